What follows belongs to an exercise in optimizing a design on an open flow for small area; a production flow would make more cautious choices.
Where RTL was checked, it was by simulation tests only, not by an equivalence proof against the original.
The runs stand in the order in which they began. Some may have run side by side, so a run need not build on the results above it, and the first need not be the original design.
Not every run is shown, and edits may drop behaviour that the tests do not exercise.
Only the layout flow was run in runs 2 to 5; the RTL was not checked for function there.
The flow treats the clock pin as an ideal source, which a real chip does not have.

File: config.mk
export PLATFORM = sky130hd
export DESIGN_NAME = varint_codec
export DESIGN_NICKNAME = varint_codec
export VERILOG_FILES = /design/flow/design.v
export SDC_FILE = /design/flow/constraint.sdc
export NUM_CORES = 4
export LEC_CHECK = 0
export CAP_MARGIN = 20
export CORE_MARGIN = 2
export CORE_UTILIZATION = 40
export SLEW_MARGIN = 20
File: constraint.sdc
create_clock -name core_clock -period 5.0 [get_ports {clk}]
set_input_delay 1.0000 -clock core_clock [delete_from_list [all_inputs] [get_ports {clk}]]
set_output_delay 1.0000 -clock core_clock [all_outputs]
set_load 0.01 [all_outputs]
File: design.v
module varint_dec (
    input  wire        clk,
    input  wire        rst,
    input  wire        dcmd_valid,
    output wire        dcmd_ready,
    input  wire        dcmd_w,
    input  wire        src_valid,
    output wire        src_ready,
    input  wire        src_eos,
    input  wire [7:0]  src_data,
    output wire        drsp_valid,
    input  wire        drsp_ready,
    output wire [1:0]  drsp_status,
    output wire [63:0] drsp_data
);
    localparam [1:0] IDLE = 2'd0, RUN = 2'd1, RESP = 2'd2;
    localparam [1:0] ST_OK = 2'd0, ST_EOS = 2'd1, ST_MALFORMED = 2'd2;
    reg [1:0]  phase;
    reg        w;             
    reg [63:0] acc;           
    reg [3:0]  g;             
    reg [1:0]  rsp_status;
    reg [63:0] rsp_data;
    wire        cont    = src_data[7];
    wire [63:0] payload = {57'd0, src_data[6:0]};
    wire [63:0] merged  = acc | (payload << (7 * g));
    wire [63:0] unzz    = (merged >> 1) ^ {64{merged[0]}};
    wire [63:0] result  = w ? unzz : {{32{unzz[31]}}, unzz[31:0]};
    wire [3:0]  limit   = w ? 4'd10 : 4'd5;
    wire        at_limit = (g + 4'd1) == limit;
    always @(posedge clk) begin
        if (rst) begin
            phase      <= IDLE;
            w          <= 1'b0;
            acc        <= 64'd0;
            g          <= 4'd0;
            rsp_status <= ST_OK;
            rsp_data   <= 64'd0;
        end else begin
            case (phase)
                IDLE: if (dcmd_valid) begin
                    w     <= dcmd_w;
                    acc   <= 64'd0;
                    g     <= 4'd0;
                    phase <= RUN;
                end
                RUN: if (src_valid) begin
                    if (src_eos) begin
                        rsp_data   <= 64'd0;
                        rsp_status <= ST_EOS;
                        phase      <= RESP;
                    end else begin
                        acc <= merged;
                        g   <= g + 4'd1;
                        if (!cont) begin
                            rsp_data   <= result;
                            rsp_status <= ST_OK;
                            phase      <= RESP;
                        end else if (at_limit) begin
                            rsp_data   <= 64'd0;
                            rsp_status <= ST_MALFORMED;
                            phase      <= RESP;
                        end
                    end
                end
                RESP: if (drsp_ready) phase <= IDLE;
                default: phase <= IDLE;
            endcase
        end
    end
    assign dcmd_ready  = (phase == IDLE);
    assign src_ready   = (phase == RUN);
    assign drsp_valid  = (phase == RESP);
    assign drsp_status = rsp_status;
    assign drsp_data   = rsp_data;
endmodule
module varint_enc (
    input  wire        clk,
    input  wire        rst,
    input  wire        ecmd_valid,
    output wire        ecmd_ready,
    input  wire        ecmd_w,
    input  wire [63:0] ecmd_data,
    output wire        snk_valid,
    input  wire        snk_ready,
    input  wire        snk_err,
    output wire [7:0]  snk_data,
    output wire        ersp_valid,
    input  wire        ersp_ready,
    output wire [1:0]  ersp_status
);
    localparam [1:0] IDLE = 2'd0, RUN = 2'd1, RESP = 2'd2;
    localparam [1:0] ST_OK = 2'd0, ST_SINK_WRITE = 2'd3;
    reg [1:0]  phase;
    reg [63:0] n;             
    reg [1:0]  rsp_status;
    wire [63:0] v  = ecmd_w ? ecmd_data : {{32{ecmd_data[31]}}, ecmd_data[31:0]};
    wire [63:0] zz = {v[62:0], 1'b0} ^ {64{v[63]}};
    wire more = |n[63:7];
    always @(posedge clk) begin
        if (rst) begin
            phase      <= IDLE;
            n          <= 64'd0;
            rsp_status <= ST_OK;
        end else begin
            case (phase)
                IDLE: if (ecmd_valid) begin
                    n     <= zz;
                    phase <= RUN;
                end
                RUN: if (snk_ready) begin
                    if (snk_err) begin
                        rsp_status <= ST_SINK_WRITE;
                        phase      <= RESP;
                    end else if (more) begin
                        n <= n >> 7;
                    end else begin
                        rsp_status <= ST_OK;
                        phase      <= RESP;
                    end
                end
                RESP: if (ersp_ready) phase <= IDLE;
                default: phase <= IDLE;
            endcase
        end
    end
    assign ecmd_ready  = (phase == IDLE);
    assign snk_valid   = (phase == RUN);
    assign snk_data    = {more, n[6:0]};
    assign ersp_valid  = (phase == RESP);
    assign ersp_status = rsp_status;
endmodule
module varint_codec (
    input  wire        clk,
    input  wire        rst,
    input  wire        dcmd_valid,
    output wire        dcmd_ready,
    input  wire        dcmd_w,
    input  wire        src_valid,
    output wire        src_ready,
    input  wire        src_eos,
    input  wire [7:0]  src_data,
    output wire        drsp_valid,
    input  wire        drsp_ready,
    output wire [1:0]  drsp_status,
    output wire [63:0] drsp_data,
    input  wire        ecmd_valid,
    output wire        ecmd_ready,
    input  wire        ecmd_w,
    input  wire [63:0] ecmd_data,
    output wire        snk_valid,
    input  wire        snk_ready,
    input  wire        snk_err,
    output wire [7:0]  snk_data,
    output wire        ersp_valid,
    input  wire        ersp_ready,
    output wire [1:0]  ersp_status
);
    varint_dec u_dec (
        .clk(clk), .rst(rst),
        .dcmd_valid(dcmd_valid), .dcmd_ready(dcmd_ready), .dcmd_w(dcmd_w),
        .src_valid(src_valid), .src_ready(src_ready), .src_eos(src_eos), .src_data(src_data),
        .drsp_valid(drsp_valid), .drsp_ready(drsp_ready),
        .drsp_status(drsp_status), .drsp_data(drsp_data)
    );
    varint_enc u_enc (
        .clk(clk), .rst(rst),
        .ecmd_valid(ecmd_valid), .ecmd_ready(ecmd_ready), .ecmd_w(ecmd_w), .ecmd_data(ecmd_data),
        .snk_valid(snk_valid), .snk_ready(snk_ready), .snk_err(snk_err), .snk_data(snk_data),
        .ersp_valid(ersp_valid), .ersp_ready(ersp_ready), .ersp_status(ersp_status)
    );
endmodule
File: run.sh
#!/bin/bash
# synth_recipe.tcl (not shown) runs the flow's synth.tcl, then flattens the netlist and writes it again
# the make line also repeats each setting of config.mk as NAME=value (left out here)
make -C /OpenROAD-flow-scripts/flow DESIGN_CONFIG=/design/flow/config.mk WORK_HOME=/design/flow/orfs CLKGATE_MAP_FILE= SYNTH_SCRIPT=/design/flow/synth_recipe.tcl finish
==> results of run 1 <==
[logic make-up after synthesis]
logic type	after synthesis	share of synthesized area, %
muxes	1	0.1002
xor gates and xnor gates	128	11.22
and+or+nand+nor	418	19.05
AOI/OAI and AO/OA	323	22.19
DFF	204	40.88
buffers and inverters	126	6.437
adders and majority gates	1	0.1252
[metrics by stage]
step                std cells  hold slack [ps]  instance area [sq um]
floorplan                1201            444.1                   9991
global placement         1588            446.5                  11630
detailed placement       1588            450.3                  11630
CTS                      1629            458.5                  12450
global route             1629            491.0                  12450
finish                   1629            456.7                  12450
[cell type report]
class                   count  area [sq um]  area share (%)
clock buffers              34         709.4           5.698
clock inverters             7         110.1          0.8843
inverters                   4         15.01          0.1206
multi-input cells         871          5308           42.63
flip-flops and latches    204          4084           32.80
well taps                 324         405.4           3.256
repair buffers            185          1819           14.61
[layout by cell type (no fill, tap or decap), types with 2 or more instances in the layout]
cell,instances
nand2b_1,13
nand3_1,32
xnor2_1,38
a21oi_1,109
clkbuf_8,5
xor2_1,90
a211oi_1,21
nand2_1,133
buf_12,2
clkbuf_1,4
o21ai_0,44
nor2_1,147
a211oi_2,13
and3_1,2
nor2_2,2
a22o_1,32
bufinv_16,3
clkdlybuf4s50_1,163
nor4_4,3
nor2b_1,8
dfxtp_1,204
a222oi_1,25
nor3_1,50
o21ai_1,7
buf_4,19
nor4_1,14
clkinv_2,4
nor3_2,4
clkbuf_16,25
a22oi_1,63
inv_1,4
[worst max-delay path, cell delays in order (launching register included)]
cell	delay, ps
dfxtp_1	330
nor4_1	340
nand2_1	190
nor4_4	420
nand2_1	150
clkdlybuf4s50_1	500
[cells in the mapped netlist, types with 2 or more instances]
master,instances,area [sq um]
a211oi_2,13,162.7
nor3_2,3,30.03
a22o_1,32,280.3
buf_1,5,18.77
a211oi_1,21,157.7
buf_2,28,140.1
inv_1,4,15.01
nand2_1,134,503.0
and3_1,2,12.51
xnor2_1,38,332.8
nor2_1,148,555.5
clkbuf_1,65,244.0
nor4_4,3,63.81
a222oi_1,25,250.2
nand2b_1,14,87.58
a22oi_1,63,473.0
buf_6,12,135.1
nand3_1,32,160.2
nor4_1,14,87.58
nor3_1,51,255.2
a21oi_2,2,17.52
buf_4,12,90.09
nor2b_1,8,50.05
a21oi_1,109,545.5
xor2_1,90,788.3
o21ai_1,7,35.03
dfxtp_1,204,4084
o21ai_0,44,220.2
[registers in the layout (all words and copies together) (netlist names)]
| signal | cells |
|---|---|
| u_dec.acc | 64 |
| u_dec.rsp_data | 64 |
| u_enc.n | 64 |
| u_dec.g | 4 |
| u_dec.phase | 2 |
| u_dec.rsp_status | 2 |
| u_enc.phase | 2 |
| u_dec.w | 1 |
| u_enc.rsp_status | 1 |
[final timing paths]
path / endpoint / cells after the start
min: u_dec.rsp_status[0] / 2
min reg2reg: u_dec.rsp_status[0] / 2
max: snk_data[7] / 5
max reg2reg: u_dec.rsp_data[30] / 7
[layer usage]
layer  routed length, um  track usage, %  share of wire [%]  vias up
li1                    -               -                  -     4376
met1               13550           30.17                 49     4154
met2               12110           30.99                 44      244
met3                1395           3.039                5.1       41
met4                 541           4.787                2.0        2
met5                  13               0              0.047        -
==> key figures, run 1 <==
Outcome
  • Outcome: timing/DRC/antenna clean

STA
  • Worst relative slew slack: 30.32%
  • Final hold vios: 0
  • Tmin final: 3432 ps
  • Max Clk Rate: roughly 0.29 GHz
  • Setup ws final: about 1600 ps
  • Least-Margin Pin Slew: between 1000 and 1500 ps
  • Worst Clk Skew: 15.59 ps
  • Final period utilization: roughly 69%
  • TNS Setup: 0 ps
  • RSZ-0062 raised after global routing: no
  • Max Transition Viols Final: 0
  • Final setup fails: 0

Yosys
  • YS warnings: 2
  • Synth async-reset ratio: 0%
  • Syn Nets: around 1300
  • Post-Syn Area: between 0.009 and 0.01 sq mm
  • Sequential fraction of the synthesis area: about two fifths
  • Syn Inst Count: between 1000 and 1500
  • Synth unique cells: 46
  • Number of synthesized flops with an enable pin: 0
  • Post-synth top flop: dfxtp_1
  • Synth Register Bits: 204
  • Syn Area/Cell: ~8.3 sq um

Placed design
  • Pre-CTS setup slack: between 1500 and 2000 ps
  • DPL Wire Length: between 15000 and 20000 um
  • I/O Buffers: approximately 170
  • Placer Congestion: roughly 0.8

Clocking
  • Clk pin slew, worst setup/hold paths: about 60 ps
  • Clock Latency Late Sink: 520 ps
  • Post-CTS Setup Bufs: 0
  • CTS sink cnt: between 200 and 250
  • Post_cts resized: 0
  • H-tree depth: 1
  • CTS buffer count: 24
  • Clk buf depth: 3
  • Root buf cell: clkbuf_16
  • CTS tree: done
  • Cts hold-fix bufs: 0

Floorplanning
  • Die width: between 150 and 200 um
  • Die ar.: between 0.02 and 0.03 sq mm
  • Core Area: about 0.024 sq mm
  • Initial Util: between 40% and 50%
  • Io pins: ~170
  • Die height: about 160 um
  • Row Count: 57

Critical path
  • WP data arrival: 2430 ps
  • CP Capture Type: primary output
  • CP required: approximately 4000 ps
  • Max Fanout on Critical Path: 4
  • Worst flop-to-flop path startpoint: u_dec.g[0]
  • Crit start category: flop
  • Crit Path Class: reg2out
  • Critical path origin: u_enc.n[39]
  • FF-to-FF setup slack: between 2000 and 2500 ps

Drt
  • Vias per inst: roughly 5.4
  • Iter 0 DRT Violations: roughly 760
  • Detailed-router iteration count before antenna repair: 5
  • WL final: between 20000 and 30000 um
  • Post-DR wirelength/cell: roughly 17 um
  • Vias: about 9000
  • DR DRC count: 0
  • Post-route antenna net violation count: 0

Layout
  • Nets@finish: about 1400
  • Post-layout utilization of the core: approximately 51%
  • Share of cells above drive strength 1: under 10%
  • Fillers: approximately 2400
  • ANT cells: 0
  • Area grow syn2layout: 24.62%

Global routing
  • GRT Residual Overflow: 0
  • Largest net degree at the start of global routing: 89
  • Number of global-route vias before repair: just over 8000
  • First-pass GRT wire length: ~44000 um
  • Initial antenna violation count: 1
  • GRT Total Usage: between 20 and 25%

Worst hold path
  • Hold Crit Class: reg2reg
  • Hold_sp: u_dec.rsp_status[0]

Job
  • Max Cap Violations: 0
Power of run 1 is not shown: the default activity estimate is doubtful for this run.
==> run 2, diff against run 1 <==
==> design.v (replaced) <==
module varint_dec (
    input  wire        clk,
    input  wire        rst,
    input  wire        dcmd_valid,
    output wire        dcmd_ready,
    input  wire        dcmd_w,
    input  wire        src_valid,
    output wire        src_ready,
    input  wire        src_eos,
    input  wire [7:0]  src_data,
    output wire        drsp_valid,
    input  wire        drsp_ready,
    output wire [1:0]  drsp_status,
    output wire [63:0] drsp_data
);
    localparam [3:0] S_IDLE = 4'b1010, S_OK = 4'b1100, S_EOS = 4'b1101, S_MAL = 4'b1110;
    reg [3:0]  st;
    reg        w;             
    reg [63:0] r;             
    wire idle = st[3] & ~st[2] & st[1];
    wire run  = ~(st[3] & (st[2] | st[1]));
    wire resp = st[3] & st[2];
    wire fire  = run & src_valid;
    wire cont  = src_data[7];
    wire lim   = w ? (st == 4'd9) : (st == 4'd4);
    wire wr    = fire & ~src_eos;
    wire clr   = fire & (src_eos | (cont & lim));
    wire first = wr & (st == 4'd0);
    wire nar   = wr & ~w & (st == 4'd4);    
    wire [6:0] dj = src_data[6:0];
    wire       s  = r[63];
    wire [6:0] bus_a = {7{~clr}} & (first ? {7{dj[0]}} : (dj ^ {7{s}}));
    wire [6:0] dj_b  = w ? dj : {7{dj[4]}};
    wire [6:0] bus_b = {7{~clr}} & (first ? {7{dj[0]}} : (dj_b ^ {7{s}}));
    wire [5:0] bus_0 = {6{~clr}} & (dj[6:1] ^ {6{dj[0]}});
    wire [9:0] gen;
    genvar i;
    generate
        for (i = 0; i < 10; i = i + 1) begin : g_en
            assign gen[i] = first | clr | (wr & (st == i));
        end
    endgenerate
    wire en_hi = first | clr | nar;
    always @(posedge clk) begin
        if (rst)
            st <= S_IDLE;
        else if (idle) begin
            if (dcmd_valid) st <= 4'd0;
        end else if (resp) begin
            if (drsp_ready) st <= S_IDLE;
        end else if (src_valid) begin
            if (src_eos)   st <= S_EOS;
            else if (!cont) st <= S_OK;
            else if (lim)  st <= S_MAL;
            else           st <= st + 4'd1;
        end
    end
    always @(posedge clk)
        if (idle) w <= dcmd_w;
    integer k;
    always @(posedge clk) begin
        if (gen[0]) r[5:0] <= bus_0;
        for (k = 6; k < 63; k = k + 1) begin
            if (gen[(k + 1) / 7] | (k >= 34 && nar))
                r[k] <= (k >= 32) ? bus_b[(k + 1) % 7] : bus_a[(k + 1) % 7];
        end
        if (en_hi) r[63] <= bus_b[4];
    end
    assign dcmd_ready  = idle;
    assign src_ready   = run;
    assign drsp_valid  = resp;
    assign drsp_status = st[1:0];
    assign drsp_data   = r;
endmodule
module varint_enc (
    input  wire        clk,
    input  wire        rst,
    input  wire        ecmd_valid,
    output wire        ecmd_ready,
    input  wire        ecmd_w,
    input  wire [63:0] ecmd_data,
    output wire        snk_valid,
    input  wire        snk_ready,
    input  wire        snk_err,
    output wire [7:0]  snk_data,
    output wire        ersp_valid,
    input  wire        ersp_ready,
    output wire [1:0]  ersp_status
);
    localparam [3:0] S_IDLE = 4'b1010, S_OK = 4'b1100, S_ERR = 4'b1111;
    reg [3:0]  st;
    reg        w;
    reg [63:0] v;
    wire idle = st[3] & ~st[2] & st[1];
    wire run  = ~(st[3] & (st[2] | st[1]));
    wire resp = st[3] & st[2];
    wire s = w ? v[63] : v[31];
    wire [63:0] ve = {w ? v[63:32] : {32{v[31]}}, v[31:0]};
    wire [9:0] same;
    genvar g;
    generate
        for (g = 1; g < 10; g = g + 1) begin : g_same
            assign same[g] = (ve[63:7*g-1] == {(65-7*g){s}});
        end
    endgenerate
    assign same[0] = 1'b0;
    wire [69:0] vx = {{6{s}}, ve, 1'b0};    
    reg  [6:0]  grp;
    reg         more;
    always @(*) begin
        case (st)
            4'd0: begin grp = vx[6:0];   more = ~same[1]; end
            4'd1: begin grp = vx[13:7];  more = ~same[2]; end
            4'd2: begin grp = vx[20:14]; more = ~same[3]; end
            4'd3: begin grp = vx[27:21]; more = ~same[4]; end
            4'd4: begin grp = vx[34:28]; more = ~same[5]; end
            4'd5: begin grp = vx[41:35]; more = ~same[6]; end
            4'd6: begin grp = vx[48:42]; more = ~same[7]; end
            4'd7: begin grp = vx[55:49]; more = ~same[8]; end
            4'd8: begin grp = vx[62:56]; more = ~same[9]; end
            default: begin grp = vx[69:63]; more = 1'b0; end
        endcase
    end
    wire [6:0] byte_lo = grp ^ {7{s}};
    always @(posedge clk) begin
        if (rst)
            st <= S_IDLE;
        else if (idle) begin
            if (ecmd_valid) st <= 4'd0;
        end else if (resp) begin
            if (ersp_ready) st <= S_IDLE;
        end else if (snk_ready) begin
            if (snk_err)   st <= S_ERR;
            else if (more) st <= st + 4'd1;
            else           st <= S_OK;
        end
    end
    always @(posedge clk)
        if (idle) begin
            v <= ecmd_data;
            w <= ecmd_w;
        end
    assign ecmd_ready  = idle;
    assign snk_valid   = run;
    assign snk_data    = {more, byte_lo};
    assign ersp_valid  = resp;
    assign ersp_status = {st[0], st[0]};
endmodule
module varint_codec (
    input  wire        clk,
    input  wire        rst,
    input  wire        dcmd_valid,
    output wire        dcmd_ready,
    input  wire        dcmd_w,
    input  wire        src_valid,
    output wire        src_ready,
    input  wire        src_eos,
    input  wire [7:0]  src_data,
    output wire        drsp_valid,
    input  wire        drsp_ready,
    output wire [1:0]  drsp_status,
    output wire [63:0] drsp_data,
    input  wire        ecmd_valid,
    output wire        ecmd_ready,
    input  wire        ecmd_w,
    input  wire [63:0] ecmd_data,
    output wire        snk_valid,
    input  wire        snk_ready,
    input  wire        snk_err,
    output wire [7:0]  snk_data,
    output wire        ersp_valid,
    input  wire        ersp_ready,
    output wire [1:0]  ersp_status
);
    varint_dec u_dec (
        .clk(clk), .rst(rst),
        .dcmd_valid(dcmd_valid), .dcmd_ready(dcmd_ready), .dcmd_w(dcmd_w),
        .src_valid(src_valid), .src_ready(src_ready), .src_eos(src_eos), .src_data(src_data),
        .drsp_valid(drsp_valid), .drsp_ready(drsp_ready),
        .drsp_status(drsp_status), .drsp_data(drsp_data)
    );
    varint_enc u_enc (
        .clk(clk), .rst(rst),
        .ecmd_valid(ecmd_valid), .ecmd_ready(ecmd_ready), .ecmd_w(ecmd_w), .ecmd_data(ecmd_data),
        .snk_valid(snk_valid), .snk_ready(snk_ready), .snk_err(snk_err), .snk_data(snk_data),
        .ersp_valid(ersp_valid), .ersp_ready(ersp_ready), .ersp_status(ersp_status)
    );
endmodule
==> run 2 against run 1 <==
Count of clock-buffer cells in the layout decreased by 17. Setup slack worse by 900 ps. Hold slack improved by 200 ps. Sequential share of layout area up 14 points. Sequential cell count fell by 66. Synthesized cell count decreased by 58%. Utilization is 6.1 points higher. Maximum frequency decreased by 21%. Design area fell by 30%. Cell count fell by 46%. Clock skew is 5.3 ps lower. Area after synthesis decreased by 37%. Critical path type unchanged. Critical endpoint is now snk_data[6].
==> key figures, run 2 <==
Yosys
  • Post-synth top flop: edfxtp_1
  • Synth unique cells: 50
  • Top post-synthesis cells by area: edfxtp_1 62%, a21oi_1 3.8%, dfxtp_1 2.6%
  • Syn Nets: between 500 and 600
  • YS warnings: 2
  • Sequential fraction of the synthesis area: 64.79%
  • Number of synthesized flops with an enable pin: 130
  • Most frequent cells after synthesis: 130 x edfxtp_1, 48 x a21oi_1, 36 x nand2_1, 34 x nor2_1, 19 x clkbuf_1
  • Post-synth top area cell: edfxtp_1
  • Post-Syn Area: roughly 0.0063 sq mm
  • Syn Area/Cell: 12.52 sq um
  • Synth async-reset ratio: 0%
  • Most common cell in the netlist: edfxtp_1
  • Syn Inst Count: approximately 500
  • Synth Register Bits: approximately 140
  • Yosys top cell area share: between 60 and 70%

STA
  • Tmin final: between 4000 and 5000 ps
  • Max Clk Rate: 0.2310 GHz
  • TNS Setup: 0 ps
  • Max Transition Viols Final: 0
  • Least-Margin Pin Slew: approximately 900 ps
  • Worst relative slew slack: 37.87%
  • RSZ-0062 raised after global routing: no
  • Final period utilization: between 80% and 90%
  • Final hold vios: 0
  • WHS: around 650 ps
  • Final setup fails: 0
  • Worst Clk Skew: around 10 ps

Drt
  • Iter 0 DRT Violations: ~320
  • WL final: ~18000 um
  • Vias per inst: ~5.5
  • Vias: roughly 4900
  • DR DRC count: 0
  • Detailed-router iteration count before antenna repair: 6
  • Post-DR wirelength/cell: between 20 and 25 um
  • Post-route antenna net violation count: 0

Floorplanning
  • Die ar.: between 0.015 and 0.02 sq mm
  • Die width: ~130 um
  • Initial Util: 41.11%
  • Io pins: ~170
  • Die height: ~130 um
  • Row Count: 45
  • Core Area: roughly 0.015 sq mm

Placed design
  • I/O Buffers: ~170
  • Placer Congestion: around 0.85
  • DPL Wire Length: approximately 13000 um
  • Placed cells: between 800 and 900

Clocking
  • Post_cts resized: 0
  • Cts hold-fix bufs: 0
  • CTS buffer count: 17
  • CTS sink cnt: 138
  • H-tree depth: 4
  • Clk buf depth: 2
  • Post-CTS Setup Bufs: 0
  • Clk pin slew, worst setup/hold paths: about 60 ps
  • Root buf cell: clkbuf_16
  • CTS tree: done
  • Clock Latency Late Sink: between 400 and 500 ps

Worst hold path
  • Hold Crit Class: reg2reg
  • Hold path cells: 2

Critical path
  • Max Fanout on Critical Path: 7
  • Worst flop-to-flop path startpoint: u_dec.st[1]
  • CP Capture Type: primary output
  • Worst Setup EP: snk_data[6]
  • WP data arrival: between 3000 and 4000 ps
  • CP required: around 4000 ps
  • FF-to-FF setup slack: between 2000 and 2500 ps
  • Worst reg2reg path depth: 8
  • Worst R2R End: u_dec.r[36]
  • Crit Path Class: reg2out
  • Crit start category: flop
  • Critical path origin: u_enc.st[1]

Layout
  • Flip-flop and latch area: between 0.004 and 0.005 sq mm
  • Most common cell after layout, fill and taps aside: clkdlybuf4s50_1
  • Fillers: 1270
  • Area occupied by multi-input gates: ~0.002 sq mm
  • Nets@finish: between 700 and 800
  • Area grow syn2layout: 39.08%
  • ANT cells: 0
  • Share of cells above drive strength 1: 5.944%
  • Regs by FF count: u_dec.r (64), u_enc.v (64)
  • Most frequent cells in the layout: 165 x clkdlybuf4s50_1, 130 x edfxtp_1, 48 x a21oi_1, 36 x nand2_1, 34 x nor2_1
  • Finished Layout Cells: 884

Global routing
  • GRT Residual Overflow: 0
  • Number of global-route vias before repair: 4850
  • Initial antenna violation count: 0
  • First-pass GRT wire length: between 20000 and 30000 um
  • GRT Total Usage: a little over a fifth
  • Largest net degree at the start of global routing: between 60 and 70

Outcome
  • Outcome: timing/DRC/antenna clean

Job
  • Max Cap Violations: 0
[run 2: final cells by class]
| cell class | instances | share of cell area (%) |
|---|---|---|
| Clock buffer | 17 | 4.877 |
| Sequential cell | 138 | 46.59 |
| Timing Repair Buffer | 170 | 19.36 |
| Inverter | 11 | 0.4733 |
| Tap cell | 211 | 3.026 |
| Clock inverter | 15 | 2.266 |
| Multi-Input combinational cell | 322 | 23.41 |
[run 2: how the worst min path moves through the flow]
stage | start | endpoint
after detailed placement | u_dec.st[0] | u_dec.st[3]
after global placement | u_dec.st[2] | u_dec.st[3]
after floorplan | u_dec.st[0] | u_dec.st[3]
final | u_dec.st[2] | u_dec.st[3]
after CTS | u_dec.st[0] | u_dec.st[3]
after global routing | u_dec.st[2] | u_dec.st[2]
[run 2: metrics by stage]
stage          util (%)  setup WS, ps  instance area (sq um)
2_1_floorplan         -         621.3                   6277
3_3_place_gp      53.09          1131                   8100
3_5_place_dp      53.09         974.3                   8100
4_1_cts           57.17         661.5                   8723
5_1_grt           57.17         505.1                   8723
6_report          57.17         671.7                   8723
[run 2: critical path: stages (launching register included)]
cell and delay (ps):
dfxtp_1 370, inv_1 200, ha_1 270, inv_1 70, nor3_1 710, a22oi_1 320
nand3_1 140, a21oi_1 60, xnor2_1 130, nor2_1 90, clkdlybuf4s50_1 550
[run 2: per-layer routing]
layer  track usage (%)  part of all wire, %  vias to the layer above  wire length, um
li1                  -                    -                     2238                -
met1             30.46                   46                     2426             8121
met2             32.48                   46                      183             8227
met3             7.184                  6.9                       17             1236
met4             5.818                  1.3                        0              238
met5                 0                    0                        -                0
[run 2: kinds of logic (layout without fill, tap and decap cells)]
logic type / Yosys count / count (layout) / share of synthesized area (%)
AND/OR/NAND/NOR: 156 / 156 / 12.95
buffers and inverters: 41 / 213 / 2.832
flip-flops: 138 / 138 / 64.79
adder cells (fa/ha/maj): 8 / 8 / 1.596
AO/OA/AOI/OAI: 123 / 123 / 12.77
multiplexers: 9 / 9 / 1.436
XOR/XNOR: 26 / 26 / 3.630
Power of run 2 is not shown: the default activity estimate is doubtful for this run.
==> run 3, diff against run 2 <==
--- a/config.mk
+++ b/config.mk
@@ -5,6 +5,7 @@
 export SDC_FILE = /design/flow/constraint.sdc
 export NUM_CORES = 4
 export LEC_CHECK = 0
+export ABC_AREA = 1
 export CAP_MARGIN = 20
 export CORE_MARGIN = 2
 export CORE_UTILIZATION = 40
==> run 3 against run 2 <==
Synthesized cell count is 68% higher. Hold slack worse by 85 ps. Maximum frequency is 3.0% lower. Non-clock buffer count is 2 higher. Die area is 17% higher. Utilization is 3.0 points lower. Largest cell class unchanged. Still clean on timing, DRC and antenna. Via count is 32% higher. Sequential cell count stayed put. Count of clock-buffer cells in the layout stayed put. Sequential share of layout area is 5.0 points lower. First-iteration DRC count is 77% higher. Design area is 12% higher.
==> key figures, run 3 <==
Clocking
  • Post-CTS Setup Bufs: 0
  • Post_cts resized: 0
  • H-tree depth: 4
  • Clk buf depth: 2
  • CTS buffer count: 17
  • CTS tree: done
  • Root buf cell: clkbuf_16
  • Clk pin slew, worst setup/hold paths: 60 ps
  • CTS sink cnt: 138
  • Cts hold-fix bufs: 0
  • Clock Latency Late Sink: around 430 ps

Global routing
  • Largest net degree at the start of global routing: 68
  • GRT Total Usage: a little under a quarter
  • First-pass GRT wire length: 34480 um
  • GRT Residual Overflow: 0
  • Number of global-route vias before repair: just over 6000
  • Initial antenna violation count: 2

Layout
  • Regs by FF count: u_dec.r (64), u_enc.v (64)
  • Flip-flop and latch area: between 0.004 and 0.005 sq mm
  • Share of cells above drive strength 1: roughly 6.0%
  • Most common cell after layout, fill and taps aside: nand2_1
  • Nets@finish: ~1100
  • Fillers: 1642
  • Area occupied by multi-input gates: between 0.002 and 0.003 sq mm
  • Finished Layout Cells: 1240
  • Area grow syn2layout: 32.31%
  • Most frequent cells in the layout: 202 x nand2_1, 165 x clkdlybuf4s50_1, 130 x edfxtp_1, 115 x nor2_1, 86 x nand3_1

STA
  • Max Clk Rate: about 0.22 GHz
  • Final period utilization: approximately 90%
  • Tmin final: approximately 4500 ps
  • Final setup fails: 0
  • TNS Setup: 0 ps
  • RSZ-0062 raised after global routing: no
  • Worst relative slew slack: 35.48%
  • Least-Margin Pin Slew: approximately 960 ps
  • Setup ws final: roughly 540 ps
  • Final hold vios: 0
  • Worst Clk Skew: 11.63 ps
  • Max Transition Viols Final: 0

Floorplanning
  • Core Area: between 0.015 and 0.02 sq mm
  • Die height: 139.8 um
  • Io pins: 166
  • Initial Util: around 40%
  • Row Count: 49
  • Die width: roughly 140 um
  • Die ar.: about 0.020 sq mm

Critical path
  • Crit Path Class: reg2out
  • Max Fanout on Critical Path: 7
  • CP Capture Type: primary output
  • Crit-path slowest cell: a2111oi_0
  • Crit-path max cell delay: 800 ps
  • Worst flop-to-flop path startpoint: u_dec.st[2]
  • Crit start category: flop
  • FF-to-FF setup slack: 1960 ps
  • Most frequent cell on the critical path: inv_1
  • Critical path origin: u_enc.st[0]
  • WP data arrival: about 3500 ps
  • Sequence of cells on the critical path: inv_1, ha_1, inv_1, nor2_1, inv_1, a21oi_1, a2111oi_0, nand3_1, xor2_1, nor2_1, clkdlybuf4s50_1
  • CP required: about 4000 ps

Yosys
  • Top post-synthesis cells by area: edfxtp_1 53%, nand2_1 10%, nor2_1 5.9%
  • Syn Nets: just over 900
  • Syn Inst Count: around 840
  • Post-synth top flop: edfxtp_1
  • Most frequent cells after synthesis: 202 x nand2_1, 130 x edfxtp_1, 115 x nor2_1, 86 x nand3_1, 85 x inv_1
  • Post-synth top area cell: edfxtp_1
  • Synth Register Bits: 138
  • Yosys top cell area share: a little over half
  • Sequential fraction of the synthesis area: roughly 55%
  • Number of synthesized flops with an enable pin: 130
  • Post-Syn Area: about 0.0074 sq mm
  • Most common cell in the netlist: nand2_1
  • Synth async-reset ratio: 0%
  • YS warnings: 2
  • Synth unique cells: 41
  • Syn Area/Cell: 8.751 sq um

Worst hold path
  • Hold_sp: u_dec.st[0]
  • Hold Crit Class: reg2reg

Drt
  • Vias: about 6400
  • DR DRC count: 0
  • Post-DR wirelength/cell: about 18 um
  • Vias per inst: around 5.2
  • Max layer used: met4
  • WL met2: about 11000 um
  • Iter 0 DRT Violations: 573
  • Met3 WL: 1444 um
  • Detailed-router iteration count before antenna repair: 5
  • Post-route antenna net violation count: 0
  • Metal-1 WL: approximately 9500 um
  • WL final: 22150 um

Placed design
  • Placer Congestion: around 0.9
  • Pre-CTS setup slack: roughly 1000 ps
  • I/O Buffers: ~170
  • Placed cells: roughly 1200
  • DPL Wire Length: 16660 um

Job
  • Max Cap Violations: 0

Outcome
  • Outcome: timing/DRC/antenna clean
-- run 3: cell types whose count changed after synthesis, sizes merged, moves of 11 or more --
cell / change
nand2: +170
nor2: +83
inv: +78
nand3: +74
buf: +22
xnor2: -16
clkbuf: -15
o21ai: +13
nand4: -12
or4: -11
-- run 3: worst paths after layout --
path                      end  cells after the start
setup / recovery  snk_data[5]                     11
hold / removal    u_dec.st[0]                      2
setup reg to reg  u_dec.r[52]                     11
hold reg to reg   u_dec.st[0]                      2
-- run 3: final cells by class --
class / count / share of cell area (%)
multi-input cells: 579 / 28.37
flip-flops and latches: 138 / 41.64
well taps: 229 / 2.936
clock buffers: 17 / 4.358
clock inverters: 15 / 1.795
diodes: 1 / 0.02564
inverters: 89 / 3.423
repair buffers: 172 / 17.46
-- run 3: worst max-delay path, delay by kind of cell, from the launching register on --
| family | cells | cell delay (ps) |
|---|---|---|
| xor gates and xnor gates | 1 | 190 |
| DFF | 1 | 440 |
| buffers and inverters | 4 | 980 |
| adders and majority gates | 1 | 210 |
| and+or+nand+nor | 3 | 350 |
| AOI/OAI and AO/OA | 2 | 860 |
-- run 3: kinds of logic after synthesis --
family	after synthesis	synth area share [%]
XOR/XNOR	3	0.3562
flip-flops	138	55.09
buffers and inverters	126	7.666
AO/OA/AOI/OAI	122	9.787
adder cells (fa/ha/maj)	8	1.357
AND/OR/NAND/NOR	446	25.75
-- run 3: stage by stage --
stage          instance area, sq um  hold slack, ps  util [%]
2_1_floorplan                  7382           496.9         -
3_3_place_gp                   9158           545.5     50.81
3_5_place_dp                   9158           556.9     50.81
4_1_cts                        9758           569.0     54.14
5_1_grt                        9758           604.2     54.14
6_report                       9761           567.4     54.15
-- run 3: per-layer routing --
metal  GRT usage [%]  up-vias
li1                -     3177
met1           29.06     2985
met2           38.33      234
met3           5.988       31
met4           7.737        0
met5               0        -
Power of run 3 is not shown: the default activity estimate is doubtful for this run.
==> run 4, diff against run 3 <==
==> flow/run.sh (new file) <==
#!/bin/bash
# Standard layout, with the port buffers made the smallest buffer cell.
set -euo pipefail
bash standard.sh BUFFER_PORTS_ARGS="-buffer_cell sky130_fd_sc_hd__buf_1" finish > standard.log 2>&1
==> standard.sh (new file) <==
#!/bin/bash
# synth_recipe.tcl (not shown) runs the flow's synth.tcl, then flattens the netlist and writes it again
# the make line also repeats each setting of config.mk as NAME=value (left out here)
make -C /OpenROAD-flow-scripts/flow DESIGN_CONFIG=/design/flow/config.mk WORK_HOME=/design/flow/orfs CLKGATE_MAP_FILE= SYNTH_SCRIPT=/design/flow/synth_recipe.tcl "${@:-finish}"
--- a/config.mk
+++ b/config.mk
@@ -5,7 +5,6 @@
 export SDC_FILE = /design/flow/constraint.sdc
 export NUM_CORES = 4
 export LEC_CHECK = 0
-export ABC_AREA = 1
 export CAP_MARGIN = 20
 export CORE_MARGIN = 2
 export CORE_UTILIZATION = 40
removed: run.sh
==> run 4 against run 3 <==
Clock skew increased by 0.66 ps. Sequential cell count unchanged. Non-clock buffer count decreased by 3. Design area decreased by 21%. Largest cell class unchanged. Hold slack improved by 87 ps. Sequential share of layout area increased by 11 points. Wire length decreased by 27%. Via count decreased by 26%. Maximum frequency increased by 7.3%. Area after synthesis decreased by 15%. Die area decreased by 15%.
==> key figures, run 4 <==
Clocking
  • Clk pin slew, worst setup/hold paths: ~70 ps
  • Post-CTS Setup Bufs: 0
  • CTS sink cnt: ~140
  • Clk buf depth: 2
  • CTS tree: done
  • Cts hold-fix bufs: 0
  • CTS buffer count: 17
  • Root buf cell: clkbuf_16
  • H-tree depth: 4
  • Post_cts resized: 0
  • Clock Latency Late Sink: 420 ps

STA
  • Final period utilization: ~83%
  • Tmin final: roughly 4200 ps
  • Worst Clk Skew: 12.29 ps
  • Final hold vios: 0
  • Least-Margin Pin Slew: just under 900 ps
  • Worst relative slew slack: roughly two fifths
  • TNS Setup: 0 ps
  • RSZ-0062 raised after global routing: no
  • Final setup fails: 0
  • Max Clk Rate: around 0.24 GHz
  • Max Transition Viols Final: 0

Global routing
  • Initial antenna violation count: 0
  • Largest net degree at the start of global routing: 67
  • GRT Residual Overflow: 0
  • GRT Total Usage: 19.19%
  • First-pass GRT wire length: roughly 24000 um
  • Number of global-route vias before repair: roughly 4500

Floorplanning
  • Die width: around 130 um
  • Die height: 129.2 um
  • Io pins: approximately 170
  • Die ar.: 0.01670 sq mm
  • Row Count: 45
  • Core Area: around 0.015 sq mm
  • Initial Util: 41.11%

Drt
  • Vias: approximately 4800
  • DR DRC count: 0
  • Post-route antenna net violation count: 0
  • Metal-1 WL: approximately 7200 um
  • Max layer used: met4
  • Detailed-router iteration count before antenna repair: 5
  • WL met2: about 7600 um
  • Vias per inst: roughly 5.4
  • Met3 WL: 1055 um
  • Post-DR wirelength/cell: approximately 18 um
  • WL final: roughly 16000 um
  • Iter 0 DRT Violations: approximately 430

Placed design
  • I/O Buffers: 165
  • Placer Congestion: 0.8894
  • DPL Wire Length: about 12000 um

Critical path
  • Crit-path slowest cell: mux2i_1
  • Max Fanout on Critical Path: 15
  • Worst R2R End: u_enc.st[0]
  • Worst reg2reg path depth: 7
  • CP required: about 4000 ps
  • Crit-path max cell delay: between 700 and 800 ps
  • Most frequent cell on the critical path: mux2i_1
  • Worst flop-to-flop path startpoint: u_enc.v[63]
  • FF-to-FF setup slack: 1980 ps
  • Crit Path Class: reg2out
  • Sequence of cells on the critical path: mux2i_1, mux2i_1, o211ai_1, a211oi_2, o21bai_1, a211o_1, buf_1
  • Crit start category: flop
  • CP Capture Type: primary output
  • WP data arrival: 3160 ps

Yosys
  • Top post-synthesis cells by area: edfxtp_1 62%, a21oi_1 3.8%, dfxtp_1 2.6%
  • Most common cell in the netlist: edfxtp_1
  • Syn Nets: slightly below 600
  • YS warnings: 2
  • Post-synth top area cell: edfxtp_1
  • Most frequent cells after synthesis: 130 x edfxtp_1, 48 x a21oi_1, 36 x nand2_1, 34 x nor2_1, 19 x clkbuf_1
  • Post-synth top flop: edfxtp_1
  • Synth unique cells: 50
  • Sequential fraction of the synthesis area: roughly 65%
  • Syn Inst Count: between 500 and 600
  • Synth async-reset ratio: 0%
  • Post-Syn Area: 0.006272 sq mm
  • Synth Register Bits: 138
  • Number of synthesized flops with an enable pin: 130
  • Syn Area/Cell: 12.52 sq um
  • Yosys top cell area share: just over 60%

Layout
  • ANT cells: 0
  • Share of cells above drive strength 1: about 6.1%
  • Most frequent cells in the layout: 165 x buf_1, 130 x edfxtp_1, 48 x a21oi_1, 36 x nand2_1, 34 x nor2_1
  • Regs by FF count: u_dec.r (64), u_enc.v (64)
  • Most common cell after layout, fill and taps aside: buf_1
  • Area grow syn2layout: 22.48%
  • Nets@finish: between 700 and 800

Job
  • Max Cap Violations: 0

Worst hold path
  • Hold path cells: 2
  • Hold Crit Class: reg2reg
  • Worst Hold Path EP: u_dec.st[2]
  • Hold_sp: u_dec.st[2]

Outcome
  • Outcome: timing/DRC/antenna clean
==> run 4: cell types whose count changed in the layout (fill, tap and decap cells not counted), sizes merged, moves of 11 or more <==
| cell | previous run | this run |
|---|---|---|
| clkdlybuf4s50 | 165 | 0 |
| nand2 | 206 | 36 |
| xnor2 | 0 | 16 |
| nand4 | 6 | 18 |
| nor2 | 117 | 34 |
| or4 | 0 | 11 |
| nand3 | 86 | 12 |
| o21ai | 28 | 15 |
| inv | 97 | 18 |
| buf | 7 | 169 |
==> run 4: worst max-delay path by stage <==
stage	startpoint	slack (ps)	end
4_1_cts	u_enc.v[63]	840	snk_data[7]
3_3_place_gp	u_enc.v[63]	1390	snk_data[7]
6_report	u_enc.v[63]	840	snk_data[7]
5_1_grt	u_enc.v[63]	610	snk_data[7]
3_5_place_dp	u_enc.v[63]	1280	snk_data[7]
2_1_floorplan	u_enc.st[3]	620	ecmd_ready
==> run 4: logic make-up (layout without fill, tap and decap cells) <==
logic type      Yosys count  count (layout)  share of synthesized area [%]
compound gates          123             123                          12.77
xor+xnor                 26              26                          3.630
fa+ha+maj                 8               8                          1.596
buf+inv                  41             212                          2.832
flops                   138             138                          64.79
mux                       9               9                          1.436
simple gates            156             156                          12.95
==> run 4: final cells by class <==
type / count / area [sq um]
fill: 1407 / 7576
sequential: 138 / 4064
multi-input combinational: 322 / 2042
timing repair buffer: 169 / 649.4
clock buffer: 17 / 425.4
tap: 211 / 264.0
clock inverter: 15 / 196.4
inverter: 11 / 41.29
==> run 4: through the flow <==
step           util (%)  hold slack [ps]  instances  area [sq um]  setup slack (ps)
6_report          50.35            654.2        883          7682             842.1
5_1_grt           50.35            691.7        883          7682             611.4
4_1_cts           50.35            647.1        883          7682             838.1
3_5_place_dp      46.27            630.7        851          7061              1276
3_3_place_gp      46.27            627.6        851          7061              1392
2_1_floorplan         -            578.1        501          6277             621.3
==> run 4: routing by layer <==
metal,track usage (%),up-vias
li1,-,2244
met1,26.15,2324
met2,29.44,187
met3,5.326,25
met4,7.161,0
met5,0,-
==> run 4: worst max-delay path, delay by kind of cell, from the launching register on <==
kind	cells	cell delay [ps]
compound gates	4	870
buf+inv	1	160
flops	1	640
mux	2	1070
Power of run 4 is not shown: the default activity estimate is doubtful for this run.
==> run 5, diff against run 4 <==
--- a/design.v
+++ b/design.v
@@ -95,33 +95,48 @@
     wire run  = ~(st[3] & (st[2] | st[1]));
     wire resp = st[3] & st[2];
     wire s = w ? v[63] : v[31];
-    wire [63:0] ve = {w ? v[63:32] : {32{v[31]}}, v[31:0]};
-    wire [9:0] same;
-    genvar g;
+    wire [9:1] diff;
+    genvar h;
     generate
-        for (g = 1; g < 10; g = g + 1) begin : g_same
-            assign same[g] = (ve[63:7*g-1] == {(65-7*g){s}});
+        for (h = 1; h <= 3; h = h + 1) begin : g_lo
+            assign diff[h] = s ? ~&v[7*h+5:7*h-1] : |v[7*h+5:7*h-1];
+        end
+        for (h = 5; h <= 8; h = h + 1) begin : g_hi
+            assign diff[h] = w & (s ? ~&v[7*h+5:7*h-1] : |v[7*h+5:7*h-1]);
         end
     endgenerate
-    assign same[0] = 1'b0;
-    wire [69:0] vx = {{6{s}}, ve, 1'b0};    
-    reg  [6:0]  grp;
-    reg         more;
+    assign diff[4] = (s ? ~&v[31:27] : |v[31:27]) | (w & (s ? ~&v[33:32] : |v[33:32]));
+    assign diff[9] = w & (v[62] ^ v[63]);
+    reg more;
     always @(*) begin
         case (st)
-            4'd0: begin grp = vx[6:0];   more = ~same[1]; end
-            4'd1: begin grp = vx[13:7];  more = ~same[2]; end
-            4'd2: begin grp = vx[20:14]; more = ~same[3]; end
-            4'd3: begin grp = vx[27:21]; more = ~same[4]; end
-            4'd4: begin grp = vx[34:28]; more = ~same[5]; end
-            4'd5: begin grp = vx[41:35]; more = ~same[6]; end
-            4'd6: begin grp = vx[48:42]; more = ~same[7]; end
-            4'd7: begin grp = vx[55:49]; more = ~same[8]; end
-            4'd8: begin grp = vx[62:56]; more = ~same[9]; end
-            default: begin grp = vx[69:63]; more = 1'b0; end
+            4'd0: more = |diff[9:1];
+            4'd1: more = |diff[9:2];
+            4'd2: more = |diff[9:3];
+            4'd3: more = |diff[9:4];
+            4'd4: more = |diff[9:5];
+            4'd5: more = |diff[9:6];
+            4'd6: more = |diff[9:7];
+            4'd7: more = |diff[9:8];
+            4'd8: more = diff[9];
+            default: more = 1'b0;
         endcase
     end
-    wire [6:0] byte_lo = grp ^ {7{s}};
+    reg [6:0] grp;
+    always @(*) begin
+        case (st)
+            4'd0: grp = {v[5:0], 1'b0};
+            4'd1: grp = v[12:6];
+            4'd2: grp = v[19:13];
+            4'd3: grp = v[26:20];
+            4'd4: grp = {w ? v[33:32] : {2{s}}, v[31:27]};
+            4'd5: grp = v[40:34];
+            4'd6: grp = v[47:41];
+            4'd7: grp = v[54:48];
+            4'd8: grp = v[61:55];
+            default: grp = {{6{s}}, v[62]};
+        endcase
+    end
     always @(posedge clk) begin
         if (rst)
             st <= S_IDLE;
@@ -142,7 +157,7 @@
         end
     assign ecmd_ready  = idle;
     assign snk_valid   = run;
-    assign snk_data    = {more, byte_lo};
+    assign snk_data    = {more, grp ^ {7{s}}};
     assign ersp_valid  = resp;
     assign ersp_status = {st[0], st[0]};
 endmodule
==> flow/run.sh (replaced) <==
#!/bin/bash
# Standard layout (standard.sh) with three changes:
# - port buffers are the smallest buffer cell (buf_1),
# - the clock tree uses clkbuf_8 cells and no dummy loads,
# - a denser floorplan.
set -euo pipefail
bash standard.sh \
  BUFFER_PORTS_ARGS="-buffer_cell sky130_fd_sc_hd__buf_1" \
  CTS_ARGS="-sink_clustering_enable -repair_clock_nets -dont_use_dummy_load -buf_list sky130_fd_sc_hd__clkbuf_8" \
  CORE_UTILIZATION=70 PLACE_DENSITY=0.85 \
  finish > standard.log 2>&1
==> run 5 against run 4 <==
Non-clock buffer count down 3. Critical path depth up 2. Still clean. Maximum frequency up 5.7%. Sequential cell count unchanged. Die area down 42%. Count of clock-buffer cells in the layout unchanged. Hold slack worse by 37 ps. Largest cell class unchanged. Setup slack better by 220 ps. Clock skew up 18 ps.
==> key figures, run 5 <==
Outcome
  • Outcome: timing/DRC/antenna clean

Clocking
  • H-tree depth: 4
  • Root buf cell: clkbuf_8
  • Post_cts resized: 0
  • CTS sink cnt: about 140
  • Clk buf depth: 2
  • Post-CTS Setup Bufs: 0
  • Cts hold-fix bufs: 0
  • Clock Latency Late Sink: between 400 and 500 ps
  • Clk pin slew, worst setup/hold paths: about 70 ps
  • CTS tree: done
  • CTS buffer count: 17

Critical path
  • Max Fanout on Critical Path: 18
  • Worst flop-to-flop path startpoint: u_dec.st[1]
  • CP Capture Type: primary output
  • Crit Path Class: reg2out
  • Critical path origin: u_enc.st[1]
  • WP data arrival: roughly 2900 ps
  • Crit start category: flop
  • CP required: 4000 ps

Yosys
  • Synth unique cells: roughly 60
  • Number of synthesized flops with an enable pin: 130
  • Syn Nets: 581
  • Adder-Cell Fraction of Synth Area: under 10%
  • Simple-Gate Fraction of Synth Area: about an eighth
  • Synth Register Bits: between 100 and 150
  • Post-synth top area cell: edfxtp_1
  • Sequential fraction of the synthesis area: 65.52%
  • Post-synth top flop: edfxtp_1
  • Most common cell in the netlist: edfxtp_1
  • Syn Inst Count: a little under 500
  • XOR/XNOR Fraction of Synth Area: approximately 3.5%
  • Compound-cell area share of the yosys netlist: around 13%
  • Top post-synthesis cells by area: edfxtp_1 63%, a21oi_1 2.9%, dfxtp_1 2.6%
  • Syn Area/Cell: 12.68 sq um
  • Yosys top cell area share: 62.94%
  • Largest family of logic cells by synthesized area: compound AO/OA/AOI/OAI gates
  • Post-Syn Area: ~0.0062 sq mm
  • YS warnings: 2
  • Synth async-reset ratio: 0%
  • Most frequent cells after synthesis: 130 x edfxtp_1, 37 x nor2_1, 36 x a21oi_1, 25 x nand2_1, 19 x clkbuf_1
  • Post-synthesis mux area share: less than 1%

STA
  • Least-Margin Pin Slew: 1152 ps
  • Tmin final: ~4000 ps
  • Final period utilization: around four fifths
  • RSZ-0062 raised after global routing: no
  • Worst relative slew slack: between 20% and 30%
  • Max Clk Rate: 0.2541 GHz
  • Final setup fails: 0
  • Final hold vios: 0
  • Worst Clk Skew: 30.08 ps
  • TNS Setup: 0 ps
  • Max Transition Viols Final: 0

Placed design
  • I/O Buffers: roughly 170
  • DPL Wire Length: 10600 um
  • Placer Congestion: 0.9549
  • Post-DP Area: slightly below 0.007 sq mm

Worst hold path
  • Hold_sp: u_dec.st[0]
  • Hold Crit Class: reg2reg

Drt
  • Iter 0 DRT Violations: about 450
  • Detailed-router iteration count before antenna repair: 8
  • DR DRC count: 0
  • Metal-1 WL: 5280 um
  • Met3 WL: between 1000 and 1500 um
  • Post-route antenna net violation count: 0
  • WL final: ~15000 um
  • Vias per inst: roughly 6.5
  • Max layer used: met4
  • Vias: roughly 4900
  • WL met2: roughly 7800 um
  • Post-DR wirelength/cell: ~20 um

Global routing
  • GRT Total Usage: 31.96%
  • GRT Residual Overflow: 0
  • Number of global-route vias before repair: 4674
  • Largest net degree at the start of global routing: 67
  • First-pass GRT wire length: about 24000 um
  • Initial antenna violation count: 0

Floorplanning
  • Die height: approximately 98 um
  • Die ar.: 0.009630 sq mm
  • Initial Util: ~70%
  • Row Count: 34
  • Core Area: roughly 0.0086 sq mm
  • Io pins: 166
  • Die width: between 90 and 100 um

Layout
  • Fillers: roughly 470
  • Fin area: 0.007042 sq mm
  • Most frequent cells in the layout: 165 x buf_1, 130 x edfxtp_1, 37 x nor2_1, 36 x a21oi_1, 25 x nand2_1
  • Area grow syn2layout: 13.54%
  • Share of cells above drive strength 1: around 4.7%
  • Most common cell after layout, fill and taps aside: buf_1
  • Nets@finish: between 700 and 800
  • Regs by FF count: u_dec.r (64), u_enc.v (64)
  • ANT cells: 0

Job
  • Max Cap Violations: 0
[run 5: cell count changes after synthesis, sizes merged, moves of 6 or more]
cell,change
a21oi,-11
a222oi,+6
nand2,-11
or4,-7
nor3,+7
nand4,-6
[run 5: cells by family after synthesis]
family,Yosys count
XOR/XNOR,25
AND/OR/NAND/NOR,148
AO/OA/AOI/OAI,119
buffers and inverters,47
flip-flops,138
multiplexers,4
adder cells (fa/ha/maj),8
[run 5: worst paths after layout]
path	end	slack, ps	cells past startpoint
worst min-delay path	u_dec.st[0]	620	2
worst min register to register	u_dec.st[0]	620	2
worst max register to register	u_dec.r[10]	2100	7
worst max-delay path	snk_data[4]	1060	9
[run 5: worst max-delay path: stages (launching register included)]
cell and delay (ps):
dfxtp_1 490, inv_1 130, ha_1 430, a222oi_1 560, a31oi_1 150, a31oi_1 230
a21oi_1 80, xor2_1 160, nor2_1 130, buf_1 170
[run 5: area by class of cell]
type,instances,area [sq um],share of cell area [%]
clock buffer,17,234.0,3.323
inverter,15,56.30,0.7996
multi-input combinational,304,1926,27.35
sequential,138,4064,57.71
tap,108,135.1,1.919
timing repair buffer,166,626.9,8.902
[run 5: per-stage QoR]
step           utilization, %  hold slack [ps]  setup slack, ps  cells
6_report                81.54            617.6             1065    748
5_1_grt                 81.54            625.0            858.0    748
4_1_cts                 81.54            603.4             1119    748
3_5_place_dp            78.83            591.8             1560    731
3_3_place_gp            78.83            547.3             1565    731
2_1_floorplan               -            506.4             1483    489
[run 5: per-layer routing]
layer / GRT usage, % / vias to the layer above
li1: - / 2159
met1: 38.26 / 2272
met2: 55.32 / 366
met3: 5.798 / 70
met4: 17.18 / 0
met5: 0 / -
Power of run 5 is not shown: the default activity estimate is doubtful for this run.
==> run 6, diff against run 5 <==
--- a/design.v
+++ b/design.v
@@ -28,11 +28,11 @@
     wire first = wr & (st == 4'd0);
     wire nar   = wr & ~w & (st == 4'd4);    
     wire [6:0] dj = src_data[6:0];
-    wire       s  = r[63];
-    wire [6:0] bus_a = {7{~clr}} & (first ? {7{dj[0]}} : (dj ^ {7{s}}));
-    wire [6:0] dj_b  = w ? dj : {7{dj[4]}};
-    wire [6:0] bus_b = {7{~clr}} & (first ? {7{dj[0]}} : (dj_b ^ {7{s}}));
-    wire [5:0] bus_0 = {6{~clr}} & (dj[6:1] ^ {6{dj[0]}});
+    wire       s  = first ? dj[0] : r[63];
+    wire [6:0] x  = dj ^ {7{s}};
+    wire [5:0] bus_0 = {6{~clr}} & x[6:1];
+    wire [6:0] bus_a = {7{~clr}} & (first ? {7{s}} : x);
+    wire [6:0] bus_b = {7{~clr}} & (first ? {7{s}} : (w ? x : {7{x[4]}}));
     wire [9:0] gen;
     genvar i;
     generate
@@ -107,35 +107,40 @@
     endgenerate
     assign diff[4] = (s ? ~&v[31:27] : |v[31:27]) | (w & (s ? ~&v[33:32] : |v[33:32]));
     assign diff[9] = w & (v[62] ^ v[63]);
-    reg more;
+    wire [9:0] oh;
+    genvar i;
+    generate
+        for (i = 0; i < 8; i = i + 1) begin : g_oh
+            assign oh[i] = ~st[3] & (st[2:0] == i);
+        end
+    endgenerate
+    assign oh[8] = st[3] & ~st[0];
+    assign oh[9] = st[3] & st[0];
+    wire [9:1] sfx;
+    assign sfx[9] = diff[9];
+    generate
+        for (i = 8; i >= 1; i = i - 1) begin : g_sfx
+            assign sfx[i] = sfx[i+1] | diff[i];
+        end
+    endgenerate
+    wire more = |(oh[8:0] & sfx[9:1]);
+    wire [6:0] seg [0:9];
+    assign seg[0] = {v[5:0], 1'b0};
+    assign seg[1] = v[12:6];
+    assign seg[2] = v[19:13];
+    assign seg[3] = v[26:20];
+    assign seg[4] = {w ? v[33:32] : {2{s}}, v[31:27]};
+    assign seg[5] = v[40:34];
+    assign seg[6] = v[47:41];
+    assign seg[7] = v[54:48];
+    assign seg[8] = v[61:55];
+    assign seg[9] = {{6{s}}, v[62]};
+    reg [6:0] grp;
+    integer k;
     always @(*) begin
-        case (st)
-            4'd0: more = |diff[9:1];
-            4'd1: more = |diff[9:2];
-            4'd2: more = |diff[9:3];
-            4'd3: more = |diff[9:4];
-            4'd4: more = |diff[9:5];
-            4'd5: more = |diff[9:6];
-            4'd6: more = |diff[9:7];
-            4'd7: more = |diff[9:8];
-            4'd8: more = diff[9];
-            default: more = 1'b0;
-        endcase
-    end
-    reg [6:0] grp;
-    always @(*) begin
-        case (st)
-            4'd0: grp = {v[5:0], 1'b0};
-            4'd1: grp = v[12:6];
-            4'd2: grp = v[19:13];
-            4'd3: grp = v[26:20];
-            4'd4: grp = {w ? v[33:32] : {2{s}}, v[31:27]};
-            4'd5: grp = v[40:34];
-            4'd6: grp = v[47:41];
-            4'd7: grp = v[54:48];
-            4'd8: grp = v[61:55];
-            default: grp = {{6{s}}, v[62]};
-        endcase
+        grp = 7'd0;
+        for (k = 0; k < 10; k = k + 1)
+            grp = grp | ({7{oh[k]}} & seg[k]);
     end
     always @(posedge clk) begin
         if (rst)
==> flow/run.sh (replaced) <==
#!/bin/bash
# Standard layout (standard.sh) with these changes:
# - synthesis maps the logic with an area-oriented ABC script
#   (flow/abc_area.script) instead of ORFS's speed script; everything else
#   in synthesis is the standard flow's own script (synth_recipe.tcl), unchanged,
# - port buffers are the smallest buffer cell (buf_1),
# - the clock tree uses clkbuf_8 cells and no dummy loads.
set -euo pipefail
HERE=$PWD
{
  cat <<'TCL'
proc abc {args} {
  set i [lsearch -exact $args -script]
  if {$i >= 0} { set args [lreplace $args $i+1 $i+1 $::env(AREA_ABC_SCRIPT)] }
  yosys abc {*}$args
}
TCL
  cat "$HERE/synth_recipe.tcl"
} > "$HERE/area_synth.tcl"
bash standard.sh \
  SYNTH_SCRIPT="$HERE/area_synth.tcl" AREA_ABC_SCRIPT="$HERE/flow/abc_area.script" \
  BUFFER_PORTS_ARGS="-buffer_cell sky130_fd_sc_hd__buf_1" \
  CTS_ARGS="-sink_clustering_enable -repair_clock_nets -dont_use_dummy_load -buf_list sky130_fd_sc_hd__clkbuf_8" \
  finish > standard.log 2>&1
==> flow/abc_area.script (new file) <==
strash
ifraig
dc2
drw
dc2
&get -n
&dch -f
&nf -p -a
&put
==> run 6 against run 5 <==
Clock skew decreased by 9.0 ps. Setup slack got worse by 490 ps. Die area is 58% higher. Non-clock buffer count grew 2. Count of clock-buffer cells in the layout stayed put.
==> key figures, run 6 <==
Clocking
  • Post-CTS Setup Bufs: 0
  • Post_cts resized: 0
  • CTS sink cnt: approximately 140
  • H-tree depth: 4
  • Cts hold-fix bufs: 0
  • Clk buf depth: 2
  • CTS tree: done
  • Clock Latency Late Sink: ~450 ps
  • Root buf cell: clkbuf_8
  • CTS buffer count: 17
  • Clk pin slew, worst setup/hold paths: roughly 60 ps

Yosys
  • Synth async-reset ratio: 0%
  • Sequential fraction of the synthesis area: 71.21%
  • Yosys top cell area share: roughly two thirds
  • Post-Syn Area: between 0.005 and 0.006 sq mm
  • YS warnings: 2
  • Syn Nets: around 500
  • Most common cell in the netlist: edfxtp_1
  • Syn Inst Count: between 300 and 400
  • Most frequent cells after synthesis: 130 x edfxtp_1, 25 x a21oi_1, 24 x nand2_1, 21 x nor2_1, 17 x nand4_1
  • Syn Area/Cell: 14.45 sq um
  • Post-synth top flop: edfxtp_1
  • Synth Register Bits: 138
  • Post-synth top area cell: edfxtp_1
  • Top post-synthesis cells by area: edfxtp_1 68%, dfxtp_1 2.8%, a21oi_1 2.2%
  • Number of synthesized flops with an enable pin: between 100 and 150
  • Synth unique cells: 42

STA
  • Final period utilization: 88.46%
  • Worst Clk Skew: around 21 ps
  • Worst relative slew slack: between 40% and 50%
  • RSZ-0062 raised after global routing: no
  • TNS Setup: 0 ps
  • Least-Margin Pin Slew: 894.9 ps
  • Tmin final: 4423 ps
  • Max Clk Rate: about 0.23 GHz
  • Final hold vios: 0
  • Max Transition Viols Final: 0
  • Final setup fails: 0

Global routing
  • Initial antenna violation count: 0
  • Largest net degree at the start of global routing: 67
  • First-pass GRT wire length: 22270 um
  • GRT Residual Overflow: 0
  • GRT Total Usage: 20.10%
  • Number of global-route vias before repair: approximately 4000

Worst hold path
  • Hold path cells: 2
  • Worst Hold Path EP: u_dec.st[2]
  • Hold Crit Class: reg2reg
  • Hold_sp: u_dec.st[2]

Floorplanning
  • Io pins: 166
  • Die ar.: ~0.015 sq mm
  • Initial Util: between 40% and 50%
  • Die width: between 100 and 150 um
  • Core Area: 0.01393 sq mm
  • Row Count: between 40 and 50
  • Die height: approximately 120 um

Drt
  • DR DRC count: 0
  • Detailed-router iteration count before antenna repair: 6
  • WL final: approximately 15000 um
  • Post-DR wirelength/cell: slightly below 20 um
  • Vias: around 4200
  • Post-route antenna net violation count: 0
  • Iter 0 DRT Violations: between 500 and 600
  • Vias per inst: about 5.6

Critical path
  • CP required: around 4000 ps
  • Delay-heaviest family, CP: compound AO/OA/AOI/OAI gates
  • FF-to-FF setup slack: around 710 ps
  • Sequence of cells on the critical path: mux2i_2, buf_4, nand3_1, a311oi_1, nand4_1, a211oi_1, a21oi_1, buf_1
  • Worst reg2reg path depth: 10
  • Worst R2R End: u_dec.r[54]
  • Max Fanout on Critical Path: 18
  • Crit-path max cell delay: 610 ps
  • Crit Path Class: reg2out
  • WP data arrival: 3420 ps
  • Crit-path slowest cell: edfxtp_1
  • Crit start category: flop
  • Worst flop-to-flop path startpoint: u_dec.st[1]
  • Worst Path Buf+Inv: 2
  • CP Capture Type: primary output

Layout
  • Fin area: around 0.0068 sq mm
  • Share of cells above drive strength 1: about 3.8%
  • Regs by FF count: u_dec.r (64), u_enc.v (64)
  • Nets@finish: 671
  • Most frequent cells in the layout: 165 x buf_1, 130 x edfxtp_1, 25 x a21oi_1, 24 x nand2_1, 20 x nor2_1
  • Fillers: approximately 1300
  • ANT cells: 0
  • Most common cell after layout, fill and taps aside: buf_1
  • Area grow syn2layout: 18.83%

Placed design
  • Post-DP Area: roughly 0.0065 sq mm
  • DPL Wire Length: between 10000 and 15000 um
  • I/O Buffers: between 150 and 200
  • Placer Congestion: roughly 0.86

Job
  • Max Cap Violations: 0

Outcome
  • Outcome: timing/DRC/antenna clean
## run 6: cell count changes after synthesis, sizes merged, moves of 7 or more
cell / change
nor2: -17
o21ai: -8
clkbuf: -19
clkinv: +9
xnor2: -15
o22ai: -7
a21oi: -12
buf: -8
inv: -14
## run 6: worst max path at each step
stage / from / endpoint / slack (ps) / cells after the start
4_1_cts: u_enc.w / snk_data[7] / 580 / 8
3_5_place_dp: src_valid / u_dec.r[40] / 510 / 10
6_report: u_enc.w / snk_data[7] / 580 / 8
5_1_grt: u_dec.st[1] / u_dec.r[61] / 180 / 10
2_1_floorplan: u_enc.st[3] / ecmd_ready / 540 / 2
3_3_place_gp: src_valid / u_dec.r[47] / 740 / 10
## run 6: stage by stage
| step | util [%] | hold slack [ps] | cells | setup WS [ps] |
|---|---|---|---|---|
| after floorplan | - | 519.9 | 395 | 543.2 |
| after global placement | 46.99 | 571.9 | 738 | 736.0 |
| after detailed placement | 46.99 | 580.2 | 738 | 513.0 |
| after CTS | 48.67 | 591.3 | 755 | 584.5 |
| after global routing | 48.67 | 637.3 | 755 | 179.9 |
| final | 48.67 | 587.1 | 755 | 576.8 |
## run 6: per-layer routing
layer / wire [um] / part of all wire (%) / vias up / track usage [%]
met1: 6849 / 46 / 2007 / 29.19
met3: 1356 / 9.1 / 19 / 6.688
li1: - / - / 1939 / -
met4: 187 / 1.2 / 0 / 6.889
met2: 6577 / 44 / 248 / 28.13
met5: 0 / 0 / - / 0
## run 6: logic make-up after synthesis
| group | synth area share (%) |
|---|---|
| flops | 71.21 |
| simple gates | 10.15 |
| compound gates | 12.32 |
| xor+xnor | 2.456 |
| buf+inv | 1.316 |
| fa+ha+maj | 2.193 |
| mux | 0.3508 |
## run 6: final cells by class
type | instances | area, sq um | area share, %
multi-input cells | 242 | 1579 | 23.28
inverters | 10 | 37.54 | 0.5535
clock buffers | 17 | 234.0 | 3.450
repair buffers | 168 | 641.9 | 9.465
well taps | 180 | 225.2 | 3.321
flip-flops and latches | 138 | 4064 | 59.93
## run 6: worst register-to-register path: cells and delay by family, from the launching register on
family | cells | cell delay [ps]
xor gates and xnor gates | 1 | 160
AOI/OAI and AO/OA | 3 | 1460
and+or+nand+nor | 4 | 1630
DFF | 1 | 380
muxes | 1 | 230
buffers and inverters | 1 | 190
Power of run 6 is not shown: the default activity estimate is doubtful for this run.
==> run 7, diff against run 6 <==
--- a/design.v
+++ b/design.v
@@ -41,6 +41,8 @@
         end
     endgenerate
     wire en_hi = first | clr | nar;
+    wire [3:0] st_inc = {st[3] | (st[2] & st[1] & st[0]), st[2] ^ (st[1] & st[0]),
+                         st[1] ^ st[0], ~st[0]};
     always @(posedge clk) begin
         if (rst)
             st <= S_IDLE;
@@ -52,7 +54,7 @@
             if (src_eos)   st <= S_EOS;
             else if (!cont) st <= S_OK;
             else if (lim)  st <= S_MAL;
-            else           st <= st + 4'd1;
+            else           st <= st_inc;
         end
     end
     always @(posedge clk)
@@ -142,6 +144,8 @@
         for (k = 0; k < 10; k = k + 1)
             grp = grp | ({7{oh[k]}} & seg[k]);
     end
+    wire [3:0] st_inc = {st[3] | (st[2] & st[1] & st[0]), st[2] ^ (st[1] & st[0]),
+                         st[1] ^ st[0], ~st[0]};
     always @(posedge clk) begin
         if (rst)
             st <= S_IDLE;
@@ -151,7 +155,7 @@
             if (ersp_ready) st <= S_IDLE;
         end else if (snk_ready) begin
             if (snk_err)   st <= S_ERR;
-            else if (more) st <= st + 4'd1;
+            else if (more) st <= st_inc;
             else           st <= S_OK;
         end
     end
==> flow/run.sh (replaced) <==
#!/bin/bash
# Standard layout (standard.sh) with these changes:
# - synthesis maps the logic with an area-oriented ABC script
#   (flow/abc_area.script) instead of ORFS's speed script; everything else
#   in synthesis is the standard flow's own script (synth_recipe.tcl), unchanged, except
#   that half/full adders are left to ABC rather than mapped to adder cells,
# - port buffers are the smallest buffer cell (buf_1),
# - the clock tree uses clkbuf_8 cells and no dummy loads.
set -euo pipefail
HERE=$PWD
{
  cat <<'TCL'
proc abc {args} {
  set i [lsearch -exact $args -script]
  if {$i >= 0} { set args [lreplace $args $i+1 $i+1 $::env(AREA_ABC_SCRIPT)] }
  yosys abc {*}$args
}
TCL
  cat "$HERE/synth_recipe.tcl"
} > "$HERE/area_synth.tcl"
bash standard.sh \
  SYNTH_SCRIPT="$HERE/area_synth.tcl" AREA_ABC_SCRIPT="$HERE/flow/abc_area.script" ADDER_MAP_FILE= \
  BUFFER_PORTS_ARGS="-buffer_cell sky130_fd_sc_hd__buf_1" \
  CTS_ARGS="-sink_clustering_enable -repair_clock_nets -dont_use_dummy_load -buf_list sky130_fd_sc_hd__clkbuf_8" \
  finish > standard.log 2>&1
==> run 7 against run 6 <==
Wire length decreased by 6.4%. Sequential cell count unchanged. Maximum frequency increased by 5.2%. Non-clock buffer count increased by 2. Via count decreased by 2.4%.
==> key figures, run 7 <==
Outcome
  • Outcome: timing/DRC/antenna clean

Worst hold path
  • Hold_sp: u_dec.st[0]
  • Hold Crit Class: reg2reg
  • Worst Hold Path EP: u_dec.st[0]
  • Hold path cells: 2

STA
  • Max Clk Rate: 0.2378 GHz
  • Final period utilization: between 80% and 90%
  • Final setup fails: 0
  • Max Transition Viols Final: 0
  • Final hold vios: 0
  • Least-Margin Pin Slew: around 960 ps
  • TNS Setup: 0 ps
  • Worst relative slew slack: ~36%
  • RSZ-0062 raised after global routing: no
  • Worst Clk Skew: 17.85 ps
  • Tmin final: around 4200 ps

Global routing
  • GRT Total Usage: 18.87%
  • Number of global-route vias before repair: between 3000 and 4000
  • First-pass GRT wire length: about 21000 um
  • Initial antenna violation count: 0
  • Largest net degree at the start of global routing: 37
  • GRT Residual Overflow: 0

Drt
  • Detailed-router iteration count before antenna repair: 7
  • Post-route antenna net violation count: 0
  • Iter 0 DRT Violations: about 400
  • WL final: between 10000 and 15000 um
  • Vias: 4112
  • Vias per inst: roughly 5.4
  • DR DRC count: 0
  • Post-DR wirelength/cell: ~19 um

Clocking
  • H-tree depth: 4
  • Clock Latency Late Sink: 430 ps
  • Clk buf depth: 2
  • CTS sink cnt: approximately 140
  • CTS buffer count: 17
  • Cts hold-fix bufs: 0
  • Post-CTS Setup Bufs: 0
  • CTS tree: done
  • Root buf cell: clkbuf_8
  • Post_cts resized: 0
  • Clk pin slew, worst setup/hold paths: around 60 ps

Critical path
  • CP Capture Type: primary output
  • Worst R2R End: u_dec.r[32]
  • Crit Path Class: reg2out
  • Critical path origin: u_enc.w
  • WP data arrival: 3210 ps
  • Worst reg2reg path depth: 9
  • Max Fanout on Critical Path: 11
  • Worst flop-to-flop path startpoint: u_dec.st[1]
  • CP required: 4000 ps
  • FF-to-FF setup slack: between 1000 and 1500 ps
  • Crit start category: flop

Floorplanning
  • Die ar.: approximately 0.015 sq mm
  • Row Count: 43
  • Die height: between 100 and 150 um
  • Io pins: approximately 170
  • Core Area: 0.01377 sq mm
  • Initial Util: 40.73%
  • Die width: between 100 and 150 um

Yosys
  • Post-synth top area cell: edfxtp_1
  • Synth unique cells: 41
  • Most common cell in the netlist: edfxtp_1
  • Syn Area/Cell: about 14 sq um
  • Top post-synthesis cells by area: edfxtp_1 70%, dfxtp_1 2.9%, a21oi_1 2.6%
  • Synth async-reset ratio: 0%
  • Synth Register Bits: 138
  • YS warnings: 2
  • Yosys top cell area share: between 60% and 70%
  • Sequential fraction of the synthesis area: between 70 and 80%
  • Syn Nets: 477
  • Post-Syn Area: around 0.0056 sq mm
  • Post-synth top flop: edfxtp_1
  • Number of synthesized flops with an enable pin: 130
  • Most frequent cells after synthesis: 130 x edfxtp_1, 29 x a21oi_1, 25 x nor2_1, 19 x nand2_1
  • Syn Inst Count: 393

Placed design
  • DPL Wire Length: 10670 um
  • I/O Buffers: ~170
  • Placer Congestion: just over 0.9

Layout
  • Nets@finish: approximately 660
  • Area grow syn2layout: 19.60%
  • ANT cells: 0
  • Share of cells above drive strength 1: 4.522%
  • Most common cell after layout, fill and taps aside: buf_1
  • Regs by FF count: u_dec.r (64), u_enc.v (64)
  • Most frequent cells in the layout: 165 x buf_1, 130 x edfxtp_1, 29 x a21oi_1, 24 x nor2_1, 19 x nand2_1

Job
  • Max Cap Violations: 0
## run 7: cell types whose count changed after synthesis, sizes merged, moves of 5 or more
cell	before	now
a21o	8	3
ha	10	0
nand4	17	8
and2	7	1
o21ai	9	16
nand2	24	19
or2	0	6
## run 7: metal layers
layer | vias to the layer above | global-route usage (%) | share of wire [%]
li1 | 1946 | - | -
met1 | 1977 | 25.51 | 45
met2 | 176 | 29.13 | 47
met3 | 13 | 5.204 | 6.7
met4 | 0 | 7.184 | 1.5
met5 | - | 0 | 0
## run 7: cell type report
type	count	area (sq um)
fillers	1273	7063
inverters	9	33.78
repair buffers	170	656.9
well taps	180	225.2
clock buffers	17	234.0
multi-input cells	241	1496
flip-flops and latches	138	4064
## run 7: how the worst max path moves through the flow
stage,depth (start not counted),slack (ps),end
2_1_floorplan,2,500,ecmd_ready
3_3_place_gp,9,880,u_dec.r[60]
3_5_place_dp,9,740,u_dec.r[46]
4_1_cts,8,820,snk_data[7]
5_1_grt,9,580,snk_data[7]
6_report,8,790,snk_data[7]
## run 7: critical path, stage by stage (launching register included)
cell and delay (ps):
edfxtp_1 580, mux2i_2 240, or3_1 380, a31o_1 260, nor4_1 380, o21ai_0 240, a211oi_1 370, nor2_1 150
buf_1 180
## run 7: per-stage QoR
stage / setup slack [ps] / area [sq um] / util [%] / hold WS, ps / cells
2_1_floorplan: 496.4 / 5610 / - / 524.3 / 393
3_3_place_gp: 875.5 / 6466 / 46.95 / 599.8 / 738
3_5_place_dp: 743.4 / 6476 / 47.02 / 620.1 / 738
4_1_cts: 815.7 / 6710 / 48.72 / 628.4 / 755
5_1_grt: 575.2 / 6710 / 48.72 / 662.1 / 755
6_report: 794.8 / 6710 / 48.72 / 625.6 / 755
## run 7: logic make-up after synthesis
kind of cell / Yosys count / synth area share [%]
multiplexers: 2 / 0.3568
AND/OR/NAND/NOR: 120 / 10.97
flip-flops: 138 / 72.44
buffers and inverters: 14 / 1.271
XOR/XNOR: 16 / 2.498
AO/OA/AOI/OAI: 103 / 12.47
Power of run 7 is not shown: the default activity estimate is doubtful for this run.
==> run 8, diff against run 7 <==
--- a/flow/run.sh
+++ b/flow/run.sh
@@ -5,7 +5,8 @@
 #   in synthesis is the standard flow's own script (synth_recipe.tcl), unchanged, except
 #   that half/full adders are left to ABC rather than mapped to adder cells,
 # - port buffers are the smallest buffer cell (buf_1),
-# - the clock tree uses clkbuf_8 cells and no dummy loads.
+# - the clock tree is a small two-level tree built by flow/mantree_cts.tcl
+#   (k-means clusters of the flip-flops, one sized buffer per cluster).
 set -euo pipefail
 HERE=$PWD
 {
@@ -22,4 +23,5 @@
   SYNTH_SCRIPT="$HERE/area_synth.tcl" AREA_ABC_SCRIPT="$HERE/flow/abc_area.script" ADDER_MAP_FILE= \
   BUFFER_PORTS_ARGS="-buffer_cell sky130_fd_sc_hd__buf_1" \
   CTS_ARGS="-sink_clustering_enable -repair_clock_nets -dont_use_dummy_load -buf_list sky130_fd_sc_hd__clkbuf_8" \
+  PRE_CTS_TCL="$HERE/flow/mantree_cts.tcl" MANTREE_K=8 \
   finish > standard.log 2>&1
==> flow/mantree.tcl (new file) <==
# Manual two-level clock tree: k-means clusters of the clock sinks, one
# buffer per cluster at its centroid, one root buffer driving the cluster
# buffers. Expects the design loaded, placed, not yet clock-buffered.
proc mantree_build { K leafm rootm } {
  set block [ord::get_db_block]
  set db [ord::get_db]
  set clknet [$block findNet clk]
  set sinks {}
  foreach it [$clknet getITerms] {
    set b [[$it getInst] getBBox]
    lappend sinks [list $it [expr {([$b xMin] + [$b xMax]) / 2.0}] [expr {([$b yMin] + [$b yMax]) / 2.0}]]
  }
  set n [llength $sinks]
  # init centers: sinks sorted by x+y, evenly spaced picks
  set sorted [lsort -real -index 1 $sinks]
  set cx {}; set cy {}
  for {set k 0} {$k < $K} {incr k} {
    set s [lindex $sorted [expr {int(($k + 0.5) * $n / $K)}]]
    lappend cx [lindex $s 1]; lappend cy [lindex $s 2]
  }
  for {set iter 0} {$iter < 30} {incr iter} {
    set sx [lrepeat $K 0.0]; set sy [lrepeat $K 0.0]; set cnt [lrepeat $K 0]
    set assign {}
    foreach s $sinks {
      set best -1; set bd 1e30
      for {set k 0} {$k < $K} {incr k} {
        set d [expr {abs([lindex $s 1] - [lindex $cx $k]) + abs([lindex $s 2] - [lindex $cy $k])}]
        if {$d < $bd} { set bd $d; set best $k }
      }
      lappend assign $best
      lset sx $best [expr {[lindex $sx $best] + [lindex $s 1]}]
      lset sy $best [expr {[lindex $sy $best] + [lindex $s 2]}]
      lset cnt $best [expr {[lindex $cnt $best] + 1}]
    }
    for {set k 0} {$k < $K} {incr k} {
      if {[lindex $cnt $k] > 0} {
        lset cx $k [expr {[lindex $sx $k] / [lindex $cnt $k]}]
        lset cy $k [expr {[lindex $sy $k] / [lindex $cnt $k]}]
      }
    }
  }
  puts "mantree: cluster sizes $cnt"
  set rootnet [odb::dbNet_create $block clknet_root]
  $rootnet setSigType CLOCK
  set leafnets {}
  set rx 0.0; set ry 0.0; set nk 0
  for {set k 0} {$k < $K} {incr k} {
    if {[lindex $cnt $k] == 0} { lappend leafnets {}; continue }
    set inst [odb::dbInst_create $block [$db findMaster $leafm] clkbuf_leaf_$k]
    set net [odb::dbNet_create $block clknet_leaf_$k]
    $net setSigType CLOCK
    [$inst findITerm A] connect $rootnet
    [$inst findITerm X] connect $net
    $inst setLocation [expr {int([lindex $cx $k])}] [expr {int([lindex $cy $k])}]
    $inst setPlacementStatus PLACED
    lappend leafnets $net
    set rx [expr {$rx + [lindex $cx $k]}]; set ry [expr {$ry + [lindex $cy $k]}]; incr nk
  }
  foreach s $sinks a $assign {
    set it [lindex $s 0]
    $it disconnect
    $it connect [lindex $leafnets $a]
  }
  set root [odb::dbInst_create $block [$db findMaster $rootm] clkbuf_root]
  [$root findITerm A] connect $clknet
  [$root findITerm X] connect $rootnet
  $root setLocation [expr {int($rx / $nk)}] [expr {int($ry / $nk)}]
  $root setPlacementStatus PLACED
}

# Resize each leaf buffer (and then the root) to the smallest size in sizes
# that keeps the slew at its flip-flop clock pins under target.
proc mantree_size { K sizes target } {
  estimate_parasitics -placement
  for {set k 0} {$k < $K} {incr k} {
    set inst [get_cells -quiet clkbuf_leaf_$k]
    if {$inst == ""} { continue }
    set net [get_nets clknet_leaf_$k]
    foreach m $sizes {
      replace_cell $inst $m
      estimate_parasitics -placement
      set mx 0
      foreach pin [get_pins -of_objects $net -filter "direction == input"] {
        set s [get_property $pin slew_max]
        if {$s > $mx} { set mx $s }
      }
      if {$mx <= $target} { break }
    }
    puts "mantree: leaf $k [get_property $inst ref_name] slew $mx"
  }
}
==> flow/mantree_cts.tcl (new file) <==
# PRE_CTS hook: a small two-level clock tree in place of TritonCTS's H-tree.
# The flip-flops are split into MANTREE_K clusters by position (k-means); each
# cluster gets one buffer at its centroid, sized to the smallest clkbuf that
# keeps its clock pins' slew under 100 ps; one root buffer, driven by the
# clock port, drives the cluster buffers. TritonCTS is then told to skip
# these nets, and the rest of ORFS's CTS step (legalisation, timing repair)
# runs as usual.
source [file join [file dirname [info script]] mantree.tcl]
set mantree_k $::env(MANTREE_K)
mantree_build $mantree_k sky130_fd_sc_hd__clkbuf_8 sky130_fd_sc_hd__clkbuf_8
detailed_placement
set_propagated_clock [all_clocks]
mantree_size $mantree_k {sky130_fd_sc_hd__clkbuf_2 sky130_fd_sc_hd__clkbuf_4 sky130_fd_sc_hd__clkbuf_8 sky130_fd_sc_hd__clkbuf_16} 0.10
set skip {clk clknet_root}
for {set k 0} {$k < $mantree_k} {incr k} { lappend skip clknet_leaf_$k }
set_cts_config -skip_nets $skip
==> run 8 against run 7 <==
Still clean on timing, DRC and antenna. Utilization down 0.47 points. Sequential cell count unchanged. Hold slack better by 1.9 ps. Synthesized cell count unchanged. Die area unchanged. Cell count down 1.1%. Wire length down 0.84%. Critical path depth unchanged. Largest cell class unchanged.
==> key figures, run 8 <==
Floorplanning
  • Initial Util: around two fifths
  • Row Count: 43
  • Io pins: 166
  • Die height: ~120 um
  • Die width: 122.4 um
  • Core Area: between 0.01 and 0.015 sq mm
  • Die ar.: approximately 0.015 sq mm

Critical path
  • Worst reg2reg path depth: 9
  • FF-to-FF setup slack: approximately 1000 ps
  • Worst R2R End: u_dec.r[53]
  • Worst flop-to-flop path startpoint: u_dec.st[1]
  • WP data arrival: around 3200 ps
  • CP required: around 4000 ps
  • Max Fanout on Critical Path: 11
  • Crit start category: flop
  • Crit Path Class: reg2out
  • CP Capture Type: primary output

Layout
  • Post-layout utilization of the core: between 40% and 50%
  • ANT cells: 0
  • Area grow syn2layout: 18.44%
  • Regs by FF count: u_dec.r (64), u_enc.v (64)
  • Most common cell after layout, fill and taps aside: buf_1
  • Nets@finish: approximately 650
  • Most frequent cells in the layout: 165 x buf_1, 130 x edfxtp_1, 29 x a21oi_1, 24 x nor2_1, 19 x nand2_1
  • Share of cells above drive strength 1: 3.175%

Clocking
  • Cts hold-fix bufs: 0
  • Post-CTS Setup Bufs: 0
  • Post_cts resized: 0
  • Clock Latency Late Sink: a little over 400 ps
  • Clk pin slew, worst setup/hold paths: approximately 80 ps

Yosys
  • Top post-synthesis cells by area: edfxtp_1 70%, dfxtp_1 2.9%, a21oi_1 2.6%
  • Most common cell in the netlist: edfxtp_1
  • Post-Syn Area: 0.005610 sq mm
  • Syn Inst Count: ~390
  • Sequential fraction of the synthesis area: between 70 and 80%
  • Synth Register Bits: 138
  • Post-synth top area cell: edfxtp_1
  • Syn Nets: ~480
  • Syn Area/Cell: between 10 and 15 sq um
  • Number of synthesized flops with an enable pin: 130
  • Post-synth top flop: edfxtp_1
  • Synth async-reset ratio: 0%
  • Most frequent cells after synthesis: 130 x edfxtp_1, 29 x a21oi_1, 25 x nor2_1, 19 x nand2_1
  • Synth unique cells: between 40 and 50
  • Yosys top cell area share: between 60 and 70%
  • YS warnings: 2

Placed design
  • I/O Buffers: ~170
  • Pre-CTS setup slack: roughly 740 ps
  • DPL Wire Length: 10670 um
  • Placer Congestion: 0.9319

STA
  • Max Transition Viols Final: 0
  • Worst relative slew slack: around 36%
  • WHS: 627.5 ps
  • Setup ws final: about 800 ps
  • Max Clk Rate: 0.2393 GHz
  • Final setup fails: 0
  • Final hold vios: 0
  • Tmin final: 4179 ps
  • Worst Clk Skew: ~12 ps
  • Final period utilization: between 80% and 90%
  • Least-Margin Pin Slew: roughly 950 ps
  • RSZ-0062 raised after global routing: no
  • TNS Setup: 0 ps

Global routing
  • GRT Total Usage: between 15 and 20%
  • Number of global-route vias before repair: about 3800
  • GRT Residual Overflow: 0
  • First-pass GRT wire length: around 20000 um
  • Largest net degree at the start of global routing: 37
  • Initial antenna violation count: 0

Outcome
  • Outcome: timing/DRC/antenna clean

Worst hold path
  • Hold_sp: u_dec.st[0]
  • Hold path cells: 2
  • Hold Crit Class: reg2reg
  • Worst Hold Path EP: u_dec.st[0]

Job
  • Max Cap Violations: 0

Drt
  • Post-DR wirelength/cell: approximately 19 um
  • Detailed-router iteration count before antenna repair: 8
  • Post-route antenna net violation count: 0
  • Iter 0 DRT Violations: 435
  • DR DRC count: 0
  • Vias per inst: roughly 5.5
  • WL final: 13900 um
  • Vias: 4107
## run 8: cell counts after synthesis
Identical to the previous run, type by type.
## run 8: how the worst max path moves through the flow
| stage | from | to | slack (ps) | cells past startpoint |
|---|---|---|---|---|
| floorplan | u_enc.st[3] | ecmd_ready | 500 | 2 |
| global placement | src_valid | u_dec.r[60] | 880 | 9 |
| detailed placement | src_valid | u_dec.r[46] | 740 | 9 |
| CTS | u_enc.w | snk_data[7] | 860 | 8 |
| global route | u_dec.st[1] | u_dec.r[46] | 600 | 9 |
| finish | u_enc.w | snk_data[7] | 820 | 8 |
## run 8: critical path: stages (launching register included)
cell and delay [ps]:
edfxtp_1 590, mux2i_2 250, or3_1 380, a31o_1 260
nor4_1 360, o21ai_0 240, a211oi_1 370, nor2_1 150
buf_1 180
## run 8: logic make-up (layout without fill, tap and decap cells)
family	after synthesis	after routing	synth area share (%)
XOR/XNOR	16	16	2.498
multiplexers	2	2	0.3568
AO/OA/AOI/OAI	103	103	12.47
flip-flops	138	138	72.44
buffers and inverters	14	188	1.271
AND/OR/NAND/NOR	120	120	10.97
## run 8: routing by layer
layer  track usage, %  up-vias  routed length (um)
li1                 -     1932                   -
met1            25.48     1966                6098
met2            28.99      191                6505
met3            1.998       18                1019
met4            3.305        0                 278
met5                0        -                   0
## run 8: area by class of cell
type,count,area [sq um]
Multi-Input combinational cell,241,1496
Fill cell,1282,7128
Timing Repair Buffer,170,656.9
Buffer,9,168.9
Tap cell,180,225.2
Sequential cell,138,4064
Inverter,9,33.78
## run 8: stage by stage
step	area, sq um	cells
final	6645	747
after global routing	6645	747
after CTS	6645	747
after detailed placement	6476	738
after global placement	6466	738
after floorplan	5610	393
Power of run 8 is not shown: the default activity estimate is doubtful for this run.
==> run 9, diff against run 8 <==
--- a/design.v
+++ b/design.v
@@ -32,7 +32,7 @@
     wire [6:0] x  = dj ^ {7{s}};
     wire [5:0] bus_0 = {6{~clr}} & x[6:1];
     wire [6:0] bus_a = {7{~clr}} & (first ? {7{s}} : x);
-    wire [6:0] bus_b = {7{~clr}} & (first ? {7{s}} : (w ? x : {7{x[4]}}));
+    wire [6:0] bus_b = w ? bus_a : {7{bus_a[4]}};
     wire [9:0] gen;
     genvar i;
     generate
==> flow/run.sh (replaced) <==
#!/bin/bash
# Standard layout (standard.sh) with these changes:
# - synthesis maps the logic with several area-oriented ABC scripts
#   (flow/abc_*.script, see flow/best_abc.tcl) and keeps the smallest result,
#   instead of ORFS's speed script; everything else
#   in synthesis is the standard flow's own script (synth_recipe.tcl), unchanged, except
#   that half/full adders are left to ABC rather than mapped to adder cells,
# - port buffers are the smallest buffer cell (buf_1),
# - the clock tree is a small two-level tree built by flow/mantree_cts.tcl
#   (k-means clusters of the flip-flops, one sized buffer per cluster).
set -euo pipefail
HERE=$PWD
{
  cat "$HERE/flow/best_abc.tcl"
  cat "$HERE/synth_recipe.tcl"
} > "$HERE/area_synth.tcl"
bash standard.sh \
  SYNTH_SCRIPT="$HERE/area_synth.tcl" AREA_ABC_SCRIPTS="$(ls "$HERE"/flow/abc_*.script | tr '\n' ' ')" ADDER_MAP_FILE= \
  BUFFER_PORTS_ARGS="-buffer_cell sky130_fd_sc_hd__buf_1" \
  CTS_ARGS="-sink_clustering_enable -repair_clock_nets -dont_use_dummy_load -buf_list sky130_fd_sc_hd__clkbuf_8" \
  PRE_CTS_TCL="$HERE/flow/mantree_cts.tcl" MANTREE_K=8 \
  finish > standard.log 2>&1
==> flow/abc_b4.script (new file) <==
strash
dc2
&get -n
&dch -f
&nf -p -a
&put
==> flow/abc_c2.script (new file) <==
strash
dc2
&get -n
&dch -f
&nf -p -a -R 1000
&put
==> flow/abc_c6.script (new file) <==
strash
ifraig
dc2
drw
dc2
&get -n
&dch -f
&nf -p -a
&put
==> flow/abc_d2.script (new file) <==
strash
ifraig
dc2
drw
balance
dc2
drf
dc2
&get -n
&dch -f
&nf -p -a -R 1000
&put
==> flow/abc_ds1.script (new file) <==
strash
&get -n
&deepsyn -T 20 -S 1
&put
&get -n
&dch -f
&nf -p -a
&put
==> flow/abc_ds7.script (new file) <==
strash
&get -n
&deepsyn -T 20 -S 7
&put
&get -n
&dch -f
&nf -p -a
&put
==> flow/abc_e2.script (new file) <==
strash
ifraig
scorr
dc2
drw
dc2
if -K 4
mfs
strash
dc2
&get -n
&dch -f
&nf -p -a
&put
==> flow/best_abc.tcl (new file) <==
# Replaces yosys's abc command during synthesis: maps the logic once with
# each ABC script in $::env(AREA_ABC_SCRIPTS) and keeps the mapping with the
# smallest cell area. Flip-flops are mapped before abc and are untouched.
proc abc {args} {
  set i [lsearch -exact $args -script]
  set lib [lindex $args [expr {[lsearch -exact $args -liberty] + 1}]]
  set best_area 1e30
  set best ""
  yosys design -save pre_abc
  foreach script $::env(AREA_ABC_SCRIPTS) {
    yosys design -load pre_abc
    set a $args
    if {$i >= 0} { set a [lreplace $a $i+1 $i+1 $script] }
    yosys abc {*}$a
    set f $::env(OBJECTS_DIR)/abc_area_stat.txt
    yosys tee -q -o $f stat -liberty $lib
    set fh [open $f r]; set txt [read $fh]; close $fh
    regexp {Chip area for module [^:]*: ([0-9.]+)} $txt -> area
    puts "best_abc: [file tail $script] area $area"
    if {$area < $best_area} {
      set best_area $area
      set best $script
      yosys design -save best_abc
    }
  }
  yosys design -load best_abc
  puts "best_abc: chose [file tail $best] area $best_area"
}
removed: flow/abc_area.script
==> run 9 against run 8 <==
Area after synthesis down 1.4%. Global-route usage is 0.64 points lower. Wire length down 5.9%. Via count is 3.6% lower. Utilization rose by 0.78 points. Hold slack lost 14 ps. Critical path type unchanged. Die area is 1.4% lower. Setup slack better by 84 ps. Sequential share of layout area grew 0.95 points. Still clean on timing, DRC and antenna. Design area fell by 1.5%.
==> key figures, run 9 <==
STA
  • Worst relative slew slack: 28.75%
  • Final period utilization: about four fifths
  • TNS Setup: 0 ps
  • Least-Margin Pin Slew: 1059 ps
  • WHS: just over 600 ps
  • Max Transition Viols Final: 0
  • Worst Clk Skew: approximately 18 ps
  • RSZ-0062 raised after global routing: no
  • Max Clk Rate: about 0.24 GHz
  • Final setup fails: 0
  • Tmin final: roughly 4100 ps
  • Final hold vios: 0

Yosys
  • Yosys top cell area share: 70.60%
  • Post-Syn Area: 0.005529 sq mm
  • XOR/XNOR Fraction of Synth Area: ~1.4%
  • Syn Nets: between 400 and 500
  • Syn Area/Cell: between 10 and 15 sq um
  • Post-synthesis mux area share: less than 1%
  • YS warnings: 2
  • Largest family of logic cells by synthesized area: compound AO/OA/AOI/OAI gates
  • Top post-synthesis cells by area: edfxtp_1 71%, dfxtp_1 2.9%, o21ai_0 2.2%
  • Syn Inst Count: between 300 and 400
  • Most frequent cells after synthesis: 130 x edfxtp_1, 24 x nand2_1, 24 x o21ai_0, 19 x nor2_1, 18 x a21oi_1
  • Post-synth top area cell: edfxtp_1
  • Compound-cell area share of the yosys netlist: 12.17%
  • Most common cell in the netlist: edfxtp_1
  • Number of synthesized flops with an enable pin: 130
  • Adder-Cell Fraction of Synth Area: 0%
  • Synth async-reset ratio: 0%
  • Simple-Gate Fraction of Synth Area: 11.36%
  • Synth Register Bits: roughly 140
  • Synth unique cells: 44
  • Sequential fraction of the synthesis area: between 70% and 80%
  • Post-synth top flop: edfxtp_1

Global routing
  • Number of global-route vias before repair: about 3700
  • First-pass GRT wire length: approximately 20000 um
  • Initial antenna violation count: 0
  • Largest net degree at the start of global routing: 42
  • GRT Residual Overflow: 0
  • GRT Total Usage: 16.95%

Clocking
  • Post-CTS Setup Bufs: 0
  • Clk pin slew, worst setup/hold paths: approximately 80 ps
  • Clock Latency Late Sink: roughly 420 ps
  • Cts hold-fix bufs: 0
  • Post_cts resized: 0

Drt
  • Detailed-router iteration count before antenna repair: 6
  • Iter 0 DRT Violations: 349
  • Post-DR wirelength/cell: around 18 um
  • WL final: between 10000 and 15000 um
  • Post-route antenna net violation count: 0
  • Vias per inst: around 5.4
  • DR DRC count: 0
  • Vias: between 3000 and 4000

Layout
  • Regs by FF count: u_dec.r (64), u_enc.v (64)
  • Area grow syn2layout: 18.35%
  • ANT cells: 0
  • Nets@finish: around 640
  • Most frequent cells in the layout: 165 x buf_1, 130 x edfxtp_1, 24 x nand2_1, 20 x o21ai_0, 19 x nor2_1
  • Post-layout utilization of the core: a little under 50%
  • Most common cell after layout, fill and taps aside: buf_1
  • Share of cells above drive strength 1: slightly below 3%

Critical path
  • CP Capture Type: primary output
  • Worst Path Buf+Inv: 2
  • Max Fanout on Critical Path: 11
  • FF-to-FF setup slack: between 1000 and 1500 ps
  • Crit start category: flop
  • Sequence of cells on the critical path: mux2i_1, nand3_1, a22o_1, a22o_1, a22oi_1, clkinv_1, buf_1
  • Crit-path slowest cell: mux2i_1
  • Crit-path max cell delay: 760 ps
  • Most frequent cell on the critical path: a22o_1
  • Crit Path Class: reg2out
  • CP required: roughly 4000 ps
  • WP data arrival: slightly above 3000 ps
  • Delay-heaviest family, CP: compound AO/OA/AOI/OAI gates

Job
  • Max Cap Violations: 0

Floorplanning
  • Die width: about 120 um
  • Die height: about 120 um
  • Core Area: 0.01335 sq mm
  • Io pins: 166
  • Initial Util: 41.42%
  • Die ar.: 0.01478 sq mm
  • Row Count: 42

Outcome
  • Outcome: timing/DRC/antenna clean

Placed design
  • I/O Buffers: between 150 and 200
  • DPL Wire Length: between 10000 and 15000 um
  • Placer Congestion: 0.9525

Worst hold path
  • Hold Crit Class: reg2reg
==> run 9: layout make-up <==
class | instances | area [sq um]
fill | 1218 | 6804
inverter | 10 | 37.54
tap | 176 | 220.2
sequential | 138 | 4064
multi-input combinational | 224 | 1391
timing repair buffer | 171 | 661.9
buffer | 9 | 168.9
==> run 9: worst paths after layout <==
| check | from | endpoint | depth (start not counted) |
|---|---|---|---|
| hold / removal | u_enc.st[2] | u_enc.st[2] | 2 |
| setup / recovery | u_enc.v[63] | snk_data[7] | 7 |
| setup reg to reg | u_dec.w | u_dec.r[33] | 9 |
| hold reg to reg | u_enc.st[2] | u_enc.st[2] | 2 |
==> run 9: cell families (layout without fill, tap and decap cells) <==
logic type / count (synthesis) / in the layout
DFF: 138 / 138
and+or+nand+nor: 118 / 118
AOI/OAI and AO/OA: 96 / 96
buffers and inverters: 15 / 190
xor gates and xnor gates: 9 / 9
muxes: 1 / 1
==> run 9: per-layer routing <==
metal  vias up  GRT usage (%)  routed length (um)
li1       1880              -                   -
met1      1860          22.05                5459
met2       189          30.37                6344
met3        29          2.154                 931
met4         0          4.023                 344
met5         -              0                   0
==> run 9: stage by stage <==
stage / setup slack (ps) / std cells / instance area, sq um
after floorplan: 1118 / 377 / 5529
after global placement: 1096 / 718 / 6370
after detailed placement: 1141 / 718 / 6370
after CTS: 913.1 / 727 / 6539
after global routing: 670.0 / 728 / 6544
final: 905.6 / 728 / 6544
==> run 9: worst reg2reg max path: cells and delay by family, from the launching register on <==
kind	cells	cell delay [ps]
AO/OA/AOI/OAI	4	1250
AND/OR/NAND/NOR	4	1420
flip-flops	1	550
buffers and inverters	1	190
Power of run 9 is not shown: the default activity estimate is doubtful for this run.
==> run 10, diff against run 9 <==
--- a/flow/run.sh
+++ b/flow/run.sh
@@ -18,5 +18,5 @@
   SYNTH_SCRIPT="$HERE/area_synth.tcl" AREA_ABC_SCRIPTS="$(ls "$HERE"/flow/abc_*.script | tr '\n' ' ')" ADDER_MAP_FILE= \
   BUFFER_PORTS_ARGS="-buffer_cell sky130_fd_sc_hd__buf_1" \
   CTS_ARGS="-sink_clustering_enable -repair_clock_nets -dont_use_dummy_load -buf_list sky130_fd_sc_hd__clkbuf_8" \
-  PRE_CTS_TCL="$HERE/flow/mantree_cts.tcl" MANTREE_K=8 \
+  PRE_CTS_TCL="$HERE/flow/mantree_cts.tcl" MANTREE_K=12 MANTREE_SLEW=0.11 \
   finish > standard.log 2>&1
==> flow/abc_ds_i4.script (new file) <==
strash
ifraig
dc2
&get -n
&deepsyn -T 20 -S 1
&put
&get -n
&dch -f
&nf -p -a -R 1000
&put
==> flow/abc_ds_j2.script (new file) <==
strash
ifraig
dc2
&get -n
&deepsyn -T 20 -S 2
&put
&get -n
&dch -f
&nf -p -a -R 1000
&put
==> flow/abc_ds_j3.script (new file) <==
strash
ifraig
dc2
&get -n
&deepsyn -T 20 -S 3
&put
&get -n
&dch -f
&nf -p -a -R 1000
&put
==> flow/mantree_cts.tcl (replaced) <==
# PRE_CTS hook: a small two-level clock tree in place of TritonCTS's H-tree.
# The flip-flops are split into MANTREE_K clusters by position (k-means); each
# cluster gets one buffer at its centroid, sized to the smallest clkbuf that
# keeps its clock pins' slew under MANTREE_SLEW (ns); one root buffer, driven by the
# clock port, drives the cluster buffers. TritonCTS is then told to skip
# these nets, and the rest of ORFS's CTS step (legalisation, timing repair)
# runs as usual.
source [file join [file dirname [info script]] mantree.tcl]
set mantree_k $::env(MANTREE_K)
mantree_build $mantree_k sky130_fd_sc_hd__clkbuf_8 sky130_fd_sc_hd__clkbuf_8
detailed_placement
set_propagated_clock [all_clocks]
mantree_size $mantree_k {sky130_fd_sc_hd__clkbuf_2 sky130_fd_sc_hd__clkbuf_4 sky130_fd_sc_hd__clkbuf_8 sky130_fd_sc_hd__clkbuf_16} $::env(MANTREE_SLEW)
set skip {clk clknet_root}
for {set k 0} {$k < $mantree_k} {incr k} { lappend skip clknet_leaf_$k }
set_cts_config -skip_nets $skip
removed: flow/abc_b4.script
removed: flow/abc_c6.script
==> run 10 against run 9 <==
Still clean. Setup slack gained 220 ps. Synthesized cell count grew 4.8%. Cell count grew 3.0%. Wire length grew 9.1%. Critical path depth shrank 1. Register-to-register slack gained 70 ps. Sequential share of layout area grew 0.15 points. Global-route usage grew 1.6 points.
==> key figures, run 10 <==
STA
  • Worst relative slew slack: about a quarter
  • Least-Margin Pin Slew: roughly 1100 ps
  • RSZ-0062 raised after global routing: no
  • Final period utilization: between 70 and 80%
  • Max Clk Rate: between 0.2 and 0.3 GHz
  • Final setup fails: 0
  • Tmin final: around 3900 ps
  • Max Transition Viols Final: 0
  • Final hold vios: 0
  • TNS Setup: 0 ps
  • Worst Clk Skew: about 21 ps

Critical path
  • WP data arrival: 2880 ps
  • Crit start category: flop
  • Max Fanout on Critical Path: 10
  • CP Capture Type: primary output
  • CP required: roughly 4000 ps
  • Crit Path Class: reg2out

Outcome
  • Outcome: timing/DRC/antenna clean

Floorplanning
  • Core Area: 0.01335 sq mm
  • Die height: 121.5 um
  • Die width: 121.5 um
  • Row Count: 42
  • Initial Util: 41.39%
  • Die ar.: roughly 0.015 sq mm
  • Io pins: between 150 and 200

Clocking
  • Clk pin slew, worst setup/hold paths: approximately 90 ps
  • Clock Latency Late Sink: approximately 410 ps
  • Post_cts resized: 0
  • Post-CTS Setup Bufs: 0
  • Cts hold-fix bufs: 0

Drt
  • Detailed-router iteration count before antenna repair: 7
  • Vias: just over 4000
  • Iter 0 DRT Violations: between 400 and 500
  • Vias per inst: about 5.4
  • DR DRC count: 0
  • Post-route antenna net violation count: 0
  • Post-DR wirelength/cell: around 19 um
  • WL final: between 10000 and 15000 um

Placed design
  • Placer Congestion: between 0.8 and 0.9
  • DPL Wire Length: between 10000 and 15000 um
  • I/O Buffers: ~170

Layout
  • Nets@finish: 660
  • ANT cells: 0
  • Most common cell after layout, fill and taps aside: buf_1
  • Regs by FF count: u_dec.r (64), u_enc.v (64)
  • Share of cells above drive strength 1: 3.484%
  • Most frequent cells in the layout: 165 x buf_1, 130 x edfxtp_1, 36 x nand2_1, 30 x a21oi_1, 24 x nor2_1
  • Fillers: 1234
  • Area grow syn2layout: 18.14%

Yosys
  • Most common cell in the netlist: edfxtp_1
  • Most frequent cells after synthesis: 130 x edfxtp_1, 36 x nand2_1, 30 x a21oi_1, 25 x nor2_1, 21 x o21ai_0
  • Synth async-reset ratio: 0%
  • Yosys top cell area share: between 70 and 80%
  • Syn Inst Count: between 300 and 400
  • Post-synth top flop: edfxtp_1
  • Top post-synthesis cells by area: edfxtp_1 71%, dfxtp_1 2.9%, a21oi_1 2.7%
  • Sequential fraction of the synthesis area: roughly three quarters
  • Synth Register Bits: approximately 140
  • Post-synth top area cell: edfxtp_1
  • YS warnings: 2
  • Syn Nets: about 480
  • Synth unique cells: 36
  • Syn Area/Cell: roughly 14 sq um
  • Number of synthesized flops with an enable pin: 130
  • Post-Syn Area: ~0.0055 sq mm

Global routing
  • GRT Residual Overflow: 0
  • First-pass GRT wire length: 21310 um
  • Initial antenna violation count: 0
  • Gr busiest metal: met2
  • GRT Total Usage: between 10% and 20%
  • Grt met2 use: between 30% and 40%
  • Met3 track demand over resource: under 10%
  • Number of global-route vias before repair: between 3000 and 4000
  • Grt met1 use: 26.93%
  • Largest net degree at the start of global routing: 50

Job
  • Max Cap Violations: 0

Worst hold path
  • Hold Crit Class: reg2reg
==> run 10: changes by cell type after synthesis, moves of 3 or more <==
cell,before,now
a32oi_1,3,0
nor3_1,11,6
o21ai_0,24,21
or2_0,1,4
a221oi_1,7,1
a21oi_1,18,30
nor2_1,19,25
nand3_1,11,19
and2_0,2,5
nand2b_1,7,11
nand2_1,24,36
==> run 10: cells by family (layout without fill, tap and decap cells) <==
| family | count (synthesis) | count (layout) | synth area share (%) |
|---|---|---|---|
| xor+xnor | 9 | 9 | 1.427 |
| buf+inv | 13 | 192 | 1.223 |
| mux | 1 | 1 | 0.1812 |
| flops | 138 | 138 | 73.55 |
| simple gates | 144 | 144 | 13.13 |
| compound gates | 90 | 90 | 10.48 |
==> run 10: final cells by class <==
cell class                      count  area (sq um)  share of cell area (%)
Tap cell                          176         220.2                   3.374
Multi-Input combinational cell    244          1401                   21.47
Inverter                            8         30.03                  0.4600
Sequential cell                   138          4064                   62.26
Timing Repair Buffer              171         664.4                   10.18
Buffer                             13         147.6                   2.262
==> run 10: through the flow <==
stage	setup WS [ps]	utilization (%)	hold WS [ps]	std cells	area, sq um
floorplan	227.6	-	501.6	395	5525
global placement	1019	47.80	588.4	737	6380
detailed placement	905.0	47.80	590.9	737	6380
CTS	1166	48.90	605.0	750	6528
global route	877.8	48.90	632.4	750	6528
finish	1124	48.90	605.9	750	6528
==> run 10: metal layers <==
metal,share of wire [%],up-vias
met5,0,-
met4,1.7,0
met3,8.3,21
met2,47,174
met1,43,1964
li1,-,1901
==> run 10: critical path: stages (launching register included) <==
cell and delay [ps]:
edfxtp_1 570, mux2i_1 790, o311ai_0 290, nand2_1 120
a21oi_1 40, o21ai_0 420, buf_1 230
==> run 10: path summary, 6_finish.rpt <==
check | startpoint | end | slack (ps) | cells past startpoint
worst max-delay path | u_enc.v[63] | snk_data[7] | 1120 | 6
worst min-delay path | u_dec.st[2] | u_dec.st[2] | 610 | 2
worst max register to register | u_dec.w | u_dec.r[62] | 1500 | 12
worst min register to register | u_dec.st[2] | u_dec.st[2] | 610 | 2
Power of run 10 is not shown: the default activity estimate is doubtful for this run.
==> run 11, diff against run 10 <==
--- a/flow/run.sh
+++ b/flow/run.sh
@@ -18,5 +18,5 @@
   SYNTH_SCRIPT="$HERE/area_synth.tcl" AREA_ABC_SCRIPTS="$(ls "$HERE"/flow/abc_*.script | tr '\n' ' ')" ADDER_MAP_FILE= \
   BUFFER_PORTS_ARGS="-buffer_cell sky130_fd_sc_hd__buf_1" \
   CTS_ARGS="-sink_clustering_enable -repair_clock_nets -dont_use_dummy_load -buf_list sky130_fd_sc_hd__clkbuf_8" \
-  PRE_CTS_TCL="$HERE/flow/mantree_cts.tcl" MANTREE_K=12 MANTREE_SLEW=0.11 \
+  PRE_CTS_TCL="$HERE/flow/mantree_cts.tcl" MANTREE_KS="8 10 12 14 16" MANTREE_SLEW=0.12 \
   finish > standard.log 2>&1
==> flow/abc_ds_j13.script (new file) <==
strash
ifraig
dc2
&get -n
&deepsyn -T 20 -S 13
&put
&get -n
&dch -f
&nf -p -a -R 1000
&put
==> flow/abc_ds_k11.script (new file) <==
strash
dc2
drw
&get -n
&deepsyn -T 20 -S 11
&put
&get -n
&dch -f
&nf -p -a
&put
--- a/flow/mantree.tcl
+++ b/flow/mantree.tcl
@@ -89,3 +89,64 @@
     puts "mantree: leaf $k [get_property $inst ref_name] slew $mx"
   }
 }
+
+# Resize the root buffer to the smallest size in sizes that keeps every
+# flip-flop clock pin's slew under target.
+proc mantree_size_root { sizes target } {
+  set inst [get_cells clkbuf_root]
+  foreach m $sizes {
+    replace_cell $inst $m
+    estimate_parasitics -placement
+    set mx 0
+    foreach pin [get_pins -hierarchical */CLK] {
+      set s [get_property $pin slew_max]
+      if {$s > $mx} { set mx $s }
+    }
+    if {$mx <= $target} { break }
+  }
+  puts "mantree: root [get_property $inst ref_name] slew $mx"
+}
+
+# Total area of the tree's buffers.
+proc mantree_area {} {
+  set a 0
+  foreach inst [get_cells clkbuf_*] {
+    set a [expr {$a + [get_property [get_lib_cells */[get_property $inst ref_name]] area]}]
+  }
+  return $a
+}
+
+# Remove the tree again: every sink back on the clock net.
+proc mantree_undo { K } {
+  set block [ord::get_db_block]
+  set clknet [$block findNet clk]
+  for {set k 0} {$k < $K} {incr k} {
+    set net [$block findNet clknet_leaf_$k]
+    if {$net == "NULL" || $net == ""} { continue }
+    set inst [$block findInst clkbuf_leaf_$k]
+    foreach it [$net getITerms] {
+      if {[$it getInst] != $inst} { $it disconnect; $it connect $clknet }
+    }
+    odb::dbInst_destroy $inst
+    odb::dbNet_destroy $net
+  }
+  odb::dbInst_destroy [$block findInst clkbuf_root]
+  odb::dbNet_destroy [$block findNet clknet_root]
+}
+
+# Save / restore every instance's placement, so trials leave no trace.
+proc mantree_save_place {} {
+  set saved {}
+  foreach inst [[ord::get_db_block] getInsts] {
+    lappend saved [list $inst [$inst getLocation] [$inst getOrient] [$inst getPlacementStatus]]
+  }
+  return $saved
+}
+proc mantree_restore_place { saved } {
+  foreach s $saved {
+    lassign $s inst loc orient status
+    $inst setLocation [lindex $loc 0] [lindex $loc 1]
+    $inst setOrient $orient
+    $inst setPlacementStatus $status
+  }
+}
==> flow/mantree_cts.tcl (replaced) <==
# PRE_CTS hook: a small two-level clock tree in place of TritonCTS's H-tree.
# The flip-flops are split into K clusters by position (k-means); each
# cluster gets one buffer at its centroid, sized to the smallest clkbuf that
# keeps its clock pins' slew under MANTREE_SLEW (ns); one root buffer, driven
# by the clock port, drives the cluster buffers and is sized the same way
# (clkbuf_4 at least).
# Each K in MANTREE_KS is tried and the one with the least buffer area kept.
# TritonCTS is then told to skip these nets, and the rest of ORFS's CTS step
# (legalisation, timing repair) runs as usual.
source [file join [file dirname [info script]] mantree.tcl]
set sizes {sky130_fd_sc_hd__clkbuf_2 sky130_fd_sc_hd__clkbuf_4 sky130_fd_sc_hd__clkbuf_8 sky130_fd_sc_hd__clkbuf_16}
set target $::env(MANTREE_SLEW)
set_propagated_clock [all_clocks]
set saved [mantree_save_place]
set best_k 0
set best_a 1e30
foreach k $::env(MANTREE_KS) {
  mantree_build $k sky130_fd_sc_hd__clkbuf_8 sky130_fd_sc_hd__clkbuf_8
  detailed_placement
  mantree_size $k $sizes $target
  mantree_size_root [lrange $sizes 1 end] $target
  set a [mantree_area]
  puts "mantree: K $k area $a"
  if {$a < $best_a} { set best_a $a; set best_k $k }
  mantree_undo $k
  mantree_restore_place $saved
}
puts "mantree: chose K $best_k"
mantree_build $best_k sky130_fd_sc_hd__clkbuf_8 sky130_fd_sc_hd__clkbuf_8
detailed_placement
mantree_size $best_k $sizes $target
mantree_size_root [lrange $sizes 1 end] $target
set skip {clk clknet_root}
for {set k 0} {$k < $best_k} {incr k} { lappend skip clknet_leaf_$k }
set_cts_config -skip_nets $skip
==> run 11 against run 10 <==
Still clean on timing, DRC and antenna. Critical path depth unchanged. Utilization fell by 0.10 points. Via count rose by 2.2%. Clock skew grew 8.9 ps. Sequential share of layout area up 0.13 points. Die area unchanged.
==> key figures, run 11 <==
Outcome
  • Outcome: timing/DRC/antenna clean

Drt
  • Post-DR wirelength/cell: 19.86 um
  • WL final: roughly 15000 um
  • Post-route antenna net violation count: 0
  • Iter 0 DRT Violations: approximately 600
  • DR DRC count: 0
  • Vias per inst: about 5.5
  • Vias: 4151
  • Detailed-router iteration count before antenna repair: 5

Placed design
  • Placer Congestion: around 0.87
  • I/O Buffers: between 150 and 200
  • Placed cells: roughly 740
  • DPL Wire Length: roughly 11000 um

Yosys
  • Adder-Cell Fraction of Synth Area: 0%
  • Syn Nets: between 400 and 500
  • YS warnings: 2
  • Syn Inst Count: 395
  • Most frequent cells after synthesis: 130 x edfxtp_1, 36 x nand2_1, 30 x a21oi_1, 25 x nor2_1, 21 x o21ai_0
  • Largest family of logic cells by synthesized area: simple AND/OR/NAND/NOR gates
  • XOR/XNOR Fraction of Synth Area: ~1.4%
  • Synth Register Bits: around 140
  • Post-synth top flop: edfxtp_1
  • Post-synthesis mux area share: less than 1%
  • Synth unique cells: 36
  • Post-synth top area cell: edfxtp_1
  • Most common cell in the netlist: edfxtp_1
  • Top post-synthesis cells by area: edfxtp_1 71%, dfxtp_1 2.9%, a21oi_1 2.7%
  • Simple-Gate Fraction of Synth Area: roughly an eighth
  • Post-Syn Area: ~0.0055 sq mm
  • Compound-cell area share of the yosys netlist: around a tenth
  • Number of synthesized flops with an enable pin: 130
  • Sequential fraction of the synthesis area: about 74%
  • Yosys top cell area share: 70.65%
  • Synth async-reset ratio: 0%
  • Syn Area/Cell: 13.99 sq um

STA
  • Max Clk Rate: 0.2443 GHz
  • Max Transition Viols Final: 0
  • Worst Clk Skew: 30.19 ps
  • WHS: between 600 and 700 ps
  • Worst relative slew slack: between 30% and 40%
  • TNS Setup: 0 ps
  • RSZ-0062 raised after global routing: no
  • Final period utilization: just over 80%
  • Final hold vios: 0
  • Final setup fails: 0
  • Tmin final: approximately 4000 ps
  • Least-Margin Pin Slew: slightly above 1000 ps

Critical path
  • WP data arrival: roughly 3100 ps
  • Crit-path max cell delay: ~800 ps
  • CP Capture Type: primary output
  • CP required: approximately 4000 ps
  • Worst reg2reg path depth: 12
  • Max Fanout on Critical Path: 10
  • Crit Path Class: reg2out
  • Crit start category: flop
  • Crit-path slowest cell: mux2i_1
  • Sequence of cells on the critical path: mux2i_1, o311ai_0, nand2_1, a21oi_1, o21ai_0, buf_1

Floorplanning
  • Initial Util: 41.39%
  • Io pins: between 150 and 200
  • Core Area: about 0.013 sq mm
  • Die width: 121.5 um
  • Die height: between 100 and 150 um
  • Row Count: 42
  • Die ar.: between 0.01 and 0.015 sq mm

Global routing
  • Met3 track demand over resource: about 3.4%
  • Number of global-route vias before repair: 4007
  • First-pass GRT wire length: about 22000 um
  • GRT Residual Overflow: 0
  • Grt met2 use: between 30% and 40%
  • Initial antenna violation count: 1
  • Gr busiest metal: met2
  • GRT Total Usage: between 10% and 20%
  • Grt met1 use: 27.57%
  • Largest net degree at the start of global routing: 50

Clocking
  • Clock Latency Late Sink: around 560 ps
  • Clk pin slew, worst setup/hold paths: about 120 ps
  • Cts hold-fix bufs: 0
  • Post-CTS Setup Bufs: 0
  • Post_cts resized: 0

Layout
  • Share of cells above drive strength 1: about 4.0%
  • Area grow syn2layout: 17.89%
  • Finished Layout Cells: between 700 and 800
  • Post-layout utilization of the core: around 49%
  • Most common cell after layout, fill and taps aside: buf_1
  • Regs by FF count: u_dec.r (64), u_enc.v (64)
  • Most frequent cells in the layout: 165 x buf_1, 130 x edfxtp_1, 36 x nand2_1, 30 x a21oi_1, 24 x nor2_1
  • Nets@finish: around 660

Worst hold path
  • Hold Crit Class: in2reg
  • Hold path cells: 1

Job
  • Max Cap Violations: 0
## run 11: cell types whose count changed in the layout (fill, tap and decap cells not counted), sizes merged
cell | previous run | this run
clkbuf | 13 | 16
diode | 0 | 2
## run 11: path summary, 6_finish.rpt
check / from / end / slack [ps]
setup / recovery: u_enc.v[63] / snk_data[7] / 910
setup reg to reg: u_dec.w / u_dec.r[55] / 1460
hold reg to reg: u_dec.st[0] / u_dec.st[0] / 620
hold / removal: ecmd_data[33] / u_enc.v[33] / 600
## run 11: cell families (layout without fill, tap and decap cells)
logic type / count (synthesis) / count (layout)
flops: 138 / 138
other cells: 0 / 2
simple gates: 144 / 144
buf+inv: 13 / 195
mux: 1 / 1
xor+xnor: 9 / 9
compound gates: 90 / 90
## run 11: cell type report
class | instances | area (sq um)
multi-input combinational | 244 | 1401
antenna | 2 | 5.005
timing repair buffer | 172 | 669.4
fill | 1250 | 6834
tap | 176 | 220.2
buffer | 15 | 123.9
sequential | 138 | 4064
inverter | 8 | 30.03
## run 11: critical path, delay by kind of cell (launching register included)
family,cells,cell delay (ps)
AOI/OAI and AO/OA,3,820
muxes,1,800
DFF,1,590
buffers and inverters,1,240
and+or+nand+nor,1,130
## run 11: routing by layer
metal  vias to the layer above  share of wire (%)
li1                       1912                  -
met1                      2002                 42
met2                       218                 47
met3                        19                9.4
met4                         0                1.3
met5                         -                  0
## run 11: stage by stage
stage / worst slack, ps / instance area, sq um
floorplan: 227.6 / 5525
global placement: 1019 / 6380
detailed placement: 905.0 / 6380
CTS: 978.0 / 6504
global route: 725.5 / 6509
finish: 906.6 / 6514
Power of run 11 is not shown: the default activity estimate is doubtful for this run.
==> run 12, diff against run 11 <==
--- a/design.v
+++ b/design.v
@@ -97,18 +97,29 @@
     wire run  = ~(st[3] & (st[2] | st[1]));
     wire resp = st[3] & st[2];
     wire s = w ? v[63] : v[31];
-    wire [9:1] diff;
+    wire [9:1] a1, a0;
+    assign a1[9] = &v[63:62];
+    assign a0[9] = ~|v[63:62];
     genvar h;
     generate
-        for (h = 1; h <= 3; h = h + 1) begin : g_lo
-            assign diff[h] = s ? ~&v[7*h+5:7*h-1] : |v[7*h+5:7*h-1];
-        end
-        for (h = 5; h <= 8; h = h + 1) begin : g_hi
-            assign diff[h] = w & (s ? ~&v[7*h+5:7*h-1] : |v[7*h+5:7*h-1]);
-        end
-    endgenerate
-    assign diff[4] = (s ? ~&v[31:27] : |v[31:27]) | (w & (s ? ~&v[33:32] : |v[33:32]));
-    assign diff[9] = w & (v[62] ^ v[63]);
+        for (h = 8; h >= 5; h = h - 1) begin : g_hi
+            assign a1[h] = a1[h+1] & (&v[7*h+5:7*h-1]);
+            assign a0[h] = a0[h+1] & ~|v[7*h+5:7*h-1];
+        end
+    endgenerate
+    wire a1_up = ~w | (a1[5] & (&v[33:32]));
+    wire a0_up = ~w | (a0[5] & ~|v[33:32]);
+    assign a1[4] = a1_up & (&v[31:27]);
+    assign a0[4] = a0_up & ~|v[31:27];
+    generate
+        for (h = 3; h >= 1; h = h - 1) begin : g_lo
+            assign a1[h] = a1[h+1] & (&v[7*h+5:7*h-1]);
+            assign a0[h] = a0[h+1] & ~|v[7*h+5:7*h-1];
+        end
+    endgenerate
+    wire [9:1] sfx;
+    assign sfx[9:5] = {5{w}} & ~(a1[9:5] | a0[9:5]);
+    assign sfx[4:1] = ~(a1[4:1] | a0[4:1]);
     wire [9:0] oh;
     genvar i;
     generate
@@ -118,13 +129,6 @@
     endgenerate
     assign oh[8] = st[3] & ~st[0];
     assign oh[9] = st[3] & st[0];
-    wire [9:1] sfx;
-    assign sfx[9] = diff[9];
-    generate
-        for (i = 8; i >= 1; i = i - 1) begin : g_sfx
-            assign sfx[i] = sfx[i+1] | diff[i];
-        end
-    endgenerate
     wire more = |(oh[8:0] & sfx[9:1]);
     wire [6:0] seg [0:9];
     assign seg[0] = {v[5:0], 1'b0};
--- a/flow/run.sh
+++ b/flow/run.sh
@@ -18,5 +18,5 @@
   SYNTH_SCRIPT="$HERE/area_synth.tcl" AREA_ABC_SCRIPTS="$(ls "$HERE"/flow/abc_*.script | tr '\n' ' ')" ADDER_MAP_FILE= \
   BUFFER_PORTS_ARGS="-buffer_cell sky130_fd_sc_hd__buf_1" \
   CTS_ARGS="-sink_clustering_enable -repair_clock_nets -dont_use_dummy_load -buf_list sky130_fd_sc_hd__clkbuf_8" \
-  PRE_CTS_TCL="$HERE/flow/mantree_cts.tcl" MANTREE_KS="8 10 12 14 16" MANTREE_SLEW=0.12 \
+  PRE_CTS_TCL="$HERE/flow/mantree_cts.tcl" MANTREE_KS="8 10 12 14 16" MANTREE_SLEW=0.11 \
   finish > standard.log 2>&1
==> run 12 against run 11 <==
Still clean on timing, DRC and antenna. First-iteration DRC count shrank 13%. Global-route usage down 1.0 points. Setup slack lost 430 ps. Utilization shrank 0.38 points. Die area decreased by 0.29%. Design area fell by 0.79%.
==> key figures, run 12 <==
Layout
  • Nets@finish: 651
  • Regs by FF count: u_dec.r (64), u_enc.v (64)
  • Area grow syn2layout: 17.31%
  • ANT cells: 0
  • Share of cells above drive strength 1: between 2 and 2.5%
  • Most frequent cells in the layout: 165 x buf_1, 130 x edfxtp_1, 43 x nand2_1, 33 x nor2_1, 23 x o21ai_0
  • Fillers: 1228
  • Most common cell after layout, fill and taps aside: buf_1
  • Flip-flop and latch area: 0.004064 sq mm
  • Area occupied by multi-input gates: 0.001389 sq mm

STA
  • RSZ-0062 raised after global routing: no
  • Worst relative slew slack: 31.78%
  • Max Transition Viols Final: 0
  • Tmin final: approximately 4500 ps
  • Final setup fails: 0
  • Max Clk Rate: roughly 0.22 GHz
  • Least-Margin Pin Slew: 1013 ps
  • Final hold vios: 0
  • Worst Clk Skew: approximately 26 ps
  • WHS: 607.8 ps
  • TNS Setup: 0 ps
  • Final period utilization: between 90% and 100%

Critical path
  • CP Capture Type: primary output
  • CP required: 4000 ps
  • WP data arrival: 3520 ps
  • Crit start category: flop
  • Max Fanout on Critical Path: 3
  • Crit Path Class: reg2out

Drt
  • DR DRC count: 0
  • Vias: 4094
  • Vias per inst: around 5.5
  • Post-DR wirelength/cell: 18.87 um
  • Post-route antenna net violation count: 0
  • Detailed-router iteration count before antenna repair: 9
  • Iter 0 DRT Violations: approximately 530
  • WL final: ~14000 um

Clocking
  • Clock Latency Late Sink: between 500 and 600 ps
  • Post-CTS Setup Bufs: 0
  • Cts hold-fix bufs: 0
  • Clk pin slew, worst setup/hold paths: ~110 ps
  • Post_cts resized: 0

Global routing
  • Largest net degree at the start of global routing: 37
  • Number of global-route vias before repair: roughly 3800
  • GRT Total Usage: 18.19%
  • GRT Residual Overflow: 0
  • First-pass GRT wire length: 21020 um
  • Initial antenna violation count: 1

Yosys
  • Syn Nets: 478
  • Sequential fraction of the synthesis area: between 70% and 80%
  • Post-synth top flop: edfxtp_1
  • Synth unique cells: 38
  • Most frequent cells after synthesis: 130 x edfxtp_1, 43 x nand2_1, 34 x nor2_1, 25 x o21ai_0, 21 x nand3_1
  • Yosys top cell area share: between 70% and 80%
  • Post-synth top area cell: edfxtp_1
  • YS warnings: 2
  • Syn Area/Cell: about 14 sq um
  • Most common cell in the netlist: edfxtp_1
  • Top post-synthesis cells by area: edfxtp_1 71%, nand2_1 2.9%, dfxtp_1 2.9%
  • Number of synthesized flops with an enable pin: 130
  • Syn Inst Count: between 300 and 400
  • Synth Register Bits: roughly 140
  • Synth async-reset ratio: 0%
  • Post-Syn Area: between 0.005 and 0.006 sq mm

Floorplanning
  • Die width: around 120 um
  • Core Area: 0.01335 sq mm
  • Io pins: 166
  • Row Count: 42
  • Die height: around 120 um
  • Initial Util: between 40% and 50%
  • Die ar.: 0.01473 sq mm

Outcome
  • Outcome: timing/DRC/antenna clean

Worst hold path
  • Hold Crit Class: reg2reg

Placed design
  • I/O Buffers: ~170
  • Placer Congestion: 0.9652
  • DPL Wire Length: 10460 um

Job
  • Max Cap Violations: 0
[run 12: cell count changes after synthesis, sizes merged, moves of 3 or more]
cell | previous run | this run
a221oi | 1 | 4
a21oi | 30 | 14
nand2 | 36 | 43
nor4 | 12 | 6
nor3 | 6 | 11
and2 | 5 | 2
nor2 | 25 | 34
nand2b | 11 | 6
o21ai | 21 | 25
[run 12: worst paths after layout]
path	startpoint	endpoint	slack, ps	cells after the start
setup / recovery	u_enc.v[59]	snk_data[7]	480	10
hold / removal	u_dec.st[0]	u_dec.st[0]	610	2
setup reg to reg	u_enc.v[59]	u_enc.st[2]	1330	12
hold reg to reg	u_dec.st[0]	u_dec.st[0]	610	2
[run 12: cells by family after synthesis]
family / synth area share, %
AO/OA/AOI/OAI: 10.67
XOR/XNOR: 1.431
buffers and inverters: 1.158
flip-flops: 73.77
multiplexers: 0.1817
AND/OR/NAND/NOR: 12.79
[run 12: layer usage]
metal  track usage, %  wire, um  up-vias
met5                0        15        -
met4            4.598       421        2
met3            2.256      1159       33
met2            30.93      6685      228
met1            24.90      5703     1948
li1                 -         -     1883
[run 12: area by class of cell]
type	instances	share of cell area [%]
Sequential cell	138	62.88
Tap cell	176	3.408
Inverter	7	0.4066
Buffer	9	1.994
Multi-Input combinational cell	244	21.49
Timing Repair Buffer	167	9.816
[run 12: critical path, cell delays in order (launching register included)]
cell and delay (ps):
edfxtp_1 420, nand4_1 130, nor2_1 130, nand4_1 120, or3_1 450, or4_1 570
o31ai_1 250, o211ai_1 140, a32oi_1 480, clkinv_1 170, buf_1 160
[run 12: through the flow]
stage / setup slack, ps / utilization, % / std cells / area (sq um)
finish: 480.7 / 48.42 / 741 / 6462
global route: 313.0 / 48.42 / 741 / 6462
CTS: 495.9 / 48.42 / 741 / 6462
detailed placement: 1098 / 47.45 / 732 / 6334
global placement: 1274 / 47.45 / 732 / 6334
floorplan: 184.6 / - / 394 / 5509
Power of run 12 is not shown: the default activity estimate is doubtful for this run.
==> run 13, diff against run 12 <==
--- a/design.v
+++ b/design.v
@@ -22,11 +22,20 @@
     wire resp = st[3] & st[2];
     wire fire  = run & src_valid;
     wire cont  = src_data[7];
-    wire lim   = w ? (st == 4'd9) : (st == 4'd4);
+    wire [9:0] gi;
+    genvar i;
+    generate
+        for (i = 0; i < 8; i = i + 1) begin : g_gi
+            assign gi[i] = ~st[3] & (st[2:0] == i);
+        end
+    endgenerate
+    assign gi[8] = st[3] & ~st[0];
+    assign gi[9] = st[3] & st[0];
+    wire lim   = w ? gi[9] : gi[4];
     wire wr    = fire & ~src_eos;
     wire clr   = fire & (src_eos | (cont & lim));
-    wire first = wr & (st == 4'd0);
-    wire nar   = wr & ~w & (st == 4'd4);    
+    wire first = wr & gi[0];
+    wire nar   = wr & ~w & gi[4];    
     wire [6:0] dj = src_data[6:0];
     wire       s  = first ? dj[0] : r[63];
     wire [6:0] x  = dj ^ {7{s}};
@@ -34,10 +43,9 @@
     wire [6:0] bus_a = {7{~clr}} & (first ? {7{s}} : x);
     wire [6:0] bus_b = w ? bus_a : {7{bus_a[4]}};
     wire [9:0] gen;
-    genvar i;
     generate
         for (i = 0; i < 10; i = i + 1) begin : g_en
-            assign gen[i] = first | clr | (wr & (st == i));
+            assign gen[i] = first | clr | (wr & gi[i]);
         end
     endgenerate
     wire en_hi = first | clr | nar;
==> flow/abc_ds_t1.script (new file) <==
strash
ifraig
dc2
&get -n
&deepsyn -T 20 -S 1 -t
&put
&get -n
&dch -f
&nf -p -a -R 1000
&put
==> flow/abc_ds_t5.script (new file) <==
strash
ifraig
dc2
&get -n
&deepsyn -T 20 -S 5 -t
&put
&get -n
&dch -f
&nf -p -a -R 1000
&put
==> flow/abc_ds_t9.script (new file) <==
strash
ifraig
dc2
&get -n
&deepsyn -T 20 -S 9 -t
&put
&get -n
&dch -f
&nf -p -a -R 1000
&put
==> run 13 against run 12 <==
Still clean on timing, DRC and antenna. Hold slack worse by 16 ps. Synthesized cell count is 2.5% lower. Die area is 0.44% lower. Clock skew is 25 ps higher. Cell count is 0.27% higher. Global-route usage is 0.39 points higher. First-iteration DRC count is 1.7% higher. Area after synthesis is 0.45% lower. Setup slack better by 510 ps. Maximum frequency is 13% higher. Critical path depth is 1 lower.
==> key figures, run 13 <==
Outcome
  • Outcome: timing/DRC/antenna clean

Yosys
  • Sequential fraction of the synthesis area: 74.10%
  • XOR/XNOR Fraction of Synth Area: under 10%
  • Largest family of logic cells by synthesized area: simple AND/OR/NAND/NOR gates
  • Yosys top cell area share: between 70% and 80%
  • Post-synthesis mux area share: 0%
  • Syn Area/Cell: 14.28 sq um
  • Most common cell in the netlist: edfxtp_1
  • Most frequent cells after synthesis: 130 x edfxtp_1, 33 x nand2_1, 29 x nor2_1, 24 x o21ai_0
  • Adder-Cell Fraction of Synth Area: 0%
  • Syn Nets: approximately 470
  • Synth Register Bits: between 100 and 150
  • Compound-cell area share of the yosys netlist: between 10 and 15%
  • Post-synth top flop: edfxtp_1
  • Synth async-reset ratio: 0%
  • Simple-Gate Fraction of Synth Area: between 10% and 20%
  • Post-synth top area cell: edfxtp_1
  • Syn Inst Count: between 300 and 400
  • YS warnings: 2
  • Top post-synthesis cells by area: edfxtp_1 71%, dfxtp_1 2.9%, a222oi_1 2.7%
  • Synth unique cells: 39
  • Post-Syn Area: between 0.005 and 0.006 sq mm
  • Number of synthesized flops with an enable pin: 130

Layout
  • Area grow syn2layout: 17.93%
  • Fillers: ~1300
  • ANT cells: 0
  • Most frequent cells in the layout: 165 x buf_1, 130 x edfxtp_1, 33 x nand2_1, 28 x nor2_1, 24 x o21ai_0
  • Nets@finish: 653
  • Most common cell after layout, fill and taps aside: buf_1
  • Regs by FF count: u_dec.r (64), u_enc.v (64)
  • Finished Layout Cells: ~740
  • Share of cells above drive strength 1: under 10%

Global routing
  • GRT Residual Overflow: 0
  • Largest net degree at the start of global routing: 66
  • Number of global-route vias before repair: roughly 4000
  • Initial antenna violation count: 1
  • First-pass GRT wire length: 21490 um
  • GRT Total Usage: between 10% and 20%

STA
  • TNS Setup: 0 ps
  • Final setup fails: 0
  • RSZ-0062 raised after global routing: no
  • Least-Margin Pin Slew: just over 1000 ps
  • Worst Clk Skew: slightly above 50 ps
  • Max Transition Viols Final: 0
  • Final period utilization: around four fifths
  • Worst relative slew slack: roughly 32%
  • Setup ws final: between 900 and 1000 ps
  • Tmin final: between 4000 and 5000 ps
  • Max Clk Rate: approximately 0.25 GHz
  • Final hold vios: 0

Worst hold path
  • Hold_sp: ecmd_data[54]
  • Hold path cells: 1
  • Worst Hold Path EP: u_enc.v[54]
  • Hold Crit Class: in2reg

Critical path
  • Sequence of cells on the critical path: nand2b_1, nor2_1, a31oi_1, o21ai_0, nor2_1, nand2_1, a22oi_1, clkinv_1, buf_1
  • Crit-path slowest cell: dfxtp_1
  • Worst R2R End: u_dec.r[32]
  • Critical path origin: u_enc.st[3]
  • Worst flop-to-flop path startpoint: u_dec.st[0]
  • FF-to-FF setup slack: approximately 1100 ps
  • CP Capture Type: primary output
  • Crit start category: flop
  • Most frequent cell on the critical path: nor2_1
  • Worst reg2reg path depth: 14
  • Max Fanout on Critical Path: 12
  • WP data arrival: about 3000 ps
  • Crit-path max cell delay: roughly 590 ps
  • Crit Path Class: reg2out
  • CP required: around 4000 ps

Clocking
  • Clock Latency Late Sink: ~570 ps
  • Cts hold-fix bufs: 0
  • Post-CTS Setup Bufs: 0
  • Clk pin slew, worst setup/hold paths: approximately 100 ps
  • Post_cts resized: 0

Floorplanning
  • Die ar.: 0.01466 sq mm
  • Initial Util: 41.25%
  • Die width: 121.1 um
  • Row Count: 42
  • Io pins: approximately 170
  • Core Area: 0.01330 sq mm
  • Die height: roughly 120 um

Placed design
  • DPL Wire Length: 10610 um
  • Placed cells: 726
  • Placer Congestion: approximately 0.87
  • I/O Buffers: roughly 170
  • Pre-CTS setup slack: slightly above 900 ps

Drt
  • WL final: between 10000 and 15000 um
  • Post-DR wirelength/cell: ~19 um
  • Detailed-router iteration count before antenna repair: 5
  • Iter 0 DRT Violations: between 500 and 600
  • Vias per inst: around 5.5
  • Vias: 4120
  • DR DRC count: 0
  • Post-route antenna net violation count: 0

Job
  • Max Cap Violations: 0
-- run 13: cell types whose count changed after synthesis, moves of 5 or more --
cell | previous run | this run
a21oi_1 | 14 | 20
a222oi_1 | 8 | 15
a22oi_1 | 6 | 1
nand2_1 | 43 | 33
nand2b_1 | 6 | 11
nor2_1 | 34 | 29
-- run 13: layout make-up --
cell class / instances / area, sq um / share of cell area [%]
Buffer: 17 / 128.9 / 1.993
Inverter: 6 / 22.52 / 0.3482
Multi-Input combinational cell: 235 / 1368 / 21.15
Sequential cell: 138 / 4064 / 62.84
Tap cell: 176 / 220.2 / 3.405
Timing Repair Buffer: 171 / 664.4 / 10.27
-- run 13: per-layer routing --
layer | wire length [um] | track usage (%) | vias to the layer above
met2 | 6475 | 29.32 | 236
li1 | - | - | 1897
met5 | 13 | 0 | -
met4 | 288 | 3.561 | 2
met1 | 6363 | 27.58 | 1961
met3 | 1226 | 2.773 | 24
-- run 13: worst max path at each step --
stage                        endpoint
final                     snk_data[7]
after global routing      snk_data[7]
after CTS                 snk_data[7]
after detailed placement  u_dec.r[53]
after global placement    u_dec.r[39]
after floorplan             snk_valid
-- run 13: stage by stage --
stage / hold WS [ps] / utilization, % / area [sq um]
2_1_floorplan: 518.6 / - / 5484
3_3_place_gp: 575.9 / 47.68 / 6339
3_5_place_dp: 586.4 / 47.68 / 6339
4_1_cts: 533.7 / 48.64 / 6467
5_1_grt: 542.0 / 48.64 / 6467
6_report: 591.6 / 48.64 / 6467
-- run 13: worst max-delay path, delay by kind of cell (launching register included) --
kind	cells	cell delay (ps)
and+or+nand+nor	4	740
buffers and inverters	2	260
AOI/OAI and AO/OA	3	850
DFF	1	590
-- run 13: logic make-up (layout without fill, tap and decap cells) --
logic type / after synthesis / after routing
compound gates: 91 / 91
xor+xnor: 8 / 8
buf+inv: 11 / 194
flops: 138 / 138
simple gates: 136 / 136
Power of run 13 is not shown: the default activity estimate is doubtful for this run.
==> run 14, diff against run 13 <==
--- a/flow/run.sh
+++ b/flow/run.sh
@@ -7,7 +7,7 @@
 #   that half/full adders are left to ABC rather than mapped to adder cells,
 # - port buffers are the smallest buffer cell (buf_1),
 # - the clock tree is a small two-level tree built by flow/mantree_cts.tcl
-#   (k-means clusters of the flip-flops, one sized buffer per cluster).
+#   (k-medians clusters of the flip-flops, one sized buffer per cluster).
 set -euo pipefail
 HERE=$PWD
 {
--- a/flow/mantree.tcl
+++ b/flow/mantree.tcl
@@ -1,5 +1,5 @@
-# Manual two-level clock tree: k-means clusters of the clock sinks, one
-# buffer per cluster at its centroid, one root buffer driving the cluster
+# Manual two-level clock tree: k-medians clusters of the clock sinks, one
+# buffer per cluster at its median point, one root buffer driving the cluster
 # buffers. Expects the design loaded, placed, not yet clock-buffered.
 proc mantree_build { K leafm rootm } {
   set block [ord::get_db_block]
@@ -18,8 +18,10 @@
     set s [lindex $sorted [expr {int(($k + 0.5) * $n / $K)}]]
     lappend cx [lindex $s 1]; lappend cy [lindex $s 2]
   }
+  # k-medians (Manhattan distance): centers move to their clusters' medians
   for {set iter 0} {$iter < 30} {incr iter} {
-    set sx [lrepeat $K 0.0]; set sy [lrepeat $K 0.0]; set cnt [lrepeat $K 0]
+    set xs {}; set ys {}
+    for {set k 0} {$k < $K} {incr k} { lappend xs {}; lappend ys {} }
     set assign {}
     foreach s $sinks {
       set best -1; set bd 1e30
@@ -28,14 +30,16 @@
         if {$d < $bd} { set bd $d; set best $k }
       }
       lappend assign $best
-      lset sx $best [expr {[lindex $sx $best] + [lindex $s 1]}]
-      lset sy $best [expr {[lindex $sy $best] + [lindex $s 2]}]
-      lset cnt $best [expr {[lindex $cnt $best] + 1}]
+      lset xs $best [concat [lindex $xs $best] [lindex $s 1]]
+      lset ys $best [concat [lindex $ys $best] [lindex $s 2]]
     }
+    set cnt {}
     for {set k 0} {$k < $K} {incr k} {
-      if {[lindex $cnt $k] > 0} {
-        lset cx $k [expr {[lindex $sx $k] / [lindex $cnt $k]}]
-        lset cy $k [expr {[lindex $sy $k] / [lindex $cnt $k]}]
+      set n_k [llength [lindex $xs $k]]
+      lappend cnt $n_k
+      if {$n_k > 0} {
+        lset cx $k [lindex [lsort -real [lindex $xs $k]] [expr {$n_k / 2}]]
+        lset cy $k [lindex [lsort -real [lindex $ys $k]] [expr {$n_k / 2}]]
       }
     }
   }
--- a/flow/mantree_cts.tcl
+++ b/flow/mantree_cts.tcl
@@ -1,6 +1,6 @@
 # PRE_CTS hook: a small two-level clock tree in place of TritonCTS's H-tree.
-# The flip-flops are split into K clusters by position (k-means); each
-# cluster gets one buffer at its centroid, sized to the smallest clkbuf that
+# The flip-flops are split into K clusters by position (k-medians); each
+# cluster gets one buffer at its median point, sized to the smallest clkbuf that
 # keeps its clock pins' slew under MANTREE_SLEW (ns); one root buffer, driven
 # by the clock port, drives the cluster buffers and is sized the same way
 # (clkbuf_4 at least).
==> run 14 against run 13 <==
Still clean on timing, DRC and antenna. Via count is essentially flat. Area after synthesis stayed put. Sequential cell count did not move.
==> key figures, run 14 <==
Outcome
  • Outcome: timing/DRC/antenna clean

Yosys
  • Largest family of logic cells by synthesized area: simple AND/OR/NAND/NOR gates
  • Compound-cell area share of the yosys netlist: around 11%
  • YS warnings: 2
  • Syn Nets: roughly 470
  • Most common cell in the netlist: edfxtp_1
  • Synth async-reset ratio: 0%
  • Simple-Gate Fraction of Synth Area: roughly an eighth
  • Post-synth top area cell: edfxtp_1
  • Top post-synthesis cells by area: edfxtp_1 71%, dfxtp_1 2.9%, a222oi_1 2.7%
  • Syn Inst Count: about 380
  • Number of synthesized flops with an enable pin: 130
  • Synth unique cells: 39
  • Post-Syn Area: 0.005484 sq mm
  • XOR/XNOR Fraction of Synth Area: about 1.3%
  • Adder-Cell Fraction of Synth Area: 0%
  • Syn Area/Cell: 14.28 sq um
  • Post-synthesis mux area share: 0%
  • Sequential fraction of the synthesis area: 74.10%
  • Most frequent cells after synthesis: 130 x edfxtp_1, 33 x nand2_1, 29 x nor2_1, 24 x o21ai_0
  • Synth Register Bits: approximately 140
  • Yosys top cell area share: between 70% and 80%
  • Post-synth top flop: edfxtp_1

Drt
  • Post-DR wirelength/cell: around 19 um
  • WL final: roughly 14000 um
  • DR DRC count: 0
  • Iter 0 DRT Violations: approximately 500
  • Post-route antenna net violation count: 0
  • Detailed-router iteration count before antenna repair: 7
  • Vias per inst: 5.593
  • Vias: 4122

Clocking
  • Post_cts resized: 0
  • Post-CTS Setup Bufs: 0
  • Clock Latency Late Sink: roughly 520 ps
  • Cts hold-fix bufs: 0
  • Clk pin slew, worst setup/hold paths: 90 ps

STA
  • RSZ-0062 raised after global routing: no
  • Final setup fails: 0
  • Least-Margin Pin Slew: about 1000 ps
  • Max Transition Viols Final: 0
  • Final hold vios: 0
  • Tmin final: approximately 4000 ps
  • Final period utilization: ~80%
  • Worst relative slew slack: between 30 and 40%
  • Worst Clk Skew: ~16 ps
  • Max Clk Rate: around 0.25 GHz
  • TNS Setup: 0 ps

Global routing
  • Number of global-route vias before repair: just under 4000
  • Largest net degree at the start of global routing: 66
  • GRT Residual Overflow: 0
  • First-pass GRT wire length: around 21000 um
  • GRT Total Usage: about 18%
  • Initial antenna violation count: 1

Floorplanning
  • Io pins: approximately 170
  • Core Area: 0.01330 sq mm
  • Row Count: 42
  • Initial Util: between 40% and 50%
  • Die ar.: between 0.01 and 0.015 sq mm
  • Die width: 121.1 um
  • Die height: between 100 and 150 um

Critical path
  • Crit Path Class: reg2out
  • WP data arrival: ~3000 ps
  • Max Fanout on Critical Path: 12
  • Worst reg2reg path depth: 13
  • Crit start category: flop
  • CP required: 4000 ps
  • CP Capture Type: primary output
  • Worst flop-to-flop path startpoint: u_dec.st[0]
  • FF-to-FF setup slack: between 1000 and 1500 ps
  • Worst R2R End: u_dec.r[60]

Placed design
  • DPL Wire Length: between 10000 and 15000 um
  • I/O Buffers: roughly 170
  • Placer Congestion: between 0.8 and 0.9

Worst hold path
  • Hold Crit Class: reg2reg
  • Worst Hold Path EP: u_dec.st[1]
  • Hold path cells: 2
  • Hold_sp: u_dec.st[1]

Layout
  • Most frequent cells in the layout: 165 x buf_1, 130 x edfxtp_1, 33 x nand2_1, 28 x nor2_1, 24 x o21ai_0
  • Most common cell after layout, fill and taps aside: buf_1
  • Nets@finish: between 600 and 700
  • ANT cells: 0
  • Flip-flop and latch area: around 0.004 sq mm
  • Area grow syn2layout: 18.00%
  • Regs by FF count: u_dec.r (64), u_enc.v (64)
  • Area occupied by multi-input gates: between 0.001 and 0.0015 sq mm
  • Share of cells above drive strength 1: 3.209%
  • Fillers: 1251

Job
  • Max Cap Violations: 0
-- run 14: cell counts after synthesis --
Identical to the previous run, type by type.
-- run 14: layer usage --
metal / vias up / share of wire (%) / global-route usage [%]
li1: 1889 / - / -
met1: 1975 / 45 / 27.82
met2: 227 / 46 / 29.39
met3: 29 / 7.6 / 2.209
met4: 2 / 1.8 / 3.052
met5: - / 0.091 / 0
-- run 14: worst max-delay path: stages (launching register included) --
cell and delay (ps):
dfxtp_1 590, nand2b_1 330, nor2_1 210, a31oi_1 310
o21ai_0 150, nor2_1 110, nand2_1 80, a22oi_1 420
clkinv_1 120, buf_1 150
-- run 14: kinds of logic after synthesis --
logic type      count (synthesis)
compound gates                 91
buf+inv                        11
xor+xnor                        8
flops                         138
simple gates                  136
-- run 14: layout make-up --
type,instances,area share [%]
flip-flops and latches,138,62.80
multi-input cells,235,21.13
repair buffers,171,10.27
well taps,176,3.403
plain buffers,11,2.049
inverters,6,0.3480
-- run 14: worst max path at each step --
stage,from,to
after floorplan,u_enc.st[3],snk_valid
after global placement,src_eos,u_dec.r[39]
after detailed placement,src_eos,u_dec.r[53]
after CTS,u_enc.st[3],snk_data[7]
after global routing,u_dec.st[0],u_dec.r[60]
final,u_enc.st[3],snk_data[7]
-- run 14: per-stage QoR --
stage | hold WS [ps] | std cells | cell area, sq um | utilization [%] | setup WS [ps]
2_1_floorplan | 518.6 | 384 | 5484 | - | 227.8
3_5_place_dp | 586.4 | 726 | 6339 | 47.68 | 924.0
3_3_place_gp | 575.9 | 726 | 6339 | 47.68 | 1081
5_1_grt | 585.9 | 737 | 6471 | 48.67 | 695.3
6_report | 626.0 | 737 | 6471 | 48.67 | 1015
4_1_cts | 580.3 | 737 | 6471 | 48.67 | 1039
Power of run 14 is not shown: the default activity estimate is doubtful for this run.

==> port drivers added, routing unchanged <==
How much do the figures lean on ideal ports? The routed layouts below were timed once more, with nothing changed but the port constraints.
Step 1: set_driving_cell puts a clkbuf_16 on clk and a buf_2 on each other input, an assumption about the parent block.
Step 2 times the ports against the registers' clock, not the clock port: input delays grow and output delays shrink by t, the midpoint of the rising clock arrivals with the driver on.
Slacks: no drivers / after step 1 / after step 2; pairs: no drivers / after step 1.
| run | t (ns) | slack for setup (ns) | hold WS [ns] |
|---|---|---|---|
| run 1 | 0.551 | 1.568 / 1.525 / 1.548 | 0.457 / 0.457 / 0.457 |
| run 2 | 0.460 | 0.672 / 0.630 / 0.917 | 0.653 / 0.653 / 0.653 |
| run 3 | 0.468 | 0.537 / 0.491 / 0.959 | 0.567 / 0.567 / 0.567 |
| run 4 | 0.462 | 0.842 / 0.799 / 1.261 | 0.654 / 0.654 / 0.654 |
| run 5 | 0.461 | 1.065 / 1.030 / 1.477 | 0.618 / 0.618 / 0.618 |
| run 6 | 0.467 | 0.577 / 0.541 / 0.391 | 0.587 / 0.587 / 0.587 |
| run 7 | 0.458 | 0.795 / 0.760 / 0.734 | 0.626 / 0.626 / 0.626 |
| run 8 | 0.444 | 0.821 / 0.785 / 0.722 | 0.628 / 0.628 / 0.628 |
| run 9 | 0.441 | 0.906 / 0.871 / 1.115 | 0.614 / 0.614 / 0.614 |
| run 10 | 0.439 | 1.124 / 1.087 / 0.828 | 0.606 / 0.606 / 0.606 |
| run 11 | 0.574 | 0.907 / 0.867 / 0.800 | 0.601 / 0.589 / 0.616 |
| run 12 | 0.529 | 0.481 / 0.445 / 0.974 | 0.608 / 0.608 / 0.608 |
| run 13 | 0.579 | 0.993 / 0.959 / 0.801 | 0.592 / 0.584 / 0.611 |
| run 14 | 0.548 | 1.015 / 0.984 / 0.847 | 0.626 / 0.621 / 0.626 |
After both steps setup and hold are still met in every run listed. The setup slack of run 10, which loses most, moves by -0.037 ns with the drivers and by -0.296 ns with both steps.
